This design comes from an exercise in tuning for small area and a short achievable clock period on the open sky130 flow, not from production work.
At most, simulation tests tie the RTL to the original design; equivalence was not proved.
Order is by start time. A run may have started before the one above it ended, and the first run may already hold edits.
Some runs may be left out. An edit can pass the tests and still lose a function that they never use.
For runs 2 to 4 and 21, only the layout was checked, not whether the RTL still works.

==> flow/design.v <==
module zcpf_nec (
    input  wire       clk,
    input  wire       rst,       
    input  wire       zc_in,     
    input  wire       ir_in,     
    input  wire       dt_tick,   
    input  wire       tb_tick,   
    input  wire [3:0] addr,
    input  wire [7:0] wdata,
    input  wire       rd,
    input  wire       wr,
    output reg  [7:0] rdata,
    output wire       gate_n
);
    localparam [7:0]  KICK_HALFCYCLES = 8'd200;
    localparam [4:0]  PULSE_CYCLES    = 5'd16;
    localparam [15:0] MARK_MIN  = 16'd787;
    localparam [15:0] SPACE_RPT = 16'd394;
    localparam [15:0] BIT_MIN   = 16'd56;
    localparam [15:0] BIT_MAX   = 16'd84;
    localparam [15:0] BIT_DISC  = 16'd168;
    localparam [15:0] LOW_MIN   = 16'd56;
    localparam [15:0] LOW_MAX   = 16'd252;
    localparam [1:0]  IR_IDLE_TICKS = 2'd2;
    localparam [2:0] S_IDLE    = 3'd0;
    localparam [2:0] S_MARK    = 3'd1;
    localparam [2:0] S_SPACE   = 3'd2;
    localparam [2:0] S_HIGHBIT = 3'd3;
    localparam [2:0] S_LOWBIT  = 3'd4;
    localparam [2:0] S_REPEAT  = 3'd5;
    localparam [3:0] A_LEVEL  = 4'h0;
    localparam [3:0] A_CTRL   = 4'h1;
    localparam [3:0] A_ANGLE  = 4'h2;
    localparam [3:0] A_STATUS = 4'h3;
    localparam [3:0] A_FLAGS  = 4'h4;
    localparam [3:0] A_HCCNT  = 4'h5;
    localparam [3:0] A_OVFCNT = 4'h6;
    localparam [3:0] A_IRSTAT = 4'h7;
    localparam [3:0] A_FRAME0 = 4'h8;
    localparam [3:0] A_FRAME1 = 4'h9;
    localparam [3:0] A_FRAME2 = 4'hA;
    localparam [3:0] A_FRAME3 = 4'hB;
    function [7:0] lut;
        input [3:0] idx;
        begin
            case (idx)
                4'd0:    lut = 8'd255;
                4'd1:    lut = 8'd230;
                4'd2:    lut = 8'd205;
                4'd3:    lut = 8'd180;
                4'd4:    lut = 8'd155;
                4'd5:    lut = 8'd130;
                4'd6:    lut = 8'd105;
                4'd7:    lut = 8'd80;
                4'd8:    lut = 8'd55;
                default: lut = 8'd30;
            endcase
        end
    endfunction
    localparam [7:0] LUT_FULL = 8'd30;    
    function [3:0] clamp_level;
        input [7:0] d;
        begin
            if (d[7])
                clamp_level = 4'd0;
            else if (d > 8'd9)
                clamp_level = 4'd9;
            else
                clamp_level = d[3:0];
        end
    endfunction
    reg  [2:0]  ir_state;
    reg  [7:0]  phase_angle;
    reg  [7:0]  dly_cnt;
    reg         dly_armed;
    reg         gate;
    reg         run;
    reg  [3:0]  level;
    reg         start_req;
    reg  [7:0]  kick_cnt;
    reg  [15:0] tb_cnt;
    reg  [7:0]  hc_cnt;
    reg  [7:0]  ovf_cnt;
    reg         ir_level;
    reg  [15:0] ir_last;
    reg  [31:0] acc;
    reg  [5:0]  bitcnt;
    reg  [31:0] frame;
    reg  [1:0]  ir_idle;
    reg         frame_rdy;
    reg         rpt_pend;
    reg         ovf_f;
    reg         zc_f;
    reg  [4:0]  pulse_cnt;    
    reg         zc_prev;      
    reg         ir_prev;      
    wire ir_now = ~ir_in;                  
    wire zc_ev  = zc_in & ~zc_prev;        
    wire ir_ev  = ir_now ^ ir_prev;        
    reg  [2:0]  n_ir_state;
    reg  [7:0]  n_phase_angle;
    reg  [7:0]  n_dly_cnt;
    reg         n_dly_armed;
    reg         n_gate;
    reg         n_run;
    reg  [3:0]  n_level;
    reg         n_start_req;
    reg  [7:0]  n_kick_cnt;
    reg  [15:0] n_tb_cnt;
    reg  [7:0]  n_hc_cnt;
    reg  [7:0]  n_ovf_cnt;
    reg         n_ir_level;
    reg  [15:0] n_ir_last;
    reg  [31:0] n_acc;
    reg  [5:0]  n_bitcnt;
    reg  [31:0] n_frame;
    reg  [1:0]  n_ir_idle;
    reg         n_frame_rdy;
    reg         n_rpt_pend;
    reg         n_ovf_f;
    reg         n_zc_f;
    reg  [4:0]  n_pulse_cnt;
    reg  [3:0]  lvl_n;
    reg         req;
    reg  [15:0] iv;
    reg         err;
    reg         bit_val;
    always @* begin
        n_ir_state    = ir_state;
        n_phase_angle = phase_angle;
        n_dly_cnt     = dly_cnt;
        n_dly_armed   = dly_armed;
        n_gate        = gate;
        n_run         = run;
        n_level       = level;
        n_start_req   = start_req;
        n_kick_cnt    = kick_cnt;
        n_tb_cnt      = tb_cnt;
        n_hc_cnt      = hc_cnt;
        n_ovf_cnt     = ovf_cnt;
        n_ir_level    = ir_level;
        n_ir_last     = ir_last;
        n_acc         = acc;
        n_bitcnt      = bitcnt;
        n_frame       = frame;
        n_ir_idle     = ir_idle;
        n_frame_rdy   = frame_rdy;
        n_rpt_pend    = rpt_pend;
        n_ovf_f       = ovf_f;
        n_zc_f        = zc_f;
        n_pulse_cnt   = (pulse_cnt != 5'd0) ? pulse_cnt - 5'd1 : 5'd0;
        lvl_n   = 4'd0;
        req     = 1'b0;
        iv      = 16'd0;
        err     = 1'b0;
        bit_val = 1'b0;
        if (wr) begin
            case (addr)
                A_LEVEL: begin
                    lvl_n       = clamp_level(wdata);
                    req         = n_start_req;
                    n_start_req = 1'b0;
                    n_level     = lvl_n;
                    if (lvl_n == 4'd0) begin
                        n_run         = 1'b0;
                        n_kick_cnt    = 8'd0;
                        n_phase_angle = lut(4'd0);
                    end else if (!n_run && req) begin
                        n_run         = 1'b1;
                        n_kick_cnt    = KICK_HALFCYCLES;
                        n_phase_angle = LUT_FULL;
                    end else if (!n_run) begin
                        n_phase_angle = lut(lvl_n);
                    end else if (n_kick_cnt != 8'd0) begin
                    end else begin
                        n_phase_angle = lut(lvl_n);
                    end
                end
                A_CTRL: begin
                    n_start_req = wdata[0];
                end
                A_FLAGS: begin
                    if (wdata[0]) n_frame_rdy = 1'b0;
                    if (wdata[1]) n_rpt_pend  = 1'b0;
                    if (wdata[2]) n_ovf_f     = 1'b0;
                    if (wdata[3]) n_zc_f      = 1'b0;
                end
                default: ;
            endcase
        end
        if (zc_ev) begin
            n_hc_cnt    = n_hc_cnt + 8'd1;
            n_zc_f      = 1'b1;
            n_dly_cnt   = n_phase_angle;
            n_dly_armed = 1'b1;
            if (n_run && (n_phase_angle <= LUT_FULL))
                n_gate = 1'b1;
            if (n_kick_cnt != 8'd0) begin
                n_kick_cnt = n_kick_cnt - 8'd1;
                if (n_kick_cnt == 8'd0)
                    n_phase_angle = lut(n_level);
            end
        end
        if (dt_tick && n_dly_armed) begin
            if (n_dly_cnt != 8'd0) begin
                n_dly_cnt = n_dly_cnt - 8'd1;
            end else begin
                n_dly_armed = 1'b0;
                if (n_run)
                    n_pulse_cnt = PULSE_CYCLES;
                n_gate = 1'b0;
            end
        end
        if (ir_ev) begin
            iv         = n_tb_cnt - n_ir_last;
            n_ir_last  = n_tb_cnt;
            n_ir_level = ir_now;
            n_ir_idle  = 2'd0;
            err        = 1'b0;
            case (n_ir_state)
                S_IDLE: begin
                    if (ir_now) begin
                        n_acc      = 32'd0;
                        n_bitcnt   = 6'd0;
                        n_ir_state = S_MARK;
                    end
                end
                S_MARK: begin
                    if (iv < MARK_MIN) err = 1'b1;
                    n_ir_state = S_SPACE;
                end
                S_SPACE: begin
                    if (iv < SPACE_RPT) n_ir_state = S_REPEAT;
                    else                n_ir_state = S_HIGHBIT;
                end
                S_HIGHBIT: begin
                    if (iv < BIT_MIN || iv > BIT_MAX) err = 1'b1;
                    n_ir_state = S_LOWBIT;
                end
                S_LOWBIT: begin
                    if (iv < LOW_MIN || iv > LOW_MAX) err = 1'b1;
                    bit_val    = (iv >= BIT_DISC);
                    n_acc      = {bit_val, n_acc[31:1]};
                    n_bitcnt   = n_bitcnt + 6'd1;
                    n_ir_state = S_HIGHBIT;
                end
                S_REPEAT: begin
                    if (iv >= BIT_MIN && iv <= BIT_MAX) n_rpt_pend = 1'b1;
                    else                                err = 1'b1;
                    n_ir_state = S_IDLE;
                end
                default: begin
                    n_ir_state = S_IDLE;
                end
            endcase
            if (err) begin
                n_ir_state = S_IDLE;
                n_bitcnt   = 6'd0;
            end else if (n_bitcnt == 6'd32) begin
                n_frame     = n_acc;
                n_frame_rdy = 1'b1;
                n_ir_state  = S_IDLE;
                n_bitcnt    = 6'd0;
            end
        end
        if (tb_tick) begin
            n_tb_cnt = n_tb_cnt + 16'd1;
            if (n_tb_cnt == 16'd0) begin
                n_ovf_cnt = n_ovf_cnt + 8'd1;
                n_ovf_f   = 1'b1;
                if (n_ir_idle < IR_IDLE_TICKS)
                    n_ir_idle = n_ir_idle + 2'd1;
                if (n_ir_idle >= IR_IDLE_TICKS)
                    n_rpt_pend = 1'b0;
            end
        end
    end
    reg [7:0] rd_view;
    always @* begin
        case (addr)
            A_LEVEL:  rd_view = {4'd0, level};
            A_CTRL:   rd_view = {7'd0, start_req};
            A_ANGLE:  rd_view = phase_angle;
            A_STATUS: rd_view = {3'd0, ir_level, dly_armed, gate,
                                 (kick_cnt != 8'd0), run};
            A_FLAGS:  rd_view = {4'd0, zc_f, ovf_f, rpt_pend, frame_rdy};
            A_HCCNT:  rd_view = hc_cnt;
            A_OVFCNT: rd_view = ovf_cnt;
            A_IRSTAT: rd_view = {ir_state, bitcnt[4:0]};
            A_FRAME0: rd_view = frame[7:0];
            A_FRAME1: rd_view = frame[15:8];
            A_FRAME2: rd_view = frame[23:16];
            A_FRAME3: rd_view = frame[31:24];
            default:  rd_view = 8'd0;
        endcase
    end
    always @(posedge clk) begin
        zc_prev <= zc_in;
        ir_prev <= ir_now;
        if (rst) begin
            ir_state    <= S_IDLE;
            phase_angle <= lut(4'd0);
            dly_cnt     <= 8'd0;
            dly_armed   <= 1'b0;
            gate        <= 1'b0;
            run         <= 1'b0;
            level       <= 4'd0;
            start_req   <= 1'b0;
            kick_cnt    <= 8'd0;
            tb_cnt      <= 16'd0;
            hc_cnt      <= 8'd0;
            ovf_cnt     <= 8'd0;
            ir_level    <= 1'b0;
            ir_last     <= 16'd0;
            acc         <= 32'd0;
            bitcnt      <= 6'd0;
            frame       <= 32'd0;
            ir_idle     <= 2'd0;
            frame_rdy   <= 1'b0;
            rpt_pend    <= 1'b0;
            ovf_f       <= 1'b0;
            zc_f        <= 1'b0;
            pulse_cnt   <= 5'd0;
            rdata       <= 8'd0;
        end else begin
            ir_state    <= n_ir_state;
            phase_angle <= n_phase_angle;
            dly_cnt     <= n_dly_cnt;
            dly_armed   <= n_dly_armed;
            gate        <= n_gate;
            run         <= n_run;
            level       <= n_level;
            start_req   <= n_start_req;
            kick_cnt    <= n_kick_cnt;
            tb_cnt      <= n_tb_cnt;
            hc_cnt      <= n_hc_cnt;
            ovf_cnt     <= n_ovf_cnt;
            ir_level    <= n_ir_level;
            ir_last     <= n_ir_last;
            acc         <= n_acc;
            bitcnt      <= n_bitcnt;
            frame       <= n_frame;
            ir_idle     <= n_ir_idle;
            frame_rdy   <= n_frame_rdy;
            rpt_pend    <= n_rpt_pend;
            ovf_f       <= n_ovf_f;
            zc_f        <= n_zc_f;
            pulse_cnt   <= n_pulse_cnt;
            if (rd)
                rdata <= rd_view;
        end
    end
    assign gate_n = ~(gate | (pulse_cnt != 5'd0));
endmodule
==> flow/run.sh <==
#!/bin/bash
# synth_recipe.tcl (not shown) runs the flow's synth.tcl, then flattens the netlist and writes it again
# the make line also repeats each setting of config.mk as NAME=value (left out here)
make -C /OpenROAD-flow-scripts/flow DESIGN_CONFIG=/design/flow/config.mk WORK_HOME=/design/flow/orfs CLKGATE_MAP_FILE= SYNTH_SCRIPT=/design/flow/synth_recipe.tcl finish
==> flow/config.mk <==
export PLATFORM = sky130hd
export DESIGN_NAME = zcpf_nec
export DESIGN_NICKNAME = zcpf_nec
export VERILOG_FILES = /design/flow/design.v
export SDC_FILE = /design/flow/constraint.sdc
export NUM_CORES = 4
export LEC_CHECK = 0
export CAP_MARGIN = 20
export CORE_MARGIN = 2
export CORE_UTILIZATION = 40
export SLEW_MARGIN = 20
==> flow/constraint.sdc <==
create_clock -name core_clock -period 4.5 [get_ports {clk}]
set_input_delay 0.9000 -clock core_clock [delete_from_list [all_inputs] [get_ports {clk}]]
set_output_delay 0.9000 -clock core_clock [all_outputs]
set_load 0.01 [all_outputs]
==> flow_metrics.env, run 1 <==
export IMPL_cpMostUsedCell="ha_1"
export IMPL_cts_tree="done"
export IMPL_drt_wirelength_per_cell_um=16.6
export IMPL_hp_class="flip-flop to flip-flop"
export IMPL_synthAdderAreaFrac_pct=4.70
export IMPL_setup_tns_ns=0
export IMPL_synth_comb_area_leader="compound AO/OA/AOI/OAI gates"
export IMPL_ant_nets=0
export IMPL_grt_start_max_net_pins=66
export IMPL_maxSlewViolCount=0
export IMPL_track_usage_pct=20.6
export IMPL_globalRoute_totalOverflow=0
export IMPL_area_growth_pct=13.5
export IMPL_hold_buffers=0
export IMPL_clk_insertion_delay_late_ns=0.44
export IMPL_fmax_mhz=238
export IMPL_synthMuxAreaShare_pct=2.49
export IMPL_initial_core_util_pct=40.9
export IMPL_hold_depth=1
export IMPL_die_area_mm2=0.0263
export IMPL_layout_commonest_cell="dfxtp_1"
export IMPL_grt_pass1_vias=8491
export IMPL_synth_compound_area_share_pct=25.8
export IMPL_first_pass_iters=6
export IMPL_finalHoldViolations=0
export IMPL_cp_data_arrival_time_ns=4.52
export IMPL_synth_ff_type="dfxtp_1"
export IMPL_syn_avg_cell_area_um2=8.02
export IMPL_rsz0062_at_grt="false"
export IMPL_start_kind="primary input"
export IMPL_rows=57
export IMPL_cp_required_ns=4.82
export IMPL_setup_viol=0
export IMPL_antenna_found_initial=0
export IMPL_via_per_inst=5.70
export IMPL_cts_path_max_buffers=2
export IMPL_drt_iter0_drc=777
export IMPL_most_common_layout_cells="dfxtp_1 (175), nor2_1 (169), nand2_1 (119), a21oi_1 (73), buf_4 (55)"
export IMPL_reg2regPathDepth=15
export IMPL_synthCells=1248
export IMPL_root_buffer="clkbuf_16"
export IMPL_numCtsBuffers=17
export IMPL_clk_pin_slew_ns=0.08
export IMPL_finalWirelength_um=26400
export IMPL_fill_cells=2368
export IMPL_num_vias=9075
export IMPL_maxSlewHeadroom_pct=36.5
export IMPL_design_core_area_mm2=0.0245
export IMPL_crit_slowest_cell="or4_1"
export IMPL_ys_seq_area_share_pct=35.0
export IMPL_outcome="timing/DRC/antenna clean"
export IMPL_finalCriticalPeriod_ns=4.20
export IMPL_yosysUniqueCellTypes=78
export IMPL_worstPathCellList="clkdlybuf4s50_1 > or4_1 > or3_1 > ha_1 > a21oi_1 > nand2b_1 > nand2_1 > ha_1 > o21a_1 > o22a_1 > nor4_2 > buf_4 > nor2_1 > a311o_1"
export IMPL_critPathCaptureType="flip-flop"
export IMPL_gp_congestion=0.927
export IMPL_tightest_slew_ns=0.951
export IMPL_path_class="primary input to flip-flop"
export IMPL_synth_area_mm2=0.0100
export IMPL_synth_edff_count=0
export IMPL_nNetsFinal=1313
export IMPL_hpwl_um=18600
export IMPL_io_pins=29
export IMPL_htree_levels=4
export IMPL_ys_warn_count=1
export IMPL_port_buffers=28
export IMPL_cpPeakStageDelay_ns=0.55
export IMPL_finalCritPeriodShare_pct=93.4
export IMPL_cp_max_fo=12
export IMPL_drive_gt1_share_pct=10.2
export IMPL_synth_simple_area_share_pct=21.4
export IMPL_synth_xor_area_share_pct=5.16
export IMPL_clock_skew_ns=0.00824
export IMPL_cts_resized_gates=0
export IMPL_grt_pass1_wl_um=44500
export IMPL_clock_sinks=175
export IMPL_postSynth_asyncResetShare_pct=0
export IMPL_drcViolationCount=0
export IMPL_die_y_um=162
export IMPL_antenna_cells=0
export IMPL_cap_violations=0
export IMPL_die_w_um=162
export IMPL_post_cts_buffers=0
export IMPL_synth_seq_cells=175
state kept, by name (all words and copies together) (netlist names), 4 cells and up:
register     count
ovf_cnt          8
rdata            8
dly_cnt          8
level            4
ir_last         16
kick_cnt         8
tb_cnt          16
pulse_cnt        5
acc             32
hc_cnt           8
bitcnt           6
frame           32
phase_angle      8
final cells by class:
| cell class | count | area, µm² | area share, % |
|---|---|---|---|
| multi-input combinational | 938 | 6000 | 52.8 |
| sequential | 175 | 3500 | 30.8 |
| timing repair buffer | 83 | 703 | 6.19 |
| clock buffer | 18 | 429 | 3.78 |
| tap | 324 | 405 | 3.57 |
| clock inverter | 14 | 171 | 1.51 |
| inverter | 41 | 154 | 1.35 |
per-stage QoR:
stage | area, µm² | setup WS [ns] | hold WS, ns | utilization (%) | cells
finish | 11400 | 0.298 | 0.441 | 46.5 | 1593
detailed placement | 10800 | -0.134 | 0.430 | 44.0 | 1561
CTS | 11400 | 0.308 | 0.443 | 46.4 | 1593
floorplan | 10000 | 0.0649 | 0.413 | - | 1248
global placement | 10800 | -0.0524 | 0.429 | 44.0 | 1561
global route | 11400 | 0.0265 | 0.478 | 46.5 | 1593
synthesized netlist by cell type (5+ instances only):
cell       count  area [µm²]
a211oi_1      47         353
a211oi_2      21         263
a21o_1         7        52.6
a21oi_1       73         365
a22o_1         9        78.8
a22oi_1       38         285
a311oi_1       6        52.6
a31oi_1       11        68.8
a32o_1         5        50.1
a32oi_1        8        70.1
and2_1         8        50.1
and3_1        18         113
and4_1         6        52.6
buf_2          8        40.0
clkbuf_1      78         293
dfxtp_1      175        3500
ha_1          36         450
inv_1         41         154
mux2_2         5        56.3
mux2i_1       17         170
nand2_1      119         447
nand2b_1      10        62.6
nand3_1       27         135
nand4_1       20         125
nor2_1       169         634
nor2b_1        9        56.3
nor3_1        30         150
nor3b_1        5        37.5
nor4_1         9        56.3
o2111ai_1      6        52.6
o211ai_1      11        82.6
o21a_1         5        37.5
o21ai_0       55         275
o22ai_1        7        43.8
o31ai_1        6        45.0
or3_1         11        68.8
xnor2_1       22         193
xor2_1        37         324
routing by layer:
| layer | routed length, µm | vias up | track usage, % |
|---|---|---|---|
| met5 | 0 | - | 0 |
| met4 | 345 | 0 | 5.27 |
| met1 | 13300 | 4285 | 30.2 |
| met2 | 11600 | 224 | 31.9 |
| met3 | 1180 | 27 | 2.83 |
| li1 | - | 4539 | - |
final timing paths:
check                           slack [ns]             end    startpoint
worst max-delay path                  0.30  phase_angle[7]      wdata[6]
worst min register to register        0.44    pulse_cnt[0]  pulse_cnt[0]
worst max register to register        0.41        frame[0]     tb_cnt[0]
worst min-delay path                  0.44    pulse_cnt[0]  pulse_cnt[0]
cells by family after synthesis:
family / count (synthesis)
flip-flops: 175
XOR/XNOR: 59
adder cells (fa/ha/maj): 37
AO/OA/AOI/OAI: 360
AND/OR/NAND/NOR: 459
multiplexers: 23
buffers and inverters: 135
critical path: cells and delay by family:
kind	cells	cell delay, ns
compound gates	4	0.83
fa+ha+maj	2	0.50
buf+inv	2	0.64
simple gates	6	1.64
Power of run 1 is not shown: the default activity estimate is doubtful for this run.
==> run 2, diff against run 1 <==
==> flow/design.v (replaced) <==
module zcpf_nec (
    input  wire       clk,
    input  wire       rst,       
    input  wire       zc_in,     
    input  wire       ir_in,     
    input  wire       dt_tick,   
    input  wire       tb_tick,   
    input  wire [3:0] addr,
    input  wire [7:0] wdata,
    input  wire       rd,
    input  wire       wr,
    output reg  [7:0] rdata,
    output wire       gate_n
);
    localparam [2:0] S_IDLE    = 3'd0;
    localparam [2:0] S_MARK    = 3'd1;
    localparam [2:0] S_SPACE   = 3'd2;
    localparam [2:0] S_HIGHBIT = 3'd3;
    localparam [2:0] S_LOWBIT  = 3'd4;
    localparam [2:0] S_REPEAT  = 3'd5;
    function [7:0] lut;
        input [3:0] idx;
        begin
            case (idx)
                4'd0:    lut = 8'd255;
                4'd1:    lut = 8'd230;
                4'd2:    lut = 8'd205;
                4'd3:    lut = 8'd180;
                4'd4:    lut = 8'd155;
                4'd5:    lut = 8'd130;
                4'd6:    lut = 8'd105;
                4'd7:    lut = 8'd80;
                4'd8:    lut = 8'd55;
                default: lut = 8'd30;
            endcase
        end
    endfunction
    reg  [2:0]  ir_state;
    reg  [3:0]  phase;        
    reg  [7:0]  dly_cnt;
    reg         dly_armed;
    reg         gate;
    reg         run;
    reg  [3:0]  level;
    reg         start_req;
    reg  [7:0]  kick_cnt;
    reg  [15:0] tb_cnt;
    reg  [7:0]  hc_cnt;
    reg  [7:0]  ovf_cnt;
    reg         ir_level;
    reg  [15:0] ivc;          
    reg  [31:1] acc;
    reg  [4:0]  bitcnt;
    reg  [31:0] frame;
    reg  [1:0]  ir_idle;
    reg         frame_rdy;
    reg         rpt_pend;
    reg         ovf_f;
    reg         zc_f;
    reg         pulse_on;     
    reg  [3:0]  pulse_cnt;    
    reg         zc_prev;
    reg         ir_prev;
    wire ir_now = ~ir_in;
    wire zc_ev  = zc_in & ~zc_prev;
    wire ir_ev  = ir_now ^ ir_prev;
    wire wr_lvl = wr & (addr == 4'h0);
    wire wr_ctl = wr & (addr == 4'h1);
    wire wr_flg = wr & (addr == 4'h4);
    wire [3:0] wlvl = wdata[7] ? 4'd0 : (wdata[6:0] > 7'd9) ? 4'd9 : wdata[3:0];
    wire       wlvl_z = (wlvl == 4'd0);
    wire       kick_nz = (kick_cnt != 8'd0);
    reg        w_run;
    reg  [7:0] w_kick;
    reg  [3:0] w_phase;
    always @* begin
        w_run   = run;
        w_kick  = kick_cnt;
        w_phase = phase;
        if (wr_lvl) begin
            if (wlvl_z) begin
                w_run   = 1'b0;
                w_kick  = 8'd0;
                w_phase = 4'd0;
            end else if (!run && start_req) begin
                w_run   = 1'b1;
                w_kick  = 8'd200;
                w_phase = 4'd9;
            end else if (!run || !kick_nz) begin
                w_phase = wlvl;
            end
        end
    end
    wire [3:0] w_level = wr_lvl ? wlvl : level;
    reg  [3:0] n_phase;
    reg  [7:0] n_kick;
    reg  [7:0] n_dly;
    reg        n_armed;
    reg        n_gate;
    reg        fire;
    always @* begin
        n_phase = w_phase;
        n_kick  = w_kick;
        n_dly   = dly_cnt;
        n_armed = dly_armed;
        n_gate  = gate;
        fire    = 1'b0;
        if (zc_ev) begin
            n_armed = 1'b1;
            if (w_run && w_phase == 4'd9)
                n_gate = 1'b1;
            if (w_kick != 8'd0) begin
                n_kick = w_kick - 8'd1;
                if (w_kick == 8'd1)
                    n_phase = w_level;
            end
            n_dly = lut(w_phase) - {7'd0, dt_tick};
        end else if (dt_tick && dly_armed) begin
            if (dly_cnt != 8'd0) begin
                n_dly = dly_cnt - 8'd1;
            end else begin
                n_armed = 1'b0;
                n_gate  = 1'b0;
                fire    = w_run;
            end
        end
    end
    wire [15:0] iv = ivc;
    wire iv_ge787 = (iv >= 16'd787);
    wire iv_lt394 = (iv <  16'd394);
    wire iv_bit   = (iv >= 16'd56) && (iv <= 16'd84);
    wire iv_low   = (iv >= 16'd56) && (iv <= 16'd252);
    wire iv_one   = (iv >= 16'd168);
    reg  [2:0] n_state;
    reg        err;
    reg        shift;
    reg        clr_acc;
    reg        rpt_set;
    always @* begin
        n_state = ir_state;
        err     = 1'b0;
        shift   = 1'b0;
        rpt_set = 1'b0;
        case (ir_state)
            S_IDLE:    n_state = ir_now ? S_MARK : S_IDLE;
            S_MARK:    begin err = ~iv_ge787; n_state = S_SPACE; end
            S_SPACE:   n_state = iv_lt394 ? S_REPEAT : S_HIGHBIT;
            S_HIGHBIT: begin err = ~iv_bit; n_state = S_LOWBIT; end
            S_LOWBIT:  begin err = ~iv_low; shift = 1'b1; n_state = S_HIGHBIT; end
            S_REPEAT:  begin err = ~iv_bit; rpt_set = iv_bit; n_state = S_IDLE; end
            default:   n_state = S_IDLE;
        endcase
    end
    wire start_fr = (ir_state == S_IDLE) & ir_now;
    wire done     = shift & ~err & (bitcnt == 5'd31);
    reg [7:0] rd_view;
    always @* begin
        case (addr)
            4'h0: rd_view = {4'd0, level};
            4'h1: rd_view = {7'd0, start_req};
            4'h2: rd_view = lut(phase);
            4'h3: rd_view = {3'd0, ir_level, dly_armed, gate, kick_nz, run};
            4'h4: rd_view = {4'd0, zc_f, ovf_f, rpt_pend, frame_rdy};
            4'h5: rd_view = hc_cnt;
            4'h6: rd_view = ovf_cnt;
            4'h7: rd_view = {ir_state, bitcnt};
            4'h8: rd_view = frame[7:0];
            4'h9: rd_view = frame[15:8];
            4'hA: rd_view = frame[23:16];
            4'hB: rd_view = frame[31:24];
            default: rd_view = 8'd0;
        endcase
    end
    wire tb_wrap = tb_tick & (&tb_cnt);
    wire [1:0] idle_ir = ir_ev ? 2'd0 : ir_idle;
    always @(posedge clk) begin
        dly_cnt <= n_dly;
        ivc     <= (ir_ev ? 16'd0 : ivc) + {15'd0, tb_tick};
        if (ir_ev & shift)
            acc <= {iv_one, acc[31:2]};
    end
    always @(posedge clk) begin
        zc_prev <= zc_in;
        ir_prev <= ir_now;
        if (rst) begin
            ir_state  <= S_IDLE;
            phase     <= 4'd0;
            dly_armed <= 1'b0;
            gate      <= 1'b0;
            run       <= 1'b0;
            level     <= 4'd0;
            start_req <= 1'b0;
            kick_cnt  <= 8'd0;
            tb_cnt    <= 16'd0;
            hc_cnt    <= 8'd0;
            ovf_cnt   <= 8'd0;
            ir_level  <= 1'b0;
            bitcnt    <= 5'd0;
            frame     <= 32'd0;
            ir_idle   <= 2'd0;
            frame_rdy <= 1'b0;
            rpt_pend  <= 1'b0;
            ovf_f     <= 1'b0;
            zc_f      <= 1'b0;
            pulse_on  <= 1'b0;
            pulse_cnt <= 4'd0;
            rdata     <= 8'd0;
        end else begin
            phase     <= n_phase;
            dly_armed <= n_armed;
            gate      <= n_gate;
            run       <= w_run;
            level     <= w_level;
            kick_cnt  <= n_kick;
            if (wr_lvl)
                start_req <= 1'b0;
            else if (wr_ctl)
                start_req <= wdata[0];
            if (zc_ev)
                hc_cnt <= hc_cnt + 8'd1;
            if (fire) begin
                pulse_on  <= 1'b1;
                pulse_cnt <= 4'd15;
            end else if (pulse_on) begin
                if (pulse_cnt == 4'd0)
                    pulse_on <= 1'b0;
                pulse_cnt <= pulse_cnt - 4'd1;
            end
            if (ir_ev) begin
                ir_level <= ir_now;
                if (err) begin
                    ir_state <= S_IDLE;
                    bitcnt   <= 5'd0;
                end else if (done) begin
                    ir_state <= S_IDLE;
                    bitcnt   <= 5'd0;
                end else begin
                    ir_state <= n_state;
                    if (start_fr)
                        bitcnt <= 5'd0;
                    else if (shift)
                        bitcnt <= bitcnt + 5'd1;
                end
            end
            if (ir_ev & done)
                frame <= {iv_one, acc};
            if (tb_tick)
                tb_cnt <= tb_cnt + 16'd1;
            if (tb_wrap) begin
                ovf_cnt <= ovf_cnt + 8'd1;
                ir_idle <= (idle_ir == 2'd2) ? 2'd2 : idle_ir + 2'd1;
            end else begin
                ir_idle <= idle_ir;
            end
            frame_rdy <= (frame_rdy & ~(wr_flg & wdata[0])) | (ir_ev & done);
            rpt_pend  <= ((rpt_pend & ~(wr_flg & wdata[1])) | (ir_ev & rpt_set))
                         & ~(tb_wrap & (idle_ir != 2'd0));
            ovf_f     <= (ovf_f & ~(wr_flg & wdata[2])) | tb_wrap;
            zc_f      <= (zc_f & ~(wr_flg & wdata[3])) | zc_ev;
            if (rd)
                rdata <= rd_view;
        end
    end
    assign gate_n = ~(gate | pulse_on);
endmodule
==> flow_metrics.env, run 2 <==
export IMPL_setup_tns_ns=0
export IMPL_multiInputGateArea_mm2=0.00438
export IMPL_via_per_inst=5.34
export IMPL_antenna_found_initial=0
export IMPL_io_pins=29
export IMPL_largestRegisters="frame: 32 flops, acc: 31 flops"
export IMPL_post_synth_top_count_cell="dfxtp_1"
export IMPL_drt_wirelength_per_cell_um=15.9
export IMPL_port_buffers=28
export IMPL_clk_pin_slew_ns=0.07
export IMPL_min_to="acc[29]"
export IMPL_finalCritPeriodShare_pct=89.4
export IMPL_ys_warn_count=1
export IMPL_die_y_um=151
export IMPL_reg2reg_to="dly_cnt[6]"
export IMPL_post_route_util_pct=46.3
export IMPL_rows=53
export IMPL_antenna_cells=0
export IMPL_maxSlewHeadroom_pct=43.6
export IMPL_die_area_mm2=0.0227
export IMPL_ys_seq_area_share_pct=45.8
export IMPL_grt_pass1_vias=5999
export IMPL_die_w_um=151
export IMPL_first_pass_iters=5
export IMPL_fmax_mhz=248
export IMPL_fill_cells=2009
export IMPL_start_kind="primary input"
export IMPL_grt_pass1_wl_um=31900
export IMPL_finalCriticalPeriod_ns=4.02
export IMPL_reg2reg_from="kick_cnt[4]"
export IMPL_grt_start_max_net_pins=61
export IMPL_cts_tree="done"
export IMPL_synth_seq_cells=177
export IMPL_numCtsBuffers=17
export IMPL_area_growth_pct=13.3
export IMPL_drcViolationCount=0
export IMPL_cp_data_arrival_time_ns=4.37
export IMPL_regArea_mm2=0.00393
export IMPL_tightest_slew_ns=0.845
export IMPL_setup_viol=0
export IMPL_largest_reg_flops=32
export IMPL_finalWirelength_um=19800
export IMPL_design_core_area_mm2=0.0210
export IMPL_yosysUniqueCellTypes=78
export IMPL_drt_iter0_drc=453
export IMPL_clock_sinks=177
export IMPL_rsz0062_at_grt="false"
export IMPL_gp_congestion=0.866
export IMPL_num_vias=6638
export IMPL_synth_edff_count=39
export IMPL_clk_insertion_delay_late_ns=0.43
export IMPL_clock_skew_ns=0.0113
export IMPL_synth_ff_type="dfxtp_1"
export IMPL_cts_resized_gates=0
export IMPL_reg2regPathDepth=15
export IMPL_postSynth_asyncResetShare_pct=0
export IMPL_syn_avg_cell_area_um2=9.18
export IMPL_synth_top_area_share_pct=32.2
export IMPL_cap_violations=0
export IMPL_holdCritStartpoint="acc[30]"
export IMPL_hp_class="flip-flop to flip-flop"
export IMPL_synth_area_mm2=0.00859
export IMPL_initial_core_util_pct=40.9
export IMPL_r2r_slack_ns=0.95
export IMPL_synth_commonest_cells="dfxtp_1 (138), nor2_1 (137), nand2_1 (75), a21oi_1 (55), mux2i_1 (52)"
export IMPL_netlist_top_cells_area="dfxtp_1 (32%), edfxtp_1 (14%), mux2i_1 (6.1%), nor2_1 (6.0%), xor2_1 (3.9%)"
export IMPL_layout_commonest_cell="dfxtp_1"
export IMPL_most_common_layout_cells="dfxtp_1 (138), nor2_1 (137), nand2_1 (75), a21oi_1 (55), mux2i_1 (52)"
export IMPL_drive_gt1_share_pct=8.05
export IMPL_htree_levels=4
export IMPL_post_cts_buffers=0
export IMPL_path_class="primary input to flip-flop"
export IMPL_cp_max_fo=9
export IMPL_root_buffer="clkbuf_16"
export IMPL_synthCells=936
export IMPL_hold_buffers=0
export IMPL_outcome="timing/DRC/antenna clean"
export IMPL_top_register="frame"
export IMPL_hold_depth=0
export IMPL_cp_required_ns=4.85
export IMPL_ant_nets=0
export IMPL_critPathCaptureType="flip-flop"
export IMPL_maxSlewViolCount=0
export IMPL_nNetsFinal=1000
export IMPL_yosysTopAreaCell="dfxtp_1"
export IMPL_globalRoute_totalOverflow=0
export IMPL_finalHoldViolations=0
export IMPL_track_usage_pct=18.0
export IMPL_cts_path_max_buffers=2
export IMPL_hpwl_um=13700
[run 2: changes by cell type after synthesis, moves of 17 or more]
cell,delta
inv_1,-31
nand2_1,-44
clkbuf_1,-39
dfxtp_1,-37
a22oi_1,-24
edfxtp_1,+39
a211oi_1,-44
a21oi_1,-18
mux2i_1,+35
a211oi_2,-21
nor2_1,-32
nor3_1,-17
[run 2: routing by layer]
metal  global-route usage, %  share of wire, %  up-vias
li1                        -                 -     3387
met1                    25.1                50     3129
met2                    28.2                46      107
met3                    3.42               3.1       15
met4                    5.52               1.4        0
met5                       0                 0        -
[run 2: cell type report]
type | count | share of cell area (%)
Clock inverter | 15 | 1.41
Multi-Input combinational cell | 694 | 45.0
Sequential cell | 177 | 40.4
Inverter | 12 | 0.463
Clock buffer | 17 | 4.37
Tap cell | 275 | 3.53
Timing Repair Buffer | 54 | 4.86
[run 2: worst max-delay path, stage by stage]
cell and delay, ns:
clkdlybuf4s50_1 0.50, nor3b_1 0.27, nand2_1 0.20, a21o_1 0.27, nand2_1 0.16, ha_1 0.15
nor4bb_1 0.40, nand3_1 0.14, o22ai_2 0.31, nor2_1 0.11, a211oi_1 0.22, buf_4 0.18
inv_1 0.05, ha_1 0.22, nand2b_1 0.10, a2bb2oi_1 0.18
[run 2: kinds of logic after synthesis]
kind of cell               share of synthesized area [%]
and+or+nand+nor                                     21.0
AOI/OAI and AO/OA                                   14.0
DFF                                                 45.8
buffers and inverters                               3.26
muxes                                               6.98
xor gates and xnor gates                            5.40
adders and majority gates                           3.50
[run 2: how the worst max path moves through the flow]
stage,startpoint,endpoint,slack [ns],cells after the start
final,addr[3],flip-flop,0.48,16
after global routing,addr[3],flip-flop,0.14,16
after CTS,addr[3],flip-flop,0.52,16
after detailed placement,addr[3],flip-flop,0.07,16
after global placement,addr[3],flip-flop,0.18,16
after floorplan,addr[2],flip-flop,0.38,15
[run 2: through the flow]
stage | setup WS (ns) | std cells | hold slack, ns | area (µm²)
floorplan | 0.376 | 936 | 0.426 | 8590
global placement | 0.179 | 1212 | 0.430 | 9170
detailed placement | 0.0698 | 1212 | 0.436 | 9170
CTS | 0.521 | 1244 | 0.453 | 9740
global route | 0.143 | 1244 | 0.461 | 9740
finish | 0.475 | 1244 | 0.455 | 9740
Power of run 2 is not shown: the default activity estimate is doubtful for this run.
==> run 3, diff against run 2 <==
==> flow/design.v (replaced) <==
module zcpf_nec (
    input  wire       clk,
    input  wire       rst,       
    input  wire       zc_in,     
    input  wire       ir_in,     
    input  wire       dt_tick,   
    input  wire       tb_tick,   
    input  wire [3:0] addr,
    input  wire [7:0] wdata,
    input  wire       rd,
    input  wire       wr,
    output reg  [7:0] rdata,
    output reg        gate_n
);
    localparam [2:0] S_IDLE    = 3'd0;
    localparam [2:0] S_MARK    = 3'd1;
    localparam [2:0] S_SPACE   = 3'd2;
    localparam [2:0] S_HIGHBIT = 3'd3;
    localparam [2:0] S_LOWBIT  = 3'd4;
    localparam [2:0] S_REPEAT  = 3'd5;
    localparam [127:0] LUT_TT = {
        16'h003f, 16'h00c7, 16'h014b, 16'h0399,
        16'h0255, 16'h030f, 16'h0333, 16'h0155 };
    localparam [127:0] LUTM_TT = {
        16'h003f, 16'h00c7, 16'h014b, 16'h0319,
        16'h02d5, 16'h0387, 16'h0199, 16'h02aa };
    function [7:0] lut;
        input [3:0] idx;
        input       minus1;
        integer b;
        begin
            for (b = 0; b < 8; b = b + 1)
                lut[b] = minus1 ? LUTM_TT[16*b + idx] : LUT_TT[16*b + idx];
        end
    endfunction
    reg  [2:0]  ir_state;
    reg  [3:0]  phase;        
    reg  [7:0]  dly_cnt;
    reg         dly_armed;
    reg         gate;
    reg         run;
    reg  [3:0]  level;
    reg         start_req;
    reg  [7:0]  kick_cnt;
    reg  [15:0] tb_cnt;
    reg  [7:0]  hc_cnt;
    reg  [7:0]  ovf_cnt;
    reg         ir_level;
    reg  [15:0] ivc;          
    reg  [31:1] acc;
    reg  [4:0]  bitcnt;
    reg  [31:0] frame;
    reg         frame_vld;    
    reg  [1:0]  ir_idle;
    reg         frame_rdy;
    reg         rpt_pend;
    reg         ovf_f;
    reg         zc_f;
    reg         pulse_on;     
    reg  [3:0]  pulse_cnt;    
    reg         zc_prev;
    reg         ir_prev;
    wire ir_now = ~ir_in;
    wire zc_ev  = zc_in & ~zc_prev;
    wire ir_ev  = ir_now ^ ir_prev;
    wire dt_ev  = dt_tick & dly_armed;
    wire wr_lvl = wr & (addr == 4'h0);
    wire wr_ctl = wr & (addr == 4'h1);
    wire wr_flg = wr & (addr == 4'h4);
    wire       wlvl_z = wdata[7] | (wdata[6:0] == 7'd0);
    wire       wlvl_9 = (wdata[6:0] > 7'd9) | (wdata[3:0] == 4'd9);
    wire [3:0] wlvl   = wdata[7] ? 4'd0 : wlvl_9 ? 4'd9 : wdata[3:0];
    wire kick_nz = (kick_cnt != 8'd0);
    wire kick_1  = (kick_cnt == 8'd1);
    wire dly_z   = (dly_cnt == 8'd0);
    wire c_zero = wr_lvl & wlvl_z;                           
    wire c_kick = wr_lvl & ~wlvl_z & ~run & start_req;       
    wire c_set  = wr_lvl & ~wlvl_z & ~start_req & ~run       
                | wr_lvl & ~wlvl_z & run & ~kick_nz;
    wire c_keep = ~(c_zero | c_kick | c_set);                
    wire       w_run   = c_zero ? 1'b0 : (c_kick | run);
    wire [3:0] w_level = wr_lvl ? wlvl : level;
    wire       w_ph9   = c_kick | (c_set & wlvl_9 & ~wdata[7]) | (c_keep & phase == 4'd9);
    wire kick_end = zc_ev & c_keep & ~c_zero & kick_1;    
    reg [3:0] n_phase;
    always @* begin
        if (kick_end)      n_phase = w_level;
        else if (c_zero)   n_phase = 4'd0;
        else if (c_kick)   n_phase = 4'd9;
        else if (c_set)    n_phase = wlvl;
        else               n_phase = phase;
    end
    reg [7:0] n_kick;
    always @* begin
        if (c_zero)                 n_kick = 8'd0;
        else if (c_kick)            n_kick = zc_ev ? 8'd199 : 8'd200;
        else if (zc_ev & kick_nz)   n_kick = kick_cnt - 8'd1;
        else                        n_kick = kick_cnt;
    end
    reg [7:0] zc_dly;
    always @* begin
        if (c_zero)        zc_dly = dt_tick ? 8'd254 : 8'd255;
        else if (c_kick)   zc_dly = dt_tick ? 8'd29  : 8'd30;
        else if (c_set)    zc_dly = lut(wlvl, dt_tick);
        else               zc_dly = lut(phase, dt_tick);
    end
    wire [7:0] n_dly = zc_ev ? zc_dly : (dt_ev & ~dly_z) ? dly_cnt - 8'd1 : dly_cnt;
    wire expire  = ~zc_ev & dt_ev & dly_z;
    wire fire    = expire & w_run;
    wire n_armed = zc_ev | (dly_armed & ~expire);
    wire n_gate  = (zc_ev & w_run & w_ph9) | (gate & ~expire);
    wire n_pulse_on = fire | (pulse_on & (pulse_cnt != 4'd0));
    wire [15:0] iv = ivc;
    wire iv_ge787 = (iv >= 16'd787);
    wire iv_lt394 = (iv <  16'd394);
    wire iv_bit   = (iv >= 16'd56) && (iv <= 16'd84);
    wire iv_low   = (iv >= 16'd56) && (iv <= 16'd252);
    wire iv_one   = (iv >= 16'd168);
    wire st_idle = (ir_state == S_IDLE);
    wire st_mark = (ir_state == S_MARK);
    wire st_spc  = (ir_state == S_SPACE);
    wire st_hi   = (ir_state == S_HIGHBIT);
    wire st_lo   = (ir_state == S_LOWBIT);
    wire st_rpt  = (ir_state == S_REPEAT);
    reg [2:0] ed_state;
    always @* begin
        case (ir_state)
            S_IDLE:    ed_state = S_MARK;       
            S_MARK:    ed_state = iv_ge787 ? S_SPACE : S_IDLE;
            S_SPACE:   ed_state = iv_lt394 ? S_REPEAT : S_HIGHBIT;
            S_HIGHBIT: ed_state = iv_bit ? S_LOWBIT : S_IDLE;
            S_LOWBIT:  ed_state = (iv_low & (bitcnt != 5'd31)) ? S_HIGHBIT : S_IDLE;
            default:   ed_state = S_IDLE;
        endcase
    end
    wire go_idle_hold = st_idle & ~ir_now;                  
    wire done_pre = st_lo & iv_low & (bitcnt == 5'd31);     
    wire rpt_pre  = st_rpt & iv_bit;
    wire [4:0] ed_bitcnt = (st_lo & iv_low & (bitcnt != 5'd31)) ? bitcnt + 5'd1 :
                           (st_spc | st_hi & iv_bit) ? bitcnt : 5'd0;
    reg [7:0] rd_view;
    always @* begin
        case (addr)
            4'h0: rd_view = {4'd0, level};
            4'h1: rd_view = {7'd0, start_req};
            4'h2: rd_view = lut(phase, 1'b0);
            4'h3: rd_view = {3'd0, ir_level, dly_armed, gate, kick_nz, run};
            4'h4: rd_view = {4'd0, zc_f, ovf_f, rpt_pend, frame_rdy};
            4'h5: rd_view = hc_cnt;
            4'h6: rd_view = ovf_cnt;
            4'h7: rd_view = {ir_state, bitcnt};
            4'h8: rd_view = frame[7:0]   & {8{frame_vld}};
            4'h9: rd_view = frame[15:8]  & {8{frame_vld}};
            4'hA: rd_view = frame[23:16] & {8{frame_vld}};
            4'hB: rd_view = frame[31:24] & {8{frame_vld}};
            default: rd_view = 8'd0;
        endcase
    end
    wire tb_wrap = tb_tick & (&tb_cnt);
    wire [1:0] idle_ir = ir_ev ? 2'd0 : ir_idle;
    always @(posedge clk) begin
        zc_prev <= zc_in;
        ir_prev <= ir_now;
        dly_cnt <= n_dly;
        if (fire)
            pulse_cnt <= 4'd15;
        else
            pulse_cnt <= pulse_cnt - 4'd1;
        if (ir_ev)
            ivc <= {15'd0, tb_tick};
        else if (tb_tick)
            ivc <= ivc + 16'd1;
        if (ir_ev & st_lo)
            acc <= {iv_one, acc[31:2]};
        if (ir_ev & done_pre)
            frame <= {iv_one, acc};
    end
    always @(posedge clk) begin
        if (rst) begin
            ir_state  <= S_IDLE;
            phase     <= 4'd0;
            dly_armed <= 1'b0;
            gate      <= 1'b0;
            run       <= 1'b0;
            level     <= 4'd0;
            start_req <= 1'b0;
            kick_cnt  <= 8'd0;
            tb_cnt    <= 16'd0;
            hc_cnt    <= 8'd0;
            ovf_cnt   <= 8'd0;
            ir_level  <= 1'b0;
            bitcnt    <= 5'd0;
            frame_vld <= 1'b0;
            ir_idle   <= 2'd0;
            frame_rdy <= 1'b0;
            rpt_pend  <= 1'b0;
            ovf_f     <= 1'b0;
            zc_f      <= 1'b0;
            pulse_on  <= 1'b0;
            gate_n    <= 1'b1;
            rdata     <= 8'd0;
        end else begin
            phase     <= n_phase;
            dly_armed <= n_armed;
            gate      <= n_gate;
            run       <= w_run;
            level     <= w_level;
            kick_cnt  <= n_kick;
            pulse_on  <= n_pulse_on;
            gate_n    <= ~(n_gate | n_pulse_on);
            if (wr_lvl)
                start_req <= 1'b0;
            else if (wr_ctl)
                start_req <= wdata[0];
            if (zc_ev)
                hc_cnt <= hc_cnt + 8'd1;
            if (ir_ev) begin
                ir_level <= ir_now;
                if (!go_idle_hold) begin
                    ir_state <= ed_state;
                    bitcnt   <= ed_bitcnt;
                end
                if (done_pre)
                    frame_vld <= 1'b1;
            end
            if (tb_tick)
                tb_cnt <= tb_cnt + 16'd1;
            if (tb_wrap) begin
                ovf_cnt <= ovf_cnt + 8'd1;
                ir_idle <= (idle_ir == 2'd2) ? 2'd2 : idle_ir + 2'd1;
            end else begin
                ir_idle <= idle_ir;
            end
            frame_rdy <= (frame_rdy & ~(wr_flg & wdata[0])) | (ir_ev & done_pre);
            rpt_pend  <= ((rpt_pend & ~(wr_flg & wdata[1])) | (ir_ev & rpt_pre))
                         & ~(tb_wrap & (idle_ir != 2'd0));
            ovf_f     <= (ovf_f & ~(wr_flg & wdata[2])) | tb_wrap;
            zc_f      <= (zc_f & ~(wr_flg & wdata[3])) | zc_ev;
            if (rd)
                rdata <= rd_view;
        end
    end
endmodule
==> flow_metrics.env, run 3 <==
export IMPL_finalHoldViolations=0
export IMPL_clock_sinks=171
export IMPL_ys_warn_count=1
export IMPL_worst_path_buf_inv=1
export IMPL_design_core_area_mm2=0.0209
export IMPL_numCtsBuffers=17
export IMPL_cts_tree="done"
export IMPL_drt_iter0_drc=492
export IMPL_largestRegisters="frame: 32 flops, acc: 31 flops"
export IMPL_gp_congestion=0.878
export IMPL_globalRoute_totalOverflow=0
export IMPL_clock_skew_ns=0.0120
export IMPL_die_w_um=149
export IMPL_cts_resized_gates=0
export IMPL_clk_insertion_delay_late_ns=0.44
export IMPL_cap_violations=0
export IMPL_setup_viol=0
export IMPL_synthCells=860
export IMPL_pre_cts_ws_ns=0.937
export IMPL_num_vias=6412
export IMPL_first_pass_iters=5
export IMPL_maxSlewViolCount=0
export IMPL_most_common_layout_cells="dfxtp_1 (99), nor2_1 (91), nand2_1 (73), edfxtp_1 (72), a21oi_1 (54)"
export IMPL_top_register="frame"
export IMPL_rows=53
export IMPL_synth_edff_count=72
export IMPL_layout_commonest_cell="dfxtp_1"
export IMPL_grt_pass1_vias=6039
export IMPL_start_kind="primary input"
export IMPL_yosysTopAreaCell="edfxtp_1"
export IMPL_tightest_slew_ns=0.783
export IMPL_nNetsFinal=915
export IMPL_path_delay_family="compound AO/OA/AOI/OAI gates"
export IMPL_area_growth_pct=13.3
export IMPL_synth_area_mm2=0.00844
export IMPL_die_area_mm2=0.0223
export IMPL_critPathCaptureType="flip-flop"
export IMPL_port_buffers=28
export IMPL_clk_pin_slew_ns=0.07
export IMPL_synth_seq_cells=171
export IMPL_synth_top_area_share_pct=25.6
export IMPL_syn_avg_cell_area_um2=9.81
export IMPL_drive_gt1_share_pct=9.68
export IMPL_maxSlewHeadroom_pct=47.7
export IMPL_rsz0062_at_grt="false"
export IMPL_drcViolationCount=0
export IMPL_hpwl_um=13700
export IMPL_hold_buffers=0
export IMPL_finalWirelength_um=19600
export IMPL_largest_reg_flops=32
export IMPL_htree_levels=4
export IMPL_hp_class="flip-flop to flip-flop"
export IMPL_synth_ff_type="dfxtp_1"
export IMPL_fin_ws_ns=1.34
export IMPL_grt_start_max_net_pins=44
export IMPL_worstPathCellList="clkdlybuf4s50_1 > nor3_1 > a21o_1 > nor3_1 > a2111oi_0 > a221oi_1"
export IMPL_yosysUniqueCellTypes=74
export IMPL_finalCriticalPeriod_ns=3.16
export IMPL_fmax_mhz=316
export IMPL_root_buffer="clkbuf_16"
export IMPL_cp_required_ns=4.66
export IMPL_cp_max_fo=13
export IMPL_via_per_inst=5.51
export IMPL_synth_commonest_cells="dfxtp_1 (99), nor2_1 (92), nand2_1 (73), edfxtp_1 (72), a21oi_1 (54)"
export IMPL_outcome="timing/DRC/antenna clean"
export IMPL_antenna_found_initial=1
export IMPL_netlist_top_cells_area="edfxtp_1 (26%), dfxtp_1 (23%), nor2_1 (4.1%), nand2_1 (3.2%), xnor2_1 (3.2%)"
export IMPL_path_class="primary input to flip-flop"
export IMPL_cpMostUsedCell="nor3_1"
export IMPL_initial_core_util_pct=40.4
export IMPL_post_synth_top_count_cell="dfxtp_1"
export IMPL_track_usage_pct=18.6
export IMPL_io_pins=29
export IMPL_ys_seq_area_share_pct=49.1
export IMPL_cts_path_max_buffers=2
export IMPL_grt_pass1_wl_um=32500
export IMPL_cpPeakStageDelay_ns=0.68
export IMPL_cp_data_arrival_time_ns=3.33
export IMPL_ant_nets=0
export IMPL_crit_slowest_cell="clkdlybuf4s50_1"
export IMPL_postSynth_asyncResetShare_pct=0
export IMPL_post_cts_buffers=0
export IMPL_drt_wirelength_per_cell_um=16.8
export IMPL_finalCritPeriodShare_pct=70.3
export IMPL_die_y_um=149
export IMPL_setup_tns_ns=0
run 3: worst reg2reg max path: stages (launching register included):
cell and delay, ns:
dfxtp_1 0.35, inv_1 0.09, ha_1 0.14, nor3b_1 0.41, a21boi_1 0.28, nor4_4 0.46, o21ai_0 0.21, a31o_2 0.28
run 3: cell families (layout without fill, tap and decap cells):
family | count (synthesis) | after routing | synth area share [%]
AOI/OAI and AO/OA | 195 | 195 | 15.2
xor gates and xnor gates | 54 | 54 | 5.61
adders and majority gates | 20 | 20 | 2.97
buffers and inverters | 74 | 102 | 3.50
DFF | 171 | 171 | 49.1
muxes | 21 | 21 | 4.03
other | 0 | 1 | 0
and+or+nand+nor | 325 | 325 | 19.6
run 3: layout make-up:
type | instances | area (µm²)
Antenna cell | 1 | 2.50
Clock buffer | 17 | 425
Clock inverter | 15 | 155
Fill cell | 1957 | 11300
Inverter | 28 | 105
Multi-Input combinational cell | 615 | 4010
Sequential cell | 171 | 4140
Tap cell | 275 | 344
Timing Repair Buffer | 42 | 380
run 3: path summary, 6_finish.rpt:
check	from	to	slack [ns]	cells after the start
worst max register to register	kick_cnt[0]	dly_cnt[3]	2.03	7
worst min-delay path	pulse_cnt[0]	pulse_cnt[0]	0.40	1
worst max-delay path	wdata[2]	dly_cnt[0]	1.34	6
worst min register to register	pulse_cnt[0]	pulse_cnt[0]	0.40	1
run 3: routing by layer:
layer	wire, µm	global-route usage [%]
met1	9570	27.6
met2	8460	26.4
met3	1060	4.53
met4	501	6.67
met5	0	0
run 3: stage by stage:
| step | util (%) | area [µm²] | hold slack, ns | std cells |
|---|---|---|---|---|
| 2_1_floorplan | - | 8440 | 0.371 | 860 |
| 3_3_place_gp | 43.0 | 8980 | 0.383 | 1131 |
| 3_5_place_dp | 43.0 | 8980 | 0.388 | 1131 |
| 4_1_cts | 45.8 | 9560 | 0.405 | 1163 |
| 5_1_grt | 45.8 | 9560 | 0.426 | 1163 |
| 6_report | 45.8 | 9560 | 0.398 | 1164 |
Power of run 3 is not shown: the default activity estimate is doubtful for this run.
==> run 4, diff against run 3 <==
--- a/flow/config.mk
+++ b/flow/config.mk
@@ -8,4 +8,6 @@
 export CAP_MARGIN = 20
 export CORE_MARGIN = 2
 export CORE_UTILIZATION = 40
+export CTS_BUF_LIST = sky130_fd_sc_hd__clkbuf_4 sky130_fd_sc_hd__clkbuf_8
+export SETUP_SLACK_MARGIN = 2.4
 export SLEW_MARGIN = 20
==> flow_metrics.env, run 4 <==
export IMPL_via_per_inst=5.52
export IMPL_finalHoldViolations=0
export IMPL_track_usage_pct=19.1
export IMPL_die_area_mm2=0.0223
export IMPL_hold_buffers=0
export IMPL_cts_tree="done"
export IMPL_antenna_cells=0
export IMPL_grt_pass1_vias=6521
export IMPL_cpMostUsedCell="buf_6"
export IMPL_finalWirelength_um=20900
export IMPL_synthCells=860
export IMPL_finalCritPeriodShare_pct=48.4
export IMPL_initial_core_util_pct=40.4
export IMPL_cp_data_arrival_time_ns=2.57
export IMPL_regArea_mm2=0.00415
export IMPL_reg2reg_from="kick_cnt[6]"
export IMPL_hp_class="flip-flop to flip-flop"
export IMPL_postSynth_asyncResetShare_pct=0
export IMPL_rsz0062_at_grt="true"
export IMPL_drt_iter0_drc=440
export IMPL_crit_start="addr[3]"
export IMPL_start_kind="primary input"
export IMPL_grt_pass1_wl_um=33600
export IMPL_root_buffer="clkbuf_8"
export IMPL_largest_reg_flops=32
export IMPL_port_buffers=28
export IMPL_synth_commonest_cells="dfxtp_1 (99), nor2_1 (92), nand2_1 (73), edfxtp_1 (72), a21oi_1 (54)"
export IMPL_holdCritStartpoint="pulse_cnt[0]"
export IMPL_netlist_top_cells_area="edfxtp_1 (26%), dfxtp_1 (23%), nor2_1 (4.1%), nand2_1 (3.2%), xnor2_1 (3.2%)"
export IMPL_cp_max_fo=5
export IMPL_outcome="timing/DRC/antenna clean"
export IMPL_post_synth_top_count_cell="dfxtp_1"
export IMPL_hpwl_um=13300
export IMPL_synth_ff_type="dfxtp_1"
export IMPL_crit_slowest_cell="or4_4"
export IMPL_synth_area_mm2=0.00844
export IMPL_cap_violations=0
export IMPL_gp_congestion=0.870
export IMPL_cpPeakStageDelay_ns=0.47
export IMPL_die_y_um=149
export IMPL_cp_required_ns=4.90
export IMPL_ys_seq_area_share_pct=49.1
export IMPL_io_pins=29
export IMPL_num_vias=6740
export IMPL_yosysUniqueCellTypes=74
export IMPL_clk_pin_slew_ns=0.10
export IMPL_nNetsFinal=973
export IMPL_multiInputGateArea_mm2=0.00452
export IMPL_area_growth_pct=24.1
export IMPL_layout_commonest_cell="dfxtp_1"
export IMPL_worst_path_buf_inv=3
export IMPL_grt_start_max_net_pins=58
export IMPL_rows=53
export IMPL_synth_top_area_share_pct=25.6
export IMPL_drive_gt1_share_pct=23.9
export IMPL_path_class="primary input to flip-flop"
export IMPL_die_w_um=149
export IMPL_fmax_mhz=459
export IMPL_synth_edff_count=72
export IMPL_htree_levels=4
export IMPL_globalRoute_totalOverflow=0
export IMPL_clock_skew_ns=0.0196
export IMPL_setup_tns_ns=0
export IMPL_clk_insertion_delay_late_ns=0.47
export IMPL_most_common_layout_cells="dfxtp_1 (93), nor2_1 (89), edfxtp_1 (72), nand2_1 (69), buf_4 (59)"
export IMPL_maxSlewHeadroom_pct=55.6
export IMPL_clock_sinks=171
export IMPL_largestRegisters="frame: 32 flops, acc: 31 flops"
export IMPL_worstPathCellList="buf_6 > buf_6 > or3b_4 > a211oi_4 > buf_6 > a21oi_4 > or4_4 > a21oi_2"
export IMPL_fill_cells=1910
export IMPL_synth_seq_cells=171
export IMPL_path_delay_family="simple AND/OR/NAND/NOR gates"
export IMPL_cts_path_max_buffers=2
export IMPL_first_pass_iters=5
export IMPL_maxSlewViolCount=0
export IMPL_numCtsBuffers=17
export IMPL_top_register="frame"
export IMPL_tightest_slew_ns=0.666
export IMPL_drt_wirelength_per_cell_um=17.1
export IMPL_antenna_found_initial=0
export IMPL_critPathCaptureType="flip-flop"
export IMPL_drcViolationCount=0
export IMPL_syn_avg_cell_area_um2=9.81
export IMPL_design_core_area_mm2=0.0209
export IMPL_setup_viol=0
export IMPL_yosysTopAreaCell="edfxtp_1"
export IMPL_finalCriticalPeriod_ns=2.18
export IMPL_ys_warn_count=1
export IMPL_ant_nets=0
-- run 4: cell type report --
type | instances | area share [%]
multi-input combinational | 616 | 43.1
timing repair buffer | 99 | 8.73
inverter | 28 | 1.03
sequential | 171 | 39.7
tap | 275 | 3.29
clock inverter | 15 | 1.91
clock buffer | 17 | 2.23
-- run 4: worst paths after layout --
kind	end	slack [ns]	cells past startpoint
worst max-delay path	pulse_on	2.32	8
worst max register to register	dly_cnt[0]	2.41	5
worst min-delay path	pulse_cnt[0]	0.42	1
worst min register to register	pulse_cnt[0]	0.42	1
-- run 4: what timing repair did --
item                                    CTS  global route
setup buffers                            41            19
cloned                                    2             1
endpoints found under the setup margin  164            81
gates resized for setup                 132            47
pin swaps                                37            31
-- run 4: metrics by stage --
step	worst slack, ns	cells	util [%]	area [µm²]	hold WS (ns)
floorplan	1.90	860	-	8680	0.379
global placement	1.14	1126	43.7	9130	0.396
detailed placement	1.11	1126	43.7	9130	0.400
CTS	2.29	1201	48.6	10100	0.443
global route	2.30	1221	50.1	10500	0.435
finish	2.32	1221	50.1	10500	0.423
-- run 4: kinds of logic (layout without fill, tap and decap cells) --
logic type / count (synthesis) / count (layout) / synth area share (%)
AO/OA/AOI/OAI: 195 / 195 / 15.2
AND/OR/NAND/NOR: 325 / 326 / 19.6
adder cells (fa/ha/maj): 20 / 20 / 2.97
XOR/XNOR: 54 / 54 / 5.61
flip-flops: 171 / 171 / 49.1
buffers and inverters: 74 / 159 / 3.50
multiplexers: 21 / 21 / 4.03
-- run 4: worst register-to-register path, delay by kind of cell, from the launching register on --
kind | cells | cell delay (ns)
AO/OA/AOI/OAI | 4 | 0.95
flip-flops | 1 | 0.37
AND/OR/NAND/NOR | 1 | 0.53
-- run 4: layer usage --
| layer | global-route usage [%] | part of all wire [%] |
|---|---|---|
| met1 | 25.5 | 45 |
| met3 | 3.88 | 4.3 |
| met5 | 0 | 0 |
| met2 | 30.8 | 48 |
| met4 | 7.05 | 2.9 |
Power of run 4 is not shown: the default activity estimate is doubtful for this run.
==> run 5, diff against run 4 <==
--- a/flow/design.v
+++ b/flow/design.v
@@ -21,21 +21,32 @@
     localparam [127:0] LUT_TT = {
         16'h003f, 16'h00c7, 16'h014b, 16'h0399,
         16'h0255, 16'h030f, 16'h0333, 16'h0155 };
-    localparam [127:0] LUTM_TT = {
-        16'h003f, 16'h00c7, 16'h014b, 16'h0319,
-        16'h02d5, 16'h0387, 16'h0199, 16'h02aa };
+    localparam [7:0] KICK_200 = 8'had, KICK_199 = 8'h5b, KICK_1 = 8'h80;
+    localparam [15:0] TB_FFFF = 16'h8000;
+    function [7:0] step8;
+        input [7:0] q;
+        begin
+            step8 = {q[6:0], q[7] ^ q[5] ^ q[4] ^ q[3] ^ (q[6:0] == 7'd0)};
+        end
+    endfunction
+    function [15:0] step16;
+        input [15:0] q;
+        begin
+            step16 = {q[14:0], q[15] ^ q[14] ^ q[12] ^ q[3] ^ (q[14:0] == 15'd0)};
+        end
+    endfunction
     function [7:0] lut;
         input [3:0] idx;
-        input       minus1;
         integer b;
         begin
             for (b = 0; b < 8; b = b + 1)
-                lut[b] = minus1 ? LUTM_TT[16*b + idx] : LUT_TT[16*b + idx];
+                lut[b] = LUT_TT[16*b + idx];
         end
     endfunction
     reg  [2:0]  ir_state;
     reg  [3:0]  phase;        
-    reg  [7:0]  dly_cnt;
+    reg  [3:0]  dly_a;        
+    reg  [4:0]  dly_b;
     reg         dly_armed;
     reg         gate;
     reg         run;
@@ -71,8 +82,9 @@
     wire       wlvl_9 = (wdata[6:0] > 7'd9) | (wdata[3:0] == 4'd9);
     wire [3:0] wlvl   = wdata[7] ? 4'd0 : wlvl_9 ? 4'd9 : wdata[3:0];
     wire kick_nz = (kick_cnt != 8'd0);
-    wire kick_1  = (kick_cnt == 8'd1);
-    wire dly_z   = (dly_cnt == 8'd0);
+    wire kick_1  = (kick_cnt == KICK_1);
+    wire dly_bz  = (dly_b == 5'd0);
+    wire dly_z   = (dly_a == 4'd10) & dly_bz;
     wire c_zero = wr_lvl & wlvl_z;                           
     wire c_kick = wr_lvl & ~wlvl_z & ~run & start_req;       
     wire c_set  = wr_lvl & ~wlvl_z & ~start_req & ~run       
@@ -82,29 +94,30 @@
     wire [3:0] w_level = wr_lvl ? wlvl : level;
     wire       w_ph9   = c_kick | (c_set & wlvl_9 & ~wdata[7]) | (c_keep & phase == 4'd9);
     wire kick_end = zc_ev & c_keep & ~c_zero & kick_1;    
+    reg [3:0] w_phase;
+    always @* begin
+        if (c_zero)        w_phase = 4'd0;
+        else if (c_kick)   w_phase = 4'd9;
+        else if (c_set)    w_phase = wlvl;
+        else               w_phase = phase;
+    end
     reg [3:0] n_phase;
     always @* begin
         if (kick_end)      n_phase = w_level;
-        else if (c_zero)   n_phase = 4'd0;
-        else if (c_kick)   n_phase = 4'd9;
-        else if (c_set)    n_phase = wlvl;
-        else               n_phase = phase;
+        else               n_phase = w_phase;
     end
     reg [7:0] n_kick;
     always @* begin
         if (c_zero)                 n_kick = 8'd0;
-        else if (c_kick)            n_kick = zc_ev ? 8'd199 : 8'd200;
-        else if (zc_ev & kick_nz)   n_kick = kick_cnt - 8'd1;
+        else if (c_kick)            n_kick = zc_ev ? KICK_199 : KICK_200;
+        else if (zc_ev & kick_nz)   n_kick = step8(kick_cnt);
         else                        n_kick = kick_cnt;
     end
-    reg [7:0] zc_dly;
-    always @* begin
-        if (c_zero)        zc_dly = dt_tick ? 8'd254 : 8'd255;
-        else if (c_kick)   zc_dly = dt_tick ? 8'd29  : 8'd30;
-        else if (c_set)    zc_dly = lut(wlvl, dt_tick);
-        else               zc_dly = lut(phase, dt_tick);
-    end
-    wire [7:0] n_dly = zc_ev ? zc_dly : (dt_ev & ~dly_z) ? dly_cnt - 8'd1 : dly_cnt;
+    wire       dly_step = dt_ev & ~dly_z;
+    wire [3:0] n_dly_a = zc_ev ? w_phase :
+                         (dly_step & dly_bz) ? dly_a + 4'd1 : dly_a;
+    wire [4:0] n_dly_b = zc_ev ? (dt_tick ? 5'd4 : 5'd5) :
+                         dly_step ? (dly_bz ? 5'd24 : dly_b - 5'd1) : dly_b;
     wire expire  = ~zc_ev & dt_ev & dly_z;
     wire fire    = expire & w_run;
     wire n_armed = zc_ev | (dly_armed & ~expire);
@@ -138,30 +151,28 @@
     wire rpt_pre  = st_rpt & iv_bit;
     wire [4:0] ed_bitcnt = (st_lo & iv_low & (bitcnt != 5'd31)) ? bitcnt + 5'd1 :
                            (st_spc | st_hi & iv_bit) ? bitcnt : 5'd0;
-    reg [7:0] rd_view;
-    always @* begin
-        case (addr)
-            4'h0: rd_view = {4'd0, level};
-            4'h1: rd_view = {7'd0, start_req};
-            4'h2: rd_view = lut(phase, 1'b0);
-            4'h3: rd_view = {3'd0, ir_level, dly_armed, gate, kick_nz, run};
-            4'h4: rd_view = {4'd0, zc_f, ovf_f, rpt_pend, frame_rdy};
-            4'h5: rd_view = hc_cnt;
-            4'h6: rd_view = ovf_cnt;
-            4'h7: rd_view = {ir_state, bitcnt};
-            4'h8: rd_view = frame[7:0]   & {8{frame_vld}};
-            4'h9: rd_view = frame[15:8]  & {8{frame_vld}};
-            4'hA: rd_view = frame[23:16] & {8{frame_vld}};
-            4'hB: rd_view = frame[31:24] & {8{frame_vld}};
-            default: rd_view = 8'd0;
-        endcase
-    end
-    wire tb_wrap = tb_tick & (&tb_cnt);
+    wire [15:0] sel = 16'd1 << addr;
+    wire        sel_fr = frame_vld & addr[3] & ~addr[2];
+    wire [7:0] rd_view =
+        ({8{sel[0]}} & {4'd0, level}) |
+        ({8{sel[1]}} & {7'd0, start_req}) |
+        ({8{sel[2]}} & lut(phase)) |
+        ({8{sel[3]}} & {3'd0, ir_level, dly_armed, gate, kick_nz, run}) |
+        ({8{sel[4]}} & {4'd0, zc_f, ovf_f, rpt_pend, frame_rdy}) |
+        ({8{sel[5]}} & hc_cnt) |
+        ({8{sel[6]}} & ovf_cnt) |
+        ({8{sel[7]}} & {ir_state, bitcnt}) |
+        ({8{sel_fr & addr[1:0] == 2'd0}} & frame[7:0]) |
+        ({8{sel_fr & addr[1:0] == 2'd1}} & frame[15:8]) |
+        ({8{sel_fr & addr[1:0] == 2'd2}} & frame[23:16]) |
+        ({8{sel_fr & addr[1:0] == 2'd3}} & frame[31:24]);
+    wire tb_wrap = tb_tick & (tb_cnt == TB_FFFF);
     wire [1:0] idle_ir = ir_ev ? 2'd0 : ir_idle;
     always @(posedge clk) begin
         zc_prev <= zc_in;
         ir_prev <= ir_now;
-        dly_cnt <= n_dly;
+        dly_a   <= n_dly_a;
+        dly_b   <= n_dly_b;
         if (fire)
             pulse_cnt <= 4'd15;
         else
@@ -224,7 +235,7 @@
                     frame_vld <= 1'b1;
             end
             if (tb_tick)
-                tb_cnt <= tb_cnt + 16'd1;
+                tb_cnt <= step16(tb_cnt);
             if (tb_wrap) begin
                 ovf_cnt <= ovf_cnt + 8'd1;
                 ir_idle <= (idle_ir == 2'd2) ? 2'd2 : idle_ir + 2'd1;
==> flow_metrics.env, run 5 <==
export IMPL_cp_required_ns=4.87
export IMPL_track_usage_pct=19.0
export IMPL_ys_seq_area_share_pct=52.9
export IMPL_nNetsFinal=864
export IMPL_netlist_top_cells_area="edfxtp_1 (28%), dfxtp_1 (25%), nor2_1 (4.1%), a21oi_1 (3.6%), nand2_1 (3.0%)"
export IMPL_most_common_layout_cells="dfxtp_1 (96), nor2_1 (80), edfxtp_1 (73), nand2_1 (62), a21oi_1 (55)"
export IMPL_hold_depth=1
export IMPL_holdCritStartpoint="pulse_cnt[0]"
export IMPL_setup_tns_ns=0
export IMPL_die_area_mm2=0.0209
export IMPL_tightest_slew_ns=0.737
export IMPL_synth_commonest_cells="dfxtp_1 (99), nor2_1 (87), edfxtp_1 (73), nand2_1 (64), a21oi_1 (57)"
export IMPL_post_synth_top_count_cell="dfxtp_1"
export IMPL_largestRegisters="frame: 32 flops, acc: 31 flops"
export IMPL_cap_violations=0
export IMPL_num_vias=6176
export IMPL_rows=51
export IMPL_ys_warn_count=1
export IMPL_synth_top_area_share_pct=27.8
export IMPL_clock_skew_ns=0.0133
export IMPL_grt_pass1_wl_um=30500
export IMPL_grt_pass1_vias=5772
export IMPL_postSynth_asyncResetShare_pct=0
export IMPL_numCtsBuffers=17
export IMPL_finalWirelength_um=19200
export IMPL_initial_core_util_pct=40.7
export IMPL_reg2regPathDepth=5
export IMPL_synth_seq_cells=172
export IMPL_reg2reg_to="phase[2]"
export IMPL_cp_max_fo=5
export IMPL_layout_commonest_cell="dfxtp_1"
export IMPL_synth_area_mm2=0.00789
export IMPL_maxSlewHeadroom_pct=50.9
export IMPL_grt_start_max_net_pins=43
export IMPL_largest_reg_flops=32
export IMPL_hpwl_um=12900
export IMPL_outcome="timing/DRC/antenna clean"
export IMPL_antenna_cells=0
export IMPL_fmax_mhz=474
export IMPL_synthCells=775
export IMPL_clk_insertion_delay_late_ns=0.47
export IMPL_drt_iter0_drc=346
export IMPL_crit_slowest_cell="or3b_4"
export IMPL_synth_ff_type="dfxtp_1"
export IMPL_ant_nets=0
export IMPL_maxSlewViolCount=0
export IMPL_final_area_mm2=0.00950
export IMPL_die_w_um=144
export IMPL_design_core_area_mm2=0.0194
export IMPL_cts_path_max_buffers=2
export IMPL_cpPeakStageDelay_ns=0.41
export IMPL_setup_viol=0
export IMPL_via_per_inst=5.59
export IMPL_port_buffers=28
export IMPL_start_kind="primary input"
export IMPL_area_growth_pct=20.4
export IMPL_synth_edff_count=73
export IMPL_path_class="primary input to flip-flop"
export IMPL_min_to="pulse_cnt[0]"
export IMPL_finalHoldViolations=0
export IMPL_rsz0062_at_grt="true"
export IMPL_root_buffer="clkbuf_8"
export IMPL_finalCriticalPeriod_ns=2.11
export IMPL_globalRoute_totalOverflow=0
export IMPL_yosysTopAreaCell="edfxtp_1"
export IMPL_hold_ws_ns=0.411
export IMPL_syn_avg_cell_area_um2=10.2
export IMPL_reg2reg_from="kick_cnt[1]"
export IMPL_clock_sinks=172
export IMPL_cp_data_arrival_time_ns=2.48
export IMPL_hp_class="flip-flop to flip-flop"
export IMPL_drt_wirelength_per_cell_um=17.4
export IMPL_clk_pin_slew_ns=0.10
export IMPL_drive_gt1_share_pct=19.4
export IMPL_yosysUniqueCellTypes=75
export IMPL_die_y_um=144
export IMPL_first_pass_iters=4
export IMPL_finalCritPeriodShare_pct=46.9
export IMPL_antenna_found_initial=0
export IMPL_cts_tree="done"
export IMPL_placed_cell_area_mm2=0.00858
export IMPL_critPathCaptureType="flip-flop"
export IMPL_io_pins=29
export IMPL_gp_congestion=0.861
export IMPL_worstPathCellList="buf_2 > buf_12 > or3b_4 > nor2_4 > nand4_4 > mux2_4 > a2111oi_2"
export IMPL_top_register="frame"
export IMPL_r2r_slack_ns=2.46
export IMPL_htree_levels=4
export IMPL_drcViolationCount=0
## run 5: cell count changes in the layout (fill, tap and decap cells not counted), sizes merged, moves of 10 or more
cell,change
buf,-39
mux2i,+12
mux4,-10
xnor2,-12
## run 5: cell type report
type / instances / area, µm²
fillers: 1780 / 9900
multi-input cells: 543 / 3860
repair buffers: 69 / 632
clock buffers: 18 / 241
flip-flops and latches: 172 / 4180
clock inverters: 14 / 173
well taps: 265 / 332
inverters: 24 / 90.1
## run 5: timing repair
item | 4_1_cts | 5_1_grt
gates cloned | 2 | 0
gates resized for setup | 69 | 38
endpoints found under the setup margin | 138 | 100
pin swaps | 16 | 10
setup buffers | 26 | 6
hold buffers | 0 | 0
## run 5: how the worst max path moves through the flow
stage	from	to	slack, ns
2_1_floorplan	ir_in	frame[0]	1.76
3_3_place_gp	addr[0]	phase[2]	1.18
3_5_place_dp	addr[2]	rdata[3]	1.07
4_1_cts	wdata[5]	phase[0]	2.41
5_1_grt	ivc[10]	bitcnt[2]	2.36
6_report	addr[1]	phase[2]	2.39
## run 5: routing by layer
metal / vias to the layer above / global-route usage [%] / part of all wire (%)
met2: 165 / 30.3 / 48
li1: 2980 / - / -
met1: 3005 / 25.9 / 46
met3: 26 / 3.71 / 4.4
met5: - / 0 / 0
met4: 0 / 6.23 / 1.6
## run 5: metrics by stage
step                      worst slack (ns)  cells  util, %
after floorplan                       1.76    775        -
after global placement                1.18   1039     44.2
after detailed placement              1.07   1039     44.2
after CTS                             2.41   1099     48.3
after global routing                  2.36   1105     49.0
final                                 2.39   1105     49.0
## run 5: critical path: cells and delay by family
kind	cells	cell delay, ns
multiplexers	1	0.34
AO/OA/AOI/OAI	1	0.26
buffers and inverters	2	0.27
AND/OR/NAND/NOR	3	0.71
## run 5: cell families (layout without fill, tap and decap cells)
logic type / Yosys count / in the layout / share of synthesized area (%)
flops: 172 / 172 / 52.9
compound gates: 169 / 169 / 14.0
fa+ha+maj: 17 / 17 / 2.70
buf+inv: 60 / 125 / 3.46
mux: 26 / 26 / 3.50
xor+xnor: 33 / 33 / 3.66
simple gates: 298 / 298 / 19.7
Power of run 5 is not shown: the default activity estimate is doubtful for this run.
==> run 6, diff against run 5 <==
==> flow/flow/run.sh (new file) <==
#!/bin/bash
# Own layout flow: the standard flow (standard.sh) with one change to
# synthesis -- ABC maps the logic with the area-oriented script in
# flow/area.abc instead of ORFS's speed script.  Registers come from Yosys
# before ABC runs, so they are the standard synthesis's, by name and type.
# Extra ORFS variables can be given in flow/extra.mk (one VAR=value a line).
set -euo pipefail
W=$(pwd)
cp flow/area.abc "$W/area.abc"
{
  head -n 1 synth_recipe.tcl
  cat <<T
proc abc {args} {
  set i [lsearch \$args -script]
  if {\$i >= 0} { lset args [expr {\$i + 1}] $W/area.abc }
  yosys abc {*}\$args
}
T
  tail -n +2 synth_recipe.tcl
} > my_synth.tcl
extra=""
if [[ -f flow/extra.mk ]]; then extra=$(grep -v '^#' flow/extra.mk | tr '\n' ' '); fi
sed -e "s#SYNTH_SCRIPT=[^ ]*#SYNTH_SCRIPT=$W/my_synth.tcl $extra#" standard.sh > my_standard.sh
grep -q "my_synth.tcl" my_standard.sh
bash my_standard.sh > flow.log 2>&1
==> flow/flow/area.abc (new file) <==
strash
ifraig
dc2
dch -f
map -a
topo
stime -c
buffer -c
upsize -c
dnsize -c
==> flow/standard.sh (new file) <==
#!/bin/bash
# synth_recipe.tcl (not shown) runs the flow's synth.tcl, then flattens the netlist and writes it again
# the make line also repeats each setting of config.mk as NAME=value (left out here)
make -C /OpenROAD-flow-scripts/flow DESIGN_CONFIG=/design/flow/config.mk WORK_HOME=/design/flow/orfs CLKGATE_MAP_FILE= SYNTH_SCRIPT=/design/flow/synth_recipe.tcl "${@:-finish}"
removed: flow/run.sh
==> flow_metrics.env, run 6 <==
export IMPL_outcome="timing/DRC/antenna clean"
export IMPL_grt_pass1_wl_um=29500
export IMPL_syn_avg_cell_area_um2=9.19
export IMPL_area_growth_pct=25.6
export IMPL_root_buffer="clkbuf_8"
export IMPL_globalRoute_totalOverflow=0
export IMPL_final_area_mm2=0.00925
export IMPL_port_buffers=28
export IMPL_m1WireLength_um=8960
export IMPL_path_class="primary input to flip-flop"
export IMPL_clk_pin_slew_ns=0.10
export IMPL_htree_levels=4
export IMPL_setup_tns_ns=0
export IMPL_grt_start_max_net_pins=34
export IMPL_maxSlewHeadroom_pct=60.2
export IMPL_crit_slowest_cell="nor4_4"
export IMPL_die_y_um=140
export IMPL_antenna_cells=0
export IMPL_regArea_mm2=0.00419
export IMPL_worstPathCellList="clkdlybuf4s15_1 > nor2_4 > nand2_1 > inv_2 > nand2_4 > nor4_4 > buf_4 > buf_6 > o21ai_1 > nand2_1 > o22ai_1"
export IMPL_fmax_mhz=423
export IMPL_numCtsBuffers=17
export IMPL_ys_seq_area_share_pct=56.7
export IMPL_antenna_found_initial=0
export IMPL_top_layer_used="met4"
export IMPL_cp_max_fo=8
export IMPL_finalHoldViolations=0
export IMPL_postSynth_asyncResetShare_pct=0
export IMPL_cts_tree="done"
export IMPL_track_usage_pct=19.2
export IMPL_path_delay_family="simple AND/OR/NAND/NOR gates"
export IMPL_largest_reg_flops=32
export IMPL_cp_data_arrival_time_ns=2.60
export IMPL_finalWirelength_um=18700
export IMPL_synth_commonest_cells="inv_1 (102), dfxtp_1 (99), nand2_1 (96), nor2_1 (96), edfxtp_1 (73)"
export IMPL_synth_area_mm2=0.00737
export IMPL_design_core_area_mm2=0.0180
export IMPL_netlist_top_cells_area="edfxtp_1 (30%), dfxtp_1 (27%), inv_1 (5.2%), nand2_1 (4.9%), nor2_1 (4.9%)"
export IMPL_cts_path_max_buffers=2
export IMPL_post_synth_top_count_cell="inv_1"
export IMPL_critPathCaptureType="flip-flop"
export IMPL_num_vias=5983
export IMPL_layout_commonest_cell="dfxtp_1"
export IMPL_first_pass_iters=4
export IMPL_synth_top_area_share_pct=29.8
export IMPL_yosysTopAreaCell="edfxtp_1"
export IMPL_yosysUniqueCellTypes=44
export IMPL_worst_path_buf_inv=4
export IMPL_finalCriticalPeriod_ns=2.36
export IMPL_synth_seq_cells=172
export IMPL_synth_edff_count=73
export IMPL_wl_met2_um=8790
export IMPL_maxSlewViolCount=0
export IMPL_placed_cell_area_mm2=0.00804
export IMPL_ant_nets=0
export IMPL_initial_core_util_pct=40.9
export IMPL_most_common_layout_cells="dfxtp_1 (92), inv_1 (91), nand2_1 (83), edfxtp_1 (73), nor2_1 (68)"
export IMPL_rsz0062_at_grt="true"
export IMPL_clk_insertion_delay_late_ns=0.47
export IMPL_via_per_inst=5.27
export IMPL_fill_cells=1654
export IMPL_post_route_util_pct=51.3
export IMPL_synthCells=802
export IMPL_drt_wirelength_per_cell_um=16.5
export IMPL_die_area_mm2=0.0195
export IMPL_tightest_slew_ns=0.590
export IMPL_setup_viol=0
export IMPL_grt_pass1_vias=5549
export IMPL_clock_sinks=172
export IMPL_largestRegisters="frame: 32 flops, acc: 31 flops"
export IMPL_drcViolationCount=0
export IMPL_gp_congestion=0.865
export IMPL_cpMostUsedCell="nand2_1"
export IMPL_cp_required_ns=4.73
export IMPL_die_w_um=140
export IMPL_hp_class="flip-flop to flip-flop"
export IMPL_multiInputGateArea_mm2=0.00317
export IMPL_cpPeakStageDelay_ns=0.34
export IMPL_ys_warn_count=1
export IMPL_clock_skew_ns=0.0152
export IMPL_wl_met3_um=739
export IMPL_io_pins=29
export IMPL_nNetsFinal=931
export IMPL_cap_violations=0
export IMPL_drt_iter0_drc=489
export IMPL_rows=49
export IMPL_finalCritPeriodShare_pct=52.5
export IMPL_drive_gt1_share_pct=22.5
export IMPL_top_register="frame"
export IMPL_synth_ff_type="dfxtp_1"
export IMPL_hpwl_um=12200
export IMPL_start_kind="primary input"
run 6: timing repair:
action	CTS	global route
setup buffers	38	13
resized for setup	86	72
pin swaps	24	28
endpoints found under the setup margin	144	61
cloned	4	1
hold buffers	0	0
run 6: final timing paths:
kind	end	depth (start not counted)	slack, ns	startpoint
max	dly_a[2]	11	2.14	addr[2]
min	pulse_cnt[0]	1	0.41	pulse_cnt[0]
max reg2reg	dly_a[2]	11	2.15	kick_cnt[0]
min reg2reg	pulse_cnt[0]	1	0.41	pulse_cnt[0]
run 6: layer usage:
layer / track usage (%) / up-vias
met2: 30.1 / 138
met4: 6.16 / 0
met3: 3.51 / 20
met5: 0 / -
met1: 27.0 / 2820
li1: - / 3005
run 6: cell families (layout without fill, tap and decap cells):
family	after synthesis	in the layout	share of synthesized area, %
compound gates	199	199	16.3
buf+inv	122	225	6.22
fa+ha+maj	17	17	2.89
simple gates	281	283	16.6
mux	2	2	0.272
flops	172	172	56.7
xor+xnor	9	9	1.07
run 6: metrics by stage:
stage                     hold WS (ns)  cells  setup slack (ns)
after global routing             0.429   1136              2.07
final                            0.411   1136              2.14
after global placement           0.393   1048              1.15
after floorplan                  0.379    802              1.81
after CTS                        0.414   1122              2.21
after detailed placement         0.391   1048              1.13
run 6: final cells by class:
cell class              count  area share [%]
repair inverters            1          0.0541
clock buffers              17            2.53
clock inverters            15            1.81
flip-flops and latches    172            45.3
repair buffers             87            8.37
multi-input cells         510            34.3
inverters                 105            4.56
well taps                 229            3.10
run 6: worst reg2reg max path, stage by stage, from the launching register on:
cell and delay (ns):
dfxtp_2 0.34, or4_4 0.54, nor4_4 0.16, inv_2 0.09, nor2_4 0.16, nor2_4 0.05
nor4_4 0.18, buf_4 0.17, buf_6 0.12, o21ai_1 0.06, nand2_1 0.14, o22ai_1 0.09
Power of run 6 is not shown: the default activity estimate is doubtful for this run.
==> run 7, diff against run 6 <==
==> flow/flow/run.sh (replaced) <==
#!/bin/bash
# Own layout flow: the standard flow (standard.sh, standard synthesis
# unchanged) with extra ORFS variables from flow/extra.env, e.g. the cell
# buffer_ports puts on every port.
set -euo pipefail
set -a
source flow/extra.env
set +a
bash standard.sh > flow.log 2>&1
==> flow/flow/extra.env (new file) <==
BUFFER_PORTS_ARGS="-buffer_cell sky130_fd_sc_hd__buf_4"
--- a/flow/config.mk
+++ b/flow/config.mk
@@ -7,7 +7,7 @@
 export LEC_CHECK = 0
 export CAP_MARGIN = 20
 export CORE_MARGIN = 2
-export CORE_UTILIZATION = 40
+export CORE_UTILIZATION = 60
 export CTS_BUF_LIST = sky130_fd_sc_hd__clkbuf_4 sky130_fd_sc_hd__clkbuf_8
 export SETUP_SLACK_MARGIN = 2.4
 export SLEW_MARGIN = 20
removed: flow/flow/area.abc
==> flow_metrics.env, run 7 <==
export IMPL_largest_reg_flops=32
export IMPL_reg2regPathDepth=5
export IMPL_yosysTopAreaCell="edfxtp_1"
export IMPL_cp_max_fo=20
export IMPL_synth_seq_cells=172
export IMPL_clock_sinks=172
export IMPL_cts_tree="done"
export IMPL_min_to="pulse_cnt[0]"
export IMPL_port_buffers=28
export IMPL_dpl_cell_count=942
export IMPL_die_w_um=119
export IMPL_first_pass_iters=5
export IMPL_grt_pass1_vias=5587
export IMPL_cp_required_ns=4.87
export IMPL_ys_warn_count=1
export IMPL_grt_pass1_wl_um=29200
export IMPL_most_common_layout_cells="dfxtp_1 (94), nor2_1 (80), edfxtp_1 (73), nand2_1 (62), a21oi_1 (55)"
export IMPL_fin_cells=991
export IMPL_via_per_inst=6.12
export IMPL_tightest_slew_ns=0.781
export IMPL_hold_buffers=0
export IMPL_synth_edff_count=73
export IMPL_antenna_cells=0
export IMPL_clk_pin_slew_ns=0.10
export IMPL_start_kind="primary input"
export IMPL_holdCritStartpoint="pulse_cnt[0]"
export IMPL_ant_nets=0
export IMPL_clock_skew_ns=0.0107
export IMPL_postSynth_asyncResetShare_pct=0
export IMPL_post_synth_top_count_cell="dfxtp_1"
export IMPL_synth_ff_type="dfxtp_1"
export IMPL_hpwl_um=12300
export IMPL_drt_iter0_drc=616
export IMPL_num_vias=6063
export IMPL_finalWirelength_um=18100
export IMPL_grt_start_max_net_pins=73
export IMPL_outcome="timing/DRC/antenna clean"
export IMPL_numCtsBuffers=17
export IMPL_synth_top_area_share_pct=27.8
export IMPL_area_growth_pct=15.0
export IMPL_htree_levels=4
export IMPL_cap_violations=0
export IMPL_maxSlewViolCount=0
export IMPL_finalCritPeriodShare_pct=47.0
export IMPL_critPathCaptureType="flip-flop"
export IMPL_antenna_found_initial=0
export IMPL_top_register="frame"
export IMPL_design_core_area_mm2=0.0127
export IMPL_rows=41
export IMPL_io_pins=29
export IMPL_path_delay_family="simple AND/OR/NAND/NOR gates"
export IMPL_crit_slowest_cell="or3b_4"
export IMPL_globalRoute_totalOverflow=0
export IMPL_yosysUniqueCellTypes=75
export IMPL_clk_insertion_delay_late_ns=0.48
export IMPL_ys_seq_area_share_pct=52.9
export IMPL_cts_path_max_buffers=2
export IMPL_finalCriticalPeriod_ns=2.11
export IMPL_maxSlewHeadroom_pct=48.0
export IMPL_path_class="primary input to flip-flop"
export IMPL_cpPeakStageDelay_ns=0.45
export IMPL_reg2reg_to="phase[1]"
export IMPL_track_usage_pct=26.6
export IMPL_drive_gt1_share_pct=18.7
export IMPL_finalHoldViolations=0
export IMPL_r2r_slack_ns=2.43
export IMPL_setup_viol=0
export IMPL_reg2reg_from="kick_cnt[0]"
export IMPL_gp_congestion=0.880
export IMPL_syn_avg_cell_area_um2=10.2
export IMPL_drt_wirelength_per_cell_um=18.3
export IMPL_root_buffer="clkbuf_8"
export IMPL_worst_path_buf_inv=1
export IMPL_synthCells=775
export IMPL_fill_cells=995
export IMPL_die_y_um=119
export IMPL_setup_tns_ns=0
export IMPL_cp_data_arrival_time_ns=2.48
export IMPL_drcViolationCount=0
export IMPL_initial_core_util_pct=62.0
export IMPL_hp_class="flip-flop to flip-flop"
export IMPL_netlist_top_cells_area="edfxtp_1 (28%), dfxtp_1 (25%), nor2_1 (4.1%), a21oi_1 (3.6%), nand2_1 (3.0%)"
export IMPL_nNetsFinal=843
export IMPL_rsz0062_at_grt="true"
export IMPL_largestRegisters="frame: 32 flops, acc: 31 flops"
export IMPL_hold_depth=1
export IMPL_synth_commonest_cells="dfxtp_1 (99), nor2_1 (87), edfxtp_1 (73), nand2_1 (64), a21oi_1 (57)"
export IMPL_layout_commonest_cell="dfxtp_1"
export IMPL_worstPathCellList="buf_6 > or3b_4 > nor2_4 > nand4_4 > mux2_4 > a2111oi_4"
export IMPL_fmax_mhz=473
export IMPL_synth_area_mm2=0.00789
export IMPL_die_area_mm2=0.0141
==> run 7: routing by layer <==
| metal | part of all wire, % | GRT usage, % |
|---|---|---|
| met1 | 44 | 36.3 |
| met3 | 5.1 | 6.66 |
| met2 | 48 | 40.7 |
| met4 | 2.5 | 10.4 |
| met5 | 0 | 0 |
==> run 7: through the flow <==
step                setup slack (ns)  utilization (%)  hold slack (ns)  instance area [µm²]
finish                          2.39             71.3            0.408                 9080
global route                    2.35             71.3            0.438                 9080
CTS                             2.38             69.7            0.413                 8870
detailed placement              1.63             65.8            0.388                 8370
global placement                1.71             65.8            0.379                 8370
floorplan                       1.76                -            0.371                 8150
==> run 7: worst max-delay path by stage <==
stage | startpoint | end | slack, ns | depth (start not counted)
floorplan | ir_in | frame[0] | 1.76 | 3
global placement | addr[2] | rdata[5] | 1.71 | 6
global route | addr[1] | phase[1] | 2.35 | 6
detailed placement | addr[2] | rdata[1] | 1.63 | 5
CTS | dly_b[0] | gate_n | 2.38 | 7
finish | addr[1] | phase[1] | 2.39 | 6
==> run 7: worst register-to-register path: stages, from the launching register on <==
cell and delay, ns:
dfxtp_1 0.37, or4_4 0.58, o21ai_4 0.19, nand4_4 0.16
mux2_4 0.37, a2111oi_4 0.30
==> run 7: cell type report <==
type | count | area (µm²) | share of cell area, %
clock buffer | 17 | 234 | 2.58
clock inverter | 15 | 183 | 2.01
inverter | 24 | 90.1 | 0.993
multi-input combinational | 543 | 3800 | 41.9
sequential | 172 | 4180 | 46.1
tap | 172 | 215 | 2.37
timing repair buffer | 48 | 375 | 4.14
==> run 7: what timing repair did <==
item / 4_1_cts / 5_1_grt
setup endpoints to repair: 64 / 97
pin swaps: 4 / 10
setup buffers: 4 / 13
cloned: 0 / 0
resized for setup: 10 / 21
==> run 7: cell families (layout without fill, tap and decap cells) <==
family / Yosys count / count (layout) / synth area share [%]
simple gates: 298 / 298 / 19.7
xor+xnor: 33 / 33 / 3.66
fa+ha+maj: 17 / 17 / 2.70
compound gates: 169 / 169 / 14.0
mux: 26 / 26 / 3.50
flops: 172 / 172 / 52.9
buf+inv: 60 / 104 / 3.46
Power of run 7 is not shown: the default activity estimate is doubtful for this run.
==> run 8, diff against run 7 <==
--- a/flow/config.mk
+++ b/flow/config.mk
@@ -7,7 +7,7 @@
 export LEC_CHECK = 0
 export CAP_MARGIN = 20
 export CORE_MARGIN = 2
-export CORE_UTILIZATION = 60
+export CORE_UTILIZATION = 40
 export CTS_BUF_LIST = sky130_fd_sc_hd__clkbuf_4 sky130_fd_sc_hd__clkbuf_8
-export SETUP_SLACK_MARGIN = 2.4
+export SETUP_SLACK_MARGIN = 3.0
 export SLEW_MARGIN = 20
==> flow_metrics.env, run 8 <==
export IMPL_worst_path_buf_inv=2
export IMPL_hold_buffers=0
export IMPL_clock_sinks=172
export IMPL_rsz0062_at_grt="true"
export IMPL_fill_cells=1532
export IMPL_path_class="primary input to flip-flop"
export IMPL_yosysUniqueCellTypes=75
export IMPL_syn_avg_cell_area_um2=10.2
export IMPL_numCtsBuffers=17
export IMPL_initial_core_util_pct=40.7
export IMPL_postSynth_asyncResetShare_pct=0
export IMPL_cts_tree="done"
export IMPL_multiInputGateArea_mm2=0.00480
export IMPL_synth_comb_area_leader="simple AND/OR/NAND/NOR gates"
export IMPL_synth_xor_area_share_pct=3.66
export IMPL_synth_compound_area_share_pct=14.0
export IMPL_outcome="timing/DRC/antenna clean"
export IMPL_post_synth_top_count_cell="dfxtp_1"
export IMPL_synth_area_mm2=0.00789
export IMPL_worstPathCellList="buf_6 > nor4_4 > buf_4 > a21oi_4 > a31oi_4 > nor2_4 > a2111oi_4"
export IMPL_grt_pass1_wl_um=34700
export IMPL_cp_required_ns=4.86
export IMPL_grt_start_max_net_pins=73
export IMPL_finalCritPeriodShare_pct=44.6
export IMPL_clk_pin_slew_ns=0.10
export IMPL_fmax_mhz=499
export IMPL_ys_seq_area_share_pct=52.9
export IMPL_drive_gt1_share_pct=48.4
export IMPL_ys_warn_count=1
export IMPL_hp_class="flip-flop to flip-flop"
export IMPL_drt_iter0_drc=482
export IMPL_netlist_top_cells_area="edfxtp_1 (28%), dfxtp_1 (25%), nor2_1 (4.1%), a21oi_1 (3.6%), nand2_1 (3.0%)"
export IMPL_setup_tns_ns=0
export IMPL_globalRoute_totalOverflow=0
export IMPL_regArea_mm2=0.00425
export IMPL_cp_data_arrival_time_ns=2.36
export IMPL_start_kind="primary input"
export IMPL_num_vias=6763
export IMPL_largestRegisters="frame: 32 flops, acc: 31 flops"
export IMPL_maxSlewViolCount=0
export IMPL_finalCriticalPeriod_ns=2.00
export IMPL_nNetsFinal=962
export IMPL_area_growth_pct=49.7
export IMPL_grt_pass1_vias=6564
export IMPL_tightest_slew_ns=0.623
export IMPL_synth_top_area_share_pct=27.8
export IMPL_cpPeakStageDelay_ns=0.34
export IMPL_first_pass_iters=5
export IMPL_crit_slowest_cell="a2111oi_4"
export IMPL_io_pins=29
export IMPL_placed_cell_area_mm2=0.00876
export IMPL_synth_seq_cells=172
export IMPL_finalWirelength_um=22700
export IMPL_critPathCaptureType="flip-flop"
export IMPL_cp_max_fo=5
export IMPL_cap_violations=0
export IMPL_rows=51
export IMPL_root_buffer="clkbuf_8"
export IMPL_htree_levels=4
export IMPL_pre_cts_ws_ns=1.63
export IMPL_top_register="frame"
export IMPL_antenna_found_initial=0
export IMPL_gp_congestion=0.831
export IMPL_clock_skew_ns=0.0222
export IMPL_drcViolationCount=0
export IMPL_hpwl_um=12900
export IMPL_synthAdderAreaFrac_pct=2.70
export IMPL_via_per_inst=5.62
export IMPL_synth_commonest_cells="dfxtp_1 (99), nor2_1 (87), edfxtp_1 (73), nand2_1 (64), a21oi_1 (57)"
export IMPL_die_area_mm2=0.0209
export IMPL_finalHoldViolations=0
export IMPL_synth_edff_count=73
export IMPL_track_usage_pct=21.5
export IMPL_die_y_um=144
export IMPL_ant_nets=0
export IMPL_final_area_mm2=0.0118
export IMPL_synth_simple_area_share_pct=19.7
export IMPL_maxSlewHeadroom_pct=58.4
export IMPL_most_common_layout_cells="buf_4 (76), nor2_1 (74), edfxtp_1 (73), buf_6 (60), dfxtp_1 (59)"
export IMPL_largest_reg_flops=32
export IMPL_synthMuxAreaShare_pct=3.50
export IMPL_setup_viol=0
export IMPL_cts_path_max_buffers=2
export IMPL_port_buffers=28
export IMPL_fin_ws_ns=2.50
export IMPL_die_w_um=144
export IMPL_antenna_cells=0
export IMPL_synthCells=775
export IMPL_drt_wirelength_per_cell_um=18.9
export IMPL_design_core_area_mm2=0.0194
export IMPL_layout_commonest_cell="buf_4"
export IMPL_path_delay_family="compound AO/OA/AOI/OAI gates"
export IMPL_synth_ff_type="dfxtp_1"
export IMPL_clk_insertion_delay_late_ns=0.46
export IMPL_yosysTopAreaCell="edfxtp_1"
==> run 8: cell counts after synthesis <==
No cell type changed its count.
==> run 8: what timing repair did <==
item,in CTS,in global routing
gates resized for setup,225,102
setup buffers,94,29
pin swaps,90,80
endpoints found under the setup margin,162,164
gates cloned,12,1
==> run 8: final timing paths <==
path | start | to | slack [ns] | cells after the start
worst max-delay path | wdata[5] | phase[2] | 2.50 | 7
worst min-delay path | pulse_cnt[0] | pulse_cnt[0] | 0.43 | 1
worst max register to register | kick_cnt[2] | phase[2] | 2.50 | 5
worst min register to register | pulse_cnt[0] | pulse_cnt[0] | 0.43 | 1
==> run 8: layout make-up <==
cell class	count	share of cell area [%]
Multi-Input combinational cell	545	40.7
Sequential cell	172	36.0
Timing Repair Buffer	165	16.3
Tap cell	265	2.81
Clock buffer	18	2.04
Clock inverter	14	1.41
Inverter	24	0.795
==> run 8: stage by stage <==
stage               utilization (%)  cells  hold slack [ns]
finish                         60.9   1203            0.430
global route                   60.9   1203            0.449
CTS                            57.3   1173            0.430
detailed placement             45.1   1035            0.406
global placement               45.1   1035            0.389
floorplan                         -    775            0.379
==> run 8: metal layers <==
metal  up-vias  GRT usage [%]  part of all wire (%)
met4         0           7.26                   2.3
li1       3174              -                     -
met3        42           4.27                   5.5
met5         -              0                     0
met2       235           36.0                    50
met1      3312           27.9                    42
==> run 8: cells by family after synthesis <==
group                    after synthesis
AO/OA/AOI/OAI                        169
XOR/XNOR                              33
adder cells (fa/ha/maj)               17
buffers and inverters                 60
flip-flops                           172
multiplexers                          26
AND/OR/NAND/NOR                      298
==> run 8: worst register-to-register path: stages (launching register included) <==
cell and delay (ns):
dfxtp_2 0.36, or4_4 0.57, o21ai_4 0.20, nand4_4 0.17
mux2_4 0.36, a2111oi_4 0.23
Power of run 8 is not shown: the default activity estimate is doubtful for this run.
==> run 9, diff against run 8 <==
--- a/flow/config.mk
+++ b/flow/config.mk
@@ -9,5 +9,5 @@
 export CORE_MARGIN = 2
 export CORE_UTILIZATION = 40
 export CTS_BUF_LIST = sky130_fd_sc_hd__clkbuf_4 sky130_fd_sc_hd__clkbuf_8
-export SETUP_SLACK_MARGIN = 3.0
+export SETUP_SLACK_MARGIN = 2.7
 export SLEW_MARGIN = 20
==> flow_metrics.env, run 9 <==
export IMPL_r2r_slack_ns=2.49
export IMPL_synth_commonest_cells="dfxtp_1 (99), nor2_1 (87), edfxtp_1 (73), nand2_1 (64), a21oi_1 (57)"
export IMPL_cts_path_max_buffers=2
export IMPL_htree_levels=4
export IMPL_first_pass_iters=5
export IMPL_regArea_mm2=0.00424
export IMPL_cap_violations=0
export IMPL_start_kind="primary input"
export IMPL_crit_start="addr[0]"
export IMPL_grt_pass1_vias=6216
export IMPL_finalHoldViolations=0
export IMPL_gp_congestion=0.892
export IMPL_layout_commonest_cell="nor2_1"
export IMPL_yosysUniqueCellTypes=75
export IMPL_multiInputGateArea_mm2=0.00431
export IMPL_die_area_mm2=0.0209
export IMPL_clk_pin_slew_ns=0.10
export IMPL_synth_seq_cells=172
export IMPL_cts_tree="done"
export IMPL_grt_pass1_wl_um=32700
export IMPL_io_pins=29
export IMPL_largest_reg_flops=32
export IMPL_die_y_um=144
export IMPL_finalWirelength_um=21400
export IMPL_numCtsBuffers=17
export IMPL_top_register="frame"
export IMPL_finalCriticalPeriod_ns=2.04
export IMPL_drt_wirelength_per_cell_um=18.4
export IMPL_hp_class="flip-flop to flip-flop"
export IMPL_design_core_area_mm2=0.0194
export IMPL_hpwl_um=13200
export IMPL_reg2reg_from="kick_cnt[2]"
export IMPL_tightest_slew_ns=0.733
export IMPL_setup_viol=0
export IMPL_ys_seq_area_share_pct=52.9
export IMPL_synth_ff_type="dfxtp_1"
export IMPL_antenna_cells=0
export IMPL_setup_tns_ns=0
export IMPL_reg2reg_to="phase[2]"
export IMPL_initial_core_util_pct=40.7
export IMPL_maxSlewHeadroom_pct=50.9
export IMPL_clock_skew_ns=0.0166
export IMPL_netlist_top_cells_area="edfxtp_1 (28%), dfxtp_1 (25%), nor2_1 (4.1%), a21oi_1 (3.6%), nand2_1 (3.0%)"
export IMPL_num_vias=6537
export IMPL_cp_max_fo=16
export IMPL_drive_gt1_share_pct=36.4
export IMPL_via_per_inst=5.61
export IMPL_track_usage_pct=20.3
export IMPL_synth_area_mm2=0.00789
export IMPL_ant_nets=0
export IMPL_nNetsFinal=924
export IMPL_outcome="timing/DRC/antenna clean"
export IMPL_cp_data_arrival_time_ns=2.41
export IMPL_globalRoute_totalOverflow=0
export IMPL_clk_insertion_delay_late_ns=0.47
export IMPL_root_buffer="clkbuf_8"
export IMPL_synth_edff_count=73
export IMPL_synth_top_area_share_pct=27.8
export IMPL_postSynth_asyncResetShare_pct=0
export IMPL_finalCritPeriodShare_pct=45.3
export IMPL_rsz0062_at_grt="true"
export IMPL_grt_start_max_net_pins=73
export IMPL_cp_required_ns=4.88
export IMPL_die_w_um=144
export IMPL_most_common_layout_cells="nor2_1 (77), edfxtp_1 (73), buf_4 (73), dfxtp_1 (68), nand2_1 (55)"
export IMPL_reg2regPathDepth=6
export IMPL_drcViolationCount=0
export IMPL_maxSlewViolCount=0
export IMPL_drt_iter0_drc=518
export IMPL_rows=51
export IMPL_port_buffers=28
export IMPL_clock_sinks=172
export IMPL_synthCells=775
export IMPL_largestRegisters="frame: 32 flops, acc: 31 flops"
export IMPL_antenna_found_initial=0
export IMPL_fmax_mhz=491
export IMPL_ys_warn_count=1
export IMPL_yosysTopAreaCell="edfxtp_1"
export IMPL_path_class="primary input to flip-flop"
export IMPL_endpoint="phase[2]"
export IMPL_post_synth_top_count_cell="dfxtp_1"
export IMPL_syn_avg_cell_area_um2=10.2
export IMPL_critPathCaptureType="flip-flop"
export IMPL_area_growth_pct=36.7
export IMPL_fill_cells=1637
==> run 9: changes by cell type in the layout (fill, tap and decap cells not counted), sizes merged <==
cell,change
a21oi,-1
buf,-39
bufbuf,-2
bufinv,+1
clkbuf,+3
clkinv,+2
clkinvlp,-2
==> run 9: layout make-up <==
cell class | count | area share, %
well taps | 265 | 3.07
inverters | 24 | 0.835
clock buffers | 17 | 2.17
repair buffers | 128 | 12.9
multi-input cells | 544 | 39.9
clock inverters | 15 | 1.79
flip-flops and latches | 172 | 39.3
==> run 9: worst min path at each step <==
stage / from / slack [ns] / depth (start not counted) / to
2_1_floorplan: pulse_cnt[0] / 0.38 / 1 / pulse_cnt[0]
3_3_place_gp: pulse_cnt[0] / 0.39 / 1 / pulse_cnt[0]
3_5_place_dp: pulse_cnt[0] / 0.40 / 1 / pulse_cnt[0]
4_1_cts: pulse_cnt[0] / 0.42 / 1 / pulse_cnt[0]
5_1_grt: pulse_cnt[0] / 0.46 / 1 / pulse_cnt[0]
6_report: pulse_cnt[0] / 0.43 / 1 / pulse_cnt[0]
==> run 9: cells by family (layout without fill, tap and decap cells) <==
logic type / Yosys count / in the layout / share of synthesized area (%)
xor+xnor: 33 / 33 / 3.66
flops: 172 / 172 / 52.9
simple gates: 298 / 299 / 19.7
buf+inv: 60 / 184 / 3.46
fa+ha+maj: 17 / 17 / 2.70
compound gates: 169 / 169 / 14.0
mux: 26 / 26 / 3.50
==> run 9: layer usage <==
metal | track usage (%) | vias to the layer above | share of wire, %
met1 | 26.4 | 3220 | 44
li1 | - | 3092 | -
met5 | 0 | - | 0
met4 | 6.44 | 0 | 1.8
met2 | 33.3 | 188 | 49
met3 | 4.97 | 37 | 5.2
==> run 9: metrics by stage <==
step	cell area, µm²	setup slack [ns]	hold slack, ns	util, %	cells
detailed placement	8630	1.67	0.398	44.5	1034
global placement	8630	1.67	0.390	44.5	1034
global route	10800	2.43	0.457	55.6	1165
finish	10800	2.46	0.433	55.6	1165
CTS	10100	2.51	0.422	51.9	1118
floorplan	8350	1.76	0.379	-	775
==> run 9: what timing repair did <==
| action | 4_1_cts | 5_1_grt |
|---|---|---|
| setup endpoints to repair | 142 | 108 |
| pin swaps | 46 | 43 |
| hold buffers | 0 | 0 |
| gates cloned | 4 | 5 |
| setup buffers | 48 | 42 |
| gates resized for setup | 125 | 71 |
==> run 9: worst max-delay path, stage by stage <==
cell and delay (ns):
buf_8 0.14, or3b_4 0.43, nor2_4 0.13, nand4_4 0.15
buf_6 0.17, mux2_4 0.30, a2111oi_4 0.18
Power of run 9 is not shown: the default activity estimate is doubtful for this run.
==> run 10, diff against run 9 <==
--- a/flow/config.mk
+++ b/flow/config.mk
@@ -9,5 +9,5 @@
 export CORE_MARGIN = 2
 export CORE_UTILIZATION = 40
 export CTS_BUF_LIST = sky130_fd_sc_hd__clkbuf_4 sky130_fd_sc_hd__clkbuf_8
-export SETUP_SLACK_MARGIN = 2.7
+export SETUP_SLACK_MARGIN = 2.2
 export SLEW_MARGIN = 20
==> flow_metrics.env, run 10 <==
export IMPL_clk_pin_slew_ns=0.10
export IMPL_setup_viol=0
export IMPL_clock_skew_ns=0.0169
export IMPL_die_y_um=144
export IMPL_clock_sinks=172
export IMPL_largestRegisters="frame: 32 flops, acc: 31 flops"
export IMPL_r2r_slack_ns=2.36
export IMPL_design_core_area_mm2=0.0194
export IMPL_root_buffer="clkbuf_8"
export IMPL_pre_cts_ws_ns=1.59
export IMPL_rows=51
export IMPL_hpwl_um=12200
export IMPL_placed_cell_area_mm2=0.00836
export IMPL_fin_ws_ns=2.31
export IMPL_cp_max_fo=20
export IMPL_final_area_mm2=0.00885
export IMPL_rsz0062_at_grt="false"
export IMPL_synth_top_area_share_pct=27.8
export IMPL_cap_violations=0
export IMPL_syn_avg_cell_area_um2=10.2
export IMPL_first_pass_iters=4
export IMPL_synth_commonest_cells="dfxtp_1 (99), nor2_1 (87), edfxtp_1 (73), nand2_1 (64), a21oi_1 (57)"
export IMPL_track_usage_pct=17.6
export IMPL_gp_congestion=0.839
export IMPL_cts_path_max_buffers=2
export IMPL_synth_area_mm2=0.00789
export IMPL_drt_iter0_drc=370
export IMPL_fmax_mhz=456
export IMPL_drt_wirelength_per_cell_um=16.5
export IMPL_die_w_um=144
export IMPL_ant_nets=0
export IMPL_grt_pass1_wl_um=28500
export IMPL_min_to="pulse_cnt[0]"
export IMPL_tightest_slew_ns=0.818
export IMPL_cts_tree="done"
export IMPL_ys_warn_count=1
export IMPL_yosysUniqueCellTypes=75
export IMPL_num_vias=5744
export IMPL_nNetsFinal=827
export IMPL_initial_core_util_pct=40.7
export IMPL_synthCells=775
export IMPL_post_synth_top_count_cell="dfxtp_1"
export IMPL_via_per_inst=5.38
export IMPL_htree_levels=4
export IMPL_cp_required_ns=4.87
export IMPL_numCtsBuffers=17
export IMPL_setup_tns_ns=0
export IMPL_hold_buffers=0
export IMPL_grt_pass1_vias=5423
export IMPL_reg2reg_to="phase[2]"
export IMPL_path_class="primary input to flip-flop"
export IMPL_port_buffers=28
export IMPL_drive_gt1_share_pct=13.9
export IMPL_area_growth_pct=12.2
export IMPL_maxSlewViolCount=0
export IMPL_largest_reg_flops=32
export IMPL_hp_class="flip-flop to flip-flop"
export IMPL_reg2regPathDepth=5
export IMPL_die_area_mm2=0.0209
export IMPL_synth_ff_type="dfxtp_1"
export IMPL_yosysTopAreaCell="edfxtp_1"
export IMPL_postSynth_asyncResetShare_pct=0
export IMPL_ys_seq_area_share_pct=52.9
export IMPL_outcome="timing/DRC/antenna clean"
export IMPL_start_kind="primary input"
export IMPL_layout_commonest_cell="dfxtp_1"
export IMPL_drcViolationCount=0
export IMPL_finalWirelength_um=17700
export IMPL_clk_insertion_delay_late_ns=0.48
export IMPL_most_common_layout_cells="dfxtp_1 (99), nor2_1 (83), edfxtp_1 (73), nand2_1 (62), a21oi_1 (55)"
export IMPL_hold_depth=1
export IMPL_finalCritPeriodShare_pct=48.8
export IMPL_fill_cells=1866
export IMPL_cp_data_arrival_time_ns=2.56
export IMPL_critPathCaptureType="flip-flop"
export IMPL_finalCriticalPeriod_ns=2.19
export IMPL_synth_seq_cells=172
export IMPL_netlist_top_cells_area="edfxtp_1 (28%), dfxtp_1 (25%), nor2_1 (4.1%), a21oi_1 (3.6%), nand2_1 (3.0%)"
export IMPL_antenna_found_initial=0
export IMPL_holdCritStartpoint="pulse_cnt[0]"
export IMPL_maxSlewHeadroom_pct=45.3
export IMPL_synth_edff_count=73
export IMPL_finalHoldViolations=0
export IMPL_globalRoute_totalOverflow=0
export IMPL_antenna_cells=0
export IMPL_grt_start_max_net_pins=73
export IMPL_top_register="frame"
export IMPL_reg2reg_from="kick_cnt[1]"
export IMPL_io_pins=29
==> run 10: cell counts after synthesis <==
Identical to the previous run, type by type.
==> run 10: worst max-delay path by stage <==
| stage | from | slack [ns] | cells after the start | endpoint |
|---|---|---|---|---|
| finish | addr[1] | 2.31 | 6 | kick_cnt[2] |
| global route | addr[1] | 2.20 | 6 | kick_cnt[2] |
| CTS | dly_b[0] | 2.20 | 7 | gate |
| detailed placement | zc_in | 1.59 | 6 | phase[2] |
| global placement | zc_in | 1.58 | 6 | phase[1] |
| floorplan | ir_in | 1.76 | 3 | frame[0] |
==> run 10: per-stage QoR <==
step / utilization (%) / hold WS (ns) / std cells
6_report: 45.6 / 0.413 / 1068
5_1_grt: 45.6 / 0.429 / 1068
4_1_cts: 45.4 / 0.416 / 1068
3_5_place_dp: 43.1 / 0.391 / 1036
3_3_place_gp: 43.1 / 0.383 / 1036
2_1_floorplan: - / 0.371 / 775
==> run 10: what timing repair did <==
item / in CTS / in global routing
endpoints found under the setup margin: 2 / 57
pin swaps: 0 / 0
setup buffers: 0 / 0
resized for setup: 1 / 10
==> run 10: area by class of cell <==
cell class              count  area, µm²  share of cell area, %
clock inverters            14        195                   2.20
multi-input cells         543       3580                   40.4
repair buffers             32        244                   2.76
inverters                  24       90.1                   1.02
clock buffers              18        241                   2.73
flip-flops and latches    172       4170                   47.1
well taps                 265        332                   3.75
==> run 10: cell families after synthesis <==
kind of cell | synth area share [%]
AND/OR/NAND/NOR | 19.7
XOR/XNOR | 3.66
multiplexers | 3.50
AO/OA/AOI/OAI | 14.0
flip-flops | 52.9
adder cells (fa/ha/maj) | 2.70
buffers and inverters | 3.46
==> run 10: layer usage <==
| metal | track usage, % | routed length (µm) | vias to the layer above |
|---|---|---|---|
| met2 | 27.4 | 8130 | 110 |
| met1 | 24.5 | 8530 | 2719 |
| met4 | 5.47 | 262 | 0 |
| met3 | 3.77 | 742 | 21 |
| met5 | 0 | 0 | - |
| li1 | - | - | 2894 |
==> run 10: critical path, stage by stage <==
cell and delay, ns:
buf_4 0.19, or3b_4 0.44, nor3_1 0.49, nand2_1 0.27, nand3_1 0.17, a31oi_1 0.10
Power of run 10 is not shown: the default activity estimate is doubtful for this run.
==> run 11, diff against run 10 <==
--- a/flow/config.mk
+++ b/flow/config.mk
@@ -9,5 +9,5 @@
 export CORE_MARGIN = 2
 export CORE_UTILIZATION = 40
 export CTS_BUF_LIST = sky130_fd_sc_hd__clkbuf_4 sky130_fd_sc_hd__clkbuf_8
-export SETUP_SLACK_MARGIN = 2.2
+export SETUP_SLACK_MARGIN = 0.0
 export SLEW_MARGIN = 20
==> flow_metrics.env, run 11 <==
export IMPL_outcome="timing/DRC/antenna clean"
export IMPL_track_usage_pct=17.5
export IMPL_hold_ws_ns=0.415
export IMPL_ys_warn_count=1
export IMPL_path_delay_family="simple AND/OR/NAND/NOR gates"
export IMPL_drcViolationCount=0
export IMPL_synth_commonest_cells="dfxtp_1 (99), nor2_1 (87), edfxtp_1 (73), nand2_1 (64), a21oi_1 (57)"
export IMPL_endpoint="phase[2]"
export IMPL_synth_ff_type="dfxtp_1"
export IMPL_grt_pass1_vias=5385
export IMPL_r2r_slack_ns=2.17
export IMPL_dpl_cell_count=1036
export IMPL_root_buffer="clkbuf_8"
export IMPL_ant_nets=0
export IMPL_cp_required_ns=4.86
export IMPL_antenna_found_initial=1
export IMPL_die_w_um=144
export IMPL_cts_path_max_buffers=2
export IMPL_fmax_mhz=403
export IMPL_worst_path_buf_inv=1
export IMPL_die_y_um=144
export IMPL_cap_violations=0
export IMPL_hold_buffers=0
export IMPL_setup_viol=0
export IMPL_maxSlewViolCount=0
export IMPL_largest_reg_flops=32
export IMPL_setup_tns_ns=0
export IMPL_netlist_top_cells_area="edfxtp_1 (28%), dfxtp_1 (25%), nor2_1 (4.1%), a21oi_1 (3.6%), nand2_1 (3.0%)"
export IMPL_synth_top_area_share_pct=27.8
export IMPL_grt_pass1_wl_um=28300
export IMPL_crit_start="addr[1]"
export IMPL_syn_avg_cell_area_um2=10.2
export IMPL_clk_insertion_delay_late_ns=0.47
export IMPL_drive_gt1_share_pct=11.8
export IMPL_reg2reg_to="gate"
export IMPL_first_pass_iters=6
export IMPL_reg2reg_from="dly_b[0]"
export IMPL_worstPathCellList="buf_4 > nor3b_1 > nand2_1 > a31oi_1 > nor2_1 > a2111oi_2"
export IMPL_rows=51
export IMPL_rsz0062_at_grt="false"
export IMPL_yosysUniqueCellTypes=75
export IMPL_yosysTopAreaCell="edfxtp_1"
export IMPL_port_buffers=28
export IMPL_cp_data_arrival_time_ns=2.84
export IMPL_area_growth_pct=10.7
export IMPL_cp_max_fo=20
export IMPL_gp_congestion=0.870
export IMPL_path_class="primary input to flip-flop"
export IMPL_hpwl_um=12300
export IMPL_via_per_inst=5.39
export IMPL_tightest_slew_ns=1.04
export IMPL_top_register="frame"
export IMPL_layout_commonest_cell="dfxtp_1"
export IMPL_drt_wirelength_per_cell_um=16.4
export IMPL_hp_class="flip-flop to flip-flop"
export IMPL_post_cts_buffers=0
export IMPL_cts_tree="done"
export IMPL_num_vias=5759
export IMPL_start_kind="primary input"
export IMPL_largestRegisters="frame: 32 flops, acc: 31 flops"
export IMPL_globalRoute_totalOverflow=0
export IMPL_post_synth_top_count_cell="dfxtp_1"
export IMPL_critPathCaptureType="flip-flop"
export IMPL_maxSlewHeadroom_pct=30.8
export IMPL_crit_cells=6
export IMPL_synth_seq_cells=172
export IMPL_nNetsFinal=827
export IMPL_postSynth_asyncResetShare_pct=0
export IMPL_cts_resized_gates=0
export IMPL_synth_edff_count=73
export IMPL_io_pins=29
export IMPL_finalCriticalPeriod_ns=2.48
export IMPL_die_area_mm2=0.0209
export IMPL_synthCells=775
export IMPL_crit_slowest_cell="nor3b_1"
export IMPL_reg2regPathDepth=7
export IMPL_cpPeakStageDelay_ns=0.46
export IMPL_htree_levels=4
export IMPL_finalCritPeriodShare_pct=55.2
export IMPL_initial_core_util_pct=40.7
export IMPL_most_common_layout_cells="dfxtp_1 (99), nor2_1 (86), edfxtp_1 (73), nand2_1 (64), a21oi_1 (57)"
export IMPL_post_route_util_pct=45.0
export IMPL_finalHoldViolations=0
export IMPL_finalWirelength_um=17600
export IMPL_clk_pin_slew_ns=0.10
export IMPL_clock_sinks=172
export IMPL_clock_skew_ns=0.0203
export IMPL_grt_start_max_net_pins=73
export IMPL_numCtsBuffers=17
export IMPL_drt_iter0_drc=353
export IMPL_fin_cells=1069
export IMPL_ys_seq_area_share_pct=52.9
export IMPL_synth_area_mm2=0.00789
export IMPL_design_core_area_mm2=0.0194
run 11: cell count changes in the layout (fill, tap and decap cells not counted), sizes merged:
cell / before / now
inv: 31 / 30
clkinvlp: 0 / 1
bufinv: 2 / 3
diode: 0 / 1
clkinv: 5 / 4
run 11: worst register-to-register path, cell delays in order (launching register included):
cell	delay, ns
edfxtp_1	0.39
inv_1	0.09
ha_1	0.20
nor4b_1	0.65
a41oi_1	0.31
a22oi_1	0.22
o221ai_1	0.18
and2_1	0.20
run 11: how the worst min path moves through the flow:
| stage | from | to | slack [ns] | cells past startpoint |
|---|---|---|---|---|
| global placement | pulse_cnt[0] | pulse_cnt[0] | 0.38 | 1 |
| global route | pulse_cnt[0] | pulse_cnt[0] | 0.43 | 1 |
| detailed placement | pulse_cnt[0] | pulse_cnt[0] | 0.40 | 1 |
| finish | pulse_cnt[0] | pulse_cnt[0] | 0.41 | 1 |
| floorplan | pulse_cnt[0] | pulse_cnt[0] | 0.37 | 1 |
| CTS | pulse_cnt[0] | pulse_cnt[0] | 0.42 | 1 |
run 11: cell type report:
type / count / area [µm²]
antenna: 1 / 2.50
clock buffer: 18 / 241
fill: 1872 / 10700
tap: 265 / 332
clock inverter: 14 / 184
timing repair buffer: 32 / 240
inverter: 24 / 90.1
sequential: 172 / 4170
multi-input combinational: 543 / 3470
run 11: metrics by stage:
step / cell area (µm²) / setup slack (ns)
final: 8730 / 2.02
after global routing: 8730 / 1.81
after CTS: 8720 / 2.00
after detailed placement: 8300 / 1.53
after global placement: 8300 / 1.53
after floorplan: 7900 / 0.656
run 11: kinds of logic after synthesis:
family / count (synthesis) / share of synthesized area, %
and+or+nand+nor: 298 / 19.7
DFF: 172 / 52.9
buffers and inverters: 60 / 3.46
adders and majority gates: 17 / 2.70
xor gates and xnor gates: 33 / 3.66
muxes: 26 / 3.50
AOI/OAI and AO/OA: 169 / 14.0
run 11: metal layers:
| metal | up-vias | GRT usage [%] | wire [µm] |
|---|---|---|---|
| met4 | 0 | 5.88 | 335 |
| met3 | 26 | 4.21 | 758 |
| met2 | 101 | 27.0 | 8030 |
| met1 | 2744 | 24.1 | 8440 |
| met5 | - | 0 | 0 |
| li1 | 2888 | - | - |
Power of run 11 is not shown: the default activity estimate is doubtful for this run.
==> run 12, diff against run 11 <==
==> flow/flow/run.sh (replaced) <==
#!/bin/bash
# Own layout flow: the standard flow (standard.sh) with two changes:
# - extra ORFS variables from flow/extra.env (the cell buffer_ports puts on
#   every port);
# - if flow/abc.script exists, Yosys's ABC pass maps the logic with it
#   instead of ORFS's script. Registers are made by Yosys before ABC runs,
#   so they stay the standard synthesis's, by name, count and cell type.
set -euo pipefail
W=$(pwd)
set -a
source flow/extra.env
set +a
if [[ -f flow/abc.script ]]; then
  cp flow/abc.script "$W/my_abc.script"
  {
    head -n 1 synth_recipe.tcl
    cat <<T
proc abc {args} {
  set i [lsearch \$args -script]
  if {\$i >= 0} { lset args [expr {\$i + 1}] $W/my_abc.script }
  yosys abc {*}\$args
}
T
    tail -n +2 synth_recipe.tcl
  } > my_synth.tcl
  sed -e "s#SYNTH_SCRIPT=[^ ]*#SYNTH_SCRIPT=$W/my_synth.tcl#" standard.sh > my_standard.sh
  grep -q "my_synth.tcl" my_standard.sh
  bash my_standard.sh > flow.log 2>&1
else
  bash standard.sh > flow.log 2>&1
fi
==> flow/flow/abc.script (new file) <==
&get -n
&st
&dch
&nf
&st
&syn2
&if -g -K 6
&synch2
&nf
&st
&syn2
&if -g -K 6
&synch2
&nf
&st
&syn2
&if -g -K 6
&synch2
&nf
&st
&syn2
&if -g -K 6
&synch2
&nf
&st
&syn2
&if -g -K 6
&synch2
&nf
&put
--- a/flow/config.mk
+++ b/flow/config.mk
@@ -9,5 +9,5 @@
 export CORE_MARGIN = 2
 export CORE_UTILIZATION = 40
 export CTS_BUF_LIST = sky130_fd_sc_hd__clkbuf_4 sky130_fd_sc_hd__clkbuf_8
-export SETUP_SLACK_MARGIN = 0.0
+export SETUP_SLACK_MARGIN = 2.4
 export SLEW_MARGIN = 20
==> flow_metrics.env, run 12 <==
export IMPL_tightest_slew_ns=0.752
export IMPL_numCtsBuffers=17
export IMPL_cts_path_max_buffers=2
export IMPL_die_w_um=142
export IMPL_synth_area_mm2=0.00762
export IMPL_largestRegisters="frame: 32 flops, acc: 31 flops"
export IMPL_multiInputGateArea_mm2=0.00375
export IMPL_globalRoute_totalOverflow=0
export IMPL_clk_insertion_delay_late_ns=0.46
export IMPL_track_usage_pct=18.5
export IMPL_io_pins=29
export IMPL_regArea_mm2=0.00419
export IMPL_root_buffer="clkbuf_8"
export IMPL_outcome="timing/DRC/antenna clean"
export IMPL_start_kind="primary input"
export IMPL_critPathCaptureType="flip-flop"
export IMPL_post_synth_top_count_cell="dfxtp_1"
export IMPL_first_pass_iters=5
export IMPL_gr_max_usage_layer="met2"
export IMPL_drt_iter0_drc=486
export IMPL_hpwl_um=12500
export IMPL_synth_edff_count=73
export IMPL_ys_warn_count=1
export IMPL_setup_viol=0
export IMPL_rsz0062_at_grt="true"
export IMPL_placed_cell_area_mm2=0.00831
export IMPL_cp_required_ns=4.69
export IMPL_area_growth_pct=18.8
export IMPL_rows=50
export IMPL_most_common_layout_cells="dfxtp_1 (92), nor2_1 (81), edfxtp_1 (73), nand2_1 (62), a21oi_1 (56)"
export IMPL_grt_pass1_wl_um=29500
export IMPL_finalHoldViolations=0
export IMPL_synth_seq_cells=172
export IMPL_hp_class="flip-flop to flip-flop"
export IMPL_synth_top_area_share_pct=28.8
export IMPL_ys_seq_area_share_pct=54.8
export IMPL_path_class="primary input to flip-flop"
export IMPL_design_core_area_mm2=0.0187
export IMPL_layout_commonest_cell="dfxtp_1"
export IMPL_fin_ws_ns=2.33
export IMPL_gp_congestion=0.894
export IMPL_grt_pass1_vias=5721
export IMPL_synthCells=739
export IMPL_htree_levels=4
export IMPL_finalCritPeriodShare_pct=48.2
export IMPL_fill_cells=1685
export IMPL_setup_tns_ns=0
export IMPL_met2_usage_pct=28.8
export IMPL_drive_gt1_share_pct=16.2
export IMPL_num_vias=6052
export IMPL_hold_buffers=0
export IMPL_initial_core_util_pct=40.7
export IMPL_clock_skew_ns=0.0133
export IMPL_finalCriticalPeriod_ns=2.17
export IMPL_maxSlewViolCount=0
export IMPL_via_per_inst=5.75
export IMPL_port_buffers=28
export IMPL_antenna_cells=0
export IMPL_final_area_mm2=0.00905
export IMPL_clock_sinks=172
export IMPL_clk_pin_slew_ns=0.10
export IMPL_synth_commonest_cells="dfxtp_1 (99), nor2_1 (87), edfxtp_1 (73), nand2_1 (64), a21oi_1 (57)"
export IMPL_ant_nets=0
export IMPL_cts_tree="done"
export IMPL_antenna_found_initial=0
export IMPL_post_route_util_pct=48.4
export IMPL_yosysTopAreaCell="edfxtp_1"
export IMPL_drcViolationCount=0
export IMPL_nNetsFinal=843
export IMPL_grt_start_max_net_pins=54
export IMPL_die_y_um=142
export IMPL_grtUsageMet3_pct=4.21
export IMPL_fmax_mhz=461
export IMPL_cp_max_fo=20
export IMPL_maxSlewHeadroom_pct=49.7
export IMPL_netlist_top_cells_area="edfxtp_1 (29%), dfxtp_1 (26%), nor2_1 (4.3%), a21oi_1 (3.7%), nand2_1 (3.2%)"
export IMPL_drt_wirelength_per_cell_um=17.6
export IMPL_largest_reg_flops=32
export IMPL_cp_data_arrival_time_ns=2.36
export IMPL_yosysUniqueCellTypes=58
export IMPL_pre_cts_ws_ns=1.59
export IMPL_top_register="frame"
export IMPL_synth_ff_type="dfxtp_1"
export IMPL_syn_avg_cell_area_um2=10.3
export IMPL_finalWirelength_um=18500
export IMPL_postSynth_asyncResetShare_pct=0
export IMPL_die_area_mm2=0.0202
export IMPL_met1_usage_pct=25.9
export IMPL_cap_violations=0
-- run 12: cell count changes in the layout (fill, tap and decap cells not counted), sizes merged --
cell      delta
and4bb       -1
diode        -1
nor2         +1
nand2b       +1
clkinvlp     +1
clkbuf       +3
bufinv       -3
clkinv      +25
nor4bb       +1
nor2b        +1
buf         +13
inv         -25
or2b         -1
-- run 12: path summary, 6_finish.rpt --
path	from	cells after the start	end	slack (ns)
setup / recovery	addr[2]	8	dly_a[2]	2.33
hold / removal	pulse_cnt[0]	1	pulse_cnt[0]	0.41
setup reg to reg	kick_cnt[2]	7	dly_a[2]	2.37
hold reg to reg	pulse_cnt[0]	1	pulse_cnt[0]	0.41
-- run 12: kinds of logic (layout without fill, tap and decap cells) --
logic type,count (synthesis),in the layout,share of synthesized area (%)
multiplexers,26,26,3.53
XOR/XNOR,33,33,3.79
flip-flops,172,172,54.8
buffers and inverters,24,102,1.18
adder cells (fa/ha/maj),17,17,2.79
AND/OR/NAND/NOR,298,300,19.8
AO/OA/AOI/OAI,169,169,14.1
-- run 12: critical path, cell delays in order --
cell	delay, ns
buf_4	0.18
or2_1	0.37
nor2_4	0.15
nand4_1	0.17
buf_4	0.20
buf_6	0.12
mux2i_1	0.16
o22ai_1	0.11
-- run 12: layer usage --
layer / wire (µm) / vias up
li1: - / 2932
met1: 8740 / 2897
met2: 8560 / 197
met3: 924 / 26
met4: 283 / 0
met5: 0 / -
-- run 12: layout make-up --
cell class              count  share of cell area, %
well taps                 234                   3.23
clock inverters            12                  0.968
repair buffers             46                   4.19
inverters                  24                  0.995
clock buffers              20                   2.90
multi-input cells         545                   41.4
flip-flops and latches    172                   46.3
-- run 12: repair_timing --
item | CTS | global route
resized for setup | 24 | 39
cloned | 1 | 1
setup endpoints to repair | 96 | 106
pin swaps | 7 | 14
setup buffers | 7 | 8
-- run 12: per-stage QoR --
step           std cells  hold slack (ns)
3_3_place_gp        1004            0.383
2_1_floorplan        739            0.375
5_1_grt             1053            0.435
4_1_cts             1044            0.416
3_5_place_dp        1004            0.396
6_report            1053            0.413
Power of run 12 is not shown: the default activity estimate is doubtful for this run.
==> run 13, diff against run 12 <==
==> flow/flow/run.sh (replaced) <==
#!/bin/bash
# Own layout flow: the standard flow (standard.sh, standard synthesis
# unchanged) with extra ORFS variables from flow/extra.env, e.g. the cell
# buffer_ports puts on every port.
set -euo pipefail
set -a
source flow/extra.env
set +a
bash standard.sh > flow.log 2>&1
--- a/flow/config.mk
+++ b/flow/config.mk
@@ -9,5 +9,7 @@
 export CORE_MARGIN = 2
 export CORE_UTILIZATION = 40
 export CTS_BUF_LIST = sky130_fd_sc_hd__clkbuf_4 sky130_fd_sc_hd__clkbuf_8
+export CTS_CLUSTER_DIAMETER = 80
+export CTS_CLUSTER_SIZE = 30
 export SETUP_SLACK_MARGIN = 2.4
 export SLEW_MARGIN = 20
removed: flow/flow/abc.script
==> flow_metrics.env, run 13 <==
export IMPL_synth_commonest_cells="dfxtp_1 (99), nor2_1 (87), edfxtp_1 (73), nand2_1 (64), a21oi_1 (57)"
export IMPL_worstPathCellList="buf_4 > or3b_4 > nor2_4 > nand4_4 > mux2_4 > a2111oi_2"
export IMPL_design_core_area_mm2=0.0194
export IMPL_grt_pass1_vias=5558
export IMPL_yosysTopAreaCell="edfxtp_1"
export IMPL_cts_tree="done"
export IMPL_initial_core_util_pct=40.7
export IMPL_setup_tns_ns=0
export IMPL_ys_seq_area_share_pct=52.9
export IMPL_die_w_um=144
export IMPL_synth_ff_type="dfxtp_1"
export IMPL_crit_slowest_cell="or3b_4"
export IMPL_hold_depth=1
export IMPL_outcome="timing/DRC/antenna clean"
export IMPL_synthCells=775
export IMPL_drt_wirelength_per_cell_um=17.0
export IMPL_die_y_um=144
export IMPL_antenna_cells=0
export IMPL_ant_nets=0
export IMPL_cp_data_arrival_time_ns=2.45
export IMPL_antenna_found_initial=1
export IMPL_io_pins=29
export IMPL_fmax_mhz=480
export IMPL_finalWirelength_um=18400
export IMPL_final_area_mm2=0.00913
export IMPL_tightest_slew_ns=0.775
export IMPL_cp_max_fo=16
export IMPL_cp_required_ns=4.87
export IMPL_syn_avg_cell_area_um2=10.2
export IMPL_globalRoute_totalOverflow=0
export IMPL_drive_gt1_share_pct=18.4
export IMPL_path_class="primary input to flip-flop"
export IMPL_netlist_top_cells_area="edfxtp_1 (28%), dfxtp_1 (25%), nor2_1 (4.1%), a21oi_1 (3.6%), nand2_1 (3.0%)"
export IMPL_synth_area_mm2=0.00789
export IMPL_clock_sinks=172
export IMPL_grt_pass1_wl_um=29200
export IMPL_largestRegisters="frame: 32 flops, acc: 31 flops"
export IMPL_clk_pin_slew_ns=0.10
export IMPL_start_kind="primary input"
export IMPL_post_synth_top_count_cell="dfxtp_1"
export IMPL_numCtsBuffers=17
export IMPL_placed_cell_area_mm2=0.00849
export IMPL_maxSlewHeadroom_pct=48.3
export IMPL_clock_skew_ns=0.0164
export IMPL_reg2regPathDepth=5
export IMPL_drcViolationCount=0
export IMPL_yosysUniqueCellTypes=75
export IMPL_grt_start_max_net_pins=73
export IMPL_finalHoldViolations=0
export IMPL_rows=51
export IMPL_die_area_mm2=0.0209
export IMPL_fill_cells=1803
export IMPL_setup_viol=0
export IMPL_maxSlewViolCount=0
export IMPL_layout_commonest_cell="dfxtp_1"
export IMPL_synth_top_area_share_pct=27.8
export IMPL_first_pass_iters=5
export IMPL_htree_levels=4
export IMPL_synth_seq_cells=172
export IMPL_largest_reg_flops=32
export IMPL_top_register="frame"
export IMPL_clk_insertion_delay_late_ns=0.47
export IMPL_rsz0062_at_grt="true"
export IMPL_cpPeakStageDelay_ns=0.46
export IMPL_num_vias=5984
export IMPL_cts_path_max_buffers=2
export IMPL_via_per_inst=5.53
export IMPL_ys_warn_count=1
export IMPL_most_common_layout_cells="dfxtp_1 (95), nor2_1 (80), edfxtp_1 (73), nand2_1 (62), a21oi_1 (55)"
export IMPL_cap_violations=0
export IMPL_finalCritPeriodShare_pct=46.3
export IMPL_hp_class="flip-flop to flip-flop"
export IMPL_critPathCaptureType="flip-flop"
export IMPL_track_usage_pct=18.1
export IMPL_nNetsFinal=841
export IMPL_synth_edff_count=73
export IMPL_multiInputGateArea_mm2=0.00378
export IMPL_post_route_util_pct=47.1
export IMPL_regArea_mm2=0.00418
export IMPL_hpwl_um=13000
export IMPL_gp_congestion=0.873
export IMPL_postSynth_asyncResetShare_pct=0
export IMPL_drt_iter0_drc=430
export IMPL_root_buffer="clkbuf_8"
export IMPL_finalCriticalPeriod_ns=2.09
export IMPL_area_growth_pct=15.7
export IMPL_port_buffers=28
run 13: cell types whose count changed after synthesis, sizes merged:
cell / previous run / this run
inv: 0 / 24
clkbuf: 0 / 23
buf: 0 / 13
and4bb: 0 / 1
clkinv: 24 / 0
nand2b: 13 / 12
nor4bb: 3 / 2
or2b: 0 / 1
run 13: critical path, delay by kind of cell:
| kind | cells | cell delay [ns] |
|---|---|---|
| buffers and inverters | 1 | 0.19 |
| AO/OA/AOI/OAI | 1 | 0.26 |
| AND/OR/NAND/NOR | 3 | 0.76 |
| multiplexers | 1 | 0.34 |
run 13: cell type report:
type	instances	area share [%]
clock buffers	17	2.56
clock inverters	15	1.82
inverters	24	0.986
multi-input cells	543	41.4
flip-flops and latches	172	45.8
well taps	265	3.63
repair buffers	46	3.82
run 13: stage by stage:
| stage | cells | hold slack (ns) | setup WS (ns) |
|---|---|---|---|
| 2_1_floorplan | 775 | 0.371 | 1.76 |
| 3_3_place_gp | 1035 | 0.381 | 1.59 |
| 3_5_place_dp | 1035 | 0.384 | 1.63 |
| 4_1_cts | 1074 | 0.406 | 2.39 |
| 5_1_grt | 1082 | 0.424 | 2.33 |
| 6_report | 1082 | 0.406 | 2.41 |
run 13: cells by family (layout without fill, tap and decap cells):
logic type,count (synthesis),after routing,share of synthesized area (%)
buffers and inverters,60,102,3.46
and+or+nand+nor,298,298,19.7
muxes,26,26,3.50
xor gates and xnor gates,33,33,3.66
adders and majority gates,17,17,2.70
AOI/OAI and AO/OA,169,169,14.0
DFF,172,172,52.9
run 13: timing repair:
| item | 4_1_cts | 5_1_grt |
|---|---|---|
| setup buffers | 7 | 8 |
| setup endpoints to repair | 60 | 95 |
| pin swaps | 4 | 9 |
| hold buffers | 0 | 0 |
| gates resized for setup | 9 | 16 |
run 13: routing by layer:
metal	global-route usage (%)	part of all wire (%)	vias to the layer above
met3	4.24	5.6	28
met2	28.8	46	190
met4	5.93	2.0	2
met5	0	0.076	-
met1	24.5	46	2840
li1	-	-	2924
run 13: worst paths after layout:
path,end,startpoint,slack [ns]
setup / recovery,phase[2],addr[0],2.41
setup reg to reg,phase[2],kick_cnt[0],2.49
hold / removal,pulse_cnt[0],pulse_cnt[0],0.41
hold reg to reg,pulse_cnt[0],pulse_cnt[0],0.41
Power of run 13 is not shown: the default activity estimate is doubtful for this run.
==> run 14, diff against run 13 <==
--- a/flow/config.mk
+++ b/flow/config.mk
@@ -9,7 +9,5 @@
 export CORE_MARGIN = 2
 export CORE_UTILIZATION = 40
 export CTS_BUF_LIST = sky130_fd_sc_hd__clkbuf_4 sky130_fd_sc_hd__clkbuf_8
-export CTS_CLUSTER_DIAMETER = 80
-export CTS_CLUSTER_SIZE = 30
 export SETUP_SLACK_MARGIN = 2.4
 export SLEW_MARGIN = 20
==> flow_metrics.env, run 14 <==
export IMPL_outcome="timing/DRC/antenna clean"
export IMPL_ys_seq_area_share_pct=52.9
export IMPL_worstPathCellList="buf_4 > or3b_4 > nor2_4 > nand4_4 > mux2_4 > a2111oi_2"
export IMPL_root_buffer="clkbuf_8"
export IMPL_layout_commonest_cell="dfxtp_1"
export IMPL_setup_viol=0
export IMPL_synthCells=775
export IMPL_synth_top_area_share_pct=27.8
export IMPL_cpPeakStageDelay_ns=0.46
export IMPL_finalHoldViolations=0
export IMPL_most_common_layout_cells="dfxtp_1 (95), nor2_1 (80), edfxtp_1 (73), nand2_1 (62), a21oi_1 (55)"
export IMPL_hp_class="flip-flop to flip-flop"
export IMPL_worst_path_buf_inv=1
export IMPL_crit_start="addr[0]"
export IMPL_globalRoute_totalOverflow=0
export IMPL_syn_avg_cell_area_um2=10.2
export IMPL_ys_warn_count=1
export IMPL_ant_nets=0
export IMPL_port_buffers=28
export IMPL_tightest_slew_ns=0.775
export IMPL_clk_insertion_delay_late_ns=0.47
export IMPL_finalCriticalPeriod_ns=2.09
export IMPL_path_class="primary input to flip-flop"
export IMPL_hpwl_um=13000
export IMPL_path_delay_family="simple AND/OR/NAND/NOR gates"
export IMPL_first_pass_iters=5
export IMPL_start_kind="primary input"
export IMPL_drcViolationCount=0
export IMPL_area_growth_pct=15.7
export IMPL_die_w_um=144
export IMPL_hold_buffers=0
export IMPL_drt_iter0_drc=430
export IMPL_post_synth_top_count_cell="dfxtp_1"
export IMPL_cp_required_ns=4.87
export IMPL_yosysTopAreaCell="edfxtp_1"
export IMPL_num_vias=5984
export IMPL_fin_cells=1082
export IMPL_synth_area_mm2=0.00789
export IMPL_antenna_found_initial=1
export IMPL_largestRegisters="frame: 32 flops, acc: 31 flops"
export IMPL_cap_violations=0
export IMPL_synth_commonest_cells="dfxtp_1 (99), nor2_1 (87), edfxtp_1 (73), nand2_1 (64), a21oi_1 (57)"
export IMPL_numCtsBuffers=17
export IMPL_track_usage_pct=18.1
export IMPL_rsz0062_at_grt="true"
export IMPL_dpl_cell_count=1035
export IMPL_maxSlewViolCount=0
export IMPL_netlist_top_cells_area="edfxtp_1 (28%), dfxtp_1 (25%), nor2_1 (4.1%), a21oi_1 (3.6%), nand2_1 (3.0%)"
export IMPL_die_y_um=144
export IMPL_finalCritPeriodShare_pct=46.3
export IMPL_maxSlewHeadroom_pct=48.3
export IMPL_grt_pass1_vias=5558
export IMPL_io_pins=29
export IMPL_reg2reg_from="kick_cnt[0]"
export IMPL_synth_ff_type="dfxtp_1"
export IMPL_cp_max_fo=16
export IMPL_design_core_area_mm2=0.0194
export IMPL_cts_path_max_buffers=2
export IMPL_top_register="frame"
export IMPL_crit_slowest_cell="or3b_4"
export IMPL_critPathCaptureType="flip-flop"
export IMPL_drive_gt1_share_pct=18.4
export IMPL_cp_data_arrival_time_ns=2.45
export IMPL_clock_sinks=172
export IMPL_antenna_cells=0
export IMPL_clk_pin_slew_ns=0.10
export IMPL_finalWirelength_um=18400
export IMPL_cts_tree="done"
export IMPL_via_per_inst=5.53
export IMPL_synth_edff_count=73
export IMPL_rows=51
export IMPL_yosysUniqueCellTypes=75
export IMPL_synth_seq_cells=172
export IMPL_postSynth_asyncResetShare_pct=0
export IMPL_grt_start_max_net_pins=73
export IMPL_htree_levels=4
export IMPL_clock_skew_ns=0.0164
export IMPL_drt_wirelength_per_cell_um=17.0
export IMPL_fmax_mhz=480
export IMPL_nNetsFinal=841
export IMPL_gp_congestion=0.873
export IMPL_holdCritStartpoint="pulse_cnt[0]"
export IMPL_grt_pass1_wl_um=29200
export IMPL_die_area_mm2=0.0209
export IMPL_initial_core_util_pct=40.7
export IMPL_r2r_slack_ns=2.49
export IMPL_setup_tns_ns=0
export IMPL_largest_reg_flops=32
-- run 14: cell counts after synthesis --
Identical to the previous run, type by type.
-- run 14: layer usage --
layer | GRT usage, % | part of all wire [%] | vias up
li1 | - | - | 2924
met2 | 28.8 | 46 | 190
met5 | 0 | 0.076 | -
met3 | 4.24 | 5.6 | 28
met1 | 24.5 | 46 | 2840
met4 | 5.93 | 2.0 | 2
-- run 14: final timing paths --
kind	end	cells after the start
setup reg to reg	phase[2]	5
hold / removal	pulse_cnt[0]	1
setup / recovery	phase[2]	6
hold reg to reg	pulse_cnt[0]	1
-- run 14: worst reg2reg max path, stage by stage, from the launching register on --
cell and delay (ns):
dfxtp_1 0.37, or4_4 0.58, o21ai_4 0.22, nand4_4 0.16, mux2_4 0.34, a2111oi_2 0.26
-- run 14: logic make-up (layout without fill, tap and decap cells) --
group | count (synthesis) | count (layout) | synth area share (%)
compound gates | 169 | 169 | 14.0
xor+xnor | 33 | 33 | 3.66
fa+ha+maj | 17 | 17 | 2.70
buf+inv | 60 | 102 | 3.46
flops | 172 | 172 | 52.9
mux | 26 | 26 | 3.50
simple gates | 298 | 298 | 19.7
-- run 14: repair_timing --
action	4_1_cts	5_1_grt
pin swaps	4	9
setup endpoints to repair	60	95
resized for setup	9	16
cloned	0	0
setup buffers	7	8
-- run 14: cell type report --
cell class | count | area (µm²)
Multi-Input combinational cell | 543 | 3780
Fill cell | 1803 | 10300
Tap cell | 265 | 332
Inverter | 24 | 90.1
Clock buffer | 17 | 234
Sequential cell | 172 | 4180
Clock inverter | 15 | 166
Timing Repair Buffer | 46 | 349
-- run 14: metrics by stage --
stage / hold WS (ns) / setup WS, ns / utilization [%] / cell area [µm²]
4_1_cts: 0.406 / 2.39 / 46.4 / 9000
5_1_grt: 0.424 / 2.33 / 47.1 / 9130
6_report: 0.406 / 2.41 / 47.1 / 9130
3_3_place_gp: 0.381 / 1.59 / 43.8 / 8490
3_5_place_dp: 0.384 / 1.63 / 43.8 / 8490
2_1_floorplan: 0.371 / 1.76 / - / 8150
Power of run 14 is not shown: the default activity estimate is doubtful for this run.
==> run 15, diff against run 14 <==
==> flow/flow/extra.env (replaced) <==
BUFFER_PORTS_ARGS="-buffer_cell sky130_fd_sc_hd__buf_4"
CTS_ARGS="-sink_clustering_enable -repair_clock_nets -dont_use_dummy_load -buf_list {sky130_fd_sc_hd__clkbuf_4 sky130_fd_sc_hd__clkbuf_8}"
==> flow_metrics.env, run 15 <==
export IMPL_nNetsFinal=847
export IMPL_holdCritStartpoint="pulse_cnt[0]"
export IMPL_globalRoute_totalOverflow=0
export IMPL_die_y_um=144
export IMPL_worst_path_buf_inv=1
export IMPL_finalCritPeriodShare_pct=45.6
export IMPL_netlist_top_cells_area="edfxtp_1 (28%), dfxtp_1 (25%), nor2_1 (4.1%), a21oi_1 (3.6%), nand2_1 (3.0%)"
export IMPL_setup_viol=0
export IMPL_synth_top_area_share_pct=27.8
export IMPL_tightest_slew_ns=0.773
export IMPL_yosysUniqueCellTypes=75
export IMPL_post_synth_top_count_cell="dfxtp_1"
export IMPL_worstPathCellList="buf_4 > or3b_4 > nor2_4 > nand4_4 > mux2_4 > a2111oi_2"
export IMPL_hpwl_um=13000
export IMPL_root_buffer="clkbuf_8"
export IMPL_fmax_mhz=487
export IMPL_start_kind="primary input"
export IMPL_synthCells=775
export IMPL_grt_pass1_wl_um=29200
export IMPL_clock_skew_ns=0.0355
export IMPL_initial_core_util_pct=40.7
export IMPL_path_class="primary input to flip-flop"
export IMPL_cp_required_ns=4.85
export IMPL_io_pins=29
export IMPL_layout_commonest_cell="dfxtp_1"
export IMPL_htree_levels=4
export IMPL_synth_edff_count=73
export IMPL_design_core_area_mm2=0.0194
export IMPL_outcome="timing/DRC/antenna clean"
export IMPL_hold_depth=1
export IMPL_cpPeakStageDelay_ns=0.44
export IMPL_synth_commonest_cells="dfxtp_1 (99), nor2_1 (87), edfxtp_1 (73), nand2_1 (64), a21oi_1 (57)"
export IMPL_finalHoldViolations=0
export IMPL_rsz0062_at_grt="false"
export IMPL_min_to="pulse_cnt[0]"
export IMPL_antenna_cells=0
export IMPL_die_w_um=144
export IMPL_finalWirelength_um=18500
export IMPL_num_vias=5960
export IMPL_path_delay_family="simple AND/OR/NAND/NOR gates"
export IMPL_synth_ff_type="dfxtp_1"
export IMPL_synth_seq_cells=172
export IMPL_r2r_slack_ns=2.45
export IMPL_cts_path_max_buffers=2
export IMPL_hold_buffers=0
export IMPL_grt_start_max_net_pins=73
export IMPL_critPathCaptureType="flip-flop"
export IMPL_pre_cts_ws_ns=1.63
export IMPL_cp_max_fo=16
export IMPL_cap_violations=0
export IMPL_die_area_mm2=0.0209
export IMPL_synth_area_mm2=0.00789
export IMPL_fill_cells=1812
export IMPL_rows=51
export IMPL_top_register="frame"
export IMPL_fin_ws_ns=2.45
export IMPL_antenna_found_initial=1
export IMPL_clk_insertion_delay_late_ns=0.47
export IMPL_clk_pin_slew_ns=0.07
export IMPL_drcViolationCount=0
export IMPL_first_pass_iters=6
export IMPL_postSynth_asyncResetShare_pct=0
export IMPL_via_per_inst=5.55
export IMPL_maxSlewHeadroom_pct=48.5
export IMPL_ant_nets=0
export IMPL_syn_avg_cell_area_um2=10.2
export IMPL_reg2reg_from="kick_cnt[1]"
export IMPL_maxSlewViolCount=0
export IMPL_largestRegisters="frame: 32 flops, acc: 31 flops"
export IMPL_finalCriticalPeriod_ns=2.05
export IMPL_yosysTopAreaCell="edfxtp_1"
export IMPL_ys_seq_area_share_pct=52.9
export IMPL_most_common_layout_cells="dfxtp_1 (96), nor2_1 (80), edfxtp_1 (73), nand2_1 (62), a21oi_1 (55)"
export IMPL_port_buffers=28
export IMPL_grt_pass1_vias=5587
export IMPL_hp_class="flip-flop to flip-flop"
export IMPL_ys_warn_count=1
export IMPL_drt_iter0_drc=412
export IMPL_track_usage_pct=18.2
export IMPL_regArea_mm2=0.00418
export IMPL_setup_tns_ns=0
export IMPL_clock_sinks=172
export IMPL_gp_congestion=0.873
export IMPL_cts_tree="done"
export IMPL_crit_slowest_cell="or3b_4"
export IMPL_drt_wirelength_per_cell_um=17.3
export IMPL_drive_gt1_share_pct=17.6
export IMPL_reg2reg_to="phase[2]"
export IMPL_area_growth_pct=14.4
export IMPL_largest_reg_flops=32
export IMPL_numCtsBuffers=17
export IMPL_reg2regPathDepth=5
export IMPL_cp_data_arrival_time_ns=2.40
export IMPL_multiInputGateArea_mm2=0.00379
run 15: final cells by class:
cell class / instances / area share (%)
Multi-Input combinational cell: 543 / 42.0
Sequential cell: 172 / 46.3
Clock buffer: 17 / 2.59
Timing Repair Buffer: 52 / 4.41
Inverter: 24 / 0.998
Tap cell: 265 / 3.67
run 15: kinds of logic after synthesis:
logic type | after synthesis | synth area share, %
AND/OR/NAND/NOR | 298 | 19.7
flip-flops | 172 | 52.9
AO/OA/AOI/OAI | 169 | 14.0
buffers and inverters | 60 | 3.46
XOR/XNOR | 33 | 3.66
multiplexers | 26 | 3.50
adder cells (fa/ha/maj) | 17 | 2.70
run 15: stage by stage:
stage               instance area (µm²)  cells  util, %  hold slack (ns)
detailed placement                 8490   1035     43.8            0.384
global placement                   8490   1035     43.8            0.381
global route                       9030   1073     46.5            0.419
finish                             9030   1073     46.5            0.400
floorplan                          8150    775        -            0.371
CTS                                8850   1062     45.6            0.400
run 15: worst max-delay path by stage:
stage                      to  slack, ns        start  depth (start not counted)
floorplan            frame[0]       1.76        ir_in                          3
global placement     rdata[5]       1.59      addr[2]                          6
detailed placement  bitcnt[2]       1.63        ir_in                          6
CTS                 bitcnt[2]       2.37        ir_in                          6
global route         phase[1]       2.40  kick_cnt[1]                          5
finish               phase[2]       2.45      addr[0]                          6
run 15: what timing repair did:
item	CTS	global route
setup buffers	10	11
endpoints found under the setup margin	61	97
resized for setup	9	19
pin swaps	5	8
run 15: per-layer routing:
layer	vias up	global-route usage, %	wire length (µm)
li1	2918	-	-
met1	2836	24.3	8600
met2	170	28.9	8510
met3	34	4.27	1020
met4	2	6.44	401
met5	-	0	14
Power of run 15 is not shown: the default activity estimate is doubtful for this run.
==> run 16, diff against run 15 <==
--- a/flow/config.mk
+++ b/flow/config.mk
@@ -9,5 +9,5 @@
 export CORE_MARGIN = 2
 export CORE_UTILIZATION = 40
 export CTS_BUF_LIST = sky130_fd_sc_hd__clkbuf_4 sky130_fd_sc_hd__clkbuf_8
-export SETUP_SLACK_MARGIN = 2.4
+export SETUP_SLACK_MARGIN = 2.5
 export SLEW_MARGIN = 20
==> flow_metrics.env, run 16 <==
export IMPL_reg2reg_from="kick_cnt[5]"
export IMPL_cp_max_fo=5
export IMPL_cpPeakStageDelay_ns=0.42
export IMPL_maxSlewHeadroom_pct=45.2
export IMPL_drive_gt1_share_pct=22.7
export IMPL_rsz0062_at_grt="true"
export IMPL_syn_avg_cell_area_um2=10.2
export IMPL_start_kind="primary input"
export IMPL_antenna_found_initial=0
export IMPL_area_growth_pct=19.9
export IMPL_synth_ff_type="dfxtp_1"
export IMPL_fmax_mhz=493
export IMPL_met1_usage_pct=25.1
export IMPL_clock_skew_ns=0.0410
export IMPL_reg2regPathDepth=5
export IMPL_layout_commonest_cell="dfxtp_1"
export IMPL_drt_iter0_drc=476
export IMPL_fill_cells=1785
export IMPL_ant_nets=0
export IMPL_worstPathCellList="buf_16 > or3b_4 > nor2_4 > nand4_4 > mux2_4 > a2111oi_4"
export IMPL_htree_levels=4
export IMPL_largestRegisters="frame: 32 flops, acc: 31 flops"
export IMPL_clk_pin_slew_ns=0.08
export IMPL_met2_usage_pct=30.8
export IMPL_synthCells=775
export IMPL_crit_start="addr[0]"
export IMPL_worst_path_buf_inv=1
export IMPL_ys_warn_count=1
export IMPL_grt_pass1_wl_um=30500
export IMPL_setup_tns_ns=0
export IMPL_port_buffers=28
export IMPL_synth_top_area_share_pct=27.8
export IMPL_drcViolationCount=0
export IMPL_path_delay_family="simple AND/OR/NAND/NOR gates"
export IMPL_cap_violations=0
export IMPL_post_route_util_pct=48.8
export IMPL_root_buffer="clkbuf_8"
export IMPL_hold_depth=1
export IMPL_design_core_area_mm2=0.0194
export IMPL_most_common_layout_cells="dfxtp_1 (91), nor2_1 (80), edfxtp_1 (73), nand2_1 (60), buf_4 (51)"
export IMPL_cts_tree="done"
export IMPL_rows=51
export IMPL_synth_seq_cells=172
export IMPL_netlist_top_cells_area="edfxtp_1 (28%), dfxtp_1 (25%), nor2_1 (4.1%), a21oi_1 (3.6%), nand2_1 (3.0%)"
export IMPL_holdCritStartpoint="pulse_cnt[0]"
export IMPL_drt_wirelength_per_cell_um=17.7
export IMPL_globalRoute_totalOverflow=0
export IMPL_ys_seq_area_share_pct=52.9
export IMPL_via_per_inst=5.56
export IMPL_synth_commonest_cells="dfxtp_1 (99), nor2_1 (87), edfxtp_1 (73), nand2_1 (64), a21oi_1 (57)"
export IMPL_io_pins=29
export IMPL_grt_pass1_vias=5862
export IMPL_critPathCaptureType="flip-flop"
export IMPL_nNetsFinal=859
export IMPL_grtUsageMet3_pct=4.44
export IMPL_finalWirelength_um=19200
export IMPL_cp_required_ns=4.85
export IMPL_maxSlewViolCount=0
export IMPL_cts_path_max_buffers=2
export IMPL_antenna_cells=0
export IMPL_setup_viol=0
export IMPL_reg2reg_to="phase[2]"
export IMPL_clk_insertion_delay_late_ns=0.47
export IMPL_die_w_um=144
export IMPL_yosysUniqueCellTypes=75
export IMPL_yosysTopAreaCell="edfxtp_1"
export IMPL_min_to="pulse_cnt[0]"
export IMPL_numCtsBuffers=17
export IMPL_hpwl_um=13100
export IMPL_die_area_mm2=0.0209
export IMPL_synth_edff_count=73
export IMPL_grt_start_max_net_pins=73
export IMPL_clock_sinks=172
export IMPL_finalCriticalPeriod_ns=2.03
export IMPL_track_usage_pct=18.8
export IMPL_num_vias=6033
export IMPL_die_y_um=144
export IMPL_path_class="primary input to flip-flop"
export IMPL_gr_max_usage_layer="met2"
export IMPL_top_register="frame"
export IMPL_finalCritPeriodShare_pct=45.1
export IMPL_cp_data_arrival_time_ns=2.38
export IMPL_finalHoldViolations=0
export IMPL_tightest_slew_ns=0.822
export IMPL_first_pass_iters=5
export IMPL_gp_congestion=0.897
export IMPL_largest_reg_flops=32
export IMPL_crit_slowest_cell="or3b_4"
export IMPL_r2r_slack_ns=2.50
export IMPL_initial_core_util_pct=40.7
export IMPL_hp_class="flip-flop to flip-flop"
export IMPL_post_synth_top_count_cell="dfxtp_1"
export IMPL_outcome="timing/DRC/antenna clean"
export IMPL_synth_area_mm2=0.00789
export IMPL_postSynth_asyncResetShare_pct=0
## run 16: final cells by class
class	instances	area, µm²	area share (%)
clock buffers	17	234	2.47
well taps	265	332	3.50
repair buffers	63	602	6.36
inverters	24	90.1	0.952
flip-flops and latches	172	4190	44.3
multi-input cells	544	4020	42.4
## run 16: logic make-up after synthesis
logic type	count (synthesis)	share of synthesized area (%)
buf+inv	60	3.46
flops	172	52.9
xor+xnor	33	3.66
simple gates	298	19.7
fa+ha+maj	17	2.70
compound gates	169	14.0
mux	26	3.50
## run 16: worst register-to-register path, cell delays in order (launching register included)
cell and delay (ns):
dfxtp_4 0.37, or4_4 0.56, o21ai_4 0.20, nand4_4 0.15, mux2_4 0.35, a2111oi_4 0.26
## run 16: layer usage
layer  wire length (µm)  share of wire (%)
met5                  0                  0
met1               8640                 45
met3                972                5.1
met4                352                1.8
met2               9280                 48
## run 16: metrics by stage
stage / std cells / hold WS, ns / worst slack, ns / instance area (µm²)
floorplan: 775 / 0.379 / 1.76 / 8270
global placement: 1034 / 0.389 / 1.68 / 8560
detailed placement: 1034 / 0.401 / 1.63 / 8560
CTS: 1063 / 0.420 / 2.40 / 9010
global route: 1085 / 0.427 / 2.44 / 9460
finish: 1085 / 0.417 / 2.47 / 9460
## run 16: repair_timing
item                                    4_1_cts  5_1_grt
gates resized for setup                      23       55
endpoints found under the setup margin      108       70
pin swaps                                    12       22
setup buffers                                11       21
gates cloned                                  1        1
hold endpoints to repair                      0        0
hold buffers                                  0        0
## run 16: worst max-delay path by stage
| stage | to | slack [ns] | cells after the start |
|---|---|---|---|
| 3_3_place_gp | rdata[5] | 1.68 | 6 |
| 5_1_grt | dly_a[2] | 2.44 | 6 |
| 4_1_cts | rdata[5] | 2.40 | 6 |
| 2_1_floorplan | frame[0] | 1.76 | 3 |
| 6_report | phase[2] | 2.47 | 6 |
| 3_5_place_dp | rdata[5] | 1.63 | 6 |
Power of run 16 is not shown: the default activity estimate is doubtful for this run.
==> run 17, diff against run 16 <==
--- a/flow/config.mk
+++ b/flow/config.mk
@@ -7,7 +7,7 @@
 export LEC_CHECK = 0
 export CAP_MARGIN = 20
 export CORE_MARGIN = 2
-export CORE_UTILIZATION = 40
+export CORE_UTILIZATION = 50
 export CTS_BUF_LIST = sky130_fd_sc_hd__clkbuf_4 sky130_fd_sc_hd__clkbuf_8
-export SETUP_SLACK_MARGIN = 2.5
+export SETUP_SLACK_MARGIN = 2.4
 export SLEW_MARGIN = 20
==> flow_metrics.env, run 17 <==
export IMPL_synthCells=775
export IMPL_cap_violations=0
export IMPL_globalRoute_totalOverflow=0
export IMPL_initial_core_util_pct=51.5
export IMPL_path_class="primary input to flip-flop"
export IMPL_reg2reg_from="kick_cnt[1]"
export IMPL_antenna_cells=0
export IMPL_root_buffer="clkbuf_8"
export IMPL_crit_start="wdata[3]"
export IMPL_largestRegisters="frame: 32 flops, acc: 31 flops"
export IMPL_outcome="timing/DRC/antenna clean"
export IMPL_top_register="frame"
export IMPL_drt_wirelength_per_cell_um=18.0
export IMPL_r2r_slack_ns=2.42
export IMPL_cp_max_fo=11
export IMPL_syn_avg_cell_area_um2=10.2
export IMPL_cts_tree="done"
export IMPL_grt_start_max_net_pins=73
export IMPL_via_per_inst=5.84
export IMPL_netlist_top_cells_area="edfxtp_1 (28%), dfxtp_1 (25%), nor2_1 (4.1%), a21oi_1 (3.6%), nand2_1 (3.0%)"
export IMPL_finalHoldViolations=0
export IMPL_io_pins=29
export IMPL_synth_area_mm2=0.00789
export IMPL_synth_edff_count=73
export IMPL_setup_viol=0
export IMPL_post_synth_top_count_cell="dfxtp_1"
export IMPL_reg2regPathDepth=6
export IMPL_setup_tns_ns=0
export IMPL_synth_commonest_cells="dfxtp_1 (99), nor2_1 (87), edfxtp_1 (73), nand2_1 (64), a21oi_1 (57)"
export IMPL_finalCriticalPeriod_ns=2.11
export IMPL_critPathCaptureType="flip-flop"
export IMPL_layout_commonest_cell="dfxtp_1"
export IMPL_clk_insertion_delay_late_ns=0.47
export IMPL_finalWirelength_um=18200
export IMPL_synth_top_area_share_pct=27.8
export IMPL_drive_gt1_share_pct=17.4
export IMPL_synth_seq_cells=172
export IMPL_grt_pass1_vias=5638
export IMPL_die_y_um=130
export IMPL_nNetsFinal=842
export IMPL_grt_pass1_wl_um=29400
export IMPL_maxSlewViolCount=0
export IMPL_first_pass_iters=6
export IMPL_postSynth_asyncResetShare_pct=0
export IMPL_cp_required_ns=4.78
export IMPL_num_vias=5921
export IMPL_largest_reg_flops=32
export IMPL_hold_buffers=0
export IMPL_reg2reg_to="dly_a[2]"
export IMPL_die_w_um=130
export IMPL_crit_slowest_cell="nor4_4"
export IMPL_design_core_area_mm2=0.0153
export IMPL_synth_ff_type="dfxtp_1"
export IMPL_track_usage_pct=22.5
export IMPL_numCtsBuffers=17
export IMPL_clock_sinks=172
export IMPL_worstPathCellList="buf_4 > nor4_4 > a21oi_4 > nand4_4 > buf_4 > mux2_2 > o22ai_1"
export IMPL_yosysTopAreaCell="edfxtp_1"
export IMPL_start_kind="primary input"
export IMPL_ys_seq_area_share_pct=52.9
export IMPL_ys_warn_count=1
export IMPL_htree_levels=4
export IMPL_clock_skew_ns=0.0455
export IMPL_rsz0062_at_grt="true"
export IMPL_most_common_layout_cells="dfxtp_1 (97), nor2_1 (80), edfxtp_1 (73), nand2_1 (62), a21oi_1 (55)"
export IMPL_port_buffers=28
export IMPL_cpPeakStageDelay_ns=0.36
export IMPL_clk_pin_slew_ns=0.09
export IMPL_drt_iter0_drc=441
export IMPL_cts_path_max_buffers=2
export IMPL_hpwl_um=12600
export IMPL_antenna_found_initial=0
export IMPL_fmax_mhz=474
export IMPL_yosysUniqueCellTypes=75
export IMPL_drcViolationCount=0
export IMPL_area_growth_pct=13.4
export IMPL_tightest_slew_ns=0.796
export IMPL_rows=45
export IMPL_cpMostUsedCell="buf_4"
export IMPL_cp_data_arrival_time_ns=2.38
export IMPL_maxSlewHeadroom_pct=46.9
export IMPL_gp_congestion=0.852
export IMPL_hp_class="flip-flop to flip-flop"
export IMPL_ant_nets=0
export IMPL_endpoint="dly_a[1]"
export IMPL_finalCritPeriodShare_pct=46.8
export IMPL_die_area_mm2=0.0168
[run 17: cell counts after synthesis]
Identical to the previous run, type by type.
[run 17: cells by family (layout without fill, tap and decap cells)]
| family | after synthesis | after routing | synth area share, % |
|---|---|---|---|
| AOI/OAI and AO/OA | 169 | 169 | 14.0 |
| DFF | 172 | 172 | 52.9 |
| xor gates and xnor gates | 33 | 33 | 3.66 |
| and+or+nand+nor | 298 | 298 | 19.7 |
| adders and majority gates | 17 | 17 | 2.70 |
| muxes | 26 | 26 | 3.50 |
| buffers and inverters | 60 | 88 | 3.46 |
[run 17: worst min path at each step]
stage                 start           end  slack, ns  depth (start not counted)
3_5_place_dp   pulse_cnt[0]  pulse_cnt[0]       0.39                          1
5_1_grt        pulse_cnt[0]  pulse_cnt[0]       0.43                          1
4_1_cts        pulse_cnt[0]  pulse_cnt[0]       0.41                          1
6_report       pulse_cnt[0]  pulse_cnt[0]       0.40                          1
2_1_floorplan  pulse_cnt[0]  pulse_cnt[0]       0.37                          1
3_3_place_gp   pulse_cnt[0]  pulse_cnt[0]       0.38                          1
[run 17: through the flow]
step,util [%],instance area [µm²],cells,worst slack (ns),hold WS [ns]
after floorplan,-,8150,775,1.76,0.371
final,58.4,8950,1014,2.39,0.403
after CTS,57.3,8770,1005,2.40,0.408
after global routing,58.4,8950,1014,2.36,0.431
after global placement,55.0,8420,981,1.66,0.379
after detailed placement,55.0,8420,981,1.65,0.387
[run 17: critical path: cells and delay by family]
kind,cells,cell delay (ns)
AO/OA/AOI/OAI,2,0.33
buffers and inverters,2,0.26
multiplexers,1,0.34
AND/OR/NAND/NOR,2,0.54
[run 17: final cells by class]
cell class / instances / area (µm²)
inverters: 24 / 90.1
well taps: 211 / 264
clock buffers: 17 / 234
fillers: 1374 / 6370
multi-input cells: 543 / 3820
repair buffers: 47 / 368
flip-flops and latches: 172 / 4180
[run 17: what timing repair did]
action / in CTS / in global routing
resized for setup: 12 / 23
setup buffers: 7 / 9
pin swaps: 6 / 6
endpoints found under the setup margin: 64 / 91
[run 17: layer usage]
| metal | track usage (%) | vias up | wire length (µm) |
|---|---|---|---|
| li1 | - | 2894 | - |
| met1 | 30.4 | 2881 | 8430 |
| met2 | 37.1 | 121 | 8760 |
| met3 | 4.34 | 25 | 696 |
| met4 | 6.26 | 0 | 325 |
| met5 | 0 | - | 0 |
Power of run 17 is not shown: the default activity estimate is doubtful for this run.
==> run 18, diff against run 17 <==
==> flow/flow/extra.env (replaced) <==
BUFFER_PORTS_ARGS="-buffer_cell sky130_fd_sc_hd__buf_4"
CTS_ARGS="-sink_clustering_enable -repair_clock_nets -dont_use_dummy_load -sink_buffer_max_cap_derate 0.5 -buf_list {sky130_fd_sc_hd__clkbuf_4 sky130_fd_sc_hd__clkbuf_8}"
--- a/flow/config.mk
+++ b/flow/config.mk
@@ -7,7 +7,7 @@
 export LEC_CHECK = 0
 export CAP_MARGIN = 20
 export CORE_MARGIN = 2
-export CORE_UTILIZATION = 50
+export CORE_UTILIZATION = 40
 export CTS_BUF_LIST = sky130_fd_sc_hd__clkbuf_4 sky130_fd_sc_hd__clkbuf_8
 export SETUP_SLACK_MARGIN = 2.4
 export SLEW_MARGIN = 20
==> flow_metrics.env, run 18 <==
export IMPL_outcome="timing/DRC/antenna clean"
export IMPL_top_register="frame"
export IMPL_globalRoute_totalOverflow=0
export IMPL_die_y_um=144
export IMPL_io_pins=29
export IMPL_largest_reg_flops=32
export IMPL_post_route_util_pct=46.1
export IMPL_finalWirelength_um=18300
export IMPL_finalCriticalPeriod_ns=2.07
export IMPL_yosysTopAreaCell="edfxtp_1"
export IMPL_track_usage_pct=18.0
export IMPL_fmax_mhz=484
export IMPL_gp_congestion=0.873
export IMPL_design_core_area_mm2=0.0194
export IMPL_layout_commonest_cell="dfxtp_1"
export IMPL_clk_insertion_delay_late_ns=0.63
export IMPL_fill_cells=1825
export IMPL_met2_usage_pct=28.4
export IMPL_postSynth_asyncResetShare_pct=0
export IMPL_synth_ff_type="dfxtp_1"
export IMPL_rows=51
export IMPL_finalHoldViolations=0
export IMPL_worst_path_buf_inv=1
export IMPL_ant_nets=0
export IMPL_post_synth_top_count_cell="dfxtp_1"
export IMPL_area_growth_pct=13.3
export IMPL_synth_seq_cells=172
export IMPL_rsz0062_at_grt="false"
export IMPL_via_per_inst=5.55
export IMPL_setup_viol=0
export IMPL_cts_path_max_buffers=2
export IMPL_die_area_mm2=0.0209
export IMPL_num_vias=5918
export IMPL_synth_edff_count=73
export IMPL_cp_max_fo=2
export IMPL_grtUsageMet3_pct=4.24
export IMPL_netlist_top_cells_area="edfxtp_1 (28%), dfxtp_1 (25%), nor2_1 (4.1%), a21oi_1 (3.6%), nand2_1 (3.0%)"
export IMPL_yosysUniqueCellTypes=75
export IMPL_synthCells=775
export IMPL_crit_slowest_cell="dfxtp_1"
export IMPL_die_w_um=144
export IMPL_syn_avg_cell_area_um2=10.2
export IMPL_drive_gt1_share_pct=16.6
export IMPL_start_kind="flip-flop"
export IMPL_reg2regPathDepth=5
export IMPL_grt_start_max_net_pins=73
export IMPL_drcViolationCount=0
export IMPL_hp_class="flip-flop to flip-flop"
export IMPL_path_delay_family="flip-flops"
export IMPL_multiInputGateArea_mm2=0.00378
export IMPL_htree_levels=4
export IMPL_worstPathCellList="buf_4"
export IMPL_hold_depth=1
export IMPL_ys_warn_count=1
export IMPL_path_class="flip-flop to output pin"
export IMPL_hpwl_um=13000
export IMPL_cp_required_ns=3.60
export IMPL_ys_seq_area_share_pct=52.9
export IMPL_initial_core_util_pct=40.7
export IMPL_regArea_mm2=0.00418
export IMPL_port_buffers=28
export IMPL_setup_tns_ns=0
export IMPL_cp_data_arrival_time_ns=1.17
export IMPL_gr_max_usage_layer="met2"
export IMPL_clk_pin_slew_ns=0.07
export IMPL_clock_sinks=172
export IMPL_critPathCaptureType="output pin"
export IMPL_most_common_layout_cells="dfxtp_1 (96), nor2_1 (80), edfxtp_1 (73), nand2_1 (62), a21oi_1 (55)"
export IMPL_crit_cells=1
export IMPL_finalCritPeriodShare_pct=45.9
export IMPL_drt_iter0_drc=387
export IMPL_met1_usage_pct=24.3
export IMPL_cpPeakStageDelay_ns=0.42
export IMPL_clock_skew_ns=0.0362
export IMPL_cap_violations=0
export IMPL_antenna_found_initial=1
export IMPL_synth_area_mm2=0.00789
export IMPL_largestRegisters="frame: 32 flops, acc: 31 flops"
export IMPL_synth_top_area_share_pct=27.8
export IMPL_nNetsFinal=839
export IMPL_first_pass_iters=6
export IMPL_root_buffer="clkbuf_4"
export IMPL_grt_pass1_wl_um=28900
export IMPL_tightest_slew_ns=0.779
export IMPL_numCtsBuffers=17
export IMPL_grt_pass1_vias=5505
export IMPL_maxSlewViolCount=0
export IMPL_synth_commonest_cells="dfxtp_1 (99), nor2_1 (87), edfxtp_1 (73), nand2_1 (64), a21oi_1 (57)"
export IMPL_drt_wirelength_per_cell_um=17.2
export IMPL_cts_tree="done"
export IMPL_maxSlewHeadroom_pct=48.1
[run 18: repair_timing]
action,in CTS,in global routing
resized for setup,6,17
pin swaps,0,8
setup buffers,0,13
endpoints found under the setup margin,52,59
hold buffers,0,0
[run 18: path summary, 6_finish.rpt]
path | startpoint | end | slack, ns
min reg2reg | pulse_cnt[0] | pulse_cnt[0] | 0.40
min | pulse_cnt[0] | pulse_cnt[0] | 0.40
max | rdata[2] | rdata[2] | 2.43
max reg2reg | kick_cnt[0] | phase[2] | 2.48
[run 18: logic make-up (layout without fill, tap and decap cells)]
| family | after synthesis | after routing | share of synthesized area [%] |
|---|---|---|---|
| buffers and inverters | 60 | 85 | 3.46 |
| XOR/XNOR | 33 | 33 | 3.66 |
| multiplexers | 26 | 26 | 3.50 |
| AO/OA/AOI/OAI | 169 | 169 | 14.0 |
| AND/OR/NAND/NOR | 298 | 298 | 19.7 |
| other | 0 | 1 | 0 |
| adder cells (fa/ha/maj) | 17 | 17 | 2.70 |
| flip-flops | 172 | 172 | 52.9 |
[run 18: stage by stage]
stage / cells / hold WS (ns) / worst slack [ns] / area [µm²]
after floorplan: 775 / 0.371 / 1.76 / 8150
after global placement: 1035 / 0.381 / 1.59 / 8490
after detailed placement: 1035 / 0.384 / 1.63 / 8490
after CTS: 1052 / 0.399 / 2.38 / 8750
after global routing: 1065 / 0.402 / 2.40 / 8940
final: 1066 / 0.401 / 2.43 / 8940
[run 18: layer usage]
metal / vias up / routed length (µm)
li1: 2899 / -
met1: 2813 / 8500
met2: 165 / 8440
met3: 39 / 972
met4: 2 / 413
met5: - / 14
[run 18: area by class of cell]
| class | count | share of cell area, % |
|---|---|---|
| multi-input combinational | 543 | 42.2 |
| antenna | 1 | 0.0280 |
| timing repair buffer | 44 | 3.74 |
| clock buffer | 17 | 2.55 |
| sequential | 172 | 46.7 |
| inverter | 24 | 1.01 |
| tap | 265 | 3.71 |
Power of run 18 is not shown: the default activity estimate is doubtful for this run.
==> run 19, diff against run 18 <==
==> flow/flow/extra.env (replaced) <==
BUFFER_PORTS_ARGS="-buffer_cell sky130_fd_sc_hd__buf_2"
CTS_ARGS="-sink_clustering_enable -repair_clock_nets -dont_use_dummy_load -sink_buffer_max_cap_derate 0.5 -buf_list {sky130_fd_sc_hd__clkbuf_4 sky130_fd_sc_hd__clkbuf_8}"
==> flow_metrics.env, run 19 <==
export IMPL_outcome="timing/DRC/antenna clean"
export IMPL_initial_core_util_pct=40.7
export IMPL_fmax_mhz=489
export IMPL_post_synth_top_count_cell="dfxtp_1"
export IMPL_hp_class="flip-flop to flip-flop"
export IMPL_synth_top_area_share_pct=27.8
export IMPL_root_buffer="clkbuf_4"
export IMPL_htree_levels=4
export IMPL_finalCriticalPeriod_ns=2.04
export IMPL_grt_start_max_net_pins=35
export IMPL_area_growth_pct=12.4
export IMPL_first_pass_iters=5
export IMPL_met1_usage_pct=24.9
export IMPL_syn_avg_cell_area_um2=10.2
export IMPL_most_common_layout_cells="dfxtp_1 (93), nor2_1 (80), edfxtp_1 (73), nand2_1 (61), a21oi_1 (55)"
export IMPL_drt_iter0_drc=453
export IMPL_track_usage_pct=17.9
export IMPL_largest_reg_flops=32
export IMPL_postSynth_asyncResetShare_pct=0
export IMPL_hpwl_um=12600
export IMPL_setup_tns_ns=0
export IMPL_gp_congestion=0.831
export IMPL_reg2regPathDepth=5
export IMPL_synth_area_mm2=0.00789
export IMPL_multiInputGateArea_mm2=0.00376
export IMPL_r2r_slack_ns=2.51
export IMPL_hold_depth=1
export IMPL_clock_sinks=172
export IMPL_gr_max_usage_layer="met2"
export IMPL_io_pins=29
export IMPL_synth_commonest_cells="dfxtp_1 (99), nor2_1 (87), edfxtp_1 (73), nand2_1 (64), a21oi_1 (57)"
export IMPL_holdCritStartpoint="pulse_cnt[0]"
export IMPL_synth_seq_cells=172
export IMPL_rows=51
export IMPL_final_area_mm2=0.00887
export IMPL_finalHoldViolations=0
export IMPL_synth_edff_count=73
export IMPL_ys_warn_count=1
export IMPL_nNetsFinal=840
export IMPL_yosysUniqueCellTypes=75
export IMPL_tightest_slew_ns=0.788
export IMPL_cp_data_arrival_time_ns=2.54
export IMPL_finalCritPeriodShare_pct=45.4
export IMPL_reg2reg_to="phase[2]"
export IMPL_grt_pass1_wl_um=29000
export IMPL_cap_violations=0
export IMPL_clk_pin_slew_ns=0.09
export IMPL_drive_gt1_share_pct=16.9
export IMPL_largestRegisters="frame: 32 flops, acc: 31 flops"
export IMPL_numCtsBuffers=17
export IMPL_hold_buffers=0
export IMPL_path_class="primary input to flip-flop"
export IMPL_antenna_found_initial=1
export IMPL_synthCells=775
export IMPL_reg2reg_from="kick_cnt[0]"
export IMPL_via_per_inst=5.45
export IMPL_clk_insertion_delay_late_ns=0.60
export IMPL_critPathCaptureType="flip-flop"
export IMPL_fill_cells=1909
export IMPL_cp_required_ns=4.99
export IMPL_grt_pass1_vias=5424
export IMPL_rsz0062_at_grt="false"
export IMPL_die_w_um=144
export IMPL_clock_skew_ns=0.0326
export IMPL_top_register="frame"
export IMPL_regArea_mm2=0.00418
export IMPL_cts_tree="done"
export IMPL_met2_usage_pct=28.3
export IMPL_design_core_area_mm2=0.0194
export IMPL_synth_ff_type="dfxtp_1"
export IMPL_yosysTopAreaCell="edfxtp_1"
export IMPL_antenna_cells=0
export IMPL_min_to="pulse_cnt[0]"
export IMPL_setup_viol=0
export IMPL_die_area_mm2=0.0209
export IMPL_fin_ws_ns=2.46
export IMPL_cts_path_max_buffers=2
export IMPL_drcViolationCount=0
export IMPL_num_vias=5814
export IMPL_maxSlewViolCount=0
export IMPL_start_kind="primary input"
export IMPL_drt_wirelength_per_cell_um=16.7
export IMPL_ys_seq_area_share_pct=52.9
export IMPL_finalWirelength_um=17800
export IMPL_port_buffers=28
export IMPL_pre_cts_ws_ns=1.67
export IMPL_grtUsageMet3_pct=4.07
export IMPL_netlist_top_cells_area="edfxtp_1 (28%), dfxtp_1 (25%), nor2_1 (4.1%), a21oi_1 (3.6%), nand2_1 (3.0%)"
export IMPL_placed_cell_area_mm2=0.00844
export IMPL_globalRoute_totalOverflow=0
export IMPL_layout_commonest_cell="dfxtp_1"
export IMPL_die_y_um=144
export IMPL_maxSlewHeadroom_pct=47.3
export IMPL_cp_max_fo=20
export IMPL_ant_nets=0
==> run 19: logic make-up after synthesis <==
group	after synthesis	share of synthesized area, %
flip-flops	172	52.9
adder cells (fa/ha/maj)	17	2.70
AND/OR/NAND/NOR	298	19.7
multiplexers	26	3.50
AO/OA/AOI/OAI	169	14.0
buffers and inverters	60	3.46
XOR/XNOR	33	3.66
==> run 19: area by class of cell <==
type	count	area share [%]
tap	265	3.74
multi-input combinational	543	42.4
inverter	24	1.02
sequential	172	47.2
timing repair buffer	45	3.12
clock buffer	17	2.57
==> run 19: routing by layer <==
layer | share of wire, % | vias up
met5 | 0.090 | -
met4 | 0.91 | 2
met3 | 3.9 | 16
met2 | 46 | 102
met1 | 49 | 2800
li1 | - | 2894
==> run 19: how the worst max path moves through the flow <==
stage / start / end / cells after the start
2_1_floorplan: ir_in / frame[0] / 3
3_3_place_gp: ir_in / bitcnt[2] / 6
3_5_place_dp: ir_in / bitcnt[2] / 6
4_1_cts: tb_tick / ivc[11] / 6
5_1_grt: ir_prev / bitcnt[3] / 5
6_report: addr[1] / phase[2] / 6
==> run 19: timing repair <==
action,CTS,global route
pin swaps,0,9
setup buffers,0,11
gates resized for setup,6,21
setup endpoints to repair,50,60
==> run 19: worst max-delay path, cell delays in order <==
cell       delay, ns
clkbuf_4        0.24
or3b_4          0.46
nor2_4          0.16
nand4_4         0.17
mux2_4          0.35
a2111oi_2       0.26
==> run 19: per-stage QoR <==
step	hold WS, ns	util [%]	cells
after floorplan	0.371	-	775
after global placement	0.388	43.5	1038
after detailed placement	0.391	43.5	1038
after CTS	0.406	44.9	1055
after global routing	0.400	45.7	1066
final	0.409	45.7	1066
Power of run 19 is not shown: the default activity estimate is doubtful for this run.
==> run 20, diff against run 19 <==
==> flow/flow/extra.env (replaced) <==
BUFFER_PORTS_ARGS="-buffer_cell sky130_fd_sc_hd__buf_4"
CTS_ARGS="-sink_clustering_enable -repair_clock_nets -dont_use_dummy_load -sink_buffer_max_cap_derate 0.5 -buf_list {sky130_fd_sc_hd__clkbuf_4 sky130_fd_sc_hd__clkbuf_8}"
--- a/flow/config.mk
+++ b/flow/config.mk
@@ -9,5 +9,5 @@
 export CORE_MARGIN = 2
 export CORE_UTILIZATION = 40
 export CTS_BUF_LIST = sky130_fd_sc_hd__clkbuf_4 sky130_fd_sc_hd__clkbuf_8
-export SETUP_SLACK_MARGIN = 2.4
+export SETUP_SLACK_MARGIN = 2.45
 export SLEW_MARGIN = 20
==> flow_metrics.env, run 20 <==
export IMPL_critPathCaptureType="flip-flop"
export IMPL_gr_max_usage_layer="met2"
export IMPL_layout_commonest_cell="dfxtp_1"
export IMPL_ys_seq_area_share_pct=52.9
export IMPL_crit_slowest_cell="nor3b_4"
export IMPL_track_usage_pct=18.5
export IMPL_clk_insertion_delay_late_ns=0.61
export IMPL_area_growth_pct=14.6
export IMPL_initial_core_util_pct=40.7
export IMPL_synth_ff_type="dfxtp_1"
export IMPL_grt_pass1_vias=5607
export IMPL_crit_start="addr[0]"
export IMPL_drive_gt1_share_pct=18.4
export IMPL_yosysUniqueCellTypes=75
export IMPL_regArea_mm2=0.00419
export IMPL_drt_iter0_drc=393
export IMPL_num_vias=5947
export IMPL_netlist_top_cells_area="edfxtp_1 (28%), dfxtp_1 (25%), nor2_1 (4.1%), a21oi_1 (3.6%), nand2_1 (3.0%)"
export IMPL_clock_skew_ns=0.0383
export IMPL_root_buffer="clkbuf_4"
export IMPL_finalCriticalPeriod_ns=2.12
export IMPL_top_register="frame"
export IMPL_cts_tree="done"
export IMPL_gp_congestion=0.840
export IMPL_cp_required_ns=4.81
export IMPL_grt_start_max_net_pins=73
export IMPL_antenna_found_initial=2
export IMPL_die_y_um=144
export IMPL_synth_commonest_cells="dfxtp_1 (99), nor2_1 (87), edfxtp_1 (73), nand2_1 (64), a21oi_1 (57)"
export IMPL_finalWirelength_um=18700
export IMPL_fmax_mhz=472
export IMPL_largestRegisters="frame: 32 flops, acc: 31 flops"
export IMPL_maxSlewViolCount=0
export IMPL_path_delay_family="simple AND/OR/NAND/NOR gates"
export IMPL_synth_top_area_share_pct=27.8
export IMPL_finalHoldViolations=0
export IMPL_die_area_mm2=0.0209
export IMPL_postSynth_asyncResetShare_pct=0
export IMPL_rsz0062_at_grt="true"
export IMPL_post_synth_top_count_cell="dfxtp_1"
export IMPL_grtUsageMet3_pct=4.64
export IMPL_most_common_layout_cells="dfxtp_1 (86), nor2_1 (80), edfxtp_1 (73), nand2_1 (60), a21oi_1 (55)"
export IMPL_finalCritPeriodShare_pct=47.1
export IMPL_clk_pin_slew_ns=0.08
export IMPL_globalRoute_totalOverflow=0
export IMPL_drcViolationCount=0
export IMPL_synthCells=775
export IMPL_largest_reg_flops=32
export IMPL_ys_warn_count=1
export IMPL_design_core_area_mm2=0.0194
export IMPL_fin_cells=1066
export IMPL_synth_edff_count=73
export IMPL_die_w_um=144
export IMPL_maxSlewHeadroom_pct=47.7
export IMPL_io_pins=29
export IMPL_reg2reg_from="kick_cnt[5]"
export IMPL_ant_nets=0
export IMPL_setup_viol=0
export IMPL_via_per_inst=5.58
export IMPL_cp_data_arrival_time_ns=2.43
export IMPL_tightest_slew_ns=0.784
export IMPL_worst_path_buf_inv=1
export IMPL_hold_ws_ns=0.421
export IMPL_worstPathCellList="buf_4 > nor3b_4 > nand2_2 > and4bb_2 > or3_1 > a21oi_1"
export IMPL_cp_max_fo=16
export IMPL_hpwl_um=13200
export IMPL_holdCritStartpoint="pulse_cnt[0]"
export IMPL_met1_usage_pct=24.2
export IMPL_port_buffers=28
export IMPL_cpPeakStageDelay_ns=0.40
export IMPL_synth_area_mm2=0.00789
export IMPL_multiInputGateArea_mm2=0.00386
export IMPL_path_class="primary input to flip-flop"
export IMPL_cap_violations=0
export IMPL_start_kind="primary input"
export IMPL_hp_class="flip-flop to flip-flop"
export IMPL_setup_tns_ns=0
export IMPL_htree_levels=4
export IMPL_yosysTopAreaCell="edfxtp_1"
export IMPL_first_pass_iters=7
export IMPL_syn_avg_cell_area_um2=10.2
export IMPL_final_area_mm2=0.00904
export IMPL_met2_usage_pct=29.8
export IMPL_clock_sinks=172
export IMPL_drt_wirelength_per_cell_um=17.6
export IMPL_synth_seq_cells=172
export IMPL_cts_path_max_buffers=2
export IMPL_dpl_cell_count=1034
export IMPL_placed_cell_area_mm2=0.00852
export IMPL_fill_cells=1825
export IMPL_numCtsBuffers=17
export IMPL_nNetsFinal=838
export IMPL_grt_pass1_wl_um=29600
export IMPL_outcome="timing/DRC/antenna clean"
export IMPL_rows=51
[run 20: cell counts after synthesis]
No cell type changed its count.
[run 20: final cells by class]
| cell class | instances | share of cell area (%) |
|---|---|---|
| Clock buffer | 17 | 2.52 |
| Inverter | 24 | 0.996 |
| Antenna cell | 2 | 0.0553 |
| Sequential cell | 172 | 46.4 |
| Multi-Input combinational cell | 543 | 42.7 |
| Timing Repair Buffer | 43 | 3.74 |
| Tap cell | 265 | 3.67 |
[run 20: logic make-up after synthesis]
family                   share of synthesized area, %
AND/OR/NAND/NOR                                  19.7
XOR/XNOR                                         3.66
buffers and inverters                            3.46
flip-flops                                       52.9
multiplexers                                     3.50
adder cells (fa/ha/maj)                          2.70
AO/OA/AOI/OAI                                    14.0
[run 20: worst reg2reg max path, stage by stage (launching register included)]
cell       delay, ns
dfxtp_4         0.37
or4_4           0.56
o21ai_4         0.20
nand4_4         0.16
mux2_4          0.36
a2111oi_2       0.27
[run 20: layer usage]
layer / wire length, µm / part of all wire (%)
met1: 8450 / 45
met3: 969 / 5.2
met5: 16 / 0.085
met2: 8920 / 48
met4: 376 / 2.0
[run 20: final timing paths]
kind	endpoint	slack, ns	depth (start not counted)
setup / recovery	dly_a[0]	2.38	6
hold / removal	pulse_cnt[0]	0.42	1
setup reg to reg	phase[2]	2.48	5
hold reg to reg	pulse_cnt[0]	0.42	1
[run 20: repair_timing]
action / in CTS / in global routing
resized for setup: 19 / 26
setup buffers: 2 / 11
setup endpoints to repair: 66 / 66
hold buffers: 0 / 0
pin swaps: 4 / 10
[run 20: stage by stage]
stage                     utilization (%)  worst slack [ns]
after floorplan                         -              1.76
after global placement               43.9              1.68
after detailed placement             43.9              1.58
after CTS                            45.5              2.41
after global routing                 46.6              2.38
final                                46.6              2.38
Power of run 20 is not shown: the default activity estimate is doubtful for this run.
==> run 21, diff against run 20 <==
--- a/flow/design.v
+++ b/flow/design.v
@@ -10,7 +10,7 @@
     input  wire       rd,
     input  wire       wr,
     output reg  [7:0] rdata,
-    output reg        gate_n
+    output wire       gate_n
 );
     localparam [2:0] S_IDLE    = 3'd0;
     localparam [2:0] S_MARK    = 3'd1;
@@ -208,7 +208,6 @@
             ovf_f     <= 1'b0;
             zc_f      <= 1'b0;
             pulse_on  <= 1'b0;
-            gate_n    <= 1'b1;
             rdata     <= 8'd0;
         end else begin
             phase     <= n_phase;
@@ -218,7 +217,6 @@
             level     <= w_level;
             kick_cnt  <= n_kick;
             pulse_on  <= n_pulse_on;
-            gate_n    <= ~(n_gate | n_pulse_on);
             if (wr_lvl)
                 start_req <= 1'b0;
             else if (wr_ctl)
@@ -251,4 +249,5 @@
                 rdata <= rd_view;
         end
     end
+    assign gate_n = ~(gate | pulse_on);
 endmodule
--- a/flow/config.mk
+++ b/flow/config.mk
@@ -9,5 +9,5 @@
 export CORE_MARGIN = 2
 export CORE_UTILIZATION = 40
 export CTS_BUF_LIST = sky130_fd_sc_hd__clkbuf_4 sky130_fd_sc_hd__clkbuf_8
-export SETUP_SLACK_MARGIN = 2.45
+export SETUP_SLACK_MARGIN = 2.4
 export SLEW_MARGIN = 20
==> flow_metrics.env, run 21 <==
export IMPL_outcome="timing/DRC/antenna clean"
export IMPL_globalRoute_totalOverflow=0
export IMPL_cp_required_ns=4.82
export IMPL_fmax_mhz=480
export IMPL_hold_ws_ns=0.400
export IMPL_hold_buffers=0
export IMPL_hold_depth=1
export IMPL_reg2regPathDepth=6
export IMPL_yosysTopAreaCell="edfxtp_1"
export IMPL_ys_seq_area_share_pct=52.7
export IMPL_post_route_util_pct=45.8
export IMPL_path_delay_family="simple AND/OR/NAND/NOR gates"
export IMPL_cap_violations=0
export IMPL_via_per_inst=5.36
export IMPL_largest_reg_flops=32
export IMPL_rsz0062_at_grt="true"
export IMPL_synth_top_area_share_pct=27.8
export IMPL_cpPeakStageDelay_ns=0.31
export IMPL_track_usage_pct=17.0
export IMPL_regArea_mm2=0.00417
export IMPL_final_area_mm2=0.00889
export IMPL_hp_class="flip-flop to flip-flop"
export IMPL_initial_core_util_pct=40.7
export IMPL_drcViolationCount=0
export IMPL_maxSlewHeadroom_pct=50.1
export IMPL_reg2reg_from="kick_cnt[5]"
export IMPL_endpoint="dly_a[0]"
export IMPL_area_growth_pct=12.7
export IMPL_nNetsFinal=845
export IMPL_finalWirelength_um=17500
export IMPL_maxSlewViolCount=0
export IMPL_drt_iter0_drc=326
export IMPL_htree_levels=4
export IMPL_clock_skew_ns=0.0370
export IMPL_crit_cells=8
export IMPL_synth_commonest_cells="nor2_1 (106), dfxtp_1 (98), edfxtp_1 (73), nand2_1 (60), a21oi_1 (50)"
export IMPL_setup_viol=0
export IMPL_synthCells=789
export IMPL_top_register="frame"
export IMPL_tightest_slew_ns=0.749
export IMPL_layout_commonest_cell="nor2_1"
export IMPL_cts_tree="done"
export IMPL_netlist_top_cells_area="edfxtp_1 (28%), dfxtp_1 (25%), nor2_1 (5.0%), mux2i_1 (3.9%), a21oi_1 (3.2%)"
export IMPL_die_w_um=144
export IMPL_crit_start="addr[1]"
export IMPL_grt_start_max_net_pins=70
export IMPL_root_buffer="clkbuf_4"
export IMPL_worstPathCellList="buf_4 > nor3b_4 > buf_4 > and2_1 > mux2i_1 > a211oi_2 > nor2_1 > a21oi_1"
export IMPL_synth_area_mm2=0.00789
export IMPL_clock_sinks=171
export IMPL_numCtsBuffers=17
export IMPL_finalCritPeriodShare_pct=46.3
export IMPL_syn_avg_cell_area_um2=10.0
export IMPL_path_class="primary input to flip-flop"
export IMPL_ys_warn_count=1
export IMPL_cp_max_fo=30
export IMPL_clk_insertion_delay_late_ns=0.61
export IMPL_finalHoldViolations=0
export IMPL_first_pass_iters=6
export IMPL_multiInputGateArea_mm2=0.00372
export IMPL_post_synth_top_count_cell="nor2_1"
export IMPL_drive_gt1_share_pct=15.4
export IMPL_synth_seq_cells=171
export IMPL_cp_data_arrival_time_ns=2.40
export IMPL_num_vias=5749
export IMPL_fill_cells=1878
export IMPL_yosysUniqueCellTypes=69
export IMPL_synth_ff_type="dfxtp_1"
export IMPL_worst_path_buf_inv=2
export IMPL_grt_pass1_vias=5370
export IMPL_largestRegisters="frame: 32 flops, acc: 31 flops"
export IMPL_io_pins=29
export IMPL_finalCriticalPeriod_ns=2.08
export IMPL_hpwl_um=11900
export IMPL_setup_tns_ns=0
export IMPL_die_area_mm2=0.0209
export IMPL_antenna_found_initial=1
export IMPL_most_common_layout_cells="nor2_1 (103), dfxtp_1 (88), edfxtp_1 (73), nand2_1 (58), a21oi_1 (49)"
export IMPL_cpMostUsedCell="buf_4"
export IMPL_reg2reg_to="dly_a[2]"
export IMPL_start_kind="primary input"
export IMPL_clk_pin_slew_ns=0.08
export IMPL_r2r_slack_ns=2.49
export IMPL_drt_wirelength_per_cell_um=16.3
export IMPL_design_core_area_mm2=0.0194
export IMPL_die_y_um=144
export IMPL_ant_nets=0
export IMPL_placed_cell_area_mm2=0.00841
export IMPL_cts_path_max_buffers=2
export IMPL_gp_congestion=0.865
export IMPL_rows=51
export IMPL_port_buffers=28
export IMPL_synth_edff_count=73
export IMPL_postSynth_asyncResetShare_pct=0
export IMPL_crit_slowest_cell="nor3b_4"
export IMPL_critPathCaptureType="flip-flop"
export IMPL_grt_pass1_wl_um=27400
## run 21: layout make-up
class	instances	area share, %
diodes	1	0.0282
clock buffers	17	2.56
inverters	24	1.01
multi-input cells	549	41.8
flip-flops and latches	171	46.9
well taps	265	3.73
repair buffers	45	3.89
## run 21: worst min-delay path by stage
stage	end	startpoint	slack (ns)
6_report	pulse_cnt[0]	pulse_cnt[0]	0.40
5_1_grt	zc_prev	zc_in	0.38
4_1_cts	zc_prev	zc_in	0.38
3_5_place_dp	pulse_cnt[0]	pulse_cnt[0]	0.39
3_3_place_gp	pulse_cnt[0]	pulse_cnt[0]	0.38
2_1_floorplan	pulse_cnt[0]	pulse_cnt[0]	0.37
## run 21: cells by family (layout without fill, tap and decap cells)
| family | after synthesis | in the layout | share of synthesized area [%] |
|---|---|---|---|
| multiplexers | 42 | 42 | 5.65 |
| AND/OR/NAND/NOR | 295 | 295 | 18.5 |
| other | 0 | 1 | 0 |
| buffers and inverters | 70 | 86 | 3.65 |
| AO/OA/AOI/OAI | 159 | 159 | 13.0 |
| flip-flops | 171 | 171 | 52.7 |
| adder cells (fa/ha/maj) | 17 | 17 | 2.70 |
| XOR/XNOR | 35 | 36 | 3.89 |
## run 21: repair_timing
item	in CTS	in global routing
setup buffers	6	8
gates resized for setup	12	20
endpoints found under the hold margin	0	0
pin swaps	3	8
cloned	1	0
setup endpoints to repair	58	45
## run 21: layer usage
| metal | routed length (µm) | global-route usage [%] | share of wire [%] |
|---|---|---|---|
| met5 | 0 | 0 | 0 |
| met4 | 369 | 5.93 | 2.1 |
| met3 | 740 | 3.68 | 4.2 |
| met2 | 8100 | 26.6 | 46 |
| met1 | 8260 | 23.2 | 47 |
## run 21: metrics by stage
stage / setup slack (ns) / std cells
global route: 2.37 / 1072
global placement: 1.56 / 1039
CTS: 2.41 / 1063
finish: 2.42 / 1072
floorplan: 1.68 / 789
detailed placement: 1.50 / 1039
Power of run 21 is not shown: the default activity estimate is doubtful for this run.
==> run 22, diff against run 21 <==
--- a/flow/design.v
+++ b/flow/design.v
@@ -10,7 +10,7 @@
     input  wire       rd,
     input  wire       wr,
     output reg  [7:0] rdata,
-    output wire       gate_n
+    output reg        gate_n
 );
     localparam [2:0] S_IDLE    = 3'd0;
     localparam [2:0] S_MARK    = 3'd1;
@@ -208,6 +208,7 @@
             ovf_f     <= 1'b0;
             zc_f      <= 1'b0;
             pulse_on  <= 1'b0;
+            gate_n    <= 1'b1;
             rdata     <= 8'd0;
         end else begin
             phase     <= n_phase;
@@ -217,6 +218,7 @@
             level     <= w_level;
             kick_cnt  <= n_kick;
             pulse_on  <= n_pulse_on;
+            gate_n    <= ~(n_gate | n_pulse_on);
             if (wr_lvl)
                 start_req <= 1'b0;
             else if (wr_ctl)
@@ -249,5 +251,4 @@
                 rdata <= rd_view;
         end
     end
-    assign gate_n = ~(gate | pulse_on);
 endmodule
==> flow/flow/extra.env (replaced) <==
BUFFER_PORTS_ARGS="-buffer_cell sky130_fd_sc_hd__buf_4"
CTS_ARGS="-sink_clustering_enable -repair_clock_nets -dont_use_dummy_load -sink_buffer_max_cap_derate 0.5 -buf_list {sky130_fd_sc_hd__clkbuf_4 sky130_fd_sc_hd__clkbuf_8}"
RECOVER_POWER=100
==> flow_metrics.env, run 22 <==
export IMPL_clk_insertion_delay_late_ns=0.63
export IMPL_ys_seq_area_share_pct=52.9
export IMPL_ant_nets=0
export IMPL_hpwl_um=13000
export IMPL_setup_tns_ns=0
export IMPL_synth_top_area_share_pct=27.8
export IMPL_fill_cells=1854
export IMPL_drcViolationCount=0
export IMPL_worst_path_buf_inv=1
export IMPL_maxSlewViolCount=32
export IMPL_yosysUniqueCellTypes=75
export IMPL_top_register="frame"
export IMPL_cts_path_max_buffers=2
export IMPL_layout_commonest_cell="dfxtp_1"
export IMPL_cp_required_ns=5.03
export IMPL_tightest_slew_ns=1.68
export IMPL_die_area_mm2=0.0209
export IMPL_io_pins=29
export IMPL_antenna_found_initial=1
export IMPL_fmax_mhz=354
export IMPL_clock_sinks=172
export IMPL_finalWirelength_um=18400
export IMPL_path_class="primary input to flip-flop"
export IMPL_finalCritPeriodShare_pct=62.8
export IMPL_post_synth_top_count_cell="dfxtp_1"
export IMPL_maxSlewHeadroom_pct=-12.2
export IMPL_synth_edff_count=73
export IMPL_nNetsFinal=839
export IMPL_synthCells=775
export IMPL_num_vias=5917
export IMPL_drt_wirelength_per_cell_um=17.2
export IMPL_synth_seq_cells=172
export IMPL_cp_data_arrival_time_ns=3.35
export IMPL_area_growth_pct=10.5
export IMPL_synth_area_mm2=0.00789
export IMPL_first_pass_iters=6
export IMPL_port_buffers=28
export IMPL_clk_pin_slew_ns=0.08
export IMPL_finalCriticalPeriod_ns=2.83
export IMPL_cap_violations=1
export IMPL_cpPeakStageDelay_ns=1.01
export IMPL_die_w_um=144
export IMPL_rsz0062_at_grt="false"
export IMPL_clock_skew_ns=0.0381
export IMPL_ys_warn_count=1
export IMPL_root_buffer="clkbuf_4"
export IMPL_start_kind="primary input"
export IMPL_via_per_inst=5.55
export IMPL_most_common_layout_cells="dfxtp_1 (96), nor2_1 (84), edfxtp_1 (73), nand2_1 (64), a21oi_1 (56)"
export IMPL_crit_slowest_cell="clkbuf_1"
export IMPL_track_usage_pct=18.0
export IMPL_worstPathCellList="clkbuf_1 > nand2_1 > nor3_1 > nand4_1 > or3_1 > a21oi_1"
export IMPL_largest_reg_flops=32
export IMPL_outcome="complete, but fails checks"
export IMPL_die_y_um=144
export IMPL_setup_viol=0
export IMPL_cts_tree="done"
export IMPL_hp_class="flip-flop to flip-flop"
export IMPL_grt_start_max_net_pins=73
export IMPL_gp_congestion=0.873
export IMPL_synth_commonest_cells="dfxtp_1 (99), nor2_1 (87), edfxtp_1 (73), nand2_1 (64), a21oi_1 (57)"
export IMPL_final_area_mm2=0.00872
export IMPL_placed_cell_area_mm2=0.00849
export IMPL_largestRegisters="frame: 32 flops, acc: 31 flops"
export IMPL_so_faults="max-capacitance violations, max-slew violations"
export IMPL_drt_iter0_drc=368
export IMPL_initial_core_util_pct=40.7
export IMPL_drive_gt1_share_pct=11.9
export IMPL_yosysTopAreaCell="edfxtp_1"
export IMPL_path_delay_family="simple AND/OR/NAND/NOR gates"
export IMPL_netlist_top_cells_area="edfxtp_1 (28%), dfxtp_1 (25%), nor2_1 (4.1%), a21oi_1 (3.6%), nand2_1 (3.0%)"
export IMPL_globalRoute_totalOverflow=0
export IMPL_syn_avg_cell_area_um2=10.2
export IMPL_rows=51
export IMPL_critPathCaptureType="flip-flop"
export IMPL_htree_levels=4
export IMPL_grt_pass1_vias=5505
export IMPL_postSynth_asyncResetShare_pct=0
export IMPL_hold_buffers=0
export IMPL_grt_pass1_wl_um=28900
export IMPL_design_core_area_mm2=0.0194
export IMPL_finalHoldViolations=0
export IMPL_numCtsBuffers=17
export IMPL_synth_ff_type="dfxtp_1"
export IMPL_cp_max_fo=24
-- run 22: routing by layer --
layer	routed length, µm	vias up	global-route usage (%)
met3	995	34	4.24
met4	388	2	6.18
met2	8490	173	28.4
li1	-	2891	-
met5	14	-	0
met1	8470	2817	24.3
-- run 22: area by class of cell --
class	count	area (µm²)	share of cell area, %
antenna	1	2.50	0.0287
multi-input combinational	543	3620	41.5
tap	265	332	3.80
inverter	24	90.1	1.03
clock buffer	17	228	2.61
sequential	172	4180	47.9
timing repair buffer	44	270	3.10
-- run 22: path summary, 6_finish.rpt --
path,slack (ns),endpoint,startpoint,cells past startpoint
worst min-delay path,0.40,pulse_cnt[0],pulse_cnt[0],1
worst min register to register,0.40,pulse_cnt[0],pulse_cnt[0],1
worst max register to register,1.90,bitcnt[2],ivc[10],5
worst max-delay path,1.67,ivc[11],tb_tick,6
-- run 22: cell families after synthesis --
group	synth area share [%]
and+or+nand+nor	19.7
DFF	52.9
adders and majority gates	2.70
xor gates and xnor gates	3.66
AOI/OAI and AO/OA	14.0
muxes	3.50
buffers and inverters	3.46
-- run 22: per-stage QoR --
stage / hold slack, ns / setup slack [ns] / std cells / utilization [%]
2_1_floorplan: 0.371 / 1.76 / 775 / -
3_3_place_gp: 0.381 / 1.59 / 1035 / 43.8
3_5_place_dp: 0.384 / 1.63 / 1035 / 43.8
4_1_cts: 0.399 / 2.38 / 1052 / 45.1
5_1_grt: 0.420 / 1.43 / 1065 / 44.9
6_report: 0.401 / 1.67 / 1066 / 45.0
-- run 22: timing repair --
| item | CTS | global route |
|---|---|---|
| endpoints found under the hold margin | 0 | 0 |
| setup buffers | 0 | 13 |
| resized for setup | 6 | 17 |
| pin swaps | 0 | 8 |
| setup endpoints to repair | 52 | 59 |
Power of run 22 is not shown: the default activity estimate is doubtful for this run.
==> run 23, diff against run 22 <==
==> flow/flow/extra.env (replaced) <==
BUFFER_PORTS_ARGS="-buffer_cell sky130_fd_sc_hd__buf_4"
CTS_ARGS="-sink_clustering_enable -repair_clock_nets -dont_use_dummy_load -sink_buffer_max_cap_derate 0.5 -buf_list {sky130_fd_sc_hd__clkbuf_4 sky130_fd_sc_hd__clkbuf_8}"
REMOVE_ABC_BUFFERS=1
==> flow_metrics.env, run 23 <==
export IMPL_outcome="timing/DRC/antenna clean"
export IMPL_largest_reg_flops=32
export IMPL_postSynth_asyncResetShare_pct=0
export IMPL_clock_sinks=172
export IMPL_grt_pass1_wl_um=27600
export IMPL_drive_gt1_share_pct=14.6
export IMPL_fmax_mhz=492
export IMPL_via_per_inst=5.42
export IMPL_grt_pass1_vias=5228
export IMPL_start_kind="primary input"
export IMPL_top_register="frame"
export IMPL_ys_warn_count=1
export IMPL_worstPathCellList="buf_4 > nand3b_1 > nor3b_4 > a22oi_1 > and4_1 > a311oi_1"
export IMPL_drcViolationCount=0
export IMPL_num_vias=5749
export IMPL_finalCriticalPeriod_ns=2.03
export IMPL_design_core_area_mm2=0.0194
export IMPL_synth_commonest_cells="dfxtp_1 (99), nor2_1 (87), edfxtp_1 (73), nand2_1 (64), a21oi_1 (57)"
export IMPL_yosysUniqueCellTypes=75
export IMPL_clk_pin_slew_ns=0.08
export IMPL_worst_path_buf_inv=1
export IMPL_tightest_slew_ns=0.641
export IMPL_hpwl_um=12100
export IMPL_synth_area_mm2=0.00789
export IMPL_setup_viol=0
export IMPL_syn_avg_cell_area_um2=10.2
export IMPL_ys_seq_area_share_pct=52.9
export IMPL_die_area_mm2=0.0209
export IMPL_cts_tree="done"
export IMPL_cap_violations=0
export IMPL_clk_insertion_delay_late_ns=0.59
export IMPL_hold_buffers=0
export IMPL_synthCells=775
export IMPL_largestRegisters="frame: 32 flops, acc: 31 flops"
export IMPL_fill_cells=1854
export IMPL_critPathCaptureType="flip-flop"
export IMPL_drt_wirelength_per_cell_um=16.4
export IMPL_yosysTopAreaCell="edfxtp_1"
export IMPL_hold_ws_ns=0.399
export IMPL_nNetsFinal=834
export IMPL_htree_levels=4
export IMPL_finalWirelength_um=17400
export IMPL_synth_edff_count=73
export IMPL_final_area_mm2=0.00878
export IMPL_netlist_top_cells_area="edfxtp_1 (28%), dfxtp_1 (25%), nor2_1 (4.1%), a21oi_1 (3.6%), nand2_1 (3.0%)"
export IMPL_path_delay_family="simple AND/OR/NAND/NOR gates"
export IMPL_maxSlewViolCount=0
export IMPL_cp_data_arrival_time_ns=2.51
export IMPL_setup_tns_ns=0
export IMPL_cp_required_ns=4.98
export IMPL_rows=51
export IMPL_clock_skew_ns=0.0259
export IMPL_r2r_slack_ns=2.48
export IMPL_die_y_um=144
export IMPL_first_pass_iters=5
export IMPL_grt_start_max_net_pins=49
export IMPL_ant_nets=0
export IMPL_synth_ff_type="dfxtp_1"
export IMPL_synth_seq_cells=172
export IMPL_cp_max_fo=20
export IMPL_track_usage_pct=17.1
export IMPL_path_class="primary input to flip-flop"
export IMPL_placed_cell_area_mm2=0.00830
export IMPL_finalHoldViolations=0
export IMPL_finalCritPeriodShare_pct=45.1
export IMPL_antenna_found_initial=1
export IMPL_synth_top_area_share_pct=27.8
export IMPL_globalRoute_totalOverflow=0
export IMPL_drt_iter0_drc=474
export IMPL_area_growth_pct=11.3
export IMPL_post_synth_top_count_cell="dfxtp_1"
export IMPL_cpPeakStageDelay_ns=0.45
export IMPL_crit_slowest_cell="nor3b_4"
export IMPL_io_pins=29
export IMPL_root_buffer="clkbuf_4"
export IMPL_gp_congestion=0.832
export IMPL_port_buffers=28
export IMPL_maxSlewHeadroom_pct=57.3
export IMPL_numCtsBuffers=17
export IMPL_post_route_util_pct=45.3
export IMPL_initial_core_util_pct=40.7
export IMPL_most_common_layout_cells="dfxtp_1 (95), nor2_1 (83), edfxtp_1 (73), nand2_1 (63), a21oi_1 (56)"
export IMPL_hp_class="flip-flop to flip-flop"
export IMPL_cts_path_max_buffers=2
export IMPL_die_w_um=144
export IMPL_rsz0062_at_grt="true"
export IMPL_layout_commonest_cell="dfxtp_1"
-- run 23: cell counts after synthesis --
Identical to the previous run, type by type.
-- run 23: through the flow --
step                std cells  setup slack [ns]
floorplan                 739             -1.13
global placement         1038              1.61
detailed placement       1038              1.56
CTS                      1055              2.37
global route             1061              2.34
finish                   1061              2.47
-- run 23: per-layer routing --
layer  track usage (%)  wire, µm
met5                 0         0
met4              4.60       202
met3              3.58       682
met2              24.8      7630
met1              25.8      8860
-- run 23: cell families after synthesis --
| logic type | count (synthesis) | share of synthesized area, % |
|---|---|---|
| AO/OA/AOI/OAI | 169 | 14.0 |
| flip-flops | 172 | 52.9 |
| AND/OR/NAND/NOR | 298 | 19.7 |
| XOR/XNOR | 33 | 3.66 |
| adder cells (fa/ha/maj) | 17 | 2.70 |
| multiplexers | 26 | 3.50 |
| buffers and inverters | 60 | 3.46 |
-- run 23: worst paths after layout --
kind | start | endpoint | cells after the start
min | pulse_cnt[0] | pulse_cnt[0] | 1
min reg2reg | pulse_cnt[0] | pulse_cnt[0] | 1
max | addr[2] | rdata[1] | 6
max reg2reg | kick_cnt[0] | phase[2] | 5
-- run 23: what timing repair did --
| item | in CTS | in global routing |
|---|---|---|
| hold endpoints to repair | 0 | 0 |
| resized for setup | 16 | 29 |
| setup endpoints to repair | 66 | 61 |
| setup buffers | 0 | 5 |
| pin swaps | 0 | 4 |
-- run 23: final cells by class --
class / count / area (µm²) / share of cell area (%)
sequential: 172 / 4180 / 47.6
multi-input combinational: 543 / 3650 / 41.6
tap: 265 / 332 / 3.77
timing repair buffer: 39 / 299 / 3.40
clock buffer: 17 / 228 / 2.59
inverter: 24 / 90.1 / 1.03
antenna: 1 / 2.50 / 0.0285
Power of run 23 is not shown: the default activity estimate is doubtful for this run.
==> run 24, diff against run 23 <==
==> flow/flow/extra.env (replaced) <==
BUFFER_PORTS_ARGS="-buffer_cell sky130_fd_sc_hd__buf_4"
CTS_ARGS="-sink_clustering_enable -repair_clock_nets -dont_use_dummy_load -sink_buffer_max_cap_derate 0.5 -buf_list {sky130_fd_sc_hd__clkbuf_4 sky130_fd_sc_hd__clkbuf_8}"
--- a/flow/config.mk
+++ b/flow/config.mk
@@ -9,5 +9,6 @@
 export CORE_MARGIN = 2
 export CORE_UTILIZATION = 40
 export CTS_BUF_LIST = sky130_fd_sc_hd__clkbuf_4 sky130_fd_sc_hd__clkbuf_8
+export PLACE_DENSITY = 0.75
 export SETUP_SLACK_MARGIN = 2.4
 export SLEW_MARGIN = 20
==> flow_metrics.env, run 24 <==
export IMPL_outcome="timing/DRC/antenna clean"
export IMPL_final_area_mm2=0.00886
export IMPL_reg2reg_from="kick_cnt[0]"
export IMPL_globalRoute_totalOverflow=0
export IMPL_regArea_mm2=0.00418
export IMPL_rows=51
export IMPL_r2r_slack_ns=2.45
export IMPL_path_class="flip-flop to flip-flop"
export IMPL_ys_warn_count=1
export IMPL_cp_data_arrival_time_ns=2.55
export IMPL_fill_cells=1850
export IMPL_htree_levels=4
export IMPL_largest_reg_flops=32
export IMPL_tightest_slew_ns=0.754
export IMPL_area_growth_pct=12.4
export IMPL_start_kind="flip-flop"
export IMPL_synthCells=775
export IMPL_grt_pass1_vias=5447
export IMPL_synth_top_area_share_pct=27.8
export IMPL_syn_avg_cell_area_um2=10.2
export IMPL_hold_depth=1
export IMPL_synth_seq_cells=172
export IMPL_top_register="frame"
export IMPL_hpwl_um=12100
export IMPL_track_usage_pct=17.2
export IMPL_cp_required_ns=5.00
export IMPL_first_pass_iters=5
export IMPL_rsz0062_at_grt="true"
export IMPL_setup_tns_ns=0
export IMPL_netlist_top_cells_area="edfxtp_1 (28%), dfxtp_1 (25%), nor2_1 (4.1%), a21oi_1 (3.6%), nand2_1 (3.0%)"
export IMPL_drive_gt1_share_pct=15.8
export IMPL_maxSlewViolCount=0
export IMPL_yosysTopAreaCell="edfxtp_1"
export IMPL_holdCritStartpoint="zc_in"
export IMPL_finalHoldViolations=0
export IMPL_fmax_mhz=489
export IMPL_cap_violations=0
export IMPL_cts_path_max_buffers=2
export IMPL_synth_ff_type="dfxtp_1"
export IMPL_grt_start_max_net_pins=38
export IMPL_cp_max_fo=5
export IMPL_antenna_found_initial=1
export IMPL_die_area_mm2=0.0209
export IMPL_setup_viol=0
export IMPL_maxSlewHeadroom_pct=49.6
export IMPL_placed_cell_area_mm2=0.00850
export IMPL_drt_iter0_drc=519
export IMPL_most_common_layout_cells="dfxtp_1 (94), nor2_1 (80), edfxtp_1 (73), nand2_1 (61), a21oi_1 (55)"
export IMPL_design_core_area_mm2=0.0194
export IMPL_antenna_cells=0
export IMPL_hold_ws_ns=0.412
export IMPL_ys_seq_area_share_pct=52.9
export IMPL_drcViolationCount=0
export IMPL_fin_ws_ns=2.45
export IMPL_largestRegisters="frame: 32 flops, acc: 31 flops"
export IMPL_num_vias=5908
export IMPL_ant_nets=0
export IMPL_yosysUniqueCellTypes=75
export IMPL_postSynth_asyncResetShare_pct=0
export IMPL_synth_edff_count=73
export IMPL_clk_insertion_delay_late_ns=0.61
export IMPL_die_w_um=144
export IMPL_io_pins=29
export IMPL_pre_cts_ws_ns=1.68
export IMPL_finalCritPeriodShare_pct=45.5
export IMPL_layout_commonest_cell="dfxtp_1"
export IMPL_multiInputGateArea_mm2=0.00376
export IMPL_worstPathCellList="or4_4 > o21ai_4 > nand4_4 > mux2_4 > a2111oi_2"
export IMPL_clock_sinks=172
export IMPL_initial_core_util_pct=40.7
export IMPL_critPathCaptureType="flip-flop"
export IMPL_reg2regPathDepth=5
export IMPL_min_to="zc_prev"
export IMPL_gp_congestion=0.886
export IMPL_root_buffer="clkbuf_4"
export IMPL_finalWirelength_um=17400
export IMPL_cpPeakStageDelay_ns=0.58
export IMPL_clk_pin_slew_ns=0.08
export IMPL_cts_tree="done"
export IMPL_hp_class="primary input to flip-flop"
export IMPL_post_synth_top_count_cell="dfxtp_1"
export IMPL_nNetsFinal=831
export IMPL_crit_slowest_cell="or4_4"
export IMPL_via_per_inst=5.59
export IMPL_worst_path_buf_inv=0
export IMPL_drt_wirelength_per_cell_um=16.5
export IMPL_die_y_um=144
export IMPL_synth_area_mm2=0.00789
export IMPL_synth_commonest_cells="dfxtp_1 (99), nor2_1 (87), edfxtp_1 (73), nand2_1 (64), a21oi_1 (57)"
export IMPL_clock_skew_ns=0.0300
export IMPL_port_buffers=28
export IMPL_finalCriticalPeriod_ns=2.05
export IMPL_reg2reg_to="phase[2]"
export IMPL_grt_pass1_wl_um=27900
export IMPL_numCtsBuffers=17
export IMPL_path_delay_family="simple AND/OR/NAND/NOR gates"
## run 24: area by class of cell
class,instances,area share [%]
clock buffer,17,2.57
inverter,24,1.02
multi-input combinational,543,42.4
sequential,172,47.2
tap,265,3.74
timing repair buffer,36,3.13
## run 24: worst reg2reg max path: stages (launching register included)
cell and delay (ns):
dfxtp_1 0.36, or4_4 0.58, o21ai_4 0.22, nand4_4 0.17
mux2_4 0.35, a2111oi_2 0.27
## run 24: layer usage
layer | vias to the layer above | part of all wire (%) | track usage [%]
li1 | 2889 | - | -
met1 | 2827 | 46 | 23.6
met2 | 169 | 47 | 27.1
met3 | 21 | 5.7 | 4.27
met4 | 2 | 1.4 | 5.21
met5 | - | 0.092 | 0
## run 24: logic make-up after synthesis
kind of cell             Yosys count  share of synthesized area [%]
AND/OR/NAND/NOR                  298                           19.7
adder cells (fa/ha/maj)           17                           2.70
buffers and inverters             60                           3.46
multiplexers                      26                           3.50
AO/OA/AOI/OAI                    169                           14.0
XOR/XNOR                          33                           3.66
flip-flops                       172                           52.9
## run 24: repair_timing
| item | 4_1_cts | 5_1_grt |
|---|---|---|
| setup endpoints to repair | 49 | 53 |
| hold buffers | 0 | 0 |
| pin swaps | 0 | 5 |
| gates resized for setup | 8 | 15 |
| setup buffers | 0 | 4 |
## run 24: how the worst max path moves through the flow
stage | to | depth (start not counted) | slack (ns) | start
final | phase[2] | 5 | 2.45 | kick_cnt[0]
after global routing | phase[1] | 5 | 2.39 | kick_cnt[0]
after CTS | rdata[0] | 1 | 2.41 | rdata[0]
after detailed placement | bitcnt[2] | 6 | 1.68 | ir_in
after global placement | rdata[5] | 6 | 1.64 | addr[2]
after floorplan | frame[0] | 3 | 1.76 | ir_in
## run 24: through the flow
stage,std cells,util [%]
after floorplan,775,-
after global placement,1036,43.8
after detailed placement,1036,43.8
after CTS,1053,45.2
after global routing,1057,45.7
final,1057,45.7
Power of run 24 is not shown: the default activity estimate is doubtful for this run.
==> run 25, diff against run 24 <==
==> flow/flow/run.sh (replaced) <==
#!/bin/bash
# Own layout flow: the standard flow (standard.sh) with two changes:
# - extra ORFS variables from flow/extra.env (the cell buffer_ports puts on
#   every port);
# - if flow/abc.script exists, Yosys's ABC pass maps the logic with it
#   instead of ORFS's script. Registers are made by Yosys before ABC runs,
#   so they stay the standard synthesis's, by name, count and cell type.
set -euo pipefail
W=$(pwd)
set -a
source flow/extra.env
set +a
if [[ -f flow/abc.script ]]; then
  cp flow/abc.script "$W/my_abc.script"
  {
    head -n 1 synth_recipe.tcl
    cat <<T
proc abc {args} {
  set i [lsearch \$args -script]
  if {\$i >= 0} { lset args [expr {\$i + 1}] $W/my_abc.script }
  yosys abc {*}\$args
}
T
    tail -n +2 synth_recipe.tcl
  } > my_synth.tcl
  sed -e "s#SYNTH_SCRIPT=[^ ]*#SYNTH_SCRIPT=$W/my_synth.tcl#" standard.sh > my_standard.sh
  grep -q "my_synth.tcl" my_standard.sh
  bash my_standard.sh > flow.log 2>&1
else
  bash standard.sh > flow.log 2>&1
fi
==> flow/flow/abc.script (new file) <==
&get -n
&st
&dch
&nf
&st
&syn2
&if -g -K 6
&synch2
&nf
&st
&syn2
&if -g -K 6
&synch2
&nf
&st
&syn2
&if -g -K 6
&synch2
&nf
&st
&syn2
&if -g -K 6
&synch2
&nf
&st
&syn2
&if -g -K 6
&synch2
&nf
&put
==> flow/flow/extra.env (replaced) <==
BUFFER_PORTS_ARGS="-buffer_cell sky130_fd_sc_hd__buf_4"
CTS_ARGS="-sink_clustering_enable -repair_clock_nets -dont_use_dummy_load -sink_buffer_max_cap_derate 0.5 -buf_list {sky130_fd_sc_hd__clkbuf_4 sky130_fd_sc_hd__clkbuf_8}"
REMOVE_ABC_BUFFERS=1
--- a/flow/config.mk
+++ b/flow/config.mk
@@ -9,6 +9,5 @@
 export CORE_MARGIN = 2
 export CORE_UTILIZATION = 40
 export CTS_BUF_LIST = sky130_fd_sc_hd__clkbuf_4 sky130_fd_sc_hd__clkbuf_8
-export PLACE_DENSITY = 0.75
 export SETUP_SLACK_MARGIN = 2.4
 export SLEW_MARGIN = 20
==> flow_metrics.env, run 25 <==
export IMPL_fmax_mhz=451
export IMPL_largestRegisters="frame: 32 flops, acc: 31 flops"
export IMPL_top_register="frame"
export IMPL_crit_cells=6
export IMPL_clock_skew_ns=0.0480
export IMPL_synth_commonest_cells="dfxtp_1 (99), nor2_1 (87), edfxtp_1 (73), nand2_1 (64), a21oi_1 (57)"
export IMPL_finalHoldViolations=0
export IMPL_setup_tns_ns=0
export IMPL_num_vias=6006
export IMPL_finalWirelength_um=18800
export IMPL_path_delay_family="simple AND/OR/NAND/NOR gates"
export IMPL_start_kind="flip-flop"
export IMPL_globalRoute_totalOverflow=0
export IMPL_drt_wirelength_per_cell_um=18.0
export IMPL_drcViolationCount=0
export IMPL_via_per_inst=5.75
export IMPL_synth_xor_area_share_pct=3.79
export IMPL_cpPeakStageDelay_ns=0.56
export IMPL_hold_buffers=0
export IMPL_ant_nets=0
export IMPL_cts_path_max_buffers=2
export IMPL_postSynth_asyncResetShare_pct=0
export IMPL_die_area_mm2=0.0202
export IMPL_finalCritPeriodShare_pct=49.3
export IMPL_design_core_area_mm2=0.0187
export IMPL_synth_area_mm2=0.00762
export IMPL_nNetsFinal=848
export IMPL_most_common_layout_cells="dfxtp_1 (93), nor2_1 (82), edfxtp_1 (73), nand2_1 (63), a21oi_1 (56)"
export IMPL_rows=50
export IMPL_fin_ws_ns=2.28
export IMPL_clk_pin_slew_ns=0.07
export IMPL_cap_violations=0
export IMPL_crit_slowest_cell="or4_4"
export IMPL_largest_reg_flops=32
export IMPL_hpwl_um=12800
export IMPL_synth_compound_area_share_pct=14.1
export IMPL_die_w_um=142
export IMPL_synth_top_area_share_pct=28.8
export IMPL_syn_avg_cell_area_um2=10.3
export IMPL_drt_iter0_drc=578
export IMPL_synth_ff_type="dfxtp_1"
export IMPL_pre_cts_ws_ns=1.06
export IMPL_maxSlewViolCount=0
export IMPL_hp_class="flip-flop to flip-flop"
export IMPL_path_class="flip-flop to flip-flop"
export IMPL_tightest_slew_ns=0.760
export IMPL_hold_ws_ns=0.406
export IMPL_grt_pass1_vias=5611
export IMPL_cp_required_ns=4.98
export IMPL_layout_commonest_cell="dfxtp_1"
export IMPL_track_usage_pct=18.9
export IMPL_netlist_top_cells_area="edfxtp_1 (29%), dfxtp_1 (26%), nor2_1 (4.3%), a21oi_1 (3.7%), nand2_1 (3.2%)"
export IMPL_initial_core_util_pct=40.7
export IMPL_synth_simple_area_share_pct=19.8
export IMPL_drive_gt1_share_pct=14.0
export IMPL_maxSlewHeadroom_pct=49.2
export IMPL_cts_tree="done"
export IMPL_root_buffer="clkbuf_4"
export IMPL_hold_depth=1
export IMPL_clk_insertion_delay_late_ns=0.62
export IMPL_final_area_mm2=0.00885
export IMPL_numCtsBuffers=17
export IMPL_placed_cell_area_mm2=0.00818
export IMPL_synth_edff_count=73
export IMPL_port_buffers=28
export IMPL_critPathCaptureType="flip-flop"
export IMPL_reg2regPathDepth=6
export IMPL_worst_path_buf_inv=1
export IMPL_cp_max_fo=5
export IMPL_first_pass_iters=5
export IMPL_synthAdderAreaFrac_pct=2.79
export IMPL_die_y_um=142
export IMPL_gp_congestion=0.898
export IMPL_antenna_found_initial=1
export IMPL_io_pins=29
export IMPL_fill_cells=1737
export IMPL_synthMuxAreaShare_pct=3.53
export IMPL_ys_seq_area_share_pct=54.8
export IMPL_grt_start_max_net_pins=39
export IMPL_outcome="timing/DRC/antenna clean"
export IMPL_synthCells=739
export IMPL_grt_pass1_wl_um=29700
export IMPL_htree_levels=4
export IMPL_cp_data_arrival_time_ns=2.70
export IMPL_clock_sinks=172
export IMPL_setup_viol=0
export IMPL_rsz0062_at_grt="true"
export IMPL_synth_seq_cells=172
export IMPL_area_growth_pct=16.2
export IMPL_worstPathCellList="or4_4 > o21ai_4 > nand4_1 > buf_4 > mux2_4 > a2111oi_2"
export IMPL_synth_comb_area_leader="simple AND/OR/NAND/NOR gates"
export IMPL_ys_warn_count=1
export IMPL_finalCriticalPeriod_ns=2.22
export IMPL_yosysUniqueCellTypes=58
export IMPL_post_synth_top_count_cell="dfxtp_1"
export IMPL_yosysTopAreaCell="edfxtp_1"
[run 25: final cells by class]
type                       instances  area [µm²]  share of cell area (%)
timing repair buffer              53         427                    4.82
tap                              234         293                    3.31
sequential                       172        4180                    47.3
antenna                            1        2.50                  0.0283
clock buffer                      17         228                    2.57
multi-input combinational        543        3630                    41.0
inverter                          24        90.1                    1.02
[run 25: what timing repair did]
| item | 4_1_cts | 5_1_grt |
|---|---|---|
| pin swaps | 2 | 9 |
| cloned | 0 | 1 |
| setup buffers | 3 | 15 |
| resized for setup | 34 | 30 |
| setup endpoints to repair | 77 | 77 |
[run 25: through the flow]
stage          std cells  utilization (%)
2_1_floorplan        739                -
3_3_place_gp        1007             43.7
3_5_place_dp        1007             43.7
4_1_cts             1027             45.9
5_1_grt             1044             47.3
6_report            1044             47.3
[run 25: cell families (layout without fill, tap and decap cells)]
kind of cell	count (synthesis)	after routing
AND/OR/NAND/NOR	298	298
flip-flops	172	172
AO/OA/AOI/OAI	169	169
XOR/XNOR	33	33
multiplexers	26	26
buffers and inverters	24	94
adder cells (fa/ha/maj)	17	17
other	0	1
[run 25: worst paths after layout]
path	start	endpoint	slack [ns]
max	kick_cnt[0]	phase[1]	2.28
min reg2reg	pulse_cnt[0]	pulse_cnt[0]	0.41
min	pulse_cnt[0]	pulse_cnt[0]	0.41
max reg2reg	kick_cnt[0]	phase[1]	2.28
[run 25: routing by layer]
layer / up-vias / part of all wire [%] / GRT usage, % / wire length [µm]
met5: - / 0 / 0 / 0
met4: 0 / 1.2 / 5.53 / 225
met3: 18 / 4.4 / 4.10 / 833
met2: 140 / 46 / 29.1 / 8720
met1: 2937 / 48 / 26.7 / 9020
li1: 2911 / - / - / -
[run 25: worst register-to-register path, stage by stage (launching register included)]
cell and delay [ns]:
dfxtp_2 0.35, or4_4 0.56, o21ai_4 0.19, nand4_1 0.19
buf_4 0.22, mux2_4 0.30, a2111oi_2 0.32
Power of run 25 is not shown: the default activity estimate is doubtful for this run.
==> run 26, diff against run 25 <==
==> flow/flow/run.sh (replaced) <==
#!/bin/bash
# Own layout flow: the standard flow (standard.sh, standard synthesis
# unchanged) with extra ORFS variables from flow/extra.env, e.g. the cell
# buffer_ports puts on every port.
set -euo pipefail
set -a
source flow/extra.env
set +a
bash standard.sh > flow.log 2>&1
--- a/flow/config.mk
+++ b/flow/config.mk
@@ -9,5 +9,6 @@
 export CORE_MARGIN = 2
 export CORE_UTILIZATION = 40
 export CTS_BUF_LIST = sky130_fd_sc_hd__clkbuf_4 sky130_fd_sc_hd__clkbuf_8
+export PLACE_DENSITY = 0.75
 export SETUP_SLACK_MARGIN = 2.4
 export SLEW_MARGIN = 20
removed: flow/flow/abc.script
==> flow_metrics.env, run 26 <==
export IMPL_nNetsFinal=836
export IMPL_drt_wirelength_per_cell_um=16.5
export IMPL_outcome="timing/DRC/antenna clean"
export IMPL_cts_path_max_buffers=2
export IMPL_cts_tree="done"
export IMPL_largestRegisters="frame: 32 flops, acc: 31 flops"
export IMPL_finalCriticalPeriod_ns=2.10
export IMPL_cp_required_ns=4.86
export IMPL_layout_commonest_cell="dfxtp_1"
export IMPL_gp_congestion=0.937
export IMPL_clk_pin_slew_ns=0.09
export IMPL_die_w_um=144
export IMPL_port_buffers=28
export IMPL_synth_ff_type="dfxtp_1"
export IMPL_synth_seq_cells=172
export IMPL_area_growth_pct=11.5
export IMPL_track_usage_pct=17.0
export IMPL_first_pass_iters=6
export IMPL_drcViolationCount=0
export IMPL_clk_insertion_delay_late_ns=0.61
export IMPL_rsz0062_at_grt="true"
export IMPL_rows=51
export IMPL_via_per_inst=5.60
export IMPL_start_kind="flip-flop"
export IMPL_cp_max_fo=4
export IMPL_io_pins=29
export IMPL_drt_iter0_drc=607
export IMPL_clock_sinks=172
export IMPL_globalRoute_totalOverflow=0
export IMPL_synth_area_mm2=0.00789
export IMPL_netlist_top_cells_area="edfxtp_1 (28%), dfxtp_1 (25%), nor2_1 (4.1%), a21oi_1 (3.6%), nand2_1 (3.0%)"
export IMPL_cap_violations=0
export IMPL_most_common_layout_cells="dfxtp_1 (93), nor2_1 (84), edfxtp_1 (73), nand2_1 (62), a21oi_1 (56)"
export IMPL_maxSlewHeadroom_pct=47.7
export IMPL_synth_commonest_cells="dfxtp_1 (99), nor2_1 (87), edfxtp_1 (73), nand2_1 (64), a21oi_1 (57)"
export IMPL_synth_edff_count=73
export IMPL_clock_skew_ns=0.0230
export IMPL_tightest_slew_ns=0.774
export IMPL_numCtsBuffers=17
export IMPL_finalHoldViolations=0
export IMPL_initial_core_util_pct=40.7
export IMPL_hpwl_um=11900
export IMPL_cp_data_arrival_time_ns=2.46
export IMPL_hold_ws_ns=0.410
export IMPL_antenna_found_initial=1
export IMPL_top_register="frame"
export IMPL_setup_viol=0
export IMPL_path_class="flip-flop to flip-flop"
export IMPL_grt_pass1_vias=5537
export IMPL_die_area_mm2=0.0209
export IMPL_ys_seq_area_share_pct=52.9
export IMPL_synth_top_area_share_pct=27.8
export IMPL_yosysTopAreaCell="edfxtp_1"
export IMPL_hp_class="flip-flop to flip-flop"
export IMPL_finalWirelength_um=17500
export IMPL_grt_start_max_net_pins=49
export IMPL_drive_gt1_share_pct=14.9
export IMPL_root_buffer="clkbuf_4"
export IMPL_yosysUniqueCellTypes=75
export IMPL_critPathCaptureType="flip-flop"
export IMPL_largest_reg_flops=32
export IMPL_fmax_mhz=476
export IMPL_maxSlewViolCount=0
export IMPL_post_synth_top_count_cell="dfxtp_1"
export IMPL_num_vias=5953
export IMPL_ys_warn_count=1
export IMPL_grt_pass1_wl_um=27700
export IMPL_finalCritPeriodShare_pct=46.7
export IMPL_htree_levels=4
export IMPL_syn_avg_cell_area_um2=10.2
export IMPL_postSynth_asyncResetShare_pct=0
export IMPL_design_core_area_mm2=0.0194
export IMPL_die_y_um=144
export IMPL_ant_nets=0
export IMPL_hold_buffers=0
export IMPL_synthCells=775
[run 26: worst paths after layout]
kind / start / end / slack (ns) / cells after the start
worst max-delay path: kick_cnt[1] / dly_a[2] / 2.40 / 7
worst min-delay path: pulse_cnt[0] / pulse_cnt[0] / 0.41 / 1
worst max register to register: kick_cnt[1] / dly_a[2] / 2.40 / 7
worst min register to register: pulse_cnt[0] / pulse_cnt[0] / 0.41 / 1
[run 26: cells by family (layout without fill, tap and decap cells)]
logic type,after synthesis,in the layout,synth area share (%)
other cells,0,1,0
compound gates,169,169,14.0
buf+inv,60,82,3.46
simple gates,298,298,19.7
flops,172,172,52.9
fa+ha+maj,17,17,2.70
xor+xnor,33,33,3.66
mux,26,26,3.50
[run 26: timing repair]
action,CTS,global route
endpoints found under the setup margin,64,68
setup buffers,0,7
gates resized for setup,18,26
cloned,0,1
pin swaps,1,8
[run 26: area by class of cell]
class / instances / area (µm²)
Clock buffer: 17 / 228
Antenna cell: 1 / 2.50
Multi-Input combinational cell: 543 / 3630
Timing Repair Buffer: 41 / 337
Fill cell: 1818 / 10600
Inverter: 24 / 90.1
Sequential cell: 172 / 4180
Tap cell: 265 / 332
[run 26: through the flow]
stage	instances	utilization, %	setup TNS [ns]	area (µm²)	worst slack, ns
final	1063	45.3	0	8800	2.40
after global placement	1037	42.8	0	8300	1.61
after floorplan	739	-	-38.11	7710	-1.13
after CTS	1054	44.4	0	8610	2.35
after global routing	1063	45.3	0	8800	2.32
after detailed placement	1037	42.8	0	8300	1.53
[run 26: critical path, cell delays in order, from the launching register on]
cell     delay [ns]
dfxtp_2        0.35
or4_4          0.57
o21ai_4        0.21
nand4_4        0.14
buf_4          0.20
buf_4          0.12
mux2i_1        0.14
o22ai_1        0.11
[run 26: metal layers]
metal  global-route usage, %  vias up  wire, µm
met5                       0        -         0
met4                    7.26        0       457
met3                    4.70       46      1080
met2                    26.7      203      8150
met1                    22.2     2820      7870
li1                        -     2884         -
Power of run 26 is not shown: the default activity estimate is doubtful for this run.
==> run 27, diff against run 26 <==
--- a/flow/config.mk
+++ b/flow/config.mk
@@ -9,6 +9,5 @@
 export CORE_MARGIN = 2
 export CORE_UTILIZATION = 40
 export CTS_BUF_LIST = sky130_fd_sc_hd__clkbuf_4 sky130_fd_sc_hd__clkbuf_8
-export PLACE_DENSITY = 0.75
-export SETUP_SLACK_MARGIN = 2.4
+export SETUP_SLACK_MARGIN = 2.45
 export SLEW_MARGIN = 20
==> flow_metrics.env, run 27 <==
export IMPL_outcome="timing/DRC/antenna clean"
export IMPL_tightest_slew_ns=0.676
export IMPL_min_to="pulse_cnt[0]"
export IMPL_largest_reg_flops=32
export IMPL_cap_violations=0
export IMPL_finalCritPeriodShare_pct=44.8
export IMPL_cp_max_fo=4
export IMPL_root_buffer="clkbuf_4"
export IMPL_start_kind="flip-flop"
export IMPL_regArea_mm2=0.00420
export IMPL_hold_buffers=0
export IMPL_via_per_inst=5.48
export IMPL_grt_pass1_wl_um=27800
export IMPL_reg2regPathDepth=5
export IMPL_fmax_mhz=496
export IMPL_postSynth_asyncResetShare_pct=0
export IMPL_antenna_found_initial=1
export IMPL_area_growth_pct=13.0
export IMPL_globalRoute_totalOverflow=0
export IMPL_hold_depth=1
export IMPL_design_core_area_mm2=0.0194
export IMPL_crit_slowest_cell="or4_4"
export IMPL_wl_met3_um=812
export IMPL_synth_edff_count=73
export IMPL_top_layer_used="met4"
export IMPL_hpwl_um=12100
export IMPL_most_common_layout_cells="dfxtp_1 (84), nor2_1 (83), edfxtp_1 (73), nand2_1 (62), a21oi_1 (55)"
export IMPL_r2r_slack_ns=2.48
export IMPL_synth_commonest_cells="dfxtp_1 (99), nor2_1 (87), edfxtp_1 (73), nand2_1 (64), a21oi_1 (57)"
export IMPL_drive_gt1_share_pct=17.0
export IMPL_syn_avg_cell_area_um2=10.2
export IMPL_ys_warn_count=1
export IMPL_cpPeakStageDelay_ns=0.54
export IMPL_cts_tree="done"
export IMPL_io_pins=29
export IMPL_drt_wirelength_per_cell_um=16.3
export IMPL_die_w_um=144
export IMPL_reg2reg_from="kick_cnt[1]"
export IMPL_synth_top_area_share_pct=27.8
export IMPL_finalWirelength_um=17400
export IMPL_largestRegisters="frame: 32 flops, acc: 31 flops"
export IMPL_cp_data_arrival_time_ns=2.49
export IMPL_ant_nets=0
export IMPL_cts_path_max_buffers=2
export IMPL_fill_cells=1833
export IMPL_maxSlewHeadroom_pct=54.9
export IMPL_post_synth_top_count_cell="dfxtp_1"
export IMPL_cp_required_ns=4.98
export IMPL_hp_class="flip-flop to flip-flop"
export IMPL_critPathCaptureType="flip-flop"
export IMPL_die_y_um=144
export IMPL_port_buffers=28
export IMPL_m1WireLength_um=8700
export IMPL_multiInputGateArea_mm2=0.00371
export IMPL_clock_skew_ns=0.0277
export IMPL_synth_seq_cells=172
export IMPL_first_pass_iters=5
export IMPL_holdCritStartpoint="pulse_cnt[0]"
export IMPL_synth_area_mm2=0.00789
export IMPL_nNetsFinal=840
export IMPL_reg2reg_to="phase[0]"
export IMPL_numCtsBuffers=17
export IMPL_die_area_mm2=0.0209
export IMPL_drcViolationCount=0
export IMPL_clk_insertion_delay_late_ns=0.60
export IMPL_finalHoldViolations=0
export IMPL_yosysTopAreaCell="edfxtp_1"
export IMPL_drt_iter0_drc=504
export IMPL_initial_core_util_pct=40.7
export IMPL_track_usage_pct=17.2
export IMPL_fin_ws_ns=2.48
export IMPL_synthCells=775
export IMPL_finalCriticalPeriod_ns=2.02
export IMPL_clk_pin_slew_ns=0.10
export IMPL_grt_pass1_vias=5249
export IMPL_wl_met2_um=7690
export IMPL_layout_commonest_cell="dfxtp_1"
export IMPL_gp_congestion=0.832
export IMPL_path_class="flip-flop to flip-flop"
export IMPL_htree_levels=4
export IMPL_netlist_top_cells_area="edfxtp_1 (28%), dfxtp_1 (25%), nor2_1 (4.1%), a21oi_1 (3.6%), nand2_1 (3.0%)"
export IMPL_top_register="frame"
export IMPL_grt_start_max_net_pins=49
export IMPL_setup_viol=0
export IMPL_rows=51
export IMPL_clock_sinks=172
export IMPL_pre_cts_ws_ns=1.56
export IMPL_yosysUniqueCellTypes=75
export IMPL_ys_seq_area_share_pct=52.9
export IMPL_worstPathCellList="or4_4 > o21ai_4 > a21oi_1 > or3_1 > a211oi_1"
export IMPL_maxSlewViolCount=0
export IMPL_rsz0062_at_grt="true"
export IMPL_num_vias=5851
export IMPL_synth_ff_type="dfxtp_1"
[run 27: cell counts after synthesis]
No cell type changed its count.
[run 27: repair_timing]
item / CTS / global route
setup endpoints to repair: 71 / 78
setup buffers: 1 / 10
gates resized for setup: 25 / 42
pin swaps: 2 / 12
gates cloned: 0 / 0
[run 27: critical path: cells and delay by family (launching register included)]
family / cells / cell delay, ns
AOI/OAI and AO/OA: 3 / 0.58
DFF: 1 / 0.37
and+or+nand+nor: 2 / 0.94
[run 27: metal layers]
metal	vias up	GRT usage, %
li1	2900	-
met1	2800	26.0
met2	131	24.9
met3	20	3.58
met4	0	4.70
met5	-	0
[run 27: kinds of logic (layout without fill, tap and decap cells)]
family / count (synthesis) / count (layout) / synth area share (%)
other: 0 / 1 / 0
multiplexers: 26 / 26 / 3.50
buffers and inverters: 60 / 86 / 3.46
AND/OR/NAND/NOR: 298 / 298 / 19.7
flip-flops: 172 / 172 / 52.9
adder cells (fa/ha/maj): 17 / 17 / 2.70
AO/OA/AOI/OAI: 169 / 169 / 14.0
XOR/XNOR: 33 / 33 / 3.66
[run 27: metrics by stage]
stage	util, %	area, µm²	instances	hold WS (ns)	TNS, ns
3_5_place_dp	42.8	8300	1038	0.386	0
2_1_floorplan	-	7710	739	0.371	-38.11
3_3_place_gp	42.8	8300	1038	0.384	0
6_report	46.0	8920	1067	0.402	0
5_1_grt	46.0	8920	1067	0.379	0
4_1_cts	44.6	8650	1056	0.393	0
[run 27: final cells by class]
type	count	share of cell area (%)
flip-flops and latches	172	47.0
diodes	1	0.0281
clock buffers	17	2.55
inverters	24	1.01
well taps	265	3.72
repair buffers	45	4.07
multi-input cells	543	41.6
[run 27: worst max path at each step]
| stage | start | end | slack [ns] |
|---|---|---|---|
| finish | kick_cnt[1] | phase[0] | 2.48 |
| detailed placement | addr[2] | rdata[1] | 1.56 |
| global placement | addr[2] | rdata[1] | 1.61 |
| floorplan | ir_in | frame[0] | -1.13 |
| global route | dly_b[0] | gate | 2.39 |
| CTS | addr[1] | kick_cnt[2] | 2.41 |
Power of run 27 is not shown: the default activity estimate is doubtful for this run.
==> run 28, diff against run 27 <==
--- a/flow/config.mk
+++ b/flow/config.mk
@@ -9,5 +9,5 @@
 export CORE_MARGIN = 2
 export CORE_UTILIZATION = 40
 export CTS_BUF_LIST = sky130_fd_sc_hd__clkbuf_4 sky130_fd_sc_hd__clkbuf_8
-export SETUP_SLACK_MARGIN = 2.45
+export SETUP_SLACK_MARGIN = 2.5
 export SLEW_MARGIN = 20
==> flow_metrics.env, run 28 <==
export IMPL_synth_top_area_share_pct=27.8
export IMPL_die_y_um=144
export IMPL_gr_max_usage_layer="met1"
export IMPL_fmax_mhz=496
export IMPL_yosysTopAreaCell="edfxtp_1"
export IMPL_cts_path_max_buffers=2
export IMPL_synth_seq_cells=172
export IMPL_cp_max_fo=11
export IMPL_finalCriticalPeriod_ns=2.02
export IMPL_grt_start_max_net_pins=49
export IMPL_cts_tree="done"
export IMPL_synth_simple_area_share_pct=19.7
export IMPL_numCtsBuffers=17
export IMPL_finalHoldViolations=0
export IMPL_die_w_um=144
export IMPL_synth_comb_area_leader="simple AND/OR/NAND/NOR gates"
export IMPL_drt_iter0_drc=527
export IMPL_ant_nets=0
export IMPL_synthCells=775
export IMPL_htree_levels=4
export IMPL_r2r_slack_ns=2.52
export IMPL_root_buffer="clkbuf_4"
export IMPL_synth_xor_area_share_pct=3.66
export IMPL_globalRoute_totalOverflow=0
export IMPL_synthMuxAreaShare_pct=3.50
export IMPL_top_register="frame"
export IMPL_outcome="timing/DRC/antenna clean"
export IMPL_syn_avg_cell_area_um2=10.2
export IMPL_via_per_inst=5.47
export IMPL_synth_commonest_cells="dfxtp_1 (99), nor2_1 (87), edfxtp_1 (73), nand2_1 (64), a21oi_1 (57)"
export IMPL_io_pins=29
export IMPL_synth_area_mm2=0.00789
export IMPL_synth_ff_type="dfxtp_1"
export IMPL_antenna_found_initial=1
export IMPL_synthAdderAreaFrac_pct=2.70
export IMPL_rsz0062_at_grt="true"
export IMPL_layout_commonest_cell="dfxtp_1"
export IMPL_final_area_mm2=0.00909
export IMPL_setup_tns_ns=0
export IMPL_nNetsFinal=847
export IMPL_track_usage_pct=17.3
export IMPL_hpwl_um=12100
export IMPL_synth_compound_area_share_pct=14.0
export IMPL_grt_pass1_wl_um=28000
export IMPL_met1_usage_pct=26.2
export IMPL_synth_edff_count=73
export IMPL_drt_wirelength_per_cell_um=16.6
export IMPL_cp_required_ns=4.96
export IMPL_cp_data_arrival_time_ns=2.48
export IMPL_first_pass_iters=5
export IMPL_postSynth_asyncResetShare_pct=0
export IMPL_ys_seq_area_share_pct=52.9
export IMPL_clock_skew_ns=0.0274
export IMPL_area_growth_pct=15.2
export IMPL_yosysUniqueCellTypes=75
export IMPL_clk_pin_slew_ns=0.07
export IMPL_initial_core_util_pct=40.7
export IMPL_grt_pass1_vias=5307
export IMPL_grtUsageMet3_pct=3.58
export IMPL_start_kind="primary input"
export IMPL_die_area_mm2=0.0209
export IMPL_hp_class="flip-flop to flip-flop"
export IMPL_largest_reg_flops=32
export IMPL_post_synth_top_count_cell="dfxtp_1"
export IMPL_gp_congestion=0.832
export IMPL_design_core_area_mm2=0.0194
export IMPL_clk_insertion_delay_late_ns=0.59
export IMPL_most_common_layout_cells="dfxtp_1 (84), nor2_1 (83), edfxtp_1 (73), nand2_1 (61), a21oi_1 (54)"
export IMPL_tightest_slew_ns=0.707
export IMPL_rows=51
export IMPL_critPathCaptureType="flip-flop"
export IMPL_drive_gt1_share_pct=19.1
export IMPL_netlist_top_cells_area="edfxtp_1 (28%), dfxtp_1 (25%), nor2_1 (4.1%), a21oi_1 (3.6%), nand2_1 (3.0%)"
export IMPL_setup_viol=0
export IMPL_placed_cell_area_mm2=0.00830
export IMPL_finalWirelength_um=17900
export IMPL_clock_sinks=172
export IMPL_num_vias=5872
export IMPL_drcViolationCount=0
export IMPL_port_buffers=28
export IMPL_ys_warn_count=1
export IMPL_path_class="primary input to flip-flop"
export IMPL_maxSlewHeadroom_pct=52.9
export IMPL_finalCritPeriodShare_pct=44.8
export IMPL_met2_usage_pct=25.1
export IMPL_maxSlewViolCount=0
export IMPL_largestRegisters="frame: 32 flops, acc: 31 flops"
export IMPL_cap_violations=0
[run 28: cell counts after synthesis]
Identical to the previous run, type by type.
[run 28: through the flow]
stage	instances	hold slack, ns	utilization, %	setup slack [ns]
floorplan	739	0.371	-	-1.13
detailed placement	1038	0.386	42.8	1.56
global route	1074	0.379	46.9	2.39
CTS	1061	0.393	45.3	2.40
global placement	1038	0.384	42.8	1.61
finish	1074	0.401	46.9	2.48
[run 28: per-layer routing]
metal / share of wire, % / wire, µm / vias to the layer above
met4: 1.3 / 233 / 0
met3: 4.2 / 759 / 22
met1: 51 / 9050 / 2808
met5: 0 / 0 / -
li1: - / - / 2907
met2: 44 / 7830 / 135
[run 28: area by class of cell]
| class | count | area, µm² |
|---|---|---|
| fill | 1820 | 10300 |
| sequential | 172 | 4200 |
| multi-input combinational | 543 | 3790 |
| timing repair buffer | 52 | 449 |
| tap | 265 | 332 |
| clock buffer | 17 | 228 |
| inverter | 24 | 90.1 |
| antenna | 1 | 2.50 |
[run 28: cells by family after synthesis]
| kind of cell | count (synthesis) |
|---|---|
| compound gates | 169 |
| xor+xnor | 33 |
| fa+ha+maj | 17 |
| buf+inv | 60 |
| flops | 172 |
| mux | 26 |
| simple gates | 298 |
[run 28: final timing paths]
path                 from            to  cells past startpoint
min reg2reg  pulse_cnt[0]  pulse_cnt[0]                      1
max              wdata[0]      phase[3]                      6
max reg2reg   kick_cnt[1]      phase[1]                      6
min          pulse_cnt[0]  pulse_cnt[0]                      1
[run 28: repair_timing]
item | 4_1_cts | 5_1_grt
cloned | 0 | 1
resized for setup | 49 | 42
setup endpoints to repair | 88 | 74
pin swaps | 5 | 12
setup buffers | 6 | 11
hold buffers | 0 | 0
[run 28: worst max-delay path: stages]
cell and delay [ns]:
buf_4 0.11, nor3_1 0.08, a21oi_4 0.37, a31oi_2 0.19
nor2_1 0.44, mux2_2 0.39
Power of run 28 is not shown: the default activity estimate is doubtful for this run.
==> run 29, diff against run 28 <==
==> flow/flow/extra.env (replaced) <==
BUFFER_PORTS_ARGS="-buffer_cell sky130_fd_sc_hd__buf_2"
CTS_ARGS="-sink_clustering_enable -repair_clock_nets -dont_use_dummy_load -sink_buffer_max_cap_derate 0.5 -buf_list {sky130_fd_sc_hd__clkbuf_4 sky130_fd_sc_hd__clkbuf_8}"
REMOVE_ABC_BUFFERS=1
--- a/flow/config.mk
+++ b/flow/config.mk
@@ -9,5 +9,5 @@
 export CORE_MARGIN = 2
 export CORE_UTILIZATION = 40
 export CTS_BUF_LIST = sky130_fd_sc_hd__clkbuf_4 sky130_fd_sc_hd__clkbuf_8
-export SETUP_SLACK_MARGIN = 2.5
+export SETUP_SLACK_MARGIN = 2.45
 export SLEW_MARGIN = 20
==> flow_metrics.env, run 29 <==
export IMPL_outcome="timing/DRC/antenna clean"
export IMPL_netlist_top_cells_area="edfxtp_1 (28%), dfxtp_1 (25%), nor2_1 (4.1%), a21oi_1 (3.6%), nand2_1 (3.0%)"
export IMPL_post_synth_top_count_cell="dfxtp_1"
export IMPL_area_growth_pct=12.5
export IMPL_path_class="primary input to flip-flop"
export IMPL_maxSlewHeadroom_pct=56.5
export IMPL_die_y_um=144
export IMPL_ant_nets=0
export IMPL_cap_violations=0
export IMPL_port_buffers=28
export IMPL_synth_commonest_cells="dfxtp_1 (99), nor2_1 (87), edfxtp_1 (73), nand2_1 (64), a21oi_1 (57)"
export IMPL_numCtsBuffers=17
export IMPL_most_common_layout_cells="dfxtp_1 (85), nor2_1 (83), edfxtp_1 (73), nand2_1 (62), a21oi_1 (54)"
export IMPL_maxSlewViolCount=0
export IMPL_via_per_inst=5.49
export IMPL_hpwl_um=12400
export IMPL_grt_pass1_wl_um=28500
export IMPL_cts_tree="done"
export IMPL_die_w_um=144
export IMPL_htree_levels=4
export IMPL_hold_buffers=0
export IMPL_drt_iter0_drc=378
export IMPL_clock_skew_ns=0.0351
export IMPL_nNetsFinal=843
export IMPL_synth_edff_count=73
export IMPL_ys_warn_count=1
export IMPL_rsz0062_at_grt="true"
export IMPL_globalRoute_totalOverflow=0
export IMPL_yosysUniqueCellTypes=75
export IMPL_drive_gt1_share_pct=17.4
export IMPL_first_pass_iters=5
export IMPL_finalCriticalPeriod_ns=2.06
export IMPL_design_core_area_mm2=0.0194
export IMPL_initial_core_util_pct=40.7
export IMPL_grt_start_max_net_pins=35
export IMPL_finalCritPeriodShare_pct=45.9
export IMPL_largestRegisters="frame: 32 flops, acc: 31 flops"
export IMPL_clk_pin_slew_ns=0.08
export IMPL_hold_ws_ns=0.405
export IMPL_synthCells=775
export IMPL_antenna_found_initial=1
export IMPL_gp_congestion=0.818
export IMPL_synth_ff_type="dfxtp_1"
export IMPL_root_buffer="clkbuf_4"
export IMPL_die_area_mm2=0.0209
export IMPL_critPathCaptureType="flip-flop"
export IMPL_largest_reg_flops=32
export IMPL_postSynth_asyncResetShare_pct=0
export IMPL_tightest_slew_ns=0.653
export IMPL_layout_commonest_cell="dfxtp_1"
export IMPL_drcViolationCount=0
export IMPL_cp_required_ns=4.96
export IMPL_synth_top_area_share_pct=27.8
export IMPL_cts_path_max_buffers=2
export IMPL_setup_viol=0
export IMPL_finalHoldViolations=0
export IMPL_track_usage_pct=17.7
export IMPL_r2r_slack_ns=2.48
export IMPL_start_kind="primary input"
export IMPL_fmax_mhz=484
export IMPL_grt_pass1_vias=5362
export IMPL_cp_max_fo=20
export IMPL_drt_wirelength_per_cell_um=16.7
export IMPL_finalWirelength_um=17900
export IMPL_synth_seq_cells=172
export IMPL_io_pins=29
export IMPL_rows=51
export IMPL_hp_class="flip-flop to flip-flop"
export IMPL_syn_avg_cell_area_um2=10.2
export IMPL_top_register="frame"
export IMPL_yosysTopAreaCell="edfxtp_1"
export IMPL_num_vias=5878
export IMPL_ys_seq_area_share_pct=52.9
export IMPL_cp_data_arrival_time_ns=2.53
export IMPL_clk_insertion_delay_late_ns=0.59
export IMPL_synth_area_mm2=0.00789
export IMPL_clock_sinks=172
-- run 29: changes by cell type in the layout (fill, tap and decap cells not counted), moves of 2 or more --
| cell | delta |
|---|---|
| buf_2 | +27 |
| buf_4 | -23 |
| buf_6 | -9 |
| nor3_2 | +2 |
| nor3_4 | -2 |
| nor4_2 | +2 |
| nor4_4 | -2 |
-- run 29: cell type report --
| cell class | count | area (µm²) |
|---|---|---|
| fill | 1854 | 10500 |
| sequential | 172 | 4200 |
| multi-input combinational | 543 | 3700 |
| tap | 265 | 332 |
| timing repair buffer | 48 | 325 |
| clock buffer | 17 | 228 |
| inverter | 24 | 90.1 |
| antenna | 1 | 2.50 |
-- run 29: final timing paths --
kind | startpoint | endpoint | cells past startpoint
worst max-delay path | addr[2] | rdata[1] | 7
worst min-delay path | pulse_cnt[0] | pulse_cnt[0] | 1
worst max register to register | kick_cnt[5] | phase[2] | 5
worst min register to register | pulse_cnt[0] | pulse_cnt[0] | 1
-- run 29: timing repair --
action,4_1_cts,5_1_grt
pin swaps,4,13
resized for setup,25,43
setup buffers,2,8
endpoints found under the setup margin,77,74
gates cloned,0,1
-- run 29: cells by family after synthesis --
logic type	Yosys count	share of synthesized area, %
AOI/OAI and AO/OA	169	14.0
xor gates and xnor gates	33	3.66
adders and majority gates	17	2.70
buffers and inverters	60	3.46
DFF	172	52.9
muxes	26	3.50
and+or+nand+nor	298	19.7
-- run 29: per-layer routing --
metal  wire, µm  global-route usage, %  up-vias
met3        786                   3.38       21
met1       8980                   26.2     2827
met5          0                      0        -
met2       7870                   25.9      126
li1           -                      -     2904
met4        253                   5.93        0
-- run 29: critical path, cell delays in order --
cell	delay, ns
buf_2	0.21
nand3b_1	0.34
nor3_1	0.32
buf_4	0.22
a22oi_1	0.09
and4_1	0.18
a311oi_1	0.25
-- run 29: metrics by stage --
stage,area [µm²],utilization [%],setup slack [ns],instances,setup TNS (ns)
finish,8880,45.8,2.44,1070,0
CTS,8600,44.3,2.45,1060,0
global placement,8260,42.6,1.64,1041,0
detailed placement,8260,42.6,1.53,1041,0
global route,8880,45.8,2.39,1070,0
floorplan,7710,-,-1.13,739,-38.11
Power of run 29 is not shown: the default activity estimate is doubtful for this run.
==> run 30, diff against run 29 <==
==> flow/flow/extra.env (replaced) <==
BUFFER_PORTS_ARGS="-buffer_cell sky130_fd_sc_hd__buf_4"
CTS_ARGS="-sink_clustering_enable -repair_clock_nets -dont_use_dummy_load -sink_buffer_max_cap_derate 0.5 -buf_list {sky130_fd_sc_hd__clkbuf_4 sky130_fd_sc_hd__clkbuf_8}"
REMOVE_ABC_BUFFERS=1
--- a/flow/config.mk
+++ b/flow/config.mk
@@ -7,7 +7,7 @@
 export LEC_CHECK = 0
 export CAP_MARGIN = 20
 export CORE_MARGIN = 2
-export CORE_UTILIZATION = 40
+export CORE_UTILIZATION = 45
 export CTS_BUF_LIST = sky130_fd_sc_hd__clkbuf_4 sky130_fd_sc_hd__clkbuf_8
 export SETUP_SLACK_MARGIN = 2.45
 export SLEW_MARGIN = 20
==> flow_metrics.env, run 30 <==
export IMPL_synth_commonest_cells="dfxtp_1 (99), nor2_1 (87), edfxtp_1 (73), nand2_1 (64), a21oi_1 (57)"
export IMPL_maxSlewViolCount=0
export IMPL_finalCriticalPeriod_ns=2.03
export IMPL_maxSlewHeadroom_pct=49.1
export IMPL_yosysTopAreaCell="edfxtp_1"
export IMPL_ys_warn_count=1
export IMPL_die_w_um=136
export IMPL_fill_cells=1559
export IMPL_antenna_found_initial=1
export IMPL_root_buffer="clkbuf_4"
export IMPL_met1_usage_pct=27.9
export IMPL_globalRoute_totalOverflow=0
export IMPL_numCtsBuffers=17
export IMPL_clk_insertion_delay_late_ns=0.61
export IMPL_syn_avg_cell_area_um2=10.2
export IMPL_reg2regPathDepth=6
export IMPL_met2_usage_pct=33.4
export IMPL_drcViolationCount=0
export IMPL_via_per_inst=5.79
export IMPL_io_pins=29
export IMPL_synth_area_mm2=0.00789
export IMPL_finalWirelength_um=19100
export IMPL_yosysUniqueCellTypes=75
export IMPL_synthCells=775
export IMPL_cp_max_fo=4
export IMPL_hp_class="flip-flop to flip-flop"
export IMPL_hold_ws_ns=0.408
export IMPL_drive_gt1_share_pct=18.5
export IMPL_layout_commonest_cell="dfxtp_1"
export IMPL_design_core_area_mm2=0.0172
export IMPL_track_usage_pct=20.8
export IMPL_initial_core_util_pct=45.8
export IMPL_nNetsFinal=850
export IMPL_crit_slowest_cell="or4_4"
export IMPL_cpPeakStageDelay_ns=0.58
export IMPL_multiInputGateArea_mm2=0.00379
export IMPL_critPathCaptureType="flip-flop"
export IMPL_area_growth_pct=15.0
export IMPL_top_register="frame"
export IMPL_port_buffers=28
export IMPL_grtUsageMet3_pct=3.88
export IMPL_grt_pass1_vias=5642
export IMPL_cts_tree="done"
export IMPL_clock_sinks=172
export IMPL_postSynth_asyncResetShare_pct=0
export IMPL_path_class="flip-flop to flip-flop"
export IMPL_most_common_layout_cells="dfxtp_1 (90), nor2_1 (81), edfxtp_1 (73), nand2_1 (62), a21oi_1 (52)"
export IMPL_drt_iter0_drc=434
export IMPL_finalCritPeriodShare_pct=45.2
export IMPL_cap_violations=0
export IMPL_synth_ff_type="dfxtp_1"
export IMPL_die_y_um=136
export IMPL_rsz0062_at_grt="true"
export IMPL_synth_top_area_share_pct=27.8
export IMPL_rows=48
export IMPL_grt_pass1_wl_um=29600
export IMPL_num_vias=6005
export IMPL_grt_start_max_net_pins=42
export IMPL_outcome="timing/DRC/antenna clean"
export IMPL_ant_nets=0
export IMPL_tightest_slew_ns=0.762
export IMPL_hpwl_um=13200
export IMPL_regArea_mm2=0.00419
export IMPL_netlist_top_cells_area="edfxtp_1 (28%), dfxtp_1 (25%), nor2_1 (4.1%), a21oi_1 (3.6%), nand2_1 (3.0%)"
export IMPL_worstPathCellList="or4_4 > o21ai_4 > nand4_4 > buf_4 > mux2i_1 > o22ai_1"
export IMPL_largest_reg_flops=32
export IMPL_largestRegisters="frame: 32 flops, acc: 31 flops"
export IMPL_cts_path_max_buffers=2
export IMPL_cp_data_arrival_time_ns=2.36
export IMPL_first_pass_iters=5
export IMPL_fmax_mhz=492
export IMPL_gp_congestion=0.874
export IMPL_ys_seq_area_share_pct=52.9
export IMPL_cp_required_ns=4.82
export IMPL_start_kind="flip-flop"
export IMPL_clk_pin_slew_ns=0.08
export IMPL_synth_edff_count=73
export IMPL_die_area_mm2=0.0186
export IMPL_post_synth_top_count_cell="dfxtp_1"
export IMPL_gr_max_usage_layer="met2"
export IMPL_setup_viol=0
export IMPL_clock_skew_ns=0.0341
export IMPL_htree_levels=4
export IMPL_finalHoldViolations=0
export IMPL_drt_wirelength_per_cell_um=18.4
export IMPL_synth_seq_cells=172
export IMPL_hold_depth=1
[run 30: path summary, 6_finish.rpt]
check                     from           end  slack (ns)
hold / removal    pulse_cnt[0]  pulse_cnt[0]        0.41
hold reg to reg   pulse_cnt[0]  pulse_cnt[0]        0.41
setup reg to reg   kick_cnt[1]      dly_a[2]        2.47
setup / recovery   kick_cnt[1]      dly_a[2]        2.47
[run 30: cell families (layout without fill, tap and decap cells)]
group	Yosys count	in the layout	synth area share (%)
AOI/OAI and AO/OA	169	169	14.0
xor gates and xnor gates	33	33	3.66
adders and majority gates	17	17	2.70
buffers and inverters	60	96	3.46
DFF	172	172	52.9
muxes	26	26	3.50
other	0	1	0
and+or+nand+nor	298	298	19.7
[run 30: final cells by class]
class,instances,share of cell area (%)
sequential,172,46.2
multi-input combinational,543,41.8
timing repair buffer,55,5.38
tap,225,3.10
clock buffer,17,2.51
inverter,24,0.993
antenna,1,0.0276
[run 30: per-stage QoR]
stage          worst slack (ns)  cells  setup TNS (ns)  area [µm²]  util [%]
4_1_cts                    2.40   1020               0        8670      50.3
5_1_grt                    2.41   1037               0        9070      52.6
2_1_floorplan             -1.13    739          -38.11        7710         -
3_3_place_gp               1.65    997               0        8250      47.8
3_5_place_dp               1.58    997               0        8250      47.8
6_report                   2.47   1037               0        9070      52.6
[run 30: repair_timing]
item	in CTS	in global routing
resized for setup	29	52
setup buffers	5	14
pin swaps	5	14
hold endpoints to repair	0	0
gates cloned	1	2
hold buffers	0	0
endpoints found under the setup margin	74	73
[run 30: layer usage]
layer	vias to the layer above	part of all wire, %
li1	2910	-
met1	2945	45
met2	122	48
met3	28	4.3
met4	0	2.3
met5	-	0
[run 30: critical path: cells and delay by family (launching register included)]
kind / cells / cell delay (ns)
simple gates: 2 / 0.70
flops: 1 / 0.36
compound gates: 2 / 0.36
mux: 1 / 0.19
buf+inv: 1 / 0.17
Power of run 30 is not shown: the default activity estimate is doubtful for this run.

-- afterwards: timing with drivers on the ports --
Ports are ideal in the flow. The routed layouts listed here were re-timed in OpenROAD. Step 1 (the two cells are an assumption about what drives the block):
set clk [get_ports {clk}]
set_driving_cell -lib_cell sky130_fd_sc_hd__clkbuf_16 $clk
set_driving_cell -lib_cell sky130_fd_sc_hd__buf_2 [delete_from_list [all_inputs] $clk]
Step 2 also shifts input and output timing later by t, the mid clock arrival at the registers, as if the neighbouring blocks saw the same clock. Slacks: ideal / step 1 / step 2; pairs: ideal / step 1.
| run | shift t [ns] | slack for setup (ns) | latest minus earliest clock arrival (ns) | cell pins on the clock port's net |
|---|---|---|---|---|
| run 1 | 0.478 | 0.298 / 0.323 / -0.156 | 0.009 / 0.009 | 1 |
| run 2 | 0.472 | 0.475 / 0.495 / 0.023 | 0.013 / 0.014 | 1 |
| run 3 | 0.476 | 1.336 / 1.354 / 0.878 | 0.014 / 0.014 | 1 |
| run 4 | 0.502 | 2.323 / 2.330 / 1.828 | 0.020 / 0.020 | 1 |
| run 5 | 0.499 | 2.388 / 2.404 / 1.905 | 0.016 / 0.016 | 1 |
| run 6 | 0.505 | 2.138 / 2.147 / 1.646 | 0.015 / 0.016 | 1 |
| run 7 | 0.514 | 2.386 / 2.392 / 1.878 | 0.012 / 0.012 | 1 |
| run 8 | 0.497 | 2.495 / 2.461 / 1.964 | 0.026 / 0.026 | 1 |
| run 9 | 0.500 | 2.463 / 2.440 / 1.940 | 0.017 / 0.017 | 1 |
| run 10 | 0.512 | 2.306 / 2.314 / 1.802 | 0.017 / 0.018 | 1 |
| run 11 | 0.500 | 2.018 / 2.031 / 1.531 | 0.021 / 0.021 | 1 |
| run 12 | 0.490 | 2.333 / 2.342 / 1.852 | 0.015 / 0.015 | 1 |
| run 13 | 0.498 | 2.415 / 2.427 / 1.929 | 0.021 / 0.020 | 1 |
| run 14 | 0.498 | 2.415 / 2.427 / 1.929 | 0.021 / 0.020 | 1 |
| run 15 | 0.493 | 2.447 / 2.453 / 1.973 | 0.040 / 0.039 | 1 |
| run 16 | 0.484 | 2.470 / 2.424 / 1.941 | 0.041 / 0.041 | 1 |
| run 17 | 0.481 | 2.392 / 2.402 / 1.921 | 0.049 / 0.050 | 1 |
| run 18 | 0.642 | 2.432 / 2.396 / 1.864 | 0.040 / 0.040 | 1 |
| run 19 | 0.629 | 2.455 / 2.447 / 1.842 | 0.046 / 0.046 | 1 |
| run 20 | 0.626 | 2.382 / 2.398 / 1.772 | 0.039 / 0.038 | 1 |
| run 21 | 0.624 | 2.417 / 2.423 / 1.799 | 0.044 / 0.044 | 1 |
| run 22 | 0.641 | 1.675 / 1.677 / 1.036 | 0.042 / 0.043 | 1 |
| run 23 | 0.615 | 2.469 / 2.452 / 1.860 | 0.033 / 0.034 | 1 |
| run 24 | 0.627 | 2.453 / 2.425 / 1.824 | 0.031 / 0.031 | 1 |
| run 25 | 0.637 | 2.281 / 2.281 / 1.672 | 0.049 / 0.049 | 1 |
| run 26 | 0.631 | 2.400 / 2.400 / 1.783 | 0.027 / 0.027 | 1 |
| run 27 | 0.617 | 2.484 / 2.484 / 1.894 | 0.032 / 0.032 | 1 |
| run 28 | 0.617 | 2.484 / 2.485 / 1.868 | 0.031 / 0.032 | 1 |
| run 29 | 0.609 | 2.435 / 2.451 / 1.842 | 0.035 / 0.035 | 1 |
| run 30 | 0.631 | 2.466 / 2.463 / 1.854 | 0.035 / 0.035 | 1 |
With both steps, setup timing fails in run 1, where it was met with ideal ports. For run 22, which loses most, drivers alone change the setup slack by +0.002 ns; drivers and shift together by -0.639 ns.
